From an optimization exercise on the open Yosys and OpenROAD flow, aimed at small area, a short achievable clock period and few clock cycles per item; shortcuts taken in it are not production practice. Where RTL was checked, it was by simulation tests only, not by an equivalence proof against the original. Order is by start time. A run may have started before the one above it ended, and the first run may already hold edits. The series may have gaps, and a smaller design here may also do less where the tests do not look. For runs 3, 5, 7, 10 and 16, only the layout was checked, not whether the RTL still works. No activity file was given, so power comes from the tool's default toggle rates.

--- design/flow/constraint.sdc ---
create_clock -name core_clock -period 10.0 [get_ports {clk}]
set_input_delay 2.0000 -clock core_clock [delete_from_list [all_inputs] [get_ports {clk}]]
set_output_delay 2.0000 -clock core_clock [all_outputs]
set_load 0.01 [all_outputs]
--- design/flow/design.v ---
module xlate_unit (
    input  wire        clk,
    input  wire        rst,      
    input  wire        start,    
    input  wire [31:0] rate,     
    output wire        ready,
    output reg         done,     
    output reg         err,      
    output reg  [31:0] full,
    output reg  [31:0] half
);
    localparam [31:0] TICKS = 32'd1000000000;
    localparam [1:0] S_IDLE  = 2'd0,
                     S_DIV   = 2'd1,
                     S_ROUND = 2'd2;
    reg [1:0]  state;
    reg        second;       
    reg [31:0] rate_q;       
    reg [31:0] divisor;
    reg [31:0] dividend;     
    reg [32:0] rem;
    reg [31:0] quo;
    reg [4:0]  bitcnt;
    reg [31:0] full_tmp;
    assign ready = (state == S_IDLE);
    wire [32:0] rem_sh  = {rem[31:0], dividend[31]};
    wire [33:0] rem_sub = {1'b0, rem_sh} - {2'b00, divisor};
    wire        fits    = ~rem_sub[33];
    wire [31:0] quo_up  = quo + {31'd0, (rem != 33'd0)};
    always @(posedge clk) begin
        if (rst) begin
            state    <= S_IDLE;
            second   <= 1'b0;
            rate_q   <= 32'd0;
            divisor  <= 32'd0;
            dividend <= 32'd0;
            rem      <= 33'd0;
            quo      <= 32'd0;
            bitcnt   <= 5'd0;
            full_tmp <= 32'd0;
            done     <= 1'b0;
            err      <= 1'b0;
            full     <= 32'd0;
            half     <= 32'd0;
        end else begin
            done <= 1'b0;
            case (state)
                S_IDLE: begin
                    if (start) begin
                        if (rate[31] || rate == 32'd0) begin
                            done <= 1'b1;
                            err  <= 1'b1;
                        end else begin
                            rate_q   <= rate;
                            second   <= 1'b0;
                            divisor  <= rate;
                            dividend <= TICKS;
                            rem      <= 33'd0;
                            quo      <= 32'd0;
                            bitcnt   <= 5'd0;
                            state    <= S_DIV;
                        end
                    end
                end
                S_DIV: begin
                    dividend <= {dividend[30:0], 1'b0};
                    if (fits) begin
                        rem <= rem_sub[32:0];
                        quo <= {quo[30:0], 1'b1};
                    end else begin
                        rem <= rem_sh;
                        quo <= {quo[30:0], 1'b0};
                    end
                    bitcnt <= bitcnt + 5'd1;
                    if (bitcnt == 5'd31)
                        state <= S_ROUND;
                end
                S_ROUND: begin
                    if (!second) begin
                        full_tmp <= quo_up;
                        second   <= 1'b1;
                        divisor  <= {rate_q[30:0], 1'b0};
                        dividend <= TICKS;
                        rem      <= 33'd0;
                        quo      <= 32'd0;
                        bitcnt   <= 5'd0;
                        state    <= S_DIV;
                    end else begin
                        full  <= full_tmp;
                        half  <= quo_up;
                        done  <= 1'b1;
                        err   <= 1'b0;
                        state <= S_IDLE;
                    end
                end
                default: state <= S_IDLE;
            endcase
        end
    end
endmodule
--- design/flow/config.mk ---
export PLATFORM = sky130hd
export DESIGN_NAME = xlate_unit
export DESIGN_NICKNAME = xlate_unit
export VERILOG_FILES = /design/flow/design.v
export SDC_FILE = /design/flow/constraint.sdc
export NUM_CORES = 4
export LEC_CHECK = 0
export CAP_MARGIN = 20
export CORE_MARGIN = 2
export CORE_UTILIZATION = 40
export SLEW_MARGIN = 20
--- design/flow/run.sh ---
#!/bin/bash
# synth_recipe.tcl (not shown) runs the flow's synth.tcl, then flattens the netlist and writes it again
# the make line also repeats each setting of config.mk as NAME=value (left out here)
make -C /OpenROAD-flow-scripts/flow DESIGN_CONFIG=/design/flow/config.mk WORK_HOME=/design/flow/orfs CLKGATE_MAP_FILE= SYNTH_SCRIPT=/design/flow/synth_recipe.tcl finish
==> results of run 1 <==
[worst min-delay path, cell delays in order (launching register included)]
cell	delay, ns
dfxtp_1	0.31
nand2_1	0.05
a21oi_1	0.05
[cells in the mapped netlist, drive strengths merged, types with 2 or more instances]
master / count / area (µm²)
a22o: 2 / 17.5
buf: 21 / 130
o211ai: 9 / 67.6
nand3: 13 / 65.1
nor4: 17 / 121
a311oi: 31 / 272
nor2: 204 / 768
a211o: 3 / 27.5
a221o: 3 / 30.0
a211oi: 58 / 435
o31a: 2 / 18.8
a31oi: 7 / 73.8
inv: 42 / 158
nor2b: 3 / 18.8
o21bai: 2 / 15.0
and4: 4 / 35.0
mux2i: 23 / 230
nand4: 22 / 144
nor3: 35 / 180
a21oi: 108 / 544
nand2b: 4 / 25.0
nand2: 274 / 1030
or3: 6 / 37.5
a2111oi: 3 / 45.1
o21a: 4 / 30.0
clkbuf: 77 / 289
or2: 2 / 12.5
and3: 8 / 55.1
a21o: 11 / 82.6
o21ai: 43 / 226
o31ai: 5 / 42.5
dfxtp: 257 / 5140
and2: 4 / 25.0
xnor2: 26 / 228
ha: 36 / 450
o2bb2a: 2 / 20.0
a22oi: 44 / 330
xor2: 31 / 272
[kinds of logic (layout without fill, tap and decap cells)]
group,Yosys count,after routing,share of synthesized area
buffers and inverters,140,209,0.0489
muxes,23,23,0.0195
xor gates and xnor gates,57,57,0.0423
and+or+nand+nor,598,598,0.215
adders and majority gates,37,37,0.0398
DFF,257,257,0.436
AOI/OAI and AO/OA,345,345,0.199
[routing by layer]
| metal | vias up | part of all wire |
|---|---|---|
| met5 | - | 0 |
| met3 | 54 | 0.049 |
| met2 | 222 | 0.44 |
| met4 | 0 | 0.026 |
| li1 | 5170 | - |
| met1 | 4853 | 0.49 |
[power breakdown]
group / switching (W) / internal (W)
registers: 0.0000156 / 0.00105
clock network: 0.000422 / 0.000689
logic: 0.000174 / 0.000110
[final cells by class]
type                       instances  area, µm²
timing repair buffer             116       1150
fill                            2847      14800
clock buffer                      41        851
inverter                          42        158
multi-input combinational       1060       6130
sequential                       257       5140
clock inverter                    10        153
tap                              384        480
[final timing paths]
path           startpoint          end  slack, ns
max              rate[24]  divisor[22]       5.11
min          full_tmp[20]     full[20]       0.44
max reg2reg       rem[13]     half[28]       6.56
min reg2reg  full_tmp[20]     full[20]       0.44
[metrics by stage]
step	util	instance area, µm²	instances	worst slack [ns]	total power, W
4_1_cts	0.487	14000	1909	5.11	0.00248
3_5_place_dp	0.452	13000	1858	4.55	0.00137
5_1_grt	0.487	14100	1910	4.81	0.00256
2_1_floorplan	-	11800	1457	6.26	0.00129
6_report	0.487	14100	1910	5.11	0.00246
3_3_place_gp	0.451	13000	1857	4.29	0.00136
[flip-flops by register name, indices dropped and copies added, names as in the netlist, 2 cells and up]
| signal | cells |
|---|---|
| half | 32 |
| quo | 32 |
| bitcnt | 5 |
| dividend | 23 |
| rate_q | 31 |
| divisor | 32 |
| state | 2 |
| full_tmp | 32 |
| rem | 33 |
| full | 32 |
==> impl_metrics.py, run 1 <==
metrics = {
    "status": {
        "outcome": "timing/DRC/antenna clean",
    },
    "cts": {
        "cts_hold_buffers": 0,
        "tritoncts": "built",
        "cts_sinks": 257,
        "post_cts_resized": 0,
        "numCtsBuffers": 28,
        "clock_tree.buffer_depth": 3,
        "postCtsSetupBuffers": 0,
        "root_buffer": "clkbuf_16",
        "htree_levels": 1,
        "clkTransAtPathRegs_ns": 0.06,
        "worstSkewPairLatency_ns": 0.54,
    },
    "routing": {
        "routed_wl_um": 30900,
        "drt_iter0_markers": 615,
        "viasPerCell": 5.39,
        "num_vias": 10299,
        "antenna_left": 0,
        "drc": 0,
        "dr.pass1.iters": 5,
        "wl_per_cell_um": 16.2,
    },
    "worst_setup_path": {
        "setup.worst_path.start_class": "input port",
        "arrival_ns": 5.26,
        "critical-path-top-delay-family": "simple AND/OR/NAND/NOR gates",
        "cp_cell_sequence": "clkdlybuf4s50_1 -> nor4_1 -> nand4_1 -> o21bai_1 -> or3_1 -> nand2b_1 -> buf_4 -> nand2_2 -> buf_12 -> nor2_1 -> a311oi_1",
        "cpMaxStageDelayCell": "nor4_1",
        "path_depth": 11,
        "reg2reg_depth": 13,
        "crit_required_ns": 10.37,
        "worst-setup-path-type": "in2reg",
        "max_stage_delay_ns": 0.67,
        "path_max_fanout": 45,
        "crit_path_end_kind": "register",
        "critPathBufInv": 3,
    },
    "timing": {
        "skew_ns": 0.0220,
        "grt_setup_unrepaired": "false",
        "hold_viol": 0,
        "slew_violations": 0,
        "finalCritPeriodShare": 0.489,
        "slew_headroom": 0.284,
        "setup_viol": 0,
        "final.min_clock_period_ns": 4.89,
        "tightest_slew_ns": 1.07,
        "fin_setup_tns_ns": 0,
        "hold_ws_ns": 0.444,
        "fmax_mhz": 205,
    },
    "yosys": {
        "synthCells": 1457,
        "synth_ff_type": "dfxtp_1",
        "yosysWarnings": 1,
        "synth-async-reset-ratio": 0,
        "synth-seq-area-share": 0.436,
        "syn_avg_cell_area_um2": 8.10,
        "ys_seq_elements": 257,
        "synth_edf_count": 0,
        "synthesis.area_mm2": 0.0118,
        "synth.distinct_cells": 65,
    },
    "power_and_ir_drop": {
        "ir_drop_mv": 0.113,
        "leakage_nw": 5.00,
        "p_per_area_mw_per_mm2": 175,
    },
    "global_routing": {
        "grt_use_met3": 0.0310,
        "grt_usage": 0.198,
        "grt-ovfl-total": 0,
        "grt_util_met1": 0.283,
        "antenna_found_initial": 0,
        "grt_first_pass_wirelength_um": 50600,
        "grt_busiest_layer": "met2",
        "use_met2": 0.310,
        "grt_pass1_vias": 9714,
        "grt_max_degree": 146,
    },
    "floorplan": {
        "core_mm2": 0.0289,
        "die_x_um": 176,
        "die_h_um": 176,
        "rows": 62,
        "io_pins": 102,
        "start_util": 0.409,
        "die_area_mm2": 0.0309,
    },
    "placed_design": {
        "dp_hpwl_um": 20600,
        "port_buffers": 101,
        "place_congestion": 0.852,
    },
    "min_path": {
        "min_path_type": "reg2reg",
        "hold_path_depth": 2,
    },
    "finish": {
        "areaGrowthSynthToFinish_pct": 19.1,
        "drive_gt1_frac": 0.0564,
        "finalNetCount": 1577,
        "layout_common_cells": "nand2_1 (273), dfxtp_1 (257), nor2_1 (197)",
        "final_common_cell": "nand2_1",
        "num_antenna_cells": 0,
    },
    "flow_run": {
        "cap_violations": 0,
    },
}
Testbench counts, summed over its fixed seeds: cycles 214,408, items 3,200.
==> inputs of run 2 (changes only) <==
==> design/flow/design.v (replaced) <==
module xlate_unit (
    input  wire        clk,
    input  wire        rst,      
    input  wire        start,    
    input  wire [31:0] rate,     
    output wire        ready,
    output reg         done,     
    output reg         err,      
    output wire [31:0] full,
    output wire [31:0] half
);
    localparam [29:0] NM1 = 30'd999999999;    
    reg        busy;         
    reg        ini;          
    reg [31:0] d;            
    reg [29:0] rem;          
    reg [4:0]  cnt;          
    reg [29:0] fq;           
    reg [28:0] hq;           
    assign ready = ~busy;
    assign full  = {2'b00, fq};
    assign half  = {3'b000, hq};
    reg [4:0] lz;
    integer i;
    always @* begin
        lz = 5'd1;
        for (i = 0; i < 30; i = i + 1)
            if (d[i]) lz = 5'd30 - i[4:0];
        if (d[30]) lz = 5'd1;
    end
    wire bad = d[31] | (d[30:0] == 31'd0);
    wire        nbit   = NM1[cnt - 5'd1];
    wire [30:0] rem_sh = {rem, nbit};
    wire [31:0] diff   = {1'b0, rem_sh} - {1'b0, d[30:0]};
    wire        fits   = ~diff[31];
    wire        last   = (cnt == 5'd1);
    wire [28:0] hinc   = fq[28:0] + 29'd1;
    always @(posedge clk) begin
        if (~busy)
            d <= rate;
        if (ini) begin
            rem <= NM1 >> lz;
            cnt <= lz;
        end else begin
            rem <= fits ? diff[29:0] : rem_sh[29:0];
            cnt <= cnt - 5'd1;
        end
    end
    always @(posedge clk) begin
        if (rst) begin
            busy <= 1'b0;
            ini  <= 1'b0;
            done <= 1'b0;
            fq   <= 30'd0;
            hq   <= 29'd0;
        end else begin
            done <= 1'b0;
            if (~busy) begin
                if (start) begin
                    busy <= 1'b1;
                    ini  <= 1'b1;
                end
            end else if (ini) begin
                ini <= 1'b0;
                if (bad) begin
                    busy <= 1'b0;
                    done <= 1'b1;
                    err  <= 1'b1;
                end else begin
                    fq <= 30'd0;
                end
            end else begin
                if (last) begin
                    hq   <= hinc;
                    fq   <= fits ? {hinc, 1'b0} : {fq[28:0], 1'b1};
                    busy <= 1'b0;
                    done <= 1'b1;
                    err  <= 1'b0;
                end else begin
                    fq <= {fq[28:0], fits};
                end
            end
        end
    end
endmodule
==> run 2 against run 1 <==
Still clean. Count of clock-buffer cells in the layout shrank 24. Critical path depth grew 7. Global-route usage grew 0.56 points. Clock power shrank 46%. Cell count shrank 31%. First-iteration DRC count shrank 29%. Flip-flop and latch count shrank 127. Sequential power shrank 32%. Via count shrank 29%. Non-clock buffer count shrank 11. Clock skew shrank 0.0042 ns.
==> impl_metrics.py, run 2 <==
metrics = {
    "cts": {
        "root_buffer": "clkbuf_16",
        "tritoncts": "built",
        "clkTransAtPathRegs_ns": 0.06,
        "numCtsBuffers": 17,
        "worstSkewPairLatency_ns": 0.43,
        "cts_hold_buffers": 0,
        "htree_levels": 4,
        "postCtsSetupBuffers": 0,
        "post_cts_resized": 0,
        "cts_sinks": 130,
        "clock_tree.buffer_depth": 2,
    },
    "finish": {
        "top_regs": "d: 32 flops, fq: 30 flops, rem: 30 flops",
        "areaGrowthSynthToFinish_pct": 19.9,
        "final_common_cell": "dfxtp_1",
        "regMostFlops": "d",
        "drive_gt1_frac": 0.0647,
        "n_fill_cell": 1957,
        "layout_common_cells": "dfxtp_1 (97), clkdlybuf4s50_1 (96), nor2_1 (93)",
        "ff_latch_area_mm2": 0.00293,
        "multiInputGateArea_mm2": 0.00482,
        "largest_reg_flops": 32,
        "num_antenna_cells": 0,
        "finalNetCount": 1116,
    },
    "routing": {
        "drt_iter0_markers": 436,
        "viasPerCell": 5.50,
        "wl_per_cell_um": 16.3,
        "antenna_left": 0,
        "num_vias": 7269,
        "drc": 0,
        "dr.pass1.iters": 5,
        "routed_wl_um": 21600,
    },
    "floorplan": {
        "die_area_mm2": 0.0217,
        "rows": 52,
        "die_x_um": 147,
        "io_pins": 102,
        "die_h_um": 147,
        "start_util": 0.407,
        "core_mm2": 0.0202,
    },
    "timing": {
        "final.min_clock_period_ns": 4.56,
        "tightest_slew_ns": 1.07,
        "hold_viol": 0,
        "grt_setup_unrepaired": "false",
        "fin_setup_tns_ns": 0,
        "hold_ws_ns": 0.465,
        "slew_headroom": 0.289,
        "setup_viol": 0,
        "skew_ns": 0.0178,
        "fmax_mhz": 219,
        "finalCritPeriodShare": 0.456,
        "slew_violations": 0,
    },
    "power_and_ir_drop": {
        "ir_drop_mv": 0.164,
        "finalPower_w": 0.00240,
        "p_per_area_mw_per_mm2": 244,
        "leakage_nw": 3.57,
    },
    "worst_setup_path": {
        "regToRegSetupSlack_ns": 5.44,
        "path_max_fanout": 36,
        "worst-setup-path-type": "reg2reg",
        "setup.worst_path.start_class": "register",
        "r2r-start": "cnt[0]",
        "crit_path_end_kind": "register",
        "startpoint": "cnt[0]",
        "crit_required_ns": 10.26,
        "arrival_ns": 4.82,
    },
    "yosys": {
        "synth_edf_count": 33,
        "synth-seq-area-share": 0.357,
        "synthesis.area_mm2": 0.00821,
        "ys_top_cells_by_area": "dfxtp_1 (24%), edfxtp_1 (12%), ha_1 (6.4%), xnor2_1 (4.7%), nor2_1 (4.2%)",
        "synth-async-reset-ratio": 0,
        "synth.distinct_cells": 80,
        "ys_seq_elements": 130,
        "synth_largest_type_area_fraction": 0.236,
        "syn_avg_cell_area_um2": 8.44,
        "yosysMostFrequentCell": "dfxtp_1",
        "yosysWarnings": 1,
        "synth_top_area_cell": "dfxtp_1",
        "synth_ff_type": "dfxtp_1",
        "synthCells": 973,
        "synth_common_cells": "dfxtp_1 (97), nor2_1 (93), nand2_1 (89), o21ai_0 (65), a21oi_1 (46)",
    },
    "global_routing": {
        "grt_max_degree": 57,
        "grt_first_pass_wirelength_um": 35600,
        "grt_pass1_vias": 6685,
        "grt_usage": 0.204,
        "grt-ovfl-total": 0,
        "antenna_found_initial": 0,
    },
    "min_path": {
        "min_path_type": "reg2reg",
        "hp-start": "fq[29]",
    },
    "placed_design": {
        "place_congestion": 0.895,
        "dp_hpwl_um": 15600,
        "port_buffers": 96,
    },
    "status": {
        "outcome": "timing/DRC/antenna clean",
    },
    "flow_run": {
        "cap_violations": 0,
    },
}
==> run 2: cell count changes in the layout (fill, tap and decap cells not counted), sizes merged, moves of 22 or more <==
cell | before | now
nand2 | 274 | 89
dfxtp | 257 | 97
nor2 | 204 | 96
a21oi | 108 | 47
a22oi | 44 | 2
edfxtp | 0 | 33
o21ai | 43 | 75
a311oi | 31 | 5
nand3 | 13 | 39
clkbuf | 41 | 17
a211oi | 58 | 36
==> run 2: path summary, 6_finish.rpt <==
| kind | depth (start not counted) | endpoint |
|---|---|---|
| worst max-delay path | 18 | fq[2] |
| worst max register to register | 18 | fq[2] |
| worst min-delay path | 2 | fq[29] |
| worst min register to register | 2 | fq[29] |
==> run 2: cells by family after synthesis <==
family                     share of synthesized area
other                                       0.000457
adders and majority gates                     0.0664
DFF                                            0.357
buffers and inverters                         0.0594
AOI/OAI and AO/OA                              0.217
xor gates and xnor gates                      0.0842
muxes                                         0.0195
and+or+nand+nor                                0.196
==> run 2: metrics by stage <==
step | setup slack (ns) | util | cell area (µm²) | instances
floorplan | 6.23 | - | 8230 | 977
global placement | 5.62 | 0.460 | 9280 | 1289
detailed placement | 5.47 | 0.460 | 9280 | 1289
CTS | 5.46 | 0.488 | 9850 | 1321
global route | 4.96 | 0.488 | 9850 | 1321
finish | 5.44 | 0.488 | 9850 | 1321
==> run 2: layout make-up <==
| class | instances | share of cell area |
|---|---|---|
| multi-input cells | 741 | 0.490 |
| flip-flops and latches | 130 | 0.298 |
| repair buffers | 105 | 0.104 |
| clock buffers | 17 | 0.0432 |
| well taps | 270 | 0.0343 |
| inverters | 43 | 0.0164 |
| clock inverters | 15 | 0.0140 |
==> run 2: worst max-delay path, cell delays in order, from the launching register on <==
cell	delay, ns
dfxtp_1	0.42
inv_1	0.09
ha_1	0.23
xor2_1	0.26
nand2_1	0.08
o21ai_0	0.10
o22ai_1	0.11
o21ai_0	0.15
o31ai_1	0.13
ha_1	0.24
nor2b_1	0.12
o21ai_0	0.10
a21boi_0	0.38
o31ai_1	0.25
o211ai_2	0.32
a31o_2	0.83
nand2_1	0.28
mux2i_1	0.21
o21ai_0	0.08
==> run 2: power by group <==
part | switching, W | internal (W) | total, W | leakage (nW)
clock network | 0.000272 | 0.000329 | 0.000602 | 0.278
logic | 0.000627 | 0.000445 | 0.00107 | 2.17
registers | 0.0000811 | 0.000645 | 0.000726 | 1.13
==> run 2: per-layer routing <==
| metal | up-vias | routed length (µm) | global-route usage |
|---|---|---|---|
| li1 | 3651 | - | - |
| met1 | 3334 | 10600 | 0.298 |
| met2 | 255 | 9450 | 0.308 |
| met3 | 29 | 1140 | 0.0320 |
| met4 | 0 | 371 | 0.0659 |
| met5 | - | 0 | 0 |
Testbench counts for the RTL of run 2, summed over its fixed seeds: cycles 53,932, items 3,200.
==> inputs of run 3 (changes only) <==
==> design/flow/design.v (replaced) <==
module xlate_unit (
    input  wire        clk,
    input  wire        rst,      
    input  wire        start,    
    input  wire [31:0] rate,     
    output reg         ready,
    output reg         done,     
    output reg         err,      
    output wire [31:0] full,
    output wire [31:0] half
);
    localparam [29:0] NM1 = 30'd999999999;    
    localparam [30:0] NM2 = {NM1, 1'b0};
    reg        busy;         
    reg        ini;          
    reg [31:0] d;            
    reg [4:0]  cnt;          
    reg        nb;           
    reg [29:0] fq;           
    reg [29:0] hq;           
    assign full = {2'b00, fq};
    assign half = {3'b000, hq[28:0]};
    reg [4:0]  c0;
    reg        nb0;
    reg [29:0] r0;
    integer i;
    always @* begin
        c0  = 5'd0;
        nb0 = NM1[0];
        r0  = NM1 >> 1;
        for (i = 0; i < 30; i = i + 1)
            if (d[i]) begin
                c0  = 5'd29 - i;
                nb0 = NM1[29 - i];
                r0  = NM1 >> (30 - i);
            end
        if (d[30]) begin
            c0  = 5'd0;
            nb0 = NM1[0];
            r0  = NM1 >> 1;
        end
    end
    wire bad = d[31] | (d[30:0] == 31'd0);
    wire [30:0] rem_sh = {hq, nb};
    wire [31:0] diff   = {1'b0, rem_sh} - {1'b0, d[30:0]};
    wire        fits   = ~diff[31];
    wire        last   = (cnt == 5'd0);
    wire [28:0] hinc   = fq[28:0] + 29'd1;
    always @(posedge clk) begin
        if (~busy)
            d <= rate;
        if (ini) begin
            cnt <= c0;
            nb  <= nb0;
        end else begin
            cnt <= cnt - 5'd1;
            nb  <= NM2[cnt];
        end
    end
    always @(posedge clk) begin
        if (rst) begin
            busy  <= 1'b0;
            ready <= 1'b1;
            ini   <= 1'b0;
            done  <= 1'b0;
            fq    <= 30'd0;
            hq    <= 30'd0;
        end else begin
            done <= 1'b0;
            if (~busy) begin
                if (start) begin
                    busy  <= 1'b1;
                    ready <= 1'b0;
                    ini   <= 1'b1;
                end
            end else if (ini) begin
                ini <= 1'b0;
                if (bad) begin
                    busy  <= 1'b0;
                    ready <= 1'b1;
                    done  <= 1'b1;
                    err   <= 1'b1;
                end else begin
                    fq <= 30'd0;
                    hq <= r0;
                end
            end else if (last) begin
                hq    <= {1'b0, hinc};
                fq    <= fits ? {hinc, 1'b0} : {fq[28:0], 1'b1};
                busy  <= 1'b0;
                ready <= 1'b1;
                done  <= 1'b1;
                err   <= 1'b0;
            end else begin
                hq <= fits ? diff[29:0] : rem_sh[29:0];
                fq <= {fq[28:0], fits};
            end
        end
    end
endmodule
==> design/flow/flow/run.sh (new file) <==
#!/bin/bash
# Standard ORFS layout (standard.sh: unchanged synthesis, SDC and
# clock period), with two layout settings passed to make:
# - repair_timing aims for more setup slack than the clock needs, so the
#   achieved period shrinks;
# - ports are buffered with buf_2 cells instead of the default buffer.
set -euo pipefail
bash standard.sh \
  SETUP_SLACK_MARGIN=7.0 \
  BUFFER_PORTS_ARGS="-buffer_cell sky130_fd_sc_hd__buf_2" \
  finish > standard.log 2>&1
==> design/flow/standard.sh (new file) <==
#!/bin/bash
# synth_recipe.tcl (not shown) runs the flow's synth.tcl, then flattens the netlist and writes it again
# the make line also repeats each setting of config.mk as NAME=value (left out here)
make -C /OpenROAD-flow-scripts/flow DESIGN_CONFIG=/design/flow/config.mk WORK_HOME=/design/flow/orfs CLKGATE_MAP_FILE= SYNTH_SCRIPT=/design/flow/synth_recipe.tcl "${@:-finish}"
removed: design/flow/run.sh
==> run 3 against run 2 <==
Worst setup slack improved by 1.4 ns. Routed wire length increased by 44%. Still clean. Largest cell class unchanged. Clock skew decreased by 0.0064 ns. Count of clock-buffer cells in the layout decreased by 7. Register-to-register slack improved by 1.4 ns.
==> impl_metrics.py, run 3 <==
metrics = {
    "floorplan": {
        "die_area_mm2": 0.0223,
        "die_x_um": 149,
        "start_util": 0.405,
        "io_pins": 102,
        "core_mm2": 0.0209,
        "rows": 53,
        "die_h_um": 149,
    },
    "timing": {
        "finalCritPeriodShare": 0.312,
        "setup_viol": 0,
        "final.min_clock_period_ns": 3.12,
        "slew_headroom": 0.379,
        "grt_setup_unrepaired": "true",
        "tightest_slew_ns": 0.928,
        "skew_ns": 0.0114,
        "fin_setup_tns_ns": 0,
        "hold_viol": 0,
        "fmax_mhz": 321,
        "slew_violations": 0,
    },
    "global_routing": {
        "grt_max_degree": 44,
        "grt-ovfl-total": 0,
        "grt_usage": 0.266,
        "grt_first_pass_wirelength_um": 46100,
        "grt_pass1_vias": 8265,
        "antenna_found_initial": 0,
    },
    "finish": {
        "areaGrowthSynthToFinish_pct": 26.5,
        "top_regs": "d: 32 flops, fq: 30 flops, hq: 30 flops",
        "final_common_cell": "nor2_1",
        "drive_gt1_frac": 0.306,
        "largest_reg_flops": 32,
        "num_antenna_cells": 0,
        "finalNetCount": 1271,
        "regMostFlops": "d",
        "layout_common_cells": "nor2_1 (97), buf_2 (95), nand2_1 (87)",
    },
    "power_and_ir_drop": {
        "p_per_area_mw_per_mm2": 157,
        "ir_drop_mv": 0.0883,
        "finalPower_w": 0.00168,
        "leakage_nw": 4.24,
    },
    "worst_setup_path": {
        "startpoint": "d[16]",
        "crit_required_ns": 10.23,
        "worst-setup-path-type": "reg2reg",
        "path_max_fanout": 6,
        "cp_common_cell": "o31ai_4",
        "cp_cell_sequence": "inv_2 -> ha_4 -> and4_4 -> and3_1 -> a22oi_2 -> a21oi_4 -> o31ai_4 -> o31ai_4 -> buf_6 -> buf_12 -> mux2_4 -> a221oi_2 -> a211oi_1",
        "r2r-start": "d[16]",
        "crit_path_end_kind": "register",
        "arrival_ns": 3.35,
        "setup.worst_path.start_class": "register",
        "max_stage_delay_ns": 0.44,
        "cpMaxStageDelayCell": "edfxtp_1",
    },
    "routing": {
        "viasPerCell": 6.06,
        "drc": 0,
        "drt_iter0_markers": 896,
        "routed_wl_um": 31200,
        "dr.pass1.iters": 6,
        "wl_per_cell_um": 21.1,
        "antenna_left": 0,
        "num_vias": 8970,
    },
    "yosys": {
        "synthCells": 1096,
        "synth_largest_type_area_fraction": 0.166,
        "synth_ff_type": "dfxtp_1",
        "synthMuxAreaShare": 0.0223,
        "synth-async-reset-ratio": 0,
        "syn_avg_cell_area_um2": 7.72,
        "synthSimpleGateAreaFrac": 0.216,
        "synthesis.area_mm2": 0.00846,
        "synth_common_cells": "nor2_1 (105), o21ai_0 (93), nand2_1 (92), dfxtp_1 (70), a21oi_1 (65)",
        "synth_edf_count": 33,
        "yosys.area_share.xor_xnor": 0.0818,
        "synth-compound-area-share": 0.255,
        "yosysWarnings": 1,
        "synth_fa_ha_area_frac": 0.0556,
        "synth_comb_area_leader": "compound AO/OA/AOI/OAI gates",
        "ys_top_cells_by_area": "dfxtp_1 (17%), edfxtp_1 (12%), o21ai_0 (5.5%), ha_1 (5.3%), xor2_1 (4.9%)",
        "ys_seq_elements": 103,
        "yosysMostFrequentCell": "nor2_1",
        "synth_top_area_cell": "dfxtp_1",
        "synth-seq-area-share": 0.283,
        "synth.distinct_cells": 79,
    },
    "placed_design": {
        "port_buffers": 96,
        "place_congestion": 1.01,
        "dp_hpwl_um": 20100,
    },
    "cts": {
        "htree_levels": 3,
        "tritoncts": "built",
        "clkTransAtPathRegs_ns": 0.08,
        "numCtsBuffers": 9,
        "root_buffer": "clkbuf_16",
        "cts_hold_buffers": 0,
        "clock_tree.buffer_depth": 2,
        "worstSkewPairLatency_ns": 0.37,
        "cts_sinks": 103,
    },
    "min_path": {
        "hp-start": "fq[29]",
        "min_path_type": "reg2reg",
    },
    "status": {
        "outcome": "timing/DRC/antenna clean",
    },
    "flow_run": {
        "cap_violations": 0,
    },
}
run 3: changes by cell type after synthesis, moves of 12 or more:
cell | before | now
xnor2_1 | 44 | 32
o21ai_0 | 65 | 93
nor2_1 | 93 | 105
a21oi_1 | 46 | 65
xor2_1 | 35 | 47
dfxtp_1 | 97 | 70
nor3_1 | 26 | 43
clkbuf_1 | 36 | 48
buf_4 | 11 | 37
a211oi_1 | 35 | 16
run 3: cells by family (layout without fill, tap and decap cells):
group           after synthesis  count (layout)
other cells                   1               5
mux                          18              18
xor+xnor                     79              79
buf+inv                     150             252
flops                       103             103
compound gates              328             329
fa+ha+maj                    37              37
simple gates                380             381
run 3: worst max-delay path: cells and delay by family, from the launching register on:
kind / cells / cell delay [ns]
muxes: 1 / 0.30
AOI/OAI and AO/OA: 6 / 1.17
buffers and inverters: 3 / 0.45
and+or+nand+nor: 2 / 0.40
DFF: 1 / 0.44
adders and majority gates: 1 / 0.23
run 3: per-stage QoR:
step	util	hold slack (ns)	cell area, µm²	worst slack [ns]	std cells
6_report	0.513	0.454	10700	6.88	1479
3_5_place_dp	0.423	0.453	8830	5.99	1379
5_1_grt	0.513	0.478	10700	6.78	1479
2_1_floorplan	-	0.431	8490	7.01	1100
4_1_cts	0.478	0.464	9980	6.92	1452
3_3_place_gp	0.423	0.439	8830	5.96	1379
run 3: cell type report:
| class | count | area, µm² |
|---|---|---|
| clock inverters | 6 | 51.3 |
| flip-flops and latches | 103 | 2430 |
| repair buffers | 187 | 1370 |
| inverters | 49 | 184 |
| well taps | 275 | 344 |
| fillers | 2030 | 10200 |
| clock buffers | 10 | 230 |
| multi-input cells | 849 | 6100 |
run 3: path summary, 6_finish.rpt:
| path | endpoint | slack [ns] | depth (start not counted) |
|---|---|---|---|
| setup / recovery | hq[23] | 6.88 | 13 |
| hold reg to reg | fq[29] | 0.45 | 2 |
| hold / removal | fq[29] | 0.45 | 2 |
| setup reg to reg | hq[23] | 6.88 | 13 |
run 3: power breakdown:
part	total, W	switching (W)	internal, W
Combinational	0.000787	0.000462	0.000326
Clock	0.000355	0.000180	0.000174
Sequential	0.000540	0.0000615	0.000478
Total	0.00168	0.000703	0.000979
run 3: routing by layer:
layer | global-route usage | vias to the layer above | routed length (µm)
li1 | - | 4179 | -
met1 | 0.370 | 4270 | 13600
met5 | 0 | - | 0
met2 | 0.425 | 459 | 14200
met3 | 0.0372 | 62 | 2420
met4 | 0.0895 | 0 | 988
run 3: timing repair:
action	4_1_cts	5_1_grt
setup buffers	52	23
setup endpoints to repair	71	82
resized for setup	93	141
cloned	5	4
pin swaps	36	52
==> inputs of run 4 (changes only) <==
--- a/design/flow/design.v
+++ b/design/flow/design.v
@@ -44,4 +44,5 @@
     wire [30:0] rem_sh = {hq, nb};
-    wire [31:0] diff   = {1'b0, rem_sh} - {1'b0, d[30:0]};
-    wire        fits   = ~diff[31];
+    wire [30:0] diff;
+    wire        fits;
+    sub31 u_sub (.a(rem_sh), .b(d[30:0]), .diff(diff), .co(fits));
     wire        last   = (cnt == 5'd0);
@@ -100 +101,113 @@
 endmodule
+module sub31(input [30:0] a, input [30:0] b, output [30:0] diff, output co);
+    wire [30:0] g = a & ~b;
+    wire [30:0] p = a | ~b;
+    wire [30:0] t = a ^ ~b;
+    wire gl0 = g[0] | p[0];
+    wire G0 = g[1] | (p[1] & gl0);
+    wire G1 = g[3] | (p[3] & g[2]);
+    wire P1 = p[3] & p[2];
+    wire G2 = g[5] | (p[5] & g[4]);
+    wire P2 = p[5] & p[4];
+    wire G3 = g[7] | (p[7] & g[6]);
+    wire P3 = p[7] & p[6];
+    wire G4 = g[9] | (p[9] & g[8]);
+    wire P4 = p[9] & p[8];
+    wire G5 = g[11] | (p[11] & g[10]);
+    wire P5 = p[11] & p[10];
+    wire G6 = g[13] | (p[13] & g[12]);
+    wire P6 = p[13] & p[12];
+    wire G7 = g[15] | (p[15] & g[14]);
+    wire P7 = p[15] & p[14];
+    wire G8 = g[17] | (p[17] & g[16]);
+    wire P8 = p[17] & p[16];
+    wire G9 = g[19] | (p[19] & g[18]);
+    wire P9 = p[19] & p[18];
+    wire G10 = g[21] | (p[21] & g[20]);
+    wire P10 = p[21] & p[20];
+    wire G11 = g[23] | (p[23] & g[22]);
+    wire P11 = p[23] & p[22];
+    wire G12 = g[25] | (p[25] & g[24]);
+    wire P12 = p[25] & p[24];
+    wire G13 = g[27] | (p[27] & g[26]);
+    wire P13 = p[27] & p[26];
+    wire G14 = g[29] | (p[29] & g[28]);
+    wire P14 = p[29] & p[28];
+    wire G15 = G1 | (P1 & G0);
+    wire G16 = G3 | (P3 & G2);
+    wire P16 = P3 & P2;
+    wire G17 = G5 | (P5 & G4);
+    wire P17 = P5 & P4;
+    wire G18 = G7 | (P7 & G6);
+    wire P18 = P7 & P6;
+    wire G19 = G9 | (P9 & G8);
+    wire P19 = P9 & P8;
+    wire G20 = G11 | (P11 & G10);
+    wire P20 = P11 & P10;
+    wire G21 = G13 | (P13 & G12);
+    wire P21 = P13 & P12;
+    wire G22 = G16 | (P16 & G15);
+    wire G23 = G18 | (P18 & G17);
+    wire P23 = P18 & P17;
+    wire G24 = G20 | (P20 & G19);
+    wire P24 = P20 & P19;
+    wire G25 = G23 | (P23 & G22);
+    wire G26 = G24 | (P24 & G25);
+    wire G27 = G17 | (P17 & G22);
+    wire G28 = G19 | (P19 & G25);
+    wire G29 = G21 | (P21 & G26);
+    wire G30 = G2 | (P2 & G15);
+    wire G31 = G4 | (P4 & G22);
+    wire G32 = G6 | (P6 & G27);
+    wire G33 = G8 | (P8 & G25);
+    wire G34 = G10 | (P10 & G28);
+    wire G35 = G12 | (P12 & G26);
+    wire G36 = G14 | (P14 & G29);
+    wire G37 = g[2] | (p[2] & G0);
+    wire G38 = g[4] | (p[4] & G15);
+    wire G39 = g[6] | (p[6] & G30);
+    wire G40 = g[8] | (p[8] & G22);
+    wire G41 = g[10] | (p[10] & G31);
+    wire G42 = g[12] | (p[12] & G27);
+    wire G43 = g[14] | (p[14] & G32);
+    wire G44 = g[16] | (p[16] & G25);
+    wire G45 = g[18] | (p[18] & G33);
+    wire G46 = g[20] | (p[20] & G28);
+    wire G47 = g[22] | (p[22] & G34);
+    wire G48 = g[24] | (p[24] & G26);
+    wire G49 = g[26] | (p[26] & G35);
+    wire G50 = g[28] | (p[28] & G29);
+    wire G51 = g[30] | (p[30] & G36);
+    assign diff[0] = ~t[0];
+    assign diff[1] = t[1] ^ gl0;
+    assign diff[2] = t[2] ^ G0;
+    assign diff[3] = t[3] ^ G37;
+    assign diff[4] = t[4] ^ G15;
+    assign diff[5] = t[5] ^ G38;
+    assign diff[6] = t[6] ^ G30;
+    assign diff[7] = t[7] ^ G39;
+    assign diff[8] = t[8] ^ G22;
+    assign diff[9] = t[9] ^ G40;
+    assign diff[10] = t[10] ^ G31;
+    assign diff[11] = t[11] ^ G41;
+    assign diff[12] = t[12] ^ G27;
+    assign diff[13] = t[13] ^ G42;
+    assign diff[14] = t[14] ^ G32;
+    assign diff[15] = t[15] ^ G43;
+    assign diff[16] = t[16] ^ G25;
+    assign diff[17] = t[17] ^ G44;
+    assign diff[18] = t[18] ^ G33;
+    assign diff[19] = t[19] ^ G45;
+    assign diff[20] = t[20] ^ G28;
+    assign diff[21] = t[21] ^ G46;
+    assign diff[22] = t[22] ^ G34;
+    assign diff[23] = t[23] ^ G47;
+    assign diff[24] = t[24] ^ G26;
+    assign diff[25] = t[25] ^ G48;
+    assign diff[26] = t[26] ^ G35;
+    assign diff[27] = t[27] ^ G49;
+    assign diff[28] = t[28] ^ G29;
+    assign diff[29] = t[29] ^ G50;
+    assign diff[30] = t[30] ^ G36;
+    assign co = G51;
+endmodule
--- a/design/flow/config.mk
+++ b/design/flow/config.mk
@@ -7,2 +7,3 @@
 export LEC_CHECK = 0
+export ABC_AREA = 1
 export CAP_MARGIN = 20
==> run 4 against run 3 <==
Largest power group unchanged. Highest routed layer unchanged. Routed wire length shrank 0.18%. Critical path depth is 10 higher. Synthesized area is 3.0% higher. Critical endpoint is now hq[10]. Register-to-register slack got worse by 0.12 ns. Combinational power down 32%.
==> impl_metrics.py, run 4 <==
metrics = {
    "status": {
        "outcome": "timing/DRC/antenna clean",
    },
    "floorplan": {
        "die_x_um": 152,
        "io_pins": 102,
        "die_h_um": 152,
        "start_util": 0.403,
        "core_mm2": 0.0216,
        "die_area_mm2": 0.0230,
        "rows": 54,
    },
    "timing": {
        "setup_viol": 0,
        "fin_setup_tns_ns": 0,
        "slew_headroom": 0.448,
        "tightest_slew_ns": 0.825,
        "hold_viol": 0,
        "finalCritPeriodShare": 0.324,
        "fmax_mhz": 309,
        "grt_setup_unrepaired": "true",
        "final.min_clock_period_ns": 3.24,
        "skew_ns": 0.0103,
        "slew_violations": 0,
        "hold_ws_ns": 0.437,
    },
    "cts": {
        "clock_tree.buffer_depth": 2,
        "clkTransAtPathRegs_ns": 0.09,
        "root_buffer": "clkbuf_16",
        "worstSkewPairLatency_ns": 0.37,
        "htree_levels": 3,
        "tritoncts": "built",
        "cts_sinks": 103,
        "numCtsBuffers": 9,
    },
    "yosys": {
        "synth_top_area_cell": "dfxtp_1",
        "synth_largest_type_area_fraction": 0.161,
        "synth-async-reset-ratio": 0,
        "synthesis.area_mm2": 0.00872,
        "ys_top_cells_by_area": "dfxtp_1 (16%), nand2_1 (12%), edfxtp_1 (11%), ha_1 (8.9%), a21oi_1 (7.2%)",
        "synthCells": 1229,
        "syn_avg_cell_area_um2": 7.09,
        "synth-seq-area-share": 0.274,
        "ys_seq_elements": 103,
        "synth_edf_count": 33,
        "yosysWarnings": 1,
        "synth_ff_type": "dfxtp_1",
        "yosysMostFrequentCell": "nand2_1",
        "synth.distinct_cells": 58,
        "synth_common_cells": "nand2_1 (275), inv_1 (148), a21oi_1 (125), nor2_1 (100), o21ai_0 (81)",
    },
    "min_path": {
        "min_path_type": "reg2reg",
    },
    "placed_design": {
        "port_buffers": 96,
        "dp_hpwl_um": 21700,
        "place_congestion": 0.954,
    },
    "worst_setup_path": {
        "arrival_ns": 3.52,
        "crit_path_end_kind": "register",
        "path_max_fanout": 8,
        "crit_required_ns": 10.29,
        "setup.worst_path.start_class": "register",
        "worst-setup-path-type": "reg2reg",
    },
    "power_and_ir_drop": {
        "ir_drop_mv": 0.0889,
        "p_per_area_mw_per_mm2": 143,
        "pwr-share-seq": 0.366,
        "power.switching_w": 0.000597,
        "cell_internal_pwr_w": 0.000858,
        "comb_power_share": 0.368,
        "leakage_nw": 4.32,
        "switching_share": 0.410,
        "clockPowerShare": 0.266,
    },
    "finish": {
        "regMostFlops": "d",
        "final_common_cell": "nand2_1",
        "areaGrowthSynthToFinish_pct": 16.7,
        "top_regs": "d: 32 flops, fq: 30 flops, hq: 30 flops",
        "drive_gt1_frac": 0.220,
        "layout_common_cells": "nand2_1 (259), inv_1 (146), a21oi_1 (121)",
        "finalNetCount": 1426,
        "largest_reg_flops": 32,
        "num_antenna_cells": 0,
        "utilization": 0.470,
    },
    "flow_run": {
        "cap_violations": 0,
    },
    "global_routing": {
        "grt-ovfl-total": 0,
        "grt_first_pass_wirelength_um": 46500,
        "grt_pass1_vias": 8321,
        "antenna_found_initial": 0,
        "grt_max_degree": 57,
        "grt_usage": 0.266,
    },
    "routing": {
        "dr.pass1.iters": 5,
        "routed_wl_um": 31100,
        "viasPerCell": 5.60,
        "num_vias": 8961,
        "drt_iter0_markers": 799,
        "wl_per_cell_um": 19.5,
        "antenna_left": 0,
        "drc": 0,
    },
}
[run 4: cell types whose count changed after synthesis, sizes merged, moves of 16 or more]
cell | before | now
ha | 36 | 62
nand2 | 92 | 285
nor3 | 43 | 19
a21o | 18 | 1
and3 | 18 | 0
clkbuf | 48 | 21
a21oi | 67 | 132
inv | 48 | 152
xnor2 | 32 | 16
xor2 | 47 | 21
[run 4: cell type report]
| type | instances | area (µm²) |
|---|---|---|
| inverter | 153 | 603 |
| clock buffer | 11 | 254 |
| sequential | 103 | 2440 |
| multi-input combinational | 907 | 5540 |
| timing repair buffer | 137 | 903 |
| clock inverter | 5 | 56.3 |
| fill | 2220 | 11400 |
| timing repair inverter | 3 | 30.0 |
| tap | 280 | 350 |
[run 4: routing by layer]
layer	part of all wire	global-route usage	up-vias
li1	-	-	4168
met1	0.42	0.361	4228
met2	0.46	0.426	479
met3	0.092	0.0542	86
met4	0.032	0.0870	0
met5	0	0	-
[run 4: worst paths after layout]
path | startpoint | end | slack (ns) | depth (start not counted)
setup / recovery | d[0] | hq[10] | 6.76 | 23
hold / removal | busy | ini | 0.44 | 1
setup reg to reg | d[0] | hq[10] | 6.76 | 23
hold reg to reg | busy | ini | 0.44 | 1
[run 4: cell families after synthesis]
| group | synth area share |
|---|---|
| adder cells (fa/ha/maj) | 0.123 |
| AO/OA/AOI/OAI | 0.193 |
| XOR/XNOR | 0.0372 |
| other | 0.000430 |
| flip-flops | 0.274 |
| AND/OR/NAND/NOR | 0.245 |
| buffers and inverters | 0.127 |
[run 4: power groups by stage]
stage	combinational [W]	sequential, W	clock (W)
after floorplan	0.000340	0.000515	0
after global placement	0.000445	0.000544	0
after detailed placement	0.000444	0.000542	0
after CTS	0.000488	0.000532	0.000392
after global routing	0.000589	0.000537	0.000406
final	0.000536	0.000532	0.000387
[run 4: through the flow]
stage / total power, W / setup WS [ns] / std cells / instance area [µm²]
floorplan: 0.000855 / 7.02 / 1233 / 8730
global placement: 0.000989 / 6.44 / 1540 / 9090
detailed placement: 0.000987 / 6.37 / 1540 / 9090
CTS: 0.00141 / 6.74 / 1581 / 9790
global route: 0.00153 / 6.62 / 1599 / 10200
finish: 0.00145 / 6.76 / 1599 / 10200
[run 4: timing repair]
action	in CTS	in global routing
gates cloned	7	5
hold buffers	0	0
setup buffers	18	13
gates resized for setup	51	68
pin swaps	23	15
endpoints found under the setup margin	77	81
[run 4: worst max-delay path: stages (launching register included)]
cell	delay, ns
edfxtp_1	0.41
ha_2	0.19
fa_2	0.35
inv_2	0.07
nand2_2	0.07
o211ai_4	0.09
a21oi_4	0.09
o21ai_4	0.17
a21oi_4	0.09
o21ai_4	0.22
nand3_2	0.10
nand2_2	0.12
nand2_2	0.06
nand2_2	0.08
buf_6	0.10
nand2_4	0.07
nand2_8	0.10
buf_4	0.14
nand2_4	0.13
nand2_2	0.11
nand2_1	0.06
nor2_1	0.10
o21ai_1	0.07
a21oi_1	0.16
Testbench counts for the RTL of run 4, summed over its fixed seeds: cycles 53,932, items 3,200.
==> inputs of run 5 (changes only) <==
--- a/design/flow/design.v
+++ b/design/flow/design.v
@@ -14,4 +14,3 @@
     reg        busy;         
-    reg        ini;          
-    reg [31:0] d;            
+    reg [30:0] d;            
     reg [4:0]  cnt;          
@@ -31,3 +30,3 @@
         for (i = 0; i < 30; i = i + 1)
-            if (d[i]) begin
+            if (rate[i]) begin
                 c0  = 5'd29 - i;
@@ -36,3 +35,3 @@
             end
-        if (d[30]) begin
+        if (rate[30]) begin
             c0  = 5'd0;
@@ -42,3 +41,4 @@
     end
-    wire bad = d[31] | (d[30:0] == 31'd0);
+    wire bad  = rate[31] | (rate[30:0] == 31'd0);
+    wire take = ~busy & start;
     wire [30:0] rem_sh = {hq, nb};
@@ -46,3 +46,3 @@
     wire        fits;
-    sub31 u_sub (.a(rem_sh), .b(d[30:0]), .diff(diff), .co(fits));
+    sub31 u_sub (.a(rem_sh), .b(d), .diff(diff), .co(fits));
     wire        last   = (cnt == 5'd0);
@@ -50,5 +50,4 @@
     always @(posedge clk) begin
-        if (~busy)
-            d <= rate;
-        if (ini) begin
+        if (~busy) begin
+            d   <= rate[30:0];
             cnt <= c0;
@@ -64,3 +63,2 @@
             ready <= 1'b1;
-            ini   <= 1'b0;
             done  <= 1'b0;
@@ -72,16 +70,11 @@
                 if (start) begin
-                    busy  <= 1'b1;
-                    ready <= 1'b0;
-                    ini   <= 1'b1;
-                end
-            end else if (ini) begin
-                ini <= 1'b0;
-                if (bad) begin
-                    busy  <= 1'b0;
-                    ready <= 1'b1;
-                    done  <= 1'b1;
-                    err   <= 1'b1;
-                end else begin
-                    fq <= 30'd0;
-                    hq <= r0;
+                    if (bad) begin
+                        done <= 1'b1;
+                        err  <= 1'b1;
+                    end else begin
+                        busy  <= 1'b1;
+                        ready <= 1'b0;
+                        fq    <= 30'd0;
+                        hq    <= r0;
+                    end
                 end
==> run 5 against run 4 <==
Sequential share of layout area decreased by 1.2 points. Synthesized cell count decreased by 3.6%. Global-route usage decreased by 1.5 points. Critical path type is now in2reg. Non-clock buffer count decreased by 4. Sequential power decreased by 7.9%. Clock power decreased by 2%. Worst setup slack got worse by 0.51 ns. Cell count decreased by 3.6%.
==> impl_metrics.py, run 5 <==
metrics = {
    "status": {
        "outcome": "timing/DRC/antenna clean",
    },
    "floorplan": {
        "rows": 53,
        "core_mm2": 0.0210,
        "die_h_um": 150,
        "io_pins": 102,
        "die_x_um": 150,
        "start_util": 0.408,
        "die_area_mm2": 0.0226,
    },
    "yosys": {
        "synth_edf_count": 32,
        "yosysWarnings": 1,
        "synthCells": 1185,
        "syn_avg_cell_area_um2": 7.23,
        "yosysMostFrequentCell": "nand2_1",
        "ys_seq_elements": 101,
        "synth-async-reset-ratio": 0,
        "synthSimpleGateAreaFrac": 0.211,
        "synth_top_area_cell": "dfxtp_1",
        "synth_ff_type": "dfxtp_1",
        "synth-compound-area-share": 0.218,
        "synth_largest_type_area_fraction": 0.161,
        "synthMuxAreaShare": 0,
        "yosys.area_share.xor_xnor": 0.0399,
        "synth-seq-area-share": 0.273,
        "synth_comb_area_leader": "compound AO/OA/AOI/OAI gates",
        "synthesis.area_mm2": 0.00857,
        "ys_top_cells_by_area": "dfxtp_1 (16%), edfxtp_1 (11%), ha_1 (9.1%), nand2_1 (8.6%), inv_1 (7.4%)",
        "synth_common_cells": "nand2_1 (196), inv_1 (168), a21oi_1 (122), nor2_1 (98), o21ai_0 (92)",
        "synth_fa_ha_area_frac": 0.126,
        "synth.distinct_cells": 53,
    },
    "worst_setup_path": {
        "cpMaxStageDelayCell": "buf_12",
        "r2r-end": "fq[16]",
        "r2r-start": "nb",
        "crit_path_end_kind": "register",
        "crit_required_ns": 10.18,
        "worst-setup-path-type": "in2reg",
        "path_max_fanout": 8,
        "setup.worst_path.start_class": "input port",
        "critPathBufInv": 3,
        "cp_cell_sequence": "buf_2 -> nor2_2 -> nand3_1 -> nor2_1 -> a41oi_2 -> nor2_2 -> nor2_4 -> buf_12 -> inv_16 -> nor3_1 -> o21ai_1 -> o21ai_1 -> a21oi_1",
        "arrival_ns": 3.93,
        "regToRegSetupSlack_ns": 6.62,
        "critical-path-top-delay-family": "simple AND/OR/NAND/NOR gates",
        "reg2reg_depth": 21,
        "max_stage_delay_ns": 0.27,
    },
    "finish": {
        "regMostFlops": "d",
        "final_common_cell": "nand2_1",
        "largest_reg_flops": 31,
        "num_antenna_cells": 0,
        "fin_cells": 1542,
        "finalNetCount": 1374,
        "top_regs": "d: 31 flops, fq: 30 flops, hq: 30 flops",
        "drive_gt1_frac": 0.284,
        "utilization": 0.496,
        "areaGrowthSynthToFinish_pct": 21.6,
        "layout_common_cells": "nand2_1 (169), inv_1 (158), a21oi_1 (98)",
    },
    "cts": {
        "worstSkewPairLatency_ns": 0.36,
        "root_buffer": "clkbuf_16",
        "htree_levels": 3,
        "clock_tree.buffer_depth": 2,
        "numCtsBuffers": 9,
        "cts_sinks": 101,
        "tritoncts": "built",
        "clkTransAtPathRegs_ns": 0.07,
        "cts_hold_buffers": 0,
    },
    "timing": {
        "grt_setup_unrepaired": "true",
        "slew_violations": 0,
        "hold_viol": 0,
        "finalCritPeriodShare": 0.375,
        "setup_viol": 0,
        "final.min_clock_period_ns": 3.75,
        "fin_setup_tns_ns": 0,
        "skew_ns": 0.0114,
        "slew_headroom": 0.188,
        "tightest_slew_ns": 1.22,
        "fmax_mhz": 267,
    },
    "power_and_ir_drop": {
        "p_per_area_mw_per_mm2": 121,
        "comb_power_share": 0.310,
        "cell_internal_pwr_w": 0.000814,
        "pwr-share-seq": 0.388,
        "ir_drop_mv": 0.0863,
        "leakage_nw": 4.36,
        "switching_share": 0.354,
        "clockPowerShare": 0.301,
        "power.switching_w": 0.000447,
    },
    "placed_design": {
        "place_congestion": 0.970,
        "dp_cells": 1485,
        "port_buffers": 96,
        "dp_hpwl_um": 20100,
    },
    "routing": {
        "routed_wl_um": 28700,
        "viasPerCell": 5.44,
        "drc": 0,
        "wl_per_cell_um": 18.6,
        "dr.pass1.iters": 7,
        "drt_iter0_markers": 597,
        "antenna_left": 0,
        "num_vias": 8384,
    },
    "global_routing": {
        "antenna_found_initial": 0,
        "grt-ovfl-total": 0,
        "grt_usage": 0.251,
        "grt_pass1_vias": 7856,
        "grt_max_degree": 53,
        "grt_first_pass_wirelength_um": 43800,
    },
    "min_path": {
        "min_to": "fq[29]",
        "min_path_type": "reg2reg",
        "hp-start": "fq[29]",
        "hold_path_depth": 2,
    },
    "flow_run": {
        "cap_violations": 0,
    },
}
-- run 5: changes by cell type in the layout (fill, tap and decap cells not counted), sizes merged, moves of 4 or more --
| cell | change |
|---|---|
| buf | -4 |
| o221a | +4 |
| nand3b | -4 |
| o21ai | -11 |
| nand4 | -6 |
| nand2 | -86 |
| o211ai | +27 |
| nor3 | +11 |
| inv | +19 |
| nand3 | +4 |
-- run 5: kinds of logic (layout without fill, tap and decap cells) --
logic type                 count (synthesis)  in the layout
buffers and inverters                    253            330
AOI/OAI and AO/OA                        306            306
other                                      1              5
xor gates and xnor gates                  39             39
adders and majority gates                 77             77
and+or+nand+nor                          408            409
DFF                                      101            101
-- run 5: cell type report --
class / instances / area (µm²)
repair buffers: 133 / 937
clock buffers: 10 / 229
multi-input cells: 836 / 5640
clock inverters: 6 / 77.6
inverters: 174 / 706
flip-flops and latches: 101 / 2370
fillers: 2086 / 10600
well taps: 275 / 344
repair inverters: 7 / 115
-- run 5: metal layers --
metal,track usage,vias up,part of all wire
met5,0,-,0
met1,0.341,3983,0.44
met2,0.415,289,0.48
met3,0.0306,59,0.053
li1,-,4053,-
met4,0.0816,0,0.028
-- run 5: worst max path at each step --
stage,from,endpoint,slack (ns),cells past startpoint
2_1_floorplan,rate[2],fq[19],6.32,17
3_3_place_gp,rate[7],hq[21],5.09,17
3_5_place_dp,rate[2],hq[21],5.05,19
4_1_cts,rate[3],hq[6],6.37,17
5_1_grt,rate[2],cnt[0],6.04,31
6_report,rate[26],hq[21],6.25,13
-- run 5: power by group through the flow --
stage	registers (W)	logic (W)	clock network (W)
2_1_floorplan	0.000483	0.000253	0
3_3_place_gp	0.000497	0.000321	0
3_5_place_dp	0.000497	0.000324	0
4_1_cts	0.000489	0.000365	0.000383
5_1_grt	0.000494	0.000434	0.000401
6_report	0.000490	0.000391	0.000380
-- run 5: metrics by stage --
step                      worst slack (ns)  power [W]  instance area [µm²]  hold slack (ns)
after floorplan                       6.32   0.000736                 8680            0.444
after global placement                5.09   0.000818                 9020            0.455
after detailed placement              5.05   0.000822                 9020            0.457
after CTS                             6.37    0.00124                 9960            0.467
after global routing                  6.04    0.00133                10400            0.478
final                                 6.25    0.00126                10400            0.462
-- run 5: timing repair --
action,CTS,global route
endpoints found under the setup margin,78,83
pin swaps,42,45
setup buffers,16,14
gates cloned,7,4
resized for setup,131,109
-- run 5: worst reg2reg max path, cell delays in order (launching register included) --
cell and delay [ns]:
dfxtp_1 0.36, inv_1 0.07, ha_1 0.19, fa_1 0.41
inv_1 0.08, nand2_1 0.06, o211ai_2 0.10, a21oi_4 0.11
o21ai_4 0.19, a21oi_4 0.10, o21ai_4 0.20, nand3_2 0.09
nand2_2 0.12, nand2_1 0.07, nand2_2 0.09, nand2_2 0.09
nand2_8 0.19, nand3_4 0.24, clkinv_16 0.19, nand2_1 0.11
o211ai_2 0.09, a21oi_2 0.08
==> inputs of run 6 (changes only) <==
--- a/design/flow/design.v
+++ b/design/flow/design.v
@@ -14,3 +14,4 @@
     reg        busy;         
-    reg [30:0] d;            
+    reg        ini;          
+    reg [31:0] d;            
     reg [4:0]  cnt;          
@@ -30,3 +31,3 @@
         for (i = 0; i < 30; i = i + 1)
-            if (rate[i]) begin
+            if (d[i]) begin
                 c0  = 5'd29 - i;
@@ -35,3 +36,3 @@
             end
-        if (rate[30]) begin
+        if (d[30]) begin
             c0  = 5'd0;
@@ -41,4 +42,3 @@
     end
-    wire bad  = rate[31] | (rate[30:0] == 31'd0);
-    wire take = ~busy & start;
+    wire bad = d[31] | (d[30:0] == 31'd0);
     wire [30:0] rem_sh = {hq, nb};
@@ -46,3 +46,3 @@
     wire        fits;
-    sub31 u_sub (.a(rem_sh), .b(d), .diff(diff), .co(fits));
+    sub31 u_sub (.a(rem_sh), .b(d[30:0]), .diff(diff), .co(fits));
     wire        last   = (cnt == 5'd0);
@@ -50,4 +50,5 @@
     always @(posedge clk) begin
-        if (~busy) begin
-            d   <= rate[30:0];
+        if (~busy)
+            d <= rate;
+        if (ini) begin
             cnt <= c0;
@@ -63,2 +64,3 @@
             ready <= 1'b1;
+            ini   <= 1'b0;
             done  <= 1'b0;
@@ -70,11 +72,16 @@
                 if (start) begin
-                    if (bad) begin
-                        done <= 1'b1;
-                        err  <= 1'b1;
-                    end else begin
-                        busy  <= 1'b1;
-                        ready <= 1'b0;
-                        fq    <= 30'd0;
-                        hq    <= r0;
-                    end
+                    busy  <= 1'b1;
+                    ready <= 1'b0;
+                    ini   <= 1'b1;
+                end
+            end else if (ini) begin
+                ini <= 1'b0;
+                if (bad) begin
+                    busy  <= 1'b0;
+                    ready <= 1'b1;
+                    done  <= 1'b1;
+                    err   <= 1'b1;
+                end else begin
+                    fq <= 30'd0;
+                    hq <= r0;
                 end
--- a/design/flow/config.mk
+++ b/design/flow/config.mk
@@ -7,3 +7,2 @@
 export LEC_CHECK = 0
-export ABC_AREA = 1
 export CAP_MARGIN = 20
==> run 6 against run 5 <==
Combinational power grew 66%. Largest cell class unchanged. Via count grew 0.78%. Critical path depth grew 1.
==> impl_metrics.py, run 6 <==
metrics = {
    "timing": {
        "slew_violations": 0,
        "grt_setup_unrepaired": "true",
        "tightest_slew_ns": 1.09,
        "skew_ns": 0.00898,
        "hold_viol": 0,
        "final.min_clock_period_ns": 3.16,
        "fin_setup_tns_ns": 0,
        "slew_headroom": 0.268,
        "hold_ws_ns": 0.447,
        "fmax_mhz": 316,
        "finalCritPeriodShare": 0.316,
        "setup_ws_ns": 6.84,
        "setup_viol": 0,
    },
    "routing": {
        "drc": 0,
        "met3_length_um": 2440,
        "antenna_left": 0,
        "top_layer_used": "met4",
        "num_vias": 8449,
        "wl_met1_um": 13000,
        "wl_per_cell_um": 21.0,
        "met2WireLength_um": 13900,
        "drt_iter0_markers": 914,
        "viasPerCell": 5.84,
        "routed_wl_um": 30400,
        "dr.pass1.iters": 5,
    },
    "yosys": {
        "ys_top_cells_by_area": "dfxtp_1 (16%), edfxtp_1 (11%), ha_1 (9.0%), a21oi_1 (4.8%), o21ai_0 (4.8%)",
        "synthCells": 1073,
        "synth_comb_area_leader": "compound AO/OA/AOI/OAI gates",
        "synth_largest_type_area_fraction": 0.162,
        "synth_common_cells": "nand2_1 (96), nor2_1 (89), a21oi_1 (82), o21ai_0 (82), inv_1 (78)",
        "synth_top_area_cell": "dfxtp_1",
        "synth-compound-area-share": 0.224,
        "synth_ff_type": "dfxtp_1",
        "synth.distinct_cells": 76,
        "synthesis.area_mm2": 0.00862,
        "synth_fa_ha_area_frac": 0.125,
        "synth_edf_count": 33,
        "synthSimpleGateAreaFrac": 0.191,
        "ys_seq_elements": 103,
        "synthMuxAreaShare": 0.0104,
        "yosys.area_share.xor_xnor": 0.0711,
        "syn_avg_cell_area_um2": 8.04,
        "synth-seq-area-share": 0.277,
        "yosysMostFrequentCell": "nand2_1",
        "yosysWarnings": 1,
        "synth-async-reset-ratio": 0,
    },
    "global_routing": {
        "antenna_found_initial": 0,
        "grt_pass1_vias": 7977,
        "grt_max_degree": 40,
        "grt_usage": 0.267,
        "grt-ovfl-total": 0,
        "grt_first_pass_wirelength_um": 46000,
    },
    "finish": {
        "areaGrowthSynthToFinish_pct": 18.2,
        "multiInputGateArea_mm2": 0.00567,
        "num_antenna_cells": 0,
        "finalNetCount": 1278,
        "top_regs": "d: 32 flops, fq: 30 flops, hq: 30 flops",
        "regMostFlops": "d",
        "largest_reg_flops": 32,
        "drive_gt1_frac": 0.270,
        "ff_latch_area_mm2": 0.00246,
        "layout_common_cells": "buf_2 (95), nand2_1 (94), nor2_1 (86)",
        "n_fill_cell": 2098,
        "final_common_cell": "buf_2",
    },
    "worst_setup_path": {
        "reg2reg_depth": 14,
        "crit_required_ns": 10.26,
        "regToRegSetupSlack_ns": 6.84,
        "r2r-start": "d[0]",
        "startpoint": "d[0]",
        "setup.worst_path.start_class": "register",
        "worst-setup-path-type": "reg2reg",
        "crit_path_end_kind": "register",
        "r2r-end": "hq[14]",
        "critPathCapture": "hq[14]",
        "arrival_ns": 3.43,
        "path_max_fanout": 2,
    },
    "placed_design": {
        "place_ws_ns": 6.17,
        "place_congestion": 0.970,
        "dp_hpwl_um": 21200,
        "port_buffers": 96,
    },
    "min_path": {
        "min_path_type": "reg2reg",
        "hp-start": "fq[29]",
    },
    "floorplan": {
        "core_mm2": 0.0211,
        "die_x_um": 151,
        "die_h_um": 151,
        "io_pins": 102,
        "rows": 53,
        "die_area_mm2": 0.0228,
        "start_util": 0.409,
    },
    "cts": {
        "tritoncts": "built",
        "clock_tree.buffer_depth": 2,
        "cts_sinks": 103,
        "clkTransAtPathRegs_ns": 0.08,
        "root_buffer": "clkbuf_16",
        "worstSkewPairLatency_ns": 0.37,
        "cts_hold_buffers": 0,
        "htree_levels": 3,
        "numCtsBuffers": 9,
    },
    "power_and_ir_drop": {
        "p_per_area_mw_per_mm2": 155,
        "ir_drop_mv": 0.0875,
        "leakage_nw": 3.98,
    },
    "flow_run": {
        "cap_violations": 0,
    },
    "status": {
        "outcome": "timing/DRC/antenna clean",
    },
}
[run 6: changes by cell type in the layout (fill, tap and decap cells not counted), moves of 19 or more]
cell,previous run,this run
nand3_1,50,27
dfxtp_1,44,25
inv_1,158,76
o211ai_1,33,12
nand2_1,169,94
nor2_1,66,86
buf_4,23,77
a21oi_1,98,75
a21oi_2,34,6
nand2_2,28,1
o21ai_0,57,77
[run 6: what timing repair did]
action                                  4_1_cts  5_1_grt
pin swaps                                    22       22
setup buffers                                51       22
gates resized for setup                      64       53
cloned                                        2        0
endpoints found under the setup margin       88       76
[run 6: layout make-up]
class | count | share of cell area
clock buffers | 12 | 0.0263
repair buffers | 177 | 0.111
multi-input cells | 797 | 0.556
inverters | 78 | 0.0287
flip-flops and latches | 103 | 0.241
clock inverters | 4 | 0.00331
well taps | 275 | 0.0338
[run 6: how the worst min path moves through the flow]
| stage | end | slack (ns) | cells past startpoint |
|---|---|---|---|
| final | fq[29] | 0.45 | 2 |
| after global routing | ready | 0.48 | 2 |
| after CTS | fq[29] | 0.45 | 2 |
| after detailed placement | fq[29] | 0.44 | 2 |
| after global placement | fq[29] | 0.44 | 2 |
| after floorplan | err | 0.41 | 0 |
[run 6: critical path: stages, from the launching register on]
cell and delay [ns]:
edfxtp_1 0.42, ha_2 0.20, fa_2 0.36, nor2_4 0.13, o311ai_2 0.09, nand3b_1 0.16, nor2b_4 0.17, nor3_2 0.04
o31a_1 0.25, o21bai_1 0.16, a21oi_2 0.08, fa_2 0.53, and2_4 0.15, o21ai_4 0.06, a32o_1 0.25
[run 6: cells by family (layout without fill, tap and decap cells)]
| family | after synthesis | count (layout) |
|---|---|---|
| AOI/OAI and AO/OA | 305 | 305 |
| other | 1 | 5 |
| buffers and inverters | 179 | 271 |
| and+or+nand+nor | 329 | 331 |
| adders and majority gates | 77 | 77 |
| muxes | 9 | 9 |
| xor gates and xnor gates | 70 | 70 |
| DFF | 103 | 103 |
[run 6: metal layers]
metal / up-vias / GRT usage
li1: 3923 / -
met4: 0 / 0.107
met3: 65 / 0.0473
met2: 378 / 0.419
met1: 4083 / 0.366
met5: - / 0
[run 6: where the power goes]
group / switching, W / internal, W / leakage [nW]
registers: 0.0000694 / 0.000483 / 0.926
logic: 0.000398 / 0.000252 / 2.91
clock network: 0.000179 / 0.000194 / 0.147
[run 6: through the flow]
step	utilization	area (µm²)	total power [W]	std cells
after detailed placement	0.425	8970	0.00110	1355
after CTS	0.467	9850	0.00154	1424
final	0.483	10200	0.00158	1446
after floorplan	-	8650	0.000949	1077
after global routing	0.483	10200	0.00166	1446
after global placement	0.425	8970	0.00111	1355
Testbench counts for the RTL of run 6, summed over its fixed seeds: cycles 53,932, items 3,200.
==> inputs of run 7 (changes only) <==
==> design/flow/design.v (replaced) <==
module xlate_unit (
    input  wire        clk,
    input  wire        rst,      
    input  wire        start,    
    input  wire [31:0] rate,     
    output reg         ready,
    output reg         done,     
    output reg         err,      
    output wire [31:0] full,
    output wire [31:0] half
);
    localparam [29:0] NM1 = 30'd999999999;    
    localparam [31:0] NMP = {2'b00, NM1};
    localparam [31:0] NMS = {NM1, 2'b00};
    reg        busy;         
    reg        ini;          
    reg [31:0] d;            
    reg [3:0]  cnt;          
    reg [1:0]  nb;           
    reg [29:0] fq;           
    reg [29:0] hq;           
    assign full = {2'b00, fq};
    assign half = {3'b000, hq[28:0]};
    reg [3:0]  c0;
    reg [1:0]  nb0;
    reg [29:0] r0;
    integer i, m;
    always @* begin
        c0  = 4'd0;
        nb0 = NM1[1:0];
        r0  = NM1 >> 2;
        for (i = 0; i < 31; i = i + 1)
            if (d[i]) begin
                m   = (31 - i) / 2;
                if (m < 1) m = 1;
                c0  = m - 1;
                nb0 = NMP[2*m-1 -: 2];
                r0  = NM1 >> (2*m);
            end
    end
    wire bad = d[31] | (d[30:0] == 31'd0);
    wire [31:0] rem4 = {hq, nb};
    wire [32:0] t1   = {1'b0, rem4} - {2'b00, d[30:0]};
    wire [32:0] t2   = {1'b0, rem4} - {1'b0, d[30:0], 1'b0};
    wire [33:0] xa   = {2'b00, rem4};
    wire [33:0] xb   = ~{3'b000, d[30:0]};
    wire [33:0] xc   = ~{2'b00, d[30:0], 1'b0};
    wire [33:0] cs_s = xa ^ xb ^ xc;
    wire [33:0] cs_c = (xa & xb) | (xa & xc) | (xb & xc);
    wire [33:0] t3   = cs_s + {cs_c[32:0], 1'b0} + 34'd2;
    wire        ge1  = ~t1[32];
    wire        ge2  = ~t2[32];
    wire        ge3  = ~t3[33];
    wire        q1   = ge2;
    wire        q0   = ge3 | (ge1 & ~ge2);
    wire [29:0] rnew = ge3 ? t3[29:0] : ge2 ? t2[29:0] : ge1 ? t1[29:0] : rem4[29:0];
    wire        last = (cnt == 4'd0);
    wire [27:0] pinc = fq[27:0] + 28'd1;
    wire [28:0] hfin = q1 ? {pinc, 1'b0} : {fq[27:0], 1'b1};
    always @(posedge clk) begin
        if (~busy)
            d <= rate;
        if (ini) begin
            cnt <= c0;
            nb  <= nb0;
        end else begin
            cnt <= cnt - 4'd1;
            nb  <= NMS[2*cnt+1 -: 2];
        end
    end
    always @(posedge clk) begin
        if (rst) begin
            busy  <= 1'b0;
            ready <= 1'b1;
            ini   <= 1'b0;
            done  <= 1'b0;
            fq    <= 30'd0;
            hq    <= 30'd0;
        end else begin
            done <= 1'b0;
            if (~busy) begin
                if (start) begin
                    busy  <= 1'b1;
                    ready <= 1'b0;
                    ini   <= 1'b1;
                end
            end else if (ini) begin
                ini <= 1'b0;
                if (bad) begin
                    busy  <= 1'b0;
                    ready <= 1'b1;
                    done  <= 1'b1;
                    err   <= 1'b1;
                end else begin
                    fq <= 30'd0;
                    hq <= r0;
                end
            end else if (last) begin
                hq    <= {1'b0, hfin};
                fq    <= q0 ? {hfin, 1'b0} : {fq[27:0], q1, 1'b1};
                busy  <= 1'b0;
                ready <= 1'b1;
                done  <= 1'b1;
                err   <= 1'b0;
            end else begin
                hq <= rnew;
                fq <= {fq[27:0], q1, q0};
            end
        end
    end
endmodule
==> run 7 against run 6 <==
Synthesized cell count up 53%. Critical path depth up 1. First-iteration DRC count up 54%. Core utilization up 4.1 points. Routed wire length up 71%. Synthesized area up 49%. Critical path type unchanged. Highest routed layer is now met5.
==> impl_metrics.py, run 7 <==
metrics = {
    "worst_setup_path": {
        "critical-path-top-delay-family": "compound AO/OA/AOI/OAI gates",
        "r2r-start": "d[11]",
        "critPathBufInv": 3,
        "worst-setup-path-type": "reg2reg",
        "max_stage_delay_ns": 0.46,
        "crit_path_end_kind": "register",
        "arrival_ns": 4.01,
        "reg2reg_depth": 15,
        "r2r-end": "hq[8]",
        "crit_required_ns": 10.25,
        "cpMaxStageDelayCell": "fa_1",
        "cp_cell_sequence": "inv_4 -> fa_1 -> ha_4 -> ha_4 -> and2_4 -> a221o_1 -> a211oi_4 -> nor2_4 -> buf_12 -> o21ai_4 -> buf_6 -> nor2_4 -> a221oi_2 -> o21ai_1 -> o221a_2",
        "setup.worst_path.start_class": "register",
        "path_max_fanout": 4,
        "regToRegSetupSlack_ns": 6.24,
    },
    "placed_design": {
        "placed_cell_area_mm2": 0.0137,
        "place_congestion": 0.981,
        "dp_hpwl_um": 38600,
        "port_buffers": 96,
    },
    "yosys": {
        "synth_edf_count": 33,
        "synth_largest_type_area_fraction": 0.127,
        "yosysWarnings": 1,
        "synth_common_cells": "nand2_1 (166), a21oi_1 (147), ha_1 (130), o21ai_0 (129), nor2_1 (122)",
        "synth-async-reset-ratio": 0,
        "ys_seq_elements": 103,
        "yosysMostFrequentCell": "nand2_1",
        "synth_top_area_cell": "ha_1",
        "ys_top_cells_by_area": "ha_1 (13%), dfxtp_1 (11%), edfxtp_1 (7.7%), a21oi_1 (5.7%), fa_1 (5.1%)",
        "synth.distinct_cells": 96,
        "synthCells": 1645,
        "synth-seq-area-share": 0.186,
        "synth_ff_type": "dfxtp_1",
        "synthesis.area_mm2": 0.0128,
        "syn_avg_cell_area_um2": 7.81,
    },
    "cts": {
        "clkTransAtPathRegs_ns": 0.07,
        "root_buffer": "clkbuf_16",
        "cts_sinks": 103,
        "htree_levels": 3,
        "clock_tree.buffer_depth": 2,
        "numCtsBuffers": 9,
        "tritoncts": "built",
        "worstSkewPairLatency_ns": 0.36,
    },
    "flow_run": {
        "cap_violations": 0,
    },
    "timing": {
        "tightest_slew_ns": 0.996,
        "final.min_clock_period_ns": 3.76,
        "slew_headroom": 0.334,
        "hold_viol": 0,
        "setup_viol": 0,
        "fmax_mhz": 266,
        "grt_setup_unrepaired": "true",
        "slew_violations": 0,
        "fin_setup_tns_ns": 0,
        "finalCritPeriodShare": 0.376,
        "skew_ns": 0.0123,
    },
    "floorplan": {
        "io_pins": 102,
        "core_mm2": 0.0316,
        "die_h_um": 183,
        "rows": 65,
        "start_util": 0.407,
        "die_area_mm2": 0.0336,
        "die_x_um": 183,
    },
    "power_and_ir_drop": {
        "p_per_area_mw_per_mm2": 193,
        "ir_drop_mv": 0.121,
        "leakage_nw": 6.71,
    },
    "min_path": {
        "hold_path_depth": 2,
        "min_to": "fq[28]",
        "min_path_type": "reg2reg",
        "hp-start": "fq[28]",
    },
    "finish": {
        "areaGrowthSynthToFinish_pct": 28.8,
        "num_antenna_cells": 0,
        "layout_common_cells": "nand2_1 (159), a21oi_1 (131), buf_4 (117)",
        "n_fill_cell": 3003,
        "top_regs": "d: 32 flops, fq: 30 flops, hq: 30 flops",
        "final_common_cell": "nand2_1",
        "finalNetCount": 2013,
        "post-route-cell-area_mm2": 0.0165,
        "regMostFlops": "d",
        "drive_gt1_frac": 0.314,
        "largest_reg_flops": 32,
    },
    "global_routing": {
        "grt_first_pass_wirelength_um": 78400,
        "grt-ovfl-total": 0,
        "grt_max_degree": 39,
        "grt_usage": 0.303,
        "antenna_found_initial": 2,
        "grt_pass1_vias": 13098,
    },
    "routing": {
        "wl_per_cell_um": 23.5,
        "viasPerCell": 6.25,
        "dr.pass1.iters": 6,
        "antenna_left": 0,
        "num_vias": 13880,
        "routed_wl_um": 52100,
        "drc": 0,
        "drt_iter0_markers": 1408,
    },
    "status": {
        "outcome": "timing/DRC/antenna clean",
    },
}
==> run 7: worst min-delay path, stage by stage (launching register included) <==
cell and delay, ns:
dfxtp_1 0.31, nand2_1 0.05, o21ai_1 0.05
==> run 7: layout make-up <==
type	count	area, µm²	share of cell area
clock inverters	3	21.3	0.00129
well taps	402	503	0.0304
inverters	75	320	0.0194
flip-flops and latches	103	2510	0.152
clock buffers	13	240	0.0145
repair buffers	258	2000	0.121
multi-input cells	1368	11000	0.662
==> run 7: through the flow <==
stage / utilization / hold slack (ns) / power (W) / std cells / setup WS (ns)
floorplan: - / 0.406 / 0.00184 / 1649 / 6.54
global placement: 0.433 / 0.438 / 0.00225 / 2055 / 5.50
detailed placement: 0.433 / 0.448 / 0.00226 / 2055 / 5.43
CTS: 0.502 / 0.460 / 0.00299 / 2190 / 6.26
global route: 0.524 / 0.473 / 0.00340 / 2222 / 6.11
finish: 0.524 / 0.448 / 0.00320 / 2222 / 6.24
==> run 7: worst max-delay path by stage <==
stage           from      to  slack, ns  cells past startpoint
2_1_floorplan  d[20]   hq[5]       6.54                     16
3_3_place_gp   d[20]   hq[9]       5.50                     13
3_5_place_dp   d[20]   hq[9]       5.43                     13
4_1_cts        d[11]   hq[8]       6.26                     15
5_1_grt        d[11]  hq[19]       6.11                     15
6_report       d[11]   hq[8]       6.24                     15
==> run 7: layer usage <==
layer	track usage	up-vias	part of all wire
li1	-	6415	-
met5	0	-	0.00061
met4	0.115	4	0.039
met3	0.0445	128	0.086
met1	0.428	6668	0.44
met2	0.465	665	0.44
==> run 7: cell families (layout without fill, tap and decap cells) <==
logic type | Yosys count | in the layout | share of synthesized area
compound gates | 567 | 570 | 0.292
xor+xnor | 115 | 115 | 0.0784
fa+ha+maj | 163 | 163 | 0.178
buf+inv | 181 | 349 | 0.0678
flops | 103 | 103 | 0.186
mux | 7 | 7 | 0.00565
other cells | 1 | 5 | 0.000292
simple gates | 508 | 508 | 0.191
==> run 7: power breakdown <==
group	internal [W]	switching, W	leakage (nW)
registers	0.000486	0.0000892	0.934
clock network	0.000170	0.000163	0.124
logic	0.00101	0.00128	5.65
==> run 7: repair_timing <==
| item | in CTS | in global routing |
|---|---|---|
| hold buffers | 0 | 0 |
| pin swaps | 86 | 90 |
| setup buffers | 117 | 29 |
| cloned | 2 | 3 |
| gates resized for setup | 215 | 113 |
| endpoints found under the setup margin | 114 | 77 |
==> inputs of run 8 (changes only) <==
==> design/flow/design.v: back to that of run 4 <==
==> design/flow/flow/run.sh (replaced) <==
#!/bin/bash
set -euo pipefail
bash standard.sh \
  SETUP_SLACK_MARGIN=7.0 \
  MATCH_CELL_FOOTPRINT=0 \
  BUFFER_PORTS_ARGS="-buffer_cell sky130_fd_sc_hd__buf_2" \
  finish > standard.log 2>&1
==> run 8 against run 7 <==
Still clean on timing, DRC and antenna. Flip-flop and latch count unchanged. Clock power up 12%. Synthesized area down 33%. Sequential share of layout area up 8.9 points. Worst hold slack worse by 0.0021 ns. Power down 51%. Critical path depth down 1. Clock skew down 0.0032 ns. Sequential power down 4.0%. Largest cell class unchanged. Largest power group unchanged. Highest routed layer is now met4.
==> impl_metrics.py, run 8 <==
metrics = {
    "routing": {
        "wl_per_cell_um": 21.0,
        "drt_iter0_markers": 905,
        "dr.pass1.iters": 5,
        "viasPerCell": 5.84,
        "antenna_left": 0,
        "num_vias": 8439,
        "routed_wl_um": 30400,
        "drc": 0,
    },
    "finish": {
        "areaGrowthSynthToFinish_pct": 18.2,
        "final_common_cell": "buf_2",
        "multiInputGateArea_mm2": 0.00567,
        "ff_latch_area_mm2": 0.00246,
        "fin_cells": 1446,
        "layout_common_cells": "buf_2 (95), nand2_1 (94), nor2_1 (86)",
        "drive_gt1_frac": 0.270,
        "n_fill_cell": 2098,
        "finalNetCount": 1278,
        "num_antenna_cells": 0,
        "top_regs": "d: 32 flops, fq: 30 flops, hq: 30 flops",
        "largest_reg_flops": 32,
        "regMostFlops": "d",
    },
    "yosys": {
        "ys_top_cells_by_area": "dfxtp_1 (16%), edfxtp_1 (11%), ha_1 (9.0%), a21oi_1 (4.8%), o21ai_0 (4.8%)",
        "yosysMostFrequentCell": "nand2_1",
        "synth-seq-area-share": 0.277,
        "synth_ff_type": "dfxtp_1",
        "synthesis.area_mm2": 0.00862,
        "syn_avg_cell_area_um2": 8.04,
        "yosysWarnings": 1,
        "synth_largest_type_area_fraction": 0.162,
        "ys_seq_elements": 103,
        "synth_top_area_cell": "dfxtp_1",
        "synth.distinct_cells": 76,
        "synth_common_cells": "nand2_1 (96), nor2_1 (89), a21oi_1 (82), o21ai_0 (82), inv_1 (78)",
        "synthCells": 1073,
        "synth_edf_count": 33,
        "synth-async-reset-ratio": 0,
    },
    "timing": {
        "setup_ws_ns": 6.84,
        "fmax_mhz": 316,
        "slew_violations": 0,
        "skew_ns": 0.00912,
        "grt_setup_unrepaired": "true",
        "fin_setup_tns_ns": 0,
        "finalCritPeriodShare": 0.316,
        "tightest_slew_ns": 1.09,
        "final.min_clock_period_ns": 3.16,
        "hold_viol": 0,
        "slew_headroom": 0.270,
        "setup_viol": 0,
    },
    "min_path": {
        "min_path_type": "reg2reg",
        "hp-start": "fq[29]",
        "min_to": "fq[29]",
        "hold_path_depth": 2,
    },
    "floorplan": {
        "rows": 53,
        "die_x_um": 151,
        "io_pins": 102,
        "die_area_mm2": 0.0228,
        "core_mm2": 0.0211,
        "start_util": 0.409,
        "die_h_um": 151,
    },
    "status": {
        "outcome": "timing/DRC/antenna clean",
    },
    "worst_setup_path": {
        "path_max_fanout": 2,
        "worst-setup-path-type": "reg2reg",
        "crit_required_ns": 10.26,
        "arrival_ns": 3.42,
        "cp_common_cell": "fa_2",
        "reg2reg_depth": 14,
        "cp_cell_sequence": "ha_2 -> fa_2 -> nor2_4 -> o311ai_2 -> nand3b_1 -> nor2b_4 -> nor3_2 -> o31a_1 -> o21bai_1 -> a21oi_2 -> fa_2 -> and2_4 -> o21ai_4 -> a32o_1",
        "setup.worst_path.start_class": "register",
        "crit_path_end_kind": "register",
        "r2r-start": "d[0]",
        "regToRegSetupSlack_ns": 6.84,
        "r2r-end": "hq[14]",
        "cpMaxStageDelayCell": "fa_2",
        "max_stage_delay_ns": 0.53,
    },
    "power_and_ir_drop": {
        "p_per_area_mw_per_mm2": 154,
        "ir_drop_mv": 0.0871,
        "leakage_nw": 3.98,
    },
    "placed_design": {
        "place_congestion": 0.970,
        "dp_cells": 1355,
        "place_ws_ns": 6.17,
        "port_buffers": 96,
        "dp_hpwl_um": 21200,
    },
    "cts": {
        "cts_hold_buffers": 0,
        "numCtsBuffers": 9,
        "root_buffer": "clkbuf_16",
        "htree_levels": 3,
        "clkTransAtPathRegs_ns": 0.08,
        "cts_sinks": 103,
        "tritoncts": "built",
        "clock_tree.buffer_depth": 2,
        "worstSkewPairLatency_ns": 0.37,
    },
    "global_routing": {
        "antenna_found_initial": 0,
        "grt_usage": 0.267,
        "grt-ovfl-total": 0,
        "grt_max_degree": 40,
        "grt_pass1_vias": 7977,
        "grt_first_pass_wirelength_um": 46000,
    },
    "flow_run": {
        "cap_violations": 0,
    },
}
run 8: cell count changes in the layout (fill, tap and decap cells not counted), sizes merged, moves of 32 or more:
| cell | before | now |
|---|---|---|
| buf | 256 | 176 |
| nand2 | 170 | 98 |
| a21oi | 152 | 82 |
| ha | 130 | 62 |
| o21ai | 144 | 104 |
| nor2 | 125 | 89 |
| a21o | 34 | 2 |
run 8: power breakdown:
group	internal, W	switching [W]	total (W)
clock network	0.000194	0.000178	0.000373
logic	0.000251	0.000397	0.000649
registers	0.000483	0.0000693	0.000552
run 8: cell families (layout without fill, tap and decap cells):
| family | after synthesis | count (layout) | synth area share |
|---|---|---|---|
| xor+xnor | 70 | 70 | 0.0711 |
| mux | 9 | 9 | 0.0104 |
| flops | 103 | 103 | 0.277 |
| simple gates | 329 | 331 | 0.191 |
| other cells | 1 | 5 | 0.000435 |
| compound gates | 305 | 305 | 0.224 |
| buf+inv | 179 | 271 | 0.101 |
| fa+ha+maj | 77 | 77 | 0.125 |
run 8: final cells by class:
type | count | area share
Multi-Input combinational cell | 797 | 0.556
Sequential cell | 103 | 0.241
Timing Repair Buffer | 177 | 0.111
Tap cell | 275 | 0.0338
Inverter | 78 | 0.0287
Clock buffer | 12 | 0.0263
Clock inverter | 4 | 0.00331
run 8: repair_timing:
action / 4_1_cts / 5_1_grt
setup endpoints to repair: 88 / 76
pin swaps: 22 / 22
gates resized for setup: 64 / 53
setup buffers: 51 / 22
endpoints found under the hold margin: 0 / 0
cloned: 2 / 0
run 8: worst max path at each step:
stage	from	to	slack, ns	depth (start not counted)
CTS	d[0]	hq[14]	6.78	14
global placement	d[20]	hq[25]	6.29	11
floorplan	d[0]	hq[14]	7.02	14
detailed placement	d[20]	hq[25]	6.17	11
finish	d[0]	hq[14]	6.84	14
global route	d[0]	hq[21]	6.67	17
run 8: per-layer routing:
metal,up-vias,part of all wire,global-route usage
met5,-,0,0
met4,0,0.033,0.107
met2,365,0.46,0.419
met3,68,0.080,0.0473
met1,4082,0.43,0.366
li1,3924,-,-
run 8: worst max-delay path, delay by kind of cell (launching register included):
family,cells,cell delay (ns)
AO/OA/AOI/OAI,6,0.89
adder cells (fa/ha/maj),3,1.09
flip-flops,1,0.42
AND/OR/NAND/NOR,5,0.65
run 8: metrics by stage:
step / area [µm²] / hold slack, ns / total power [W] / utilization
global placement: 8970 / 0.435 / 0.00111 / 0.425
CTS: 9850 / 0.449 / 0.00154 / 0.467
detailed placement: 8970 / 0.438 / 0.00110 / 0.425
global route: 10200 / 0.483 / 0.00166 / 0.483
finish: 10200 / 0.446 / 0.00157 / 0.483
floorplan: 8650 / 0.406 / 0.000949 / -
Testbench counts for the RTL of run 8, summed over its fixed seeds: cycles 53,932, items 3,200.
==> inputs of run 9 (changes only) <==
==> design/flow/flow/run.sh (replaced) <==
#!/bin/bash
# Standard ORFS layout (standard.sh: unchanged synthesis, SDC and
# clock period), with two layout settings passed to make:
# - repair_timing aims for more setup slack than the clock needs, so the
#   achieved period shrinks;
# - ports are buffered with buf_2 cells instead of the default buffer.
set -euo pipefail
bash standard.sh \
  SETUP_SLACK_MARGIN=7.0 \
  BUFFER_PORTS_ARGS="-buffer_cell sky130_fd_sc_hd__buf_2" \
  finish > standard.log 2>&1
--- a/design/flow/config.mk
+++ b/design/flow/config.mk
@@ -9,3 +9,4 @@
 export CORE_MARGIN = 2
-export CORE_UTILIZATION = 40
+export CORE_UTILIZATION = 65
+export PLACE_DENSITY = 0.75
 export SLEW_MARGIN = 20
==> run 9 against run 8 <==
Largest power group unchanged. Worst hold slack gained 0.012 ns. Clock power shrank 7.5%. Flip-flop and latch count did not move. Clock skew hardly changed. Critical path type unchanged. Count of clock-buffer cells in the layout fell by 3. Worst setup slack worse by 0.20 ns. Highest routed layer unchanged. Sequential share of layout area up 0.16 points. Global-route usage rose by 13 points. Combinational power rose by 3.1%.
==> impl_metrics.py, run 9 <==
metrics = {
    "status": {
        "outcome": "timing/DRC/antenna clean",
    },
    "floorplan": {
        "rows": 42,
        "start_util": 0.659,
        "io_pins": 102,
        "die_area_mm2": 0.0142,
        "die_x_um": 119,
        "core_mm2": 0.0131,
        "die_h_um": 119,
    },
    "yosys": {
        "synth_edf_count": 33,
        "yosysMostFrequentCell": "nand2_1",
        "synth_common_cells": "nand2_1 (96), nor2_1 (89), a21oi_1 (82), o21ai_0 (82), inv_1 (78)",
        "synthesis.area_mm2": 0.00862,
        "ys_seq_elements": 103,
        "syn_avg_cell_area_um2": 8.04,
        "ys_top_cells_by_area": "dfxtp_1 (16%), edfxtp_1 (11%), ha_1 (9.0%), a21oi_1 (4.8%), o21ai_0 (4.8%)",
        "synth-async-reset-ratio": 0,
        "synth_top_area_cell": "dfxtp_1",
        "synth_ff_type": "dfxtp_1",
        "synth_largest_type_area_fraction": 0.162,
        "synth-seq-area-share": 0.277,
        "synth.distinct_cells": 76,
        "yosysWarnings": 1,
        "synthCells": 1073,
    },
    "cts": {
        "clock_tree.buffer_depth": 2,
        "tritoncts": "built",
        "worstSkewPairLatency_ns": 0.36,
        "htree_levels": 3,
        "clkTransAtPathRegs_ns": 0.07,
        "cts_sinks": 103,
        "cts_hold_buffers": 0,
        "numCtsBuffers": 9,
        "root_buffer": "clkbuf_16",
    },
    "routing": {
        "wl_per_cell_um": 22.0,
        "num_vias": 8878,
        "viasPerCell": 6.61,
        "antenna_left": 0,
        "drt_iter0_markers": 1291,
        "dr.pass1.iters": 8,
        "routed_wl_um": 29500,
        "drc": 0,
    },
    "timing": {
        "tightest_slew_ns": 1.01,
        "finalCritPeriodShare": 0.336,
        "skew_ns": 0.00921,
        "slew_violations": 0,
        "grt_setup_unrepaired": "true",
        "final.min_clock_period_ns": 3.36,
        "hold_viol": 0,
        "fin_setup_tns_ns": 0,
        "fmax_mhz": 297,
        "setup_viol": 0,
        "slew_headroom": 0.321,
    },
    "placed_design": {
        "dp_hpwl_um": 19300,
        "port_buffers": 96,
        "place_congestion": 1.07,
        "dp_cells": 1257,
    },
    "worst_setup_path": {
        "arrival_ns": 3.62,
        "crit_path_end_kind": "register",
        "path_max_fanout": 2,
        "worst-setup-path-type": "reg2reg",
        "crit_required_ns": 10.25,
        "setup.worst_path.start_class": "register",
    },
    "finish": {
        "drive_gt1_frac": 0.258,
        "n_fill_cell": 976,
        "top_regs": "d: 32 flops, fq: 30 flops, hq: 30 flops",
        "regMostFlops": "d",
        "largest_reg_flops": 32,
        "finalNetCount": 1274,
        "final_common_cell": "buf_2",
        "areaGrowthSynthToFinish_pct": 16.4,
        "fin_cells": 1343,
        "num_antenna_cells": 0,
        "layout_common_cells": "buf_2 (95), nand2_1 (92), nor2_1 (85)",
    },
    "global_routing": {
        "grt_pass1_vias": 7997,
        "grt_usage": 0.393,
        "grt-ovfl-total": 0,
        "grt_max_degree": 40,
        "grt_first_pass_wirelength_um": 43400,
        "antenna_found_initial": 0,
    },
    "power_and_ir_drop": {
        "p_per_area_mw_per_mm2": 156,
        "leakage_nw": 3.95,
        "ir_drop_mv": 0.146,
    },
    "min_path": {
        "min_path_type": "reg2reg",
    },
    "flow_run": {
        "cap_violations": 0,
    },
}
-- run 9: cell type report --
class                      count  area, µm²  area share
multi-input combinational    797       5660       0.564
inverter                      78        293      0.0292
sequential                   103       2430       0.243
timing repair buffer         173       1150       0.114
tap                          176        220      0.0219
clock buffer                   9        225      0.0224
clock inverter                 7       53.8     0.00536
-- run 9: final timing paths --
kind                            slack, ns  startpoint  endpoint  depth (start not counted)
worst max-delay path                 6.64        d[0]    hq[14]                         14
worst min-delay path                 0.46      fq[29]    fq[29]                          2
worst max register to register       6.64        d[0]    hq[14]                         14
worst min register to register       0.46      fq[29]    fq[29]                          2
-- run 9: cell families after synthesis --
logic type | after synthesis | synth area share
simple gates | 329 | 0.191
compound gates | 305 | 0.224
buf+inv | 179 | 0.101
flops | 103 | 0.277
fa+ha+maj | 77 | 0.125
xor+xnor | 70 | 0.0711
mux | 9 | 0.0104
other cells | 1 | 0.000435
-- run 9: routing by layer --
layer | GRT usage | up-vias | routed length [µm]
li1 | - | 3923 | -
met1 | 0.539 | 4118 | 11300
met2 | 0.608 | 688 | 13000
met3 | 0.0699 | 149 | 3550
met4 | 0.175 | 0 | 1670
met5 | 0 | - | 0
-- run 9: what timing repair did --
item                       4_1_cts  5_1_grt
setup buffers                   46       20
resized for setup               49       56
cloned                           1        3
setup endpoints to repair       77       65
pin swaps                       12       25
-- run 9: worst max-delay path, cell delays in order, from the launching register on --
cell,delay [ns]
edfxtp_1,0.42
ha_2,0.20
fa_2,0.38
nor2_4,0.16
o311ai_4,0.10
nand3b_1,0.17
nor2b_4,0.17
nor3_2,0.05
o31a_1,0.30
o21bai_1,0.14
a21oi_1,0.10
fa_2,0.56
and2_4,0.15
o21ai_2,0.07
a32o_1,0.28
-- run 9: power breakdown --
group	internal [W]	total, W	leakage, nW	switching, W
clock network	0.000172	0.000345	0.136	0.000172
registers	0.000483	0.000555	0.920	0.0000727
logic	0.000259	0.000669	2.89	0.000410
-- run 9: metrics by stage --
step / hold WS, ns / area (µm²) / worst slack (ns) / util / total power (W)
CTS: 0.462 / 9650 / 6.77 / 0.737 / 0.00149
global route: 0.502 / 10000 / 6.60 / 0.767 / 0.00163
floorplan: 0.406 / 8650 / 7.02 / - / 0.000949
global placement: 0.439 / 8850 / 6.42 / 0.676 / 0.00108
finish: 0.459 / 10000 / 6.64 / 0.767 / 0.00157
detailed placement: 0.452 / 8850 / 6.32 / 0.676 / 0.00109
==> inputs of run 10 (changes only) <==
--- a/design/flow/design.v
+++ b/design/flow/design.v
@@ -135,47 +135,93 @@
     wire P14 = p[29] & p[28];
-    wire G15 = G1 | (P1 & G0);
-    wire G16 = G3 | (P3 & G2);
-    wire P16 = P3 & P2;
-    wire G17 = G5 | (P5 & G4);
-    wire P17 = P5 & P4;
-    wire G18 = G7 | (P7 & G6);
-    wire P18 = P7 & P6;
-    wire G19 = G9 | (P9 & G8);
-    wire P19 = P9 & P8;
-    wire G20 = G11 | (P11 & G10);
-    wire P20 = P11 & P10;
-    wire G21 = G13 | (P13 & G12);
-    wire P21 = P13 & P12;
-    wire G22 = G16 | (P16 & G15);
-    wire G23 = G18 | (P18 & G17);
-    wire P23 = P18 & P17;
-    wire G24 = G20 | (P20 & G19);
-    wire P24 = P20 & P19;
-    wire G25 = G23 | (P23 & G22);
-    wire G26 = G24 | (P24 & G25);
-    wire G27 = G17 | (P17 & G22);
-    wire G28 = G19 | (P19 & G25);
-    wire G29 = G21 | (P21 & G26);
-    wire G30 = G2 | (P2 & G15);
-    wire G31 = G4 | (P4 & G22);
-    wire G32 = G6 | (P6 & G27);
-    wire G33 = G8 | (P8 & G25);
-    wire G34 = G10 | (P10 & G28);
-    wire G35 = G12 | (P12 & G26);
-    wire G36 = G14 | (P14 & G29);
-    wire G37 = g[2] | (p[2] & G0);
-    wire G38 = g[4] | (p[4] & G15);
-    wire G39 = g[6] | (p[6] & G30);
-    wire G40 = g[8] | (p[8] & G22);
-    wire G41 = g[10] | (p[10] & G31);
-    wire G42 = g[12] | (p[12] & G27);
-    wire G43 = g[14] | (p[14] & G32);
-    wire G44 = g[16] | (p[16] & G25);
-    wire G45 = g[18] | (p[18] & G33);
-    wire G46 = g[20] | (p[20] & G28);
-    wire G47 = g[22] | (p[22] & G34);
-    wire G48 = g[24] | (p[24] & G26);
-    wire G49 = g[26] | (p[26] & G35);
-    wire G50 = g[28] | (p[28] & G29);
-    wire G51 = g[30] | (p[30] & G36);
+    wire G15 = g[2] | (p[2] & G0);
+    wire G16 = G1 | (P1 & G0);
+    wire G17 = g[6] | (p[6] & G2);
+    wire P17 = p[6] & P2;
+    wire G18 = G3 | (P3 & G2);
+    wire P18 = P3 & P2;
+    wire G19 = g[10] | (p[10] & G4);
+    wire P19 = p[10] & P4;
+    wire G20 = G5 | (P5 & G4);
+    wire P20 = P5 & P4;
+    wire G21 = g[14] | (p[14] & G6);
+    wire P21 = p[14] & P6;
+    wire G22 = G7 | (P7 & G6);
+    wire P22 = P7 & P6;
+    wire G23 = g[18] | (p[18] & G8);
+    wire P23 = p[18] & P8;
+    wire G24 = G9 | (P9 & G8);
+    wire P24 = P9 & P8;
+    wire G25 = g[22] | (p[22] & G10);
+    wire P25 = p[22] & P10;
+    wire G26 = G11 | (P11 & G10);
+    wire P26 = P11 & P10;
+    wire G27 = g[26] | (p[26] & G12);
+    wire P27 = p[26] & P12;
+    wire G28 = G13 | (P13 & G12);
+    wire P28 = P13 & P12;
+    wire G29 = g[30] | (p[30] & G14);
+    wire P29 = p[30] & P14;
+    wire G30 = g[4] | (p[4] & G16);
+    wire G31 = G2 | (P2 & G16);
+    wire G32 = G17 | (P17 & G16);
+    wire G33 = G18 | (P18 & G16);
+    wire G34 = g[12] | (p[12] & G20);
+    wire P34 = p[12] & P20;
+    wire G35 = G6 | (P6 & G20);
+    wire P35 = P6 & P20;
+    wire G36 = G21 | (P21 & G20);
+    wire P36 = P21 & P20;
+    wire G37 = G22 | (P22 & G20);
+    wire P37 = P22 & P20;
+    wire G38 = g[20] | (p[20] & G24);
+    wire P38 = p[20] & P24;
+    wire G39 = G10 | (P10 & G24);
+    wire P39 = P10 & P24;
+    wire G40 = G25 | (P25 & G24);
+    wire P40 = P25 & P24;
+    wire G41 = G26 | (P26 & G24);
+    wire P41 = P26 & P24;
+    wire G42 = g[28] | (p[28] & G28);
+    wire P42 = p[28] & P28;
+    wire G43 = G14 | (P14 & G28);
+    wire P43 = P14 & P28;
+    wire G44 = G29 | (P29 & G28);
+    wire P44 = P29 & P28;
+    wire G45 = g[8] | (p[8] & G33);
+    wire G46 = G4 | (P4 & G33);
+    wire G47 = G19 | (P19 & G33);
+    wire G48 = G20 | (P20 & G33);
+    wire G49 = G34 | (P34 & G33);
+    wire G50 = G35 | (P35 & G33);
+    wire G51 = G36 | (P36 & G33);
+    wire G52 = G37 | (P37 & G33);
+    wire G53 = g[24] | (p[24] & G41);
+    wire P53 = p[24] & P41;
+    wire G54 = G12 | (P12 & G41);
+    wire P54 = P12 & P41;
+    wire G55 = G27 | (P27 & G41);
+    wire P55 = P27 & P41;
+    wire G56 = G28 | (P28 & G41);
+    wire P56 = P28 & P41;
+    wire G57 = G42 | (P42 & G41);
+    wire P57 = P42 & P41;
+    wire G58 = G43 | (P43 & G41);
+    wire P58 = P43 & P41;
+    wire G59 = G44 | (P44 & G41);
+    wire P59 = P44 & P41;
+    wire G60 = g[16] | (p[16] & G52);
+    wire G61 = G8 | (P8 & G52);
+    wire G62 = G23 | (P23 & G52);
+    wire G63 = G24 | (P24 & G52);
+    wire G64 = G38 | (P38 & G52);
+    wire G65 = G39 | (P39 & G52);
+    wire G66 = G40 | (P40 & G52);
+    wire G67 = G41 | (P41 & G52);
+    wire G68 = G53 | (P53 & G52);
+    wire G69 = G54 | (P54 & G52);
+    wire G70 = G55 | (P55 & G52);
+    wire G71 = G56 | (P56 & G52);
+    wire G72 = G57 | (P57 & G52);
+    wire G73 = G58 | (P58 & G52);
+    wire G74 = G59 | (P59 & G52);
     assign diff[0] = ~t[0];
@@ -183,31 +229,31 @@
     assign diff[2] = t[2] ^ G0;
-    assign diff[3] = t[3] ^ G37;
-    assign diff[4] = t[4] ^ G15;
-    assign diff[5] = t[5] ^ G38;
-    assign diff[6] = t[6] ^ G30;
-    assign diff[7] = t[7] ^ G39;
-    assign diff[8] = t[8] ^ G22;
-    assign diff[9] = t[9] ^ G40;
-    assign diff[10] = t[10] ^ G31;
-    assign diff[11] = t[11] ^ G41;
-    assign diff[12] = t[12] ^ G27;
-    assign diff[13] = t[13] ^ G42;
-    assign diff[14] = t[14] ^ G32;
-    assign diff[15] = t[15] ^ G43;
-    assign diff[16] = t[16] ^ G25;
-    assign diff[17] = t[17] ^ G44;
-    assign diff[18] = t[18] ^ G33;
-    assign diff[19] = t[19] ^ G45;
-    assign diff[20] = t[20] ^ G28;
-    assign diff[21] = t[21] ^ G46;
-    assign diff[22] = t[22] ^ G34;
-    assign diff[23] = t[23] ^ G47;
-    assign diff[24] = t[24] ^ G26;
-    assign diff[25] = t[25] ^ G48;
-    assign diff[26] = t[26] ^ G35;
-    assign diff[27] = t[27] ^ G49;
-    assign diff[28] = t[28] ^ G29;
-    assign diff[29] = t[29] ^ G50;
-    assign diff[30] = t[30] ^ G36;
-    assign co = G51;
+    assign diff[3] = t[3] ^ G15;
+    assign diff[4] = t[4] ^ G16;
+    assign diff[5] = t[5] ^ G30;
+    assign diff[6] = t[6] ^ G31;
+    assign diff[7] = t[7] ^ G32;
+    assign diff[8] = t[8] ^ G33;
+    assign diff[9] = t[9] ^ G45;
+    assign diff[10] = t[10] ^ G46;
+    assign diff[11] = t[11] ^ G47;
+    assign diff[12] = t[12] ^ G48;
+    assign diff[13] = t[13] ^ G49;
+    assign diff[14] = t[14] ^ G50;
+    assign diff[15] = t[15] ^ G51;
+    assign diff[16] = t[16] ^ G52;
+    assign diff[17] = t[17] ^ G60;
+    assign diff[18] = t[18] ^ G61;
+    assign diff[19] = t[19] ^ G62;
+    assign diff[20] = t[20] ^ G63;
+    assign diff[21] = t[21] ^ G64;
+    assign diff[22] = t[22] ^ G65;
+    assign diff[23] = t[23] ^ G66;
+    assign diff[24] = t[24] ^ G67;
+    assign diff[25] = t[25] ^ G68;
+    assign diff[26] = t[26] ^ G69;
+    assign diff[27] = t[27] ^ G70;
+    assign diff[28] = t[28] ^ G71;
+    assign diff[29] = t[29] ^ G72;
+    assign diff[30] = t[30] ^ G73;
+    assign co = G74;
 endmodule
--- a/design/flow/config.mk
+++ b/design/flow/config.mk
@@ -9,4 +9,3 @@
 export CORE_MARGIN = 2
-export CORE_UTILIZATION = 65
-export PLACE_DENSITY = 0.75
+export CORE_UTILIZATION = 40
 export SLEW_MARGIN = 20
==> run 10 against run 9 <==
Routed wire length grew 6.6%. First-iteration DRC count shrank 31%. Clock skew grew 0.0088 ns. Largest cell class unchanged. Non-clock buffer count shrank 4. Register-to-register slack gained 0.02 ns. Worst setup slack gained 0.015 ns.
==> impl_metrics.py, run 10 <==
metrics = {
    "power_and_ir_drop": {
        "power.switching_w": 0.000655,
        "comb_power_share": 0.408,
        "p_per_area_mw_per_mm2": 155,
        "leakage_nw": 4.18,
        "finalPower_w": 0.00158,
        "cell_internal_pwr_w": 0.000930,
        "ir_drop_mv": 0.0875,
        "pwr-share-seq": 0.348,
        "clockPowerShare": 0.244,
        "switching_share": 0.413,
    },
    "yosys": {
        "synthCells": 1077,
        "synth.distinct_cells": 81,
        "yosysWarnings": 1,
        "synth-async-reset-ratio": 0,
        "synth_top_area_cell": "dfxtp_1",
        "syn_avg_cell_area_um2": 7.95,
        "synth_ff_type": "dfxtp_1",
        "synth-seq-area-share": 0.279,
        "ys_top_cells_by_area": "dfxtp_1 (16%), edfxtp_1 (12%), ha_1 (9.1%), o21ai_0 (4.9%), xor2_1 (4.6%)",
        "synth_common_cells": "nand2_1 (90), nor2_1 (88), o21ai_0 (84), inv_1 (81), a21oi_1 (73)",
        "synth_largest_type_area_fraction": 0.164,
        "synth_edf_count": 33,
        "synthesis.area_mm2": 0.00856,
        "ys_seq_elements": 103,
        "yosysMostFrequentCell": "nand2_1",
    },
    "finish": {
        "finalNetCount": 1273,
        "regMostFlops": "d",
        "top_regs": "d: 32 flops, fq: 30 flops, hq: 30 flops",
        "drive_gt1_frac": 0.263,
        "post-route-cell-area_mm2": 0.0102,
        "largest_reg_flops": 32,
        "multiInputGateArea_mm2": 0.00570,
        "ff_latch_area_mm2": 0.00245,
        "areaGrowthSynthToFinish_pct": 19.3,
        "n_fill_cell": 2090,
        "num_antenna_cells": 0,
        "layout_common_cells": "buf_2 (96), nand2_1 (89), nor2_1 (86)",
        "final_common_cell": "buf_2",
    },
    "global_routing": {
        "grt_first_pass_wirelength_um": 46900,
        "grt-ovfl-total": 0,
        "antenna_found_initial": 0,
        "grt_max_degree": 43,
        "grt_pass1_vias": 8016,
        "grt_usage": 0.275,
    },
    "worst_setup_path": {
        "crit_path_end_kind": "register",
        "max_stage_delay_ns": 0.51,
        "setup.worst_path.start_class": "register",
        "cpMaxStageDelayCell": "fa_1",
        "regToRegSetupSlack_ns": 6.65,
        "reg2reg_depth": 14,
        "worst-setup-path-type": "reg2reg",
        "crit_required_ns": 10.25,
        "cp_cell_sequence": "ha_2 -> fa_2 -> o21ba_1 -> or4_4 -> a211oi_4 -> o21ai_1 -> nand2b_1 -> a21oi_2 -> fa_1 -> inv_1 -> a221oi_2 -> a21oi_1 -> nor2_1 -> a211oi_1",
        "arrival_ns": 3.60,
        "path_max_fanout": 3,
    },
    "routing": {
        "dr.pass1.iters": 6,
        "num_vias": 8586,
        "routed_wl_um": 31500,
        "wl_per_cell_um": 21.7,
        "viasPerCell": 5.92,
        "drc": 0,
        "drt_iter0_markers": 885,
        "antenna_left": 0,
    },
    "timing": {
        "finalCritPeriodShare": 0.335,
        "setup_viol": 0,
        "skew_ns": 0.0180,
        "slew_violations": 0,
        "fin_setup_tns_ns": 0,
        "slew_headroom": 0.400,
        "fmax_mhz": 299,
        "tightest_slew_ns": 0.893,
        "hold_viol": 0,
        "final.min_clock_period_ns": 3.35,
        "grt_setup_unrepaired": "true",
    },
    "cts": {
        "tritoncts": "built",
        "cts_sinks": 103,
        "htree_levels": 3,
        "worstSkewPairLatency_ns": 0.37,
        "clkTransAtPathRegs_ns": 0.09,
        "numCtsBuffers": 9,
        "root_buffer": "clkbuf_16",
        "cts_hold_buffers": 0,
        "clock_tree.buffer_depth": 2,
    },
    "floorplan": {
        "core_mm2": 0.0210,
        "start_util": 0.407,
        "die_x_um": 150,
        "die_h_um": 150,
        "io_pins": 102,
        "rows": 53,
        "die_area_mm2": 0.0226,
    },
    "placed_design": {
        "dp_hpwl_um": 22700,
        "placed_cell_area_mm2": 0.00905,
        "place_congestion": 0.947,
        "port_buffers": 96,
    },
    "status": {
        "outcome": "timing/DRC/antenna clean",
    },
    "min_path": {
        "hold_path_depth": 2,
        "min_path_type": "reg2reg",
    },
    "flow_run": {
        "cap_violations": 0,
    },
}
[run 10: cell types whose count changed after synthesis, sizes merged, moves of 5 or more]
cell / change
a222oi: +5
fa: -10
xnor2: -7
a221oi: +9
nand2: -7
clkbuf: -8
or3: +6
o21ai: -12
xor2: +10
a21oi: -9
a311oi: +5
[run 10: stage by stage]
stage | util | hold slack (ns) | instances | setup slack (ns)
6_report | 0.486 | 0.445 | 1451 | 6.65
5_1_grt | 0.486 | 0.495 | 1451 | 6.52
4_1_cts | 0.478 | 0.451 | 1443 | 6.62
3_5_place_dp | 0.431 | 0.440 | 1370 | 6.26
3_3_place_gp | 0.431 | 0.435 | 1370 | 6.31
2_1_floorplan | - | 0.442 | 1081 | 6.76
[run 10: timing repair]
item                                   4_1_cts  5_1_grt
pin swaps                                   29       17
setup endpoints to repair                   93       75
gates cloned                                 3        1
endpoints found under the hold margin        0        0
setup buffers                               54        7
resized for setup                           85       37
[run 10: cell families after synthesis]
| family | Yosys count | synth area share |
|---|---|---|
| adder cells (fa/ha/maj) | 68 | 0.103 |
| other | 1 | 0.000438 |
| flip-flops | 103 | 0.279 |
| buffers and inverters | 177 | 0.0966 |
| XOR/XNOR | 73 | 0.0747 |
| AO/OA/AOI/OAI | 328 | 0.258 |
| multiplexers | 6 | 0.00701 |
| AND/OR/NAND/NOR | 321 | 0.180 |
[run 10: cell type report]
class / count / share of cell area
Clock buffer: 11 / 0.0258
Sequential cell: 103 / 0.240
Clock inverter: 5 / 0.00527
Inverter: 83 / 0.0306
Tap cell: 275 / 0.0337
Multi-Input combinational cell: 805 / 0.558
Timing Repair Buffer: 169 / 0.107
[run 10: path summary, 6_finish.rpt]
check / from / to
max: d[0] / hq[16]
min: fq[29] / fq[29]
max reg2reg: d[0] / hq[16]
min reg2reg: fq[29] / fq[29]
[run 10: metal layers]
layer,global-route usage,wire length (µm),share of wire,up-vias
met5,0,0,0,-
li1,-,-,-,4034
met3,0.0576,2710,0.086,85
met1,0.366,13200,0.42,4070
met4,0.113,1280,0.041,0
met2,0.433,14300,0.46,397
[run 10: power by group through the flow]
| stage | Sequential [W] | Clock, W | Combinational (W) |
|---|---|---|---|
| after floorplan | 0.000522 | 0 | 0.000416 |
| after global placement | 0.000572 | 0 | 0.000530 |
| after detailed placement | 0.000571 | 0 | 0.000532 |
| after CTS | 0.000552 | 0.000394 | 0.000614 |
| after global routing | 0.000558 | 0.000408 | 0.000698 |
| final | 0.000552 | 0.000386 | 0.000646 |
[run 10: critical path, delay by kind of cell (launching register included)]
kind                       cells  cell delay [ns]
buffers and inverters          1             0.07
DFF                            1             0.41
and+or+nand+nor                3             0.70
adders and majority gates      3             1.04
AOI/OAI and AO/OA              7             0.98
==> inputs of run 11 (changes only) <==
==> design/flow/design.v: back to that of run 4 <==
==> design/flow/flow/run.sh (replaced) <==
#!/bin/bash
set -euo pipefail
bash standard.sh \
  SETUP_SLACK_MARGIN=7.0 \
  BUFFER_PORTS_ARGS="-buffer_cell sky130_fd_sc_hd__buf_1" \
  finish > standard.log 2>&1
==> run 11 against run 10 <==
Power shrank 1.2%. Combinational power is essentially flat. Still clean. Critical path depth is the same. Synthesized area grew 0.70%. Clock skew shrank 0.0023 ns. Register-to-register slack gained 0.12 ns. Synthesized cell count shrank 0.37%. Via count shrank 0.87%. Highest routed layer unchanged. Largest cell class unchanged.
==> impl_metrics.py, run 11 <==
metrics = {
    "routing": {
        "num_vias": 8511,
        "routed_wl_um": 30500,
        "drc": 0,
        "drt_iter0_markers": 1171,
        "viasPerCell": 5.89,
        "antenna_left": 0,
        "dr.pass1.iters": 5,
        "wl_per_cell_um": 21.1,
    },
    "yosys": {
        "synth_edf_count": 33,
        "synth-seq-area-share": 0.277,
        "syn_avg_cell_area_um2": 8.04,
        "synthSimpleGateAreaFrac": 0.191,
        "yosysWarnings": 1,
        "yosys.area_share.xor_xnor": 0.0711,
        "yosysMostFrequentCell": "nand2_1",
        "synth-async-reset-ratio": 0,
        "synth_common_cells": "nand2_1 (96), nor2_1 (89), a21oi_1 (82), o21ai_0 (82), inv_1 (78)",
        "synth-compound-area-share": 0.224,
        "ys_top_cells_by_area": "dfxtp_1 (16%), edfxtp_1 (11%), ha_1 (9.0%), a21oi_1 (4.8%), o21ai_0 (4.8%)",
        "synthMuxAreaShare": 0.0104,
        "synth_top_area_cell": "dfxtp_1",
        "synth_ff_type": "dfxtp_1",
        "synth_fa_ha_area_frac": 0.125,
        "synthCells": 1073,
        "synth.distinct_cells": 76,
        "synth_comb_area_leader": "compound AO/OA/AOI/OAI gates",
        "ys_seq_elements": 103,
        "synth_largest_type_area_fraction": 0.162,
        "synthesis.area_mm2": 0.00862,
    },
    "finish": {
        "largest_reg_flops": 32,
        "finalNetCount": 1278,
        "post-route-cell-area_mm2": 0.0101,
        "regMostFlops": "d",
        "areaGrowthSynthToFinish_pct": 16.7,
        "fin_cells": 1446,
        "top_regs": "d: 32 flops, fq: 30 flops, hq: 30 flops",
        "final_common_cell": "buf_1",
        "drive_gt1_frac": 0.181,
        "layout_common_cells": "buf_1 (95), nand2_1 (94), nor2_1 (86)",
        "n_fill_cell": 2134,
        "num_antenna_cells": 0,
    },
    "worst_setup_path": {
        "worst-setup-path-type": "reg2reg",
        "crit_required_ns": 10.25,
        "setup.worst_path.start_class": "register",
        "crit_path_end_kind": "register",
        "path_max_fanout": 2,
        "arrival_ns": 3.48,
    },
    "timing": {
        "setup_viol": 0,
        "tightest_slew_ns": 1.08,
        "hold_ws_ns": 0.456,
        "fmax_mhz": 310,
        "slew_headroom": 0.276,
        "hold_viol": 0,
        "grt_setup_unrepaired": "true",
        "finalCritPeriodShare": 0.323,
        "final.min_clock_period_ns": 3.23,
        "slew_violations": 0,
        "skew_ns": 0.0157,
        "fin_setup_tns_ns": 0,
    },
    "power_and_ir_drop": {
        "p_per_area_mw_per_mm2": 156,
        "leakage_nw": 3.63,
        "ir_drop_mv": 0.0862,
    },
    "cts": {
        "tritoncts": "built",
        "numCtsBuffers": 9,
        "clock_tree.buffer_depth": 2,
        "cts_sinks": 103,
        "cts_hold_buffers": 0,
        "worstSkewPairLatency_ns": 0.36,
        "root_buffer": "clkbuf_16",
        "htree_levels": 3,
        "clkTransAtPathRegs_ns": 0.08,
    },
    "global_routing": {
        "grt_util_met1": 0.376,
        "grt_busiest_layer": "met2",
        "grt_first_pass_wirelength_um": 46100,
        "grt_pass1_vias": 7906,
        "grt_use_met3": 0.0355,
        "antenna_found_initial": 0,
        "grt_max_degree": 40,
        "grt-ovfl-total": 0,
        "grt_usage": 0.265,
        "use_met2": 0.423,
    },
    "floorplan": {
        "die_area_mm2": 0.0228,
        "io_pins": 102,
        "die_h_um": 151,
        "start_util": 0.409,
        "core_mm2": 0.0211,
        "rows": 53,
        "die_x_um": 151,
    },
    "placed_design": {
        "placed_cell_area_mm2": 0.00887,
        "port_buffers": 96,
        "place_congestion": 0.977,
        "dp_cells": 1358,
        "dp_hpwl_um": 21300,
    },
    "status": {
        "outcome": "timing/DRC/antenna clean",
    },
    "min_path": {
        "min_path_type": "reg2reg",
    },
    "flow_run": {
        "cap_violations": 0,
    },
}
-- run 11: cell type report --
class	instances	area [µm²]	area share
Tap cell	275	344	0.0342
Sequential cell	103	2450	0.244
Clock buffer	13	272	0.0270
Clock inverter	3	23.8	0.00236
Timing Repair Buffer	177	1030	0.102
Multi-Input combinational cell	797	5650	0.561
Inverter	78	293	0.0291
-- run 11: final timing paths --
kind	startpoint	endpoint	slack [ns]	depth (start not counted)
hold reg to reg	fq[29]	fq[29]	0.46	2
setup reg to reg	d[0]	hq[14]	6.77	14
hold / removal	fq[29]	fq[29]	0.46	2
setup / recovery	d[0]	hq[14]	6.77	14
-- run 11: stage by stage --
stage	setup slack (ns)	power, W	utilization
5_1_grt	6.60	0.00165	0.477
4_1_cts	6.81	0.00153	0.465
6_report	6.77	0.00157	0.477
3_3_place_gp	6.34	0.00110	0.421
3_5_place_dp	6.24	0.00110	0.421
2_1_floorplan	7.02	0.000949	-
-- run 11: per-layer routing --
layer,part of all wire,vias to the layer above
li1,-,3932
met1,0.43,4094
met2,0.46,426
met3,0.086,59
met4,0.025,0
met5,0,-
-- run 11: what timing repair did --
action | in CTS | in global routing
pin swaps | 14 | 17
endpoints found under the setup margin | 88 | 76
setup buffers | 55 | 14
cloned | 1 | 2
resized for setup | 67 | 41
-- run 11: critical path: stages (launching register included) --
cell and delay, ns:
edfxtp_1 0.43, ha_2 0.20, fa_2 0.37, nor2_4 0.14
o311ai_2 0.10, nand3b_1 0.16, nor2b_4 0.17, nor3_2 0.05
o31a_1 0.26, o21bai_1 0.14, a21oi_1 0.10, fa_2 0.54
and2_4 0.15, o21ai_4 0.05, a32o_1 0.27
-- run 11: cell families (layout without fill, tap and decap cells) --
logic type / Yosys count / count (layout)
simple gates: 329 / 331
compound gates: 305 / 305
buf+inv: 179 / 271
flops: 103 / 103
fa+ha+maj: 77 / 77
xor+xnor: 70 / 70
mux: 9 / 9
other cells: 1 / 5
-- run 11: power by group --
group          internal, W  total (W)  switching [W]
clock network     0.000193   0.000367       0.000174
logic             0.000246   0.000647       0.000400
registers         0.000483   0.000552      0.0000691
total             0.000923    0.00157       0.000643
Testbench counts for the RTL of run 11, summed over its fixed seeds: cycles 53,932, items 3,200.
==> inputs of run 12 (changes only) <==
==> design/flow/flow/run.sh (replaced) <==
#!/bin/bash
set -euo pipefail
bash standard.sh \
  SETUP_SLACK_MARGIN=8.0 \
  BUFFER_PORTS_ARGS="-buffer_cell sky130_fd_sc_hd__buf_1" \
  finish > standard.log 2>&1
==> run 12 against run 11 <==
Maximum frequency fell by 2.0%. Highest routed layer unchanged. Clock power rose by 11%. Still clean. Die area did not move. Synthesized cell count did not move. Critical endpoint unchanged. Combinational power rose by 27%. Flip-flop and latch count did not move. Largest power group unchanged. Critical path depth did not move. Final area rose by 20%. Sequential share of layout area fell by 2.9 points. Via count rose by 8.7%. Worst hold slack improved by 0.0039 ns. First-iteration DRC count fell by 10%.
==> impl_metrics.py, run 12 <==
metrics = {
    "floorplan": {
        "die_x_um": 151,
        "die_area_mm2": 0.0228,
        "core_mm2": 0.0211,
        "io_pins": 102,
        "rows": 53,
        "start_util": 0.409,
        "die_h_um": 151,
    },
    "worst_setup_path": {
        "critical-path-top-delay-family": "adder cells",
        "arrival_ns": 3.55,
        "worst-setup-path-type": "reg2reg",
        "cpMaxStageDelayCell": "fa_2",
        "critPathBufInv": 0,
        "path_max_fanout": 3,
        "crit_required_ns": 10.26,
        "cp_common_cell": "fa_2",
        "crit_path_end_kind": "register",
        "cp_cell_sequence": "ha_2 -> fa_2 -> nor2_4 -> o311ai_2 -> nand3b_1 -> nor2b_4 -> nor3_2 -> o31a_1 -> o21bai_1 -> a21oi_1 -> fa_2 -> and2_1 -> o21ai_1 -> a32o_1",
        "setup.worst_path.start_class": "register",
        "max_stage_delay_ns": 0.53,
    },
    "yosys": {
        "synth_ff_type": "dfxtp_1",
        "synth-async-reset-ratio": 0,
        "synth_edf_count": 33,
        "syn_avg_cell_area_um2": 8.04,
        "synth-seq-area-share": 0.277,
        "synth.distinct_cells": 76,
        "synthesis.area_mm2": 0.00862,
        "synth_common_cells": "nand2_1 (96), nor2_1 (89), a21oi_1 (82), o21ai_0 (82), inv_1 (78)",
        "ys_seq_elements": 103,
        "synth_largest_type_area_fraction": 0.162,
        "synth_top_area_cell": "dfxtp_1",
        "yosysWarnings": 1,
        "yosysMostFrequentCell": "nand2_1",
        "ys_top_cells_by_area": "dfxtp_1 (16%), edfxtp_1 (11%), ha_1 (9.0%), a21oi_1 (4.8%), o21ai_0 (4.8%)",
        "synthCells": 1073,
    },
    "timing": {
        "finalCritPeriodShare": 0.329,
        "final.min_clock_period_ns": 3.29,
        "fin_setup_tns_ns": 0,
        "slew_headroom": 0.308,
        "setup_viol": 0,
        "skew_ns": 0.0103,
        "tightest_slew_ns": 1.03,
        "slew_violations": 0,
        "fmax_mhz": 304,
        "grt_setup_unrepaired": "true",
        "setup_ws_ns": 6.71,
        "hold_viol": 0,
    },
    "power_and_ir_drop": {
        "finalPower_w": 0.00178,
        "ir_drop_mv": 0.0868,
        "leakage_nw": 4.69,
        "p_per_area_mw_per_mm2": 147,
    },
    "finish": {
        "num_antenna_cells": 0,
        "top_regs": "d: 32 flops, fq: 30 flops, hq: 30 flops",
        "final_common_cell": "buf_4",
        "largest_reg_flops": 32,
        "drive_gt1_frac": 0.361,
        "fin_cells": 1527,
        "areaGrowthSynthToFinish_pct": 40.2,
        "ff_latch_area_mm2": 0.00259,
        "regMostFlops": "d",
        "n_fill_cell": 1867,
        "multiInputGateArea_mm2": 0.00618,
        "layout_common_cells": "buf_4 (134), nand2_1 (93), nor2_1 (78)",
        "finalNetCount": 1359,
    },
    "placed_design": {
        "dp_hpwl_um": 22400,
        "port_buffers": 96,
        "place_congestion": 0.963,
        "place_ws_ns": 6.23,
        "dp_cells": 1356,
    },
    "cts": {
        "htree_levels": 3,
        "clock_tree.buffer_depth": 2,
        "root_buffer": "clkbuf_16",
        "worstSkewPairLatency_ns": 0.37,
        "cts_sinks": 103,
        "cts_hold_buffers": 0,
        "tritoncts": "built",
        "numCtsBuffers": 9,
        "clkTransAtPathRegs_ns": 0.08,
    },
    "routing": {
        "dr.pass1.iters": 7,
        "drt_iter0_markers": 1053,
        "met2WireLength_um": 15800,
        "wl_met1_um": 14900,
        "num_vias": 9253,
        "antenna_left": 0,
        "top_layer_used": "met4",
        "drc": 0,
        "met3_length_um": 3680,
        "viasPerCell": 6.06,
        "routed_wl_um": 36000,
        "wl_per_cell_um": 23.6,
    },
    "flow_run": {
        "cap_violations": 0,
    },
    "global_routing": {
        "grt-ovfl-total": 0,
        "grt_pass1_vias": 8751,
        "grt_first_pass_wirelength_um": 53500,
        "grt_max_degree": 39,
        "antenna_found_initial": 0,
        "grt_usage": 0.314,
    },
    "status": {
        "outcome": "timing/DRC/antenna clean",
    },
    "min_path": {
        "min_path_type": "reg2reg",
    },
}
-- run 12: report_power, final --
part	total, W	internal (W)	leakage, nW	switching (W)
sequential	0.000553	0.000480	0.946	0.0000735
clock	0.000409	0.000222	0.153	0.000187
combinational	0.000820	0.000343	3.59	0.000476
total	0.00178	0.00104	4.69	0.000737
-- run 12: timing repair --
action                     in CTS  in global routing
setup endpoints to repair     132                133
gates cloned                   10                  0
pin swaps                      50                 61
setup buffers                 125                 20
resized for setup             264                 59
-- run 12: path summary, 6_finish.rpt --
kind	slack (ns)	to	startpoint	depth (start not counted)
max reg2reg	6.71	hq[14]	d[0]	14
min	0.46	fq[29]	fq[29]	2
max	6.71	hq[14]	d[0]	14
min reg2reg	0.46	fq[29]	fq[29]	2
-- run 12: logic make-up (layout without fill, tap and decap cells) --
kind of cell,Yosys count,after routing,share of synthesized area
AOI/OAI and AO/OA,305,305,0.224
xor gates and xnor gates,70,70,0.0711
adders and majority gates,77,77,0.125
buffers and inverters,179,353,0.101
DFF,103,103,0.277
muxes,9,9,0.0104
other,1,5,0.000435
and+or+nand+nor,329,330,0.191
-- run 12: worst min-delay path: cells and delay by family, from the launching register on --
kind	cells	cell delay [ns]
AO/OA/AOI/OAI	1	0.05
flip-flops	1	0.33
AND/OR/NAND/NOR	1	0.05
-- run 12: per-layer routing --
layer,vias to the layer above,track usage
li1,4110,-
met1,4441,0.443
met2,581,0.475
met3,121,0.0608
met4,0,0.119
met5,-,0
-- run 12: layout make-up --
| type | count | share of cell area |
|---|---|---|
| Multi-Input combinational cell | 796 | 0.511 |
| Sequential cell | 103 | 0.215 |
| Timing Repair Buffer | 259 | 0.195 |
| Tap cell | 275 | 0.0285 |
| Inverter | 78 | 0.0244 |
| Clock buffer | 10 | 0.0189 |
| Clock inverter | 6 | 0.00745 |
-- run 12: through the flow --
| step | area [µm²] | hold slack (ns) | utilization |
|---|---|---|---|
| after CTS | 11600 | 0.463 | 0.552 |
| after detailed placement | 9120 | 0.444 | 0.432 |
| after global placement | 9120 | 0.437 | 0.432 |
| after global routing | 12100 | 0.480 | 0.573 |
| final | 12100 | 0.460 | 0.573 |
| after floorplan | 9160 | 0.406 | - |
==> inputs of run 13 (changes only) <==
==> design/flow/flow/run.sh (replaced) <==
#!/bin/bash
set -euo pipefail
bash standard.sh \
  SETUP_SLACK_MARGIN=6.5 \
  BUFFER_PORTS_ARGS="-buffer_cell sky130_fd_sc_hd__buf_1" \
  finish > standard.log 2>&1
==> run 13 against run 12 <==
Still clean on timing, DRC and antenna. Die area unchanged. Sequential share of layout area increased by 3.4 points. Maximum frequency decreased by 1.8%. Critical path depth increased by 2. Combinational power decreased by 29%. Critical path type unchanged. Largest power group unchanged. Highest routed layer unchanged.
==> impl_metrics.py, run 13 <==
metrics = {
    "status": {
        "outcome": "timing/DRC/antenna clean",
    },
    "worst_setup_path": {
        "crit_required_ns": 10.28,
        "cpMaxStageDelayCell": "fa_1",
        "worst-setup-path-type": "reg2reg",
        "cp_cell_sequence": "ha_2 -> fa_2 -> nor2_2 -> o311ai_2 -> nand3b_1 -> buf_4 -> buf_4 -> a31oi_2 -> nand2_1 -> a21boi_1 -> o21bai_1 -> a21oi_1 -> fa_1 -> nand2_1 -> o211ai_1 -> a211oi_2",
        "arrival_ns": 3.64,
        "reg2reg_depth": 16,
        "regToRegSetupSlack_ns": 6.64,
        "crit_path_end_kind": "register",
        "setup.worst_path.start_class": "register",
        "r2r-end": "hq[28]",
        "startpoint": "d[0]",
        "critPathCapture": "hq[28]",
        "max_stage_delay_ns": 0.43,
        "path_max_fanout": 2,
        "r2r-start": "d[0]",
    },
    "global_routing": {
        "grt-ovfl-total": 0,
        "grt_first_pass_wirelength_um": 44600,
        "grt_usage": 0.259,
        "antenna_found_initial": 0,
        "grt_max_degree": 40,
        "grt_pass1_vias": 7573,
    },
    "flow_run": {
        "cap_violations": 0,
    },
    "placed_design": {
        "port_buffers": 96,
        "dp_cells": 1355,
        "dp_hpwl_um": 21600,
        "place_congestion": 1.04,
    },
    "cts": {
        "htree_levels": 3,
        "cts_sinks": 103,
        "clkTransAtPathRegs_ns": 0.08,
        "tritoncts": "built",
        "cts_hold_buffers": 0,
        "numCtsBuffers": 9,
        "worstSkewPairLatency_ns": 0.37,
        "root_buffer": "clkbuf_16",
        "clock_tree.buffer_depth": 2,
    },
    "yosys": {
        "synth_ff_type": "dfxtp_1",
        "synth-async-reset-ratio": 0,
        "synthesis.area_mm2": 0.00862,
        "synth-seq-area-share": 0.277,
        "synth.distinct_cells": 76,
        "synth_common_cells": "nand2_1 (96), nor2_1 (89), a21oi_1 (82), o21ai_0 (82), inv_1 (78)",
        "synthCells": 1073,
        "synth_top_area_cell": "dfxtp_1",
        "synth_largest_type_area_fraction": 0.162,
        "yosysMostFrequentCell": "nand2_1",
        "ys_seq_elements": 103,
        "yosysWarnings": 1,
        "syn_avg_cell_area_um2": 8.04,
        "synth_edf_count": 33,
        "ys_top_cells_by_area": "dfxtp_1 (16%), edfxtp_1 (11%), ha_1 (9.0%), a21oi_1 (4.8%), o21ai_0 (4.8%)",
    },
    "timing": {
        "finalCritPeriodShare": 0.336,
        "grt_setup_unrepaired": "true",
        "slew_violations": 0,
        "hold_viol": 0,
        "skew_ns": 0.0149,
        "fin_setup_tns_ns": 0,
        "setup_viol": 0,
        "final.min_clock_period_ns": 3.36,
        "fmax_mhz": 298,
        "tightest_slew_ns": 1.16,
        "slew_headroom": 0.222,
    },
    "floorplan": {
        "die_area_mm2": 0.0228,
        "start_util": 0.409,
        "die_x_um": 151,
        "rows": 53,
        "core_mm2": 0.0211,
        "die_h_um": 151,
        "io_pins": 102,
    },
    "finish": {
        "multiInputGateArea_mm2": 0.00547,
        "ff_latch_area_mm2": 0.00239,
        "fin_cells": 1420,
        "top_regs": "d: 32 flops, fq: 30 flops, hq: 30 flops",
        "areaGrowthSynthToFinish_pct": 11.4,
        "num_antenna_cells": 0,
        "drive_gt1_frac": 0.109,
        "largest_reg_flops": 32,
        "utilization": 0.456,
        "finalNetCount": 1252,
        "n_fill_cell": 2161,
        "layout_common_cells": "nand2_1 (95), buf_1 (95), nor2_1 (87)",
        "regMostFlops": "d",
    },
    "routing": {
        "antenna_left": 0,
        "drc": 0,
        "routed_wl_um": 29800,
        "drt_iter0_markers": 844,
        "dr.pass1.iters": 8,
        "num_vias": 8364,
        "wl_per_cell_um": 21.0,
        "viasPerCell": 5.89,
    },
    "power_and_ir_drop": {
        "p_per_area_mw_per_mm2": 161,
        "leakage_nw": 3.42,
        "ir_drop_mv": 0.0976,
    },
    "min_path": {
        "hold_path_depth": 2,
        "hp-start": "fq[29]",
        "min_path_type": "reg2reg",
    },
}
-- run 13: cell counts after synthesis --
Identical to the previous run, type by type.
-- run 13: metrics by stage --
stage / total power, W / cell area (µm²) / hold slack (ns) / setup slack, ns
finish: 0.00155 / 9610 / 0.457 / 6.64
global route: 0.00162 / 9610 / 0.501 / 6.44
CTS: 0.00151 / 9260 / 0.461 / 6.50
detailed placement: 0.00109 / 8840 / 0.449 / 6.03
global placement: 0.00109 / 8840 / 0.438 / 6.16
floorplan: 0.000948 / 8640 / 0.406 / 6.95
-- run 13: worst max-delay path, delay by kind of cell, from the launching register on --
kind | cells | cell delay (ns)
AOI/OAI and AO/OA | 7 | 1.31
adders and majority gates | 3 | 0.84
DFF | 1 | 0.39
buffers and inverters | 2 | 0.31
and+or+nand+nor | 4 | 0.42
-- run 13: layer usage --
metal / part of all wire / up-vias / global-route usage
met5: 0 / - / 0
met4: 0.038 / 0 / 0.104
met3: 0.076 / 67 / 0.0364
met2: 0.45 / 442 / 0.398
met1: 0.43 / 3978 / 0.365
li1: - / 3877 / -
-- run 13: what timing repair did --
item / CTS / global route
endpoints found under the setup margin: 23 / 28
setup buffers: 9 / 39
gates resized for setup: 3 / 18
cloned: 1 / 0
pin swaps: 0 / 5
-- run 13: how the worst min path moves through the flow --
stage / end / slack (ns)
2_1_floorplan: err / 0.41
3_3_place_gp: fq[29] / 0.44
3_5_place_dp: fq[29] / 0.45
4_1_cts: fq[29] / 0.46
5_1_grt: fq[29] / 0.50
6_report: fq[29] / 0.46
-- run 13: kinds of logic after synthesis --
family,after synthesis,share of synthesized area
AO/OA/AOI/OAI,305,0.224
XOR/XNOR,70,0.0711
adder cells (fa/ha/maj),77,0.125
buffers and inverters,179,0.101
flip-flops,103,0.277
multiplexers,9,0.0104
other,1,0.000435
AND/OR/NAND/NOR,329,0.191
-- run 13: cell type report --
| cell class | count | area share |
|---|---|---|
| clock buffer | 11 | 0.0275 |
| multi-input combinational | 796 | 0.569 |
| tap | 275 | 0.0358 |
| inverter | 78 | 0.0305 |
| timing repair buffer | 152 | 0.0817 |
| clock inverter | 5 | 0.00703 |
| sequential | 103 | 0.249 |
-- run 13: report_power, final --
| part | switching [W] | internal, W | leakage, nW |
|---|---|---|---|
| Combinational | 0.000370 | 0.000215 | 2.35 |
| Clock | 0.000184 | 0.000221 | 0.164 |
| Sequential | 0.0000757 | 0.000481 | 0.904 |
| Total | 0.000630 | 0.000917 | 3.42 |
==> inputs of run 14 (changes only) <==
==> design/flow/flow/run.sh (replaced) <==
#!/bin/bash
set -euo pipefail
bash standard.sh \
  SETUP_SLACK_MARGIN=6.8 \
  BUFFER_PORTS_ARGS="-buffer_cell sky130_fd_sc_hd__buf_1" \
  finish > standard.log 2>&1
==> run 14 against run 13 <==
Worst setup slack better by 0.052 ns. Routed wire length up 3.2%. Flip-flop and latch count unchanged. Cell count up 1.3%. Largest cell class unchanged. Non-clock buffer count up 18. Combinational power up 11%. Final area up 3.4%. Clock skew about the same. Synthesized cell count unchanged.
==> impl_metrics.py, run 14 <==
metrics = {
    "power_and_ir_drop": {
        "finalPower_w": 0.00161,
        "power.switching_w": 0.000657,
        "leakage_nw": 3.57,
        "comb_power_share": 0.404,
        "cell_internal_pwr_w": 0.000952,
        "clockPowerShare": 0.253,
        "p_per_area_mw_per_mm2": 162,
        "switching_share": 0.409,
        "pwr-share-seq": 0.344,
        "ir_drop_mv": 0.0865,
    },
    "yosys": {
        "synth_top_area_cell": "dfxtp_1",
        "ys_top_cells_by_area": "dfxtp_1 (16%), edfxtp_1 (11%), ha_1 (9.0%), a21oi_1 (4.8%), o21ai_0 (4.8%)",
        "ys_seq_elements": 103,
        "syn_avg_cell_area_um2": 8.04,
        "synthCells": 1073,
        "synthesis.area_mm2": 0.00862,
        "yosysMostFrequentCell": "nand2_1",
        "yosysWarnings": 1,
        "synth_largest_type_area_fraction": 0.162,
        "synth-async-reset-ratio": 0,
        "synth_edf_count": 33,
        "synth.distinct_cells": 76,
        "synth_common_cells": "nand2_1 (96), nor2_1 (89), a21oi_1 (82), o21ai_0 (82), inv_1 (78)",
        "synth_ff_type": "dfxtp_1",
        "synth-seq-area-share": 0.277,
    },
    "routing": {
        "drc": 0,
        "num_vias": 8481,
        "dr.pass1.iters": 6,
        "wl_per_cell_um": 21.4,
        "antenna_left": 0,
        "viasPerCell": 5.89,
        "drt_iter0_markers": 904,
        "routed_wl_um": 30800,
    },
    "min_path": {
        "min_path_type": "reg2reg",
        "hp-start": "fq[29]",
    },
    "timing": {
        "fin_setup_tns_ns": 0,
        "setup_viol": 0,
        "hold_viol": 0,
        "setup_ws_ns": 6.70,
        "final.min_clock_period_ns": 3.30,
        "skew_ns": 0.0153,
        "slew_headroom": 0.284,
        "fmax_mhz": 303,
        "slew_violations": 0,
        "grt_setup_unrepaired": "true",
        "finalCritPeriodShare": 0.330,
        "tightest_slew_ns": 1.07,
    },
    "cts": {
        "tritoncts": "built",
        "numCtsBuffers": 9,
        "clock_tree.buffer_depth": 2,
        "root_buffer": "clkbuf_16",
        "cts_sinks": 103,
        "worstSkewPairLatency_ns": 0.37,
        "htree_levels": 3,
        "cts_hold_buffers": 0,
        "clkTransAtPathRegs_ns": 0.08,
    },
    "global_routing": {
        "grt-ovfl-total": 0,
        "grt_pass1_vias": 7874,
        "grt_usage": 0.266,
        "grt_max_degree": 40,
        "grt_first_pass_wirelength_um": 45800,
        "antenna_found_initial": 0,
    },
    "placed_design": {
        "port_buffers": 96,
        "place_congestion": 1.04,
        "place_ws_ns": 6.03,
        "dp_hpwl_um": 21600,
    },
    "worst_setup_path": {
        "worst-setup-path-type": "reg2reg",
        "cp_common_cell": "buf_6",
        "r2r-start": "d[0]",
        "arrival_ns": 3.60,
        "path_max_fanout": 2,
        "startpoint": "d[0]",
        "cp_cell_sequence": "ha_2 -> fa_2 -> nor2_4 -> buf_6 -> buf_6 -> buf_6 -> buf_6 -> buf_6 -> buf_6 -> buf_6 -> buf_6 -> buf_6 -> buf_6 -> nor2_2 -> nor2_2 -> nor2_2 -> fa_2 -> xnor2_2 -> o21ai_1 -> o21ai_1 -> o21ai_1 -> a21oi_1",
        "crit_required_ns": 10.30,
        "setup.worst_path.start_class": "register",
        "max_stage_delay_ns": 0.42,
        "crit_path_end_kind": "register",
        "cpMaxStageDelayCell": "edfxtp_1",
    },
    "finish": {
        "top_regs": "d: 32 flops, fq: 30 flops, hq: 30 flops",
        "final_common_cell": "buf_1",
        "num_antenna_cells": 0,
        "layout_common_cells": "buf_1 (95), nand2_1 (93), nor2_1 (82)",
        "finalNetCount": 1271,
        "drive_gt1_frac": 0.142,
        "n_fill_cell": 2127,
        "regMostFlops": "d",
        "largest_reg_flops": 32,
        "areaGrowthSynthToFinish_pct": 15.3,
    },
    "floorplan": {
        "core_mm2": 0.0211,
        "start_util": 0.409,
        "rows": 53,
        "io_pins": 102,
        "die_area_mm2": 0.0228,
        "die_x_um": 151,
        "die_h_um": 151,
    },
    "status": {
        "outcome": "timing/DRC/antenna clean",
    },
    "flow_run": {
        "cap_violations": 0,
    },
}
==> run 14: cell counts after synthesis <==
Identical to the previous run, type by type.
==> run 14: cells by family (layout without fill, tap and decap cells) <==
group	Yosys count	in the layout	share of synthesized area
AND/OR/NAND/NOR	329	331	0.191
other	1	5	0.000435
XOR/XNOR	70	70	0.0711
multiplexers	9	9	0.0104
flip-flops	103	103	0.277
adder cells (fa/ha/maj)	77	77	0.125
AO/OA/AOI/OAI	305	305	0.224
buffers and inverters	179	264	0.101
==> run 14: worst max-delay path: cells and delay by family (launching register included) <==
kind,cells,cell delay (ns)
compound gates,4,0.41
xor+xnor,1,0.22
fa+ha+maj,3,1.02
buf+inv,10,0.82
flops,1,0.42
simple gates,4,0.36
==> run 14: final timing paths <==
kind	endpoint	slack [ns]	cells after the start
worst max-delay path	hq[5]	6.70	22
worst min-delay path	fq[29]	0.46	2
worst max register to register	hq[5]	6.70	22
worst min register to register	fq[29]	0.46	2
==> run 14: cell type report <==
| cell class | instances | area [µm²] | share of cell area |
|---|---|---|---|
| Sequential cell | 103 | 2390 | 0.241 |
| Inverter | 78 | 293 | 0.0294 |
| Tap cell | 275 | 344 | 0.0346 |
| Clock inverter | 5 | 67.6 | 0.00680 |
| Clock buffer | 11 | 264 | 0.0266 |
| Multi-Input combinational cell | 797 | 5610 | 0.564 |
| Timing Repair Buffer | 170 | 972 | 0.0978 |
==> run 14: what timing repair did <==
action,4_1_cts,5_1_grt
setup endpoints to repair,58,54
setup buffers,52,14
gates resized for setup,22,41
gates cloned,1,1
endpoints found under the hold margin,0,0
pin swaps,11,27
==> run 14: power by group through the flow <==
| stage | Clock, W | Combinational, W | Sequential [W] |
|---|---|---|---|
| 6_report | 0.000407 | 0.000650 | 0.000553 |
| 5_1_grt | 0.000425 | 0.000701 | 0.000558 |
| 4_1_cts | 0.000409 | 0.000592 | 0.000551 |
| 3_5_place_dp | 0 | 0.000516 | 0.000578 |
| 3_3_place_gp | 0 | 0.000516 | 0.000578 |
| 2_1_floorplan | 0 | 0.000421 | 0.000527 |
==> run 14: metrics by stage <==
step | instances | utilization | hold slack (ns) | cell area [µm²]
final | 1439 | 0.471 | 0.458 | 9940
after global routing | 1439 | 0.471 | 0.501 | 9940
after CTS | 1424 | 0.458 | 0.461 | 9660
after detailed placement | 1355 | 0.419 | 0.449 | 8840
after global placement | 1355 | 0.419 | 0.438 | 8840
after floorplan | 1077 | - | 0.406 | 8640
==> run 14: metal layers <==
layer,GRT usage,part of all wire,vias up
met1,0.368,0.43,4062
met3,0.0364,0.077,89
met5,0,0,-
met4,0.116,0.047,0
li1,-,-,3910
met2,0.413,0.45,420
==> inputs of run 15 (changes only) <==
==> design/flow/flow/run.sh (replaced) <==
#!/bin/bash
set -euo pipefail
bash standard.sh \
  SETUP_SLACK_MARGIN=7.0 \
  BUFFER_PORTS_ARGS="-buffer_cell sky130_fd_sc_hd__buf_1" \
  finish > standard.log 2>&1
--- a/design/flow/config.mk
+++ b/design/flow/config.mk
@@ -10,2 +10,5 @@
 export CORE_UTILIZATION = 40
+export CTS_BUF_LIST = sky130_fd_sc_hd__clkbuf_8
+export CTS_CLUSTER_DIAMETER = 60
+export CTS_CLUSTER_SIZE = 30
 export SLEW_MARGIN = 20
==> run 15 against run 14 <==
Sequential share of layout area rose by 0.13 points. Count of clock-buffer cells in the layout fell by 1. Largest cell class unchanged. Clock skew rose by 0.0027 ns. Largest power group unchanged. Flip-flop and latch count did not move.
==> impl_metrics.py, run 15 <==
metrics = {
    "timing": {
        "finalCritPeriodShare": 0.329,
        "fin_setup_tns_ns": 0,
        "grt_setup_unrepaired": "true",
        "fmax_mhz": 304,
        "setup_viol": 0,
        "slew_headroom": 0.309,
        "skew_ns": 0.0180,
        "slew_violations": 0,
        "tightest_slew_ns": 1.03,
        "hold_viol": 0,
        "final.min_clock_period_ns": 3.29,
    },
    "routing": {
        "wl_per_cell_um": 21.2,
        "antenna_left": 0,
        "num_vias": 8706,
        "routed_wl_um": 31300,
        "drc": 0,
        "drt_iter0_markers": 1094,
        "viasPerCell": 5.90,
        "dr.pass1.iters": 6,
    },
    "finish": {
        "largest_reg_flops": 32,
        "drive_gt1_frac": 0.238,
        "num_antenna_cells": 0,
        "n_fill_cell": 2088,
        "layout_common_cells": "buf_4 (97), nand2_1 (94), nor2_1 (83)",
        "fin_cells": 1475,
        "finalNetCount": 1307,
        "top_regs": "d: 32 flops, fq: 30 flops, hq: 30 flops",
        "regMostFlops": "d",
        "final_common_cell": "buf_4",
        "areaGrowthSynthToFinish_pct": 21.1,
    },
    "power_and_ir_drop": {
        "leakage_nw": 3.83,
        "ir_drop_mv": 0.0773,
        "p_per_area_mw_per_mm2": 146,
    },
    "global_routing": {
        "grt_max_degree": 40,
        "grt_pass1_vias": 7988,
        "antenna_found_initial": 0,
        "grt_usage": 0.268,
        "grt-ovfl-total": 0,
        "grt_first_pass_wirelength_um": 46500,
    },
    "floorplan": {
        "die_area_mm2": 0.0228,
        "die_h_um": 151,
        "rows": 53,
        "start_util": 0.409,
        "io_pins": 102,
        "core_mm2": 0.0211,
        "die_x_um": 151,
    },
    "worst_setup_path": {
        "cp_cell_sequence": "ha_2 -> fa_2 -> nor2_4 -> o311ai_2 -> nand3b_1 -> nor2b_4 -> nor3_2 -> o31a_1 -> o21bai_1 -> a21oi_2 -> fa_1 -> and2_4 -> o21ai_4 -> a32o_1",
        "arrival_ns": 3.58,
        "setup.worst_path.start_class": "register",
        "cpMaxStageDelayCell": "fa_1",
        "max_stage_delay_ns": 0.51,
        "crit_path_end_kind": "register",
        "critPathBufInv": 0,
        "path_max_fanout": 2,
        "worst-setup-path-type": "reg2reg",
        "critical-path-top-delay-family": "adder cells",
        "crit_required_ns": 10.29,
    },
    "placed_design": {
        "dp_hpwl_um": 21300,
        "dp_cells": 1358,
        "place_congestion": 0.977,
        "port_buffers": 96,
    },
    "yosys": {
        "synth_top_area_cell": "dfxtp_1",
        "synthesis.area_mm2": 0.00862,
        "synth_common_cells": "nand2_1 (96), nor2_1 (89), a21oi_1 (82), o21ai_0 (82), inv_1 (78)",
        "synth-seq-area-share": 0.277,
        "synth.distinct_cells": 76,
        "yosysMostFrequentCell": "nand2_1",
        "synth-async-reset-ratio": 0,
        "yosysWarnings": 1,
        "ys_seq_elements": 103,
        "synthCells": 1073,
        "syn_avg_cell_area_um2": 8.04,
        "synth_largest_type_area_fraction": 0.162,
        "synth_ff_type": "dfxtp_1",
        "synth_edf_count": 33,
        "ys_top_cells_by_area": "dfxtp_1 (16%), edfxtp_1 (11%), ha_1 (9.0%), a21oi_1 (4.8%), o21ai_0 (4.8%)",
    },
    "cts": {
        "numCtsBuffers": 9,
        "cts_sinks": 103,
        "worstSkewPairLatency_ns": 0.39,
        "clock_tree.buffer_depth": 2,
        "clkTransAtPathRegs_ns": 0.11,
        "cts_hold_buffers": 0,
        "root_buffer": "clkbuf_8",
        "tritoncts": "built",
        "htree_levels": 3,
    },
    "status": {
        "outcome": "timing/DRC/antenna clean",
    },
    "flow_run": {
        "cap_violations": 0,
    },
    "min_path": {
        "min_path_type": "reg2reg",
    },
}
run 15: what timing repair did:
action	4_1_cts	5_1_grt
gates resized for setup	97	96
setup endpoints to repair	107	97
gates cloned	2	3
setup buffers	57	39
pin swaps	24	40
run 15: cell type report:
| cell class | count | area, µm² | share of cell area |
|---|---|---|---|
| Timing Repair Buffer | 205 | 1320 | 0.126 |
| Clock inverter | 6 | 61.3 | 0.00587 |
| Inverter | 78 | 293 | 0.0280 |
| Tap cell | 275 | 344 | 0.0329 |
| Clock buffer | 10 | 138 | 0.0132 |
| Sequential cell | 103 | 2530 | 0.242 |
| Multi-Input combinational cell | 798 | 5760 | 0.552 |
run 15: worst register-to-register path, cell delays in order (launching register included):
cell	delay (ns)
edfxtp_1	0.44
ha_2	0.21
fa_2	0.37
nor2_4	0.11
o311ai_2	0.10
nand3b_1	0.18
nor2b_4	0.18
nor3_2	0.05
o31a_1	0.27
o21bai_1	0.21
a21oi_2	0.09
fa_1	0.51
and2_4	0.16
o21ai_4	0.05
a32o_1	0.28
run 15: kinds of logic after synthesis:
kind of cell	Yosys count	synth area share
AOI/OAI and AO/OA	305	0.224
xor gates and xnor gates	70	0.0711
adders and majority gates	77	0.125
buffers and inverters	179	0.101
DFF	103	0.277
muxes	9	0.0104
other	1	0.000435
and+or+nand+nor	329	0.191
run 15: stage by stage:
stage	utilization	hold slack (ns)	power [W]	instance area [µm²]	worst slack, ns
2_1_floorplan	-	0.406	0.000949	8650	7.02
3_3_place_gp	0.421	0.441	0.00110	8870	6.34
3_5_place_dp	0.421	0.444	0.00110	8870	6.24
4_1_cts	0.463	0.460	0.00145	9760	6.71
5_1_grt	0.495	0.507	0.00161	10400	6.59
6_report	0.495	0.462	0.00153	10400	6.71
run 15: final timing paths:
path / start / to / slack (ns) / depth (start not counted)
min: fq[29] / fq[29] / 0.46 / 2
max: d[0] / hq[14] / 6.71 / 14
min reg2reg: fq[29] / fq[29] / 0.46 / 2
max reg2reg: d[0] / hq[14] / 6.71 / 14
run 15: report_power, final:
part,leakage (nW),internal (W),switching [W]
Sequential,0.936,0.000479,0.0000696
Combinational,2.79,0.000278,0.000420
Clock,0.110,0.000123,0.000160
run 15: metal layers:
metal  part of all wire  vias to the layer above  GRT usage
li1                   -                     3986          -
met1               0.42                     4155      0.374
met2               0.46                      483      0.427
met3              0.086                       82     0.0419
met4              0.033                        0     0.0813
met5                  0                        -          0
==> inputs of run 16 (changes only) <==
==> design/flow/design.v (replaced) <==
module xlate_unit (
    input  wire        clk,
    input  wire        rst,      
    input  wire        start,    
    input  wire [31:0] rate,     
    output reg         ready,
    output reg         done,     
    output reg         err,      
    output wire [31:0] full,
    output wire [31:0] half
);
    localparam [29:0] NM1 = 30'd999999999;    
    localparam [30:0] NM2 = {NM1, 1'b0};
    reg        busy;         
    reg        ini;          
    reg [30:0] d;            
    reg [4:0]  cnt;          
    reg        nb;           
    reg [29:0] fq;           
    reg [29:0] hq;           
    assign full = {2'b00, fq};
    assign half = {3'b000, hq[28:0]};
    reg [4:0]  c0;
    reg        nb0;
    reg [29:0] r0;
    integer i;
    always @* begin
        c0  = 5'd0;
        nb0 = NM1[0];
        r0  = NM1 >> 1;
        for (i = 0; i < 30; i = i + 1)
            if (d[i]) begin
                c0  = 5'd29 - i;
                nb0 = NM1[29 - i];
                r0  = NM1 >> (30 - i);
            end
        if (d[30]) begin
            c0  = 5'd0;
            nb0 = NM1[0];
            r0  = NM1 >> 1;
        end
    end
    wire bad  = rate[31] | (rate[30:0] == 31'd0);
    wire take = ~busy & start;
    wire [30:0] rem_sh = {hq, nb};
    wire [30:0] rem_nx;      
    wire        fits;        
    rstep u_step (.a(rem_sh), .b(d), .y(rem_nx), .fits(fits));
    wire        last   = (cnt == 5'd0);
    wire [28:0] hinc   = fq[28:0] + 29'd1;
    always @(posedge clk) begin
        if (~busy)
            d <= rate[30:0];
        if (ini) begin
            cnt <= c0;
            nb  <= nb0;
        end else begin
            cnt <= cnt - 5'd1;
            nb  <= NM2[cnt];
        end
    end
    always @(posedge clk) begin
        err <= take & bad;
        if (rst) begin
            busy  <= 1'b0;
            ready <= 1'b1;
            ini   <= 1'b0;
            done  <= 1'b0;
            fq    <= 30'd0;
            hq    <= 30'd0;
        end else begin
            done <= take & bad;
            ini  <= take & ~bad;
            if (~busy) begin
                if (start & ~bad) begin
                    busy  <= 1'b1;
                    ready <= 1'b0;
                end
            end else if (ini) begin
                fq <= 30'd0;
                hq <= r0;
            end else if (last) begin
                hq    <= {1'b0, hinc};
                fq    <= fits ? {hinc, 1'b0} : {fq[28:0], 1'b1};
                busy  <= 1'b0;
                ready <= 1'b1;
                done  <= 1'b1;
            end else begin
                hq <= rem_nx[29:0];
                fq <= {fq[28:0], fits};
            end
        end
    end
endmodule
module rstep(input [30:0] a, input [30:0] b, output [30:0] y, output fits);
    wire [30:0] g = a & ~b;
    wire [30:0] p = a | ~b;
    wire gl0 = p[0];
    wire G0 = g[1] | (p[1] & gl0);
    wire G1 = g[2] | (p[2] & g[1]);
    wire P1 = p[2] & p[1];
    wire G2 = g[3] | (p[3] & g[2]);
    wire P2 = p[3] & p[2];
    wire G3 = g[4] | (p[4] & g[3]);
    wire P3 = p[4] & p[3];
    wire G4 = g[5] | (p[5] & g[4]);
    wire P4 = p[5] & p[4];
    wire G5 = g[6] | (p[6] & g[5]);
    wire P5 = p[6] & p[5];
    wire G6 = g[7] | (p[7] & g[6]);
    wire P6 = p[7] & p[6];
    wire G7 = g[8] | (p[8] & g[7]);
    wire P7 = p[8] & p[7];
    wire G8 = g[9] | (p[9] & g[8]);
    wire P8 = p[9] & p[8];
    wire G9 = g[10] | (p[10] & g[9]);
    wire P9 = p[10] & p[9];
    wire G10 = g[11] | (p[11] & g[10]);
    wire P10 = p[11] & p[10];
    wire G11 = g[12] | (p[12] & g[11]);
    wire P11 = p[12] & p[11];
    wire G12 = g[13] | (p[13] & g[12]);
    wire P12 = p[13] & p[12];
    wire G13 = g[14] | (p[14] & g[13]);
    wire P13 = p[14] & p[13];
    wire G14 = g[15] | (p[15] & g[14]);
    wire P14 = p[15] & p[14];
    wire G15 = g[16] | (p[16] & g[15]);
    wire P15 = p[16] & p[15];
    wire G16 = g[17] | (p[17] & g[16]);
    wire P16 = p[17] & p[16];
    wire G17 = g[18] | (p[18] & g[17]);
    wire P17 = p[18] & p[17];
    wire G18 = g[19] | (p[19] & g[18]);
    wire P18 = p[19] & p[18];
    wire G19 = g[20] | (p[20] & g[19]);
    wire P19 = p[20] & p[19];
    wire G20 = g[21] | (p[21] & g[20]);
    wire P20 = p[21] & p[20];
    wire G21 = g[22] | (p[22] & g[21]);
    wire P21 = p[22] & p[21];
    wire G22 = g[23] | (p[23] & g[22]);
    wire P22 = p[23] & p[22];
    wire G23 = g[24] | (p[24] & g[23]);
    wire P23 = p[24] & p[23];
    wire G24 = g[25] | (p[25] & g[24]);
    wire P24 = p[25] & p[24];
    wire G25 = g[26] | (p[26] & g[25]);
    wire P25 = p[26] & p[25];
    wire G26 = g[27] | (p[27] & g[26]);
    wire P26 = p[27] & p[26];
    wire G27 = g[28] | (p[28] & g[27]);
    wire P27 = p[28] & p[27];
    wire G28 = g[29] | (p[29] & g[28]);
    wire P28 = p[29] & p[28];
    wire G29 = g[30] | (p[30] & g[29]);
    wire P29 = p[30] & p[29];
    wire G30 = G1 | (P1 & gl0);
    wire G31 = G2 | (P2 & G0);
    wire G32 = G3 | (P3 & G1);
    wire P32 = P3 & P1;
    wire G33 = G4 | (P4 & G2);
    wire P33 = P4 & P2;
    wire G34 = G5 | (P5 & G3);
    wire P34 = P5 & P3;
    wire G35 = G6 | (P6 & G4);
    wire P35 = P6 & P4;
    wire G36 = G7 | (P7 & G5);
    wire P36 = P7 & P5;
    wire G37 = G8 | (P8 & G6);
    wire P37 = P8 & P6;
    wire G38 = G9 | (P9 & G7);
    wire P38 = P9 & P7;
    wire G39 = G10 | (P10 & G8);
    wire P39 = P10 & P8;
    wire G40 = G11 | (P11 & G9);
    wire P40 = P11 & P9;
    wire G41 = G12 | (P12 & G10);
    wire P41 = P12 & P10;
    wire G42 = G13 | (P13 & G11);
    wire P42 = P13 & P11;
    wire G43 = G14 | (P14 & G12);
    wire P43 = P14 & P12;
    wire G44 = G15 | (P15 & G13);
    wire P44 = P15 & P13;
    wire G45 = G16 | (P16 & G14);
    wire P45 = P16 & P14;
    wire G46 = G17 | (P17 & G15);
    wire P46 = P17 & P15;
    wire G47 = G18 | (P18 & G16);
    wire P47 = P18 & P16;
    wire G48 = G19 | (P19 & G17);
    wire P48 = P19 & P17;
    wire G49 = G20 | (P20 & G18);
    wire P49 = P20 & P18;
    wire G50 = G21 | (P21 & G19);
    wire P50 = P21 & P19;
    wire G51 = G22 | (P22 & G20);
    wire P51 = P22 & P20;
    wire G52 = G23 | (P23 & G21);
    wire P52 = P23 & P21;
    wire G53 = G24 | (P24 & G22);
    wire P53 = P24 & P22;
    wire G54 = G25 | (P25 & G23);
    wire P54 = P25 & P23;
    wire G55 = G26 | (P26 & G24);
    wire P55 = P26 & P24;
    wire G56 = G27 | (P27 & G25);
    wire P56 = P27 & P25;
    wire G57 = G28 | (P28 & G26);
    wire P57 = P28 & P26;
    wire G58 = G29 | (P29 & G27);
    wire P58 = P29 & P27;
    wire G59 = G32 | (P32 & gl0);
    wire G60 = G33 | (P33 & G0);
    wire G61 = G34 | (P34 & G30);
    wire G62 = G35 | (P35 & G31);
    wire G63 = G36 | (P36 & G32);
    wire P63 = P36 & P32;
    wire G64 = G37 | (P37 & G33);
    wire P64 = P37 & P33;
    wire G65 = G38 | (P38 & G34);
    wire P65 = P38 & P34;
    wire G66 = G39 | (P39 & G35);
    wire P66 = P39 & P35;
    wire G67 = G40 | (P40 & G36);
    wire P67 = P40 & P36;
    wire G68 = G41 | (P41 & G37);
    wire P68 = P41 & P37;
    wire G69 = G42 | (P42 & G38);
    wire P69 = P42 & P38;
    wire G70 = G43 | (P43 & G39);
    wire P70 = P43 & P39;
    wire G71 = G44 | (P44 & G40);
    wire P71 = P44 & P40;
    wire G72 = G45 | (P45 & G41);
    wire P72 = P45 & P41;
    wire G73 = G46 | (P46 & G42);
    wire P73 = P46 & P42;
    wire G74 = G47 | (P47 & G43);
    wire P74 = P47 & P43;
    wire G75 = G48 | (P48 & G44);
    wire P75 = P48 & P44;
    wire G76 = G49 | (P49 & G45);
    wire P76 = P49 & P45;
    wire G77 = G50 | (P50 & G46);
    wire P77 = P50 & P46;
    wire G78 = G51 | (P51 & G47);
    wire P78 = P51 & P47;
    wire G79 = G52 | (P52 & G48);
    wire P79 = P52 & P48;
    wire G80 = G53 | (P53 & G49);
    wire P80 = P53 & P49;
    wire G81 = G54 | (P54 & G50);
    wire P81 = P54 & P50;
    wire G82 = G55 | (P55 & G51);
    wire P82 = P55 & P51;
    wire G83 = G56 | (P56 & G52);
    wire P83 = P56 & P52;
    wire G84 = G57 | (P57 & G53);
    wire P84 = P57 & P53;
    wire G85 = G58 | (P58 & G54);
    wire P85 = P58 & P54;
    wire G86 = G63 | (P63 & gl0);
    wire G87 = G64 | (P64 & G0);
    wire G88 = G65 | (P65 & G30);
    wire G89 = G66 | (P66 & G31);
    wire G90 = G67 | (P67 & G59);
    wire G91 = G68 | (P68 & G60);
    wire G92 = G69 | (P69 & G61);
    wire G93 = G70 | (P70 & G62);
    wire G94 = G71 | (P71 & G63);
    wire P94 = P71 & P63;
    wire G95 = G72 | (P72 & G64);
    wire P95 = P72 & P64;
    wire G96 = G73 | (P73 & G65);
    wire P96 = P73 & P65;
    wire G97 = G74 | (P74 & G66);
    wire P97 = P74 & P66;
    wire G98 = G75 | (P75 & G67);
    wire P98 = P75 & P67;
    wire G99 = G76 | (P76 & G68);
    wire P99 = P76 & P68;
    wire G100 = G77 | (P77 & G69);
    wire P100 = P77 & P69;
    wire G101 = G78 | (P78 & G70);
    wire P101 = P78 & P70;
    wire G102 = G79 | (P79 & G71);
    wire P102 = P79 & P71;
    wire G103 = G80 | (P80 & G72);
    wire P103 = P80 & P72;
    wire G104 = G81 | (P81 & G73);
    wire P104 = P81 & P73;
    wire G105 = G82 | (P82 & G74);
    wire P105 = P82 & P74;
    wire G106 = G83 | (P83 & G75);
    wire P106 = P83 & P75;
    wire G107 = G84 | (P84 & G76);
    wire P107 = P84 & P76;
    wire G108 = G85 | (P85 & G77);
    wire P108 = P85 & P77;
    wire G109 = G94 | (P94 & gl0);
    wire G110 = G95 | (P95 & G0);
    wire G111 = G96 | (P96 & G30);
    wire G112 = G97 | (P97 & G31);
    wire G113 = G98 | (P98 & G59);
    wire G114 = G99 | (P99 & G60);
    wire G115 = G100 | (P100 & G61);
    wire G116 = G101 | (P101 & G62);
    wire G117 = G102 | (P102 & G86);
    wire G118 = G103 | (P103 & G87);
    wire G119 = G104 | (P104 & G88);
    wire G120 = G105 | (P105 & G89);
    wire G121 = G106 | (P106 & G90);
    wire G122 = G107 | (P107 & G91);
    wire G123 = G108 | (P108 & G92);
    assign fits = G123;
    assign y[0] = a[0] ^ (fits & b[0]);
    assign y[1] = a[1] ^ (fits & ~(b[1] ^ gl0));
    assign y[2] = a[2] ^ (fits & ~(b[2] ^ G0));
    assign y[3] = a[3] ^ (fits & ~(b[3] ^ G30));
    assign y[4] = a[4] ^ (fits & ~(b[4] ^ G31));
    assign y[5] = a[5] ^ (fits & ~(b[5] ^ G59));
    assign y[6] = a[6] ^ (fits & ~(b[6] ^ G60));
    assign y[7] = a[7] ^ (fits & ~(b[7] ^ G61));
    assign y[8] = a[8] ^ (fits & ~(b[8] ^ G62));
    assign y[9] = a[9] ^ (fits & ~(b[9] ^ G86));
    assign y[10] = a[10] ^ (fits & ~(b[10] ^ G87));
    assign y[11] = a[11] ^ (fits & ~(b[11] ^ G88));
    assign y[12] = a[12] ^ (fits & ~(b[12] ^ G89));
    assign y[13] = a[13] ^ (fits & ~(b[13] ^ G90));
    assign y[14] = a[14] ^ (fits & ~(b[14] ^ G91));
    assign y[15] = a[15] ^ (fits & ~(b[15] ^ G92));
    assign y[16] = a[16] ^ (fits & ~(b[16] ^ G93));
    assign y[17] = a[17] ^ (fits & ~(b[17] ^ G109));
    assign y[18] = a[18] ^ (fits & ~(b[18] ^ G110));
    assign y[19] = a[19] ^ (fits & ~(b[19] ^ G111));
    assign y[20] = a[20] ^ (fits & ~(b[20] ^ G112));
    assign y[21] = a[21] ^ (fits & ~(b[21] ^ G113));
    assign y[22] = a[22] ^ (fits & ~(b[22] ^ G114));
    assign y[23] = a[23] ^ (fits & ~(b[23] ^ G115));
    assign y[24] = a[24] ^ (fits & ~(b[24] ^ G116));
    assign y[25] = a[25] ^ (fits & ~(b[25] ^ G117));
    assign y[26] = a[26] ^ (fits & ~(b[26] ^ G118));
    assign y[27] = a[27] ^ (fits & ~(b[27] ^ G119));
    assign y[28] = a[28] ^ (fits & ~(b[28] ^ G120));
    assign y[29] = a[29] ^ (fits & ~(b[29] ^ G121));
    assign y[30] = a[30] ^ (fits & ~(b[30] ^ G122));
endmodule
--- a/design/flow/config.mk
+++ b/design/flow/config.mk
@@ -10,5 +10,2 @@
 export CORE_UTILIZATION = 40
-export CTS_BUF_LIST = sky130_fd_sc_hd__clkbuf_8
-export CTS_CLUSTER_DIAMETER = 60
-export CTS_CLUSTER_SIZE = 30
 export SLEW_MARGIN = 20
==> run 16 against run 15 <==
Worst hold slack improved by 0.020 ns. Final area decreased by 3.7%. Core utilization increased by 1.6 points. Clock power increased by 29%. Routed wire length decreased by 2.7%. Flip-flop and latch count decreased by 1. Power decreased by 9.5%. Global-route usage decreased by 0.13 points. Critical path depth decreased by 2. Worst setup slack improved by 0.11 ns. Combinational power decreased by 31%. Sequential share of layout area decreased by 0.14 points. Largest power group is now registers. Highest routed layer unchanged.
==> impl_metrics.py, run 16 <==
metrics = {
    "yosys": {
        "synthCells": 1056,
        "synth-async-reset-ratio": 0,
        "synth_edf_count": 31,
        "synth_common_cells": "nor2_1 (113), a21oi_1 (91), o21ai_0 (85), nand2_1 (77), dfxtp_1 (71)",
        "synthMuxAreaShare": 0.00775,
        "synth_comb_area_leader": "compound AO/OA/AOI/OAI gates",
        "synthSimpleGateAreaFrac": 0.213,
        "ys_top_cells_by_area": "dfxtp_1 (18%), edfxtp_1 (12%), xnor2_1 (6.4%), a21oi_1 (5.6%), o21ai_0 (5.3%)",
        "ys_seq_elements": 102,
        "synthesis.area_mm2": 0.00807,
        "synth-seq-area-share": 0.291,
        "synth_largest_type_area_fraction": 0.176,
        "synth_ff_type": "dfxtp_1",
        "yosysWarnings": 1,
        "yosys.area_share.xor_xnor": 0.105,
        "yosysMostFrequentCell": "nor2_1",
        "synth_fa_ha_area_frac": 0.0259,
        "synth-compound-area-share": 0.273,
        "synth.distinct_cells": 81,
        "synth_top_area_cell": "dfxtp_1",
        "syn_avg_cell_area_um2": 7.64,
    },
    "worst_setup_path": {
        "crit_required_ns": 10.28,
        "worst-setup-path-type": "reg2reg",
        "setup.worst_path.start_class": "register",
        "arrival_ns": 3.46,
        "path_max_fanout": 5,
        "crit_path_end_kind": "register",
    },
    "timing": {
        "final.min_clock_period_ns": 3.18,
        "fmax_mhz": 314,
        "setup_ws_ns": 6.82,
        "tightest_slew_ns": 1.13,
        "hold_ws_ns": 0.482,
        "setup_viol": 0,
        "fin_setup_tns_ns": 0,
        "slew_violations": 0,
        "grt_setup_unrepaired": "true",
        "hold_viol": 0,
        "slew_headroom": 0.249,
        "skew_ns": 0.0179,
        "finalCritPeriodShare": 0.318,
    },
    "placed_design": {
        "place_ws_ns": 6.11,
        "placed_cell_area_mm2": 0.00836,
        "place_congestion": 0.968,
        "port_buffers": 96,
        "dp_hpwl_um": 20300,
    },
    "power_and_ir_drop": {
        "power.switching_w": 0.000547,
        "comb_power_share": 0.349,
        "switching_share": 0.395,
        "ir_drop_mv": 0.0787,
        "p_per_area_mw_per_mm2": 138,
        "cell_internal_pwr_w": 0.000838,
        "leakage_nw": 3.77,
        "pwr-share-seq": 0.387,
        "clockPowerShare": 0.264,
    },
    "global_routing": {
        "grt_busiest_layer": "met2",
        "grt_first_pass_wirelength_um": 45000,
        "grt_use_met3": 0.0450,
        "grt-ovfl-total": 0,
        "grt_usage": 0.267,
        "grt_util_met1": 0.370,
        "antenna_found_initial": 0,
        "grt_pass1_vias": 7943,
        "grt_max_degree": 45,
        "use_met2": 0.413,
    },
    "cts": {
        "root_buffer": "clkbuf_16",
        "clkTransAtPathRegs_ns": 0.09,
        "cts_sinks": 102,
        "clock_tree.buffer_depth": 2,
        "numCtsBuffers": 9,
        "worstSkewPairLatency_ns": 0.37,
        "htree_levels": 3,
        "tritoncts": "built",
    },
    "floorplan": {
        "io_pins": 102,
        "die_h_um": 146,
        "core_mm2": 0.0197,
        "die_x_um": 146,
        "rows": 51,
        "die_area_mm2": 0.0213,
        "start_util": 0.411,
    },
    "finish": {
        "finalNetCount": 1205,
        "areaGrowthSynthToFinish_pct": 24.6,
        "top_regs": "d: 31 flops, fq: 30 flops, hq: 30 flops",
        "largest_reg_flops": 31,
        "layout_common_cells": "nor2_1 (93), buf_1 (92), a21oi_1 (82), buf_4 (82), o21ai_0 (76)",
        "post-route-cell-area_mm2": 0.0101,
        "drive_gt1_frac": 0.248,
        "final_common_cell": "nor2_1",
        "regMostFlops": "d",
        "utilization": 0.512,
        "n_fill_cell": 1930,
        "num_antenna_cells": 0,
    },
    "routing": {
        "wl_per_cell_um": 21.2,
        "num_vias": 8714,
        "drc": 0,
        "antenna_left": 0,
        "viasPerCell": 6.07,
        "drt_iter0_markers": 1057,
        "routed_wl_um": 30400,
        "dr.pass1.iters": 6,
    },
    "min_path": {
        "min_path_type": "reg2reg",
    },
    "flow_run": {
        "cap_violations": 0,
    },
    "status": {
        "outcome": "timing/DRC/antenna clean",
    },
}
run 16: cell types whose count changed in the layout (fill, tap and decap cells not counted), moves of 22 or more:
cell / change
a22o_1: +37
dfxtp_4: -24
ha_1: -53
inv_1: -45
nand2_1: -26
nand2b_1: +22
o21ai_1: -23
run 16: timing repair:
item                                    in CTS  in global routing
endpoints found under the setup margin     101                 77
hold buffers                                 0                  0
gates resized for setup                    103                107
endpoints found under the hold margin        0                  0
cloned                                       1                  1
setup buffers                               59                 27
pin swaps                                   20                 76
run 16: area by class of cell:
class                      count  area, µm²  area share
clock inverter                 7       63.8     0.00635
tap                          265        332      0.0330
inverter                      38        145      0.0144
clock buffer                   9        225      0.0224
multi-input combinational    821       5660       0.563
timing repair buffer         193       1210       0.121
sequential                   102       2420       0.240
run 16: kinds of logic after synthesis:
group | count (synthesis)
XOR/XNOR | 97
other | 1
buffers and inverters | 138
flip-flops | 102
AO/OA/AOI/OAI | 334
AND/OR/NAND/NOR | 359
multiplexers | 6
adder cells (fa/ha/maj) | 19
run 16: power by group through the flow:
stage / Sequential (W) / Clock [W] / Combinational (W)
global placement: 0.000566 / 0 / 0.000353
detailed placement: 0.000565 / 0 / 0.000354
global route: 0.000541 / 0.000383 / 0.000515
floorplan: 0.000504 / 0 / 0.000309
finish: 0.000536 / 0.000365 / 0.000483
CTS: 0.000534 / 0.000366 / 0.000435
run 16: routing by layer:
metal,part of all wire,up-vias
met5,0,-
met4,0.037,0
met3,0.090,84
met2,0.45,484
met1,0.42,4150
li1,-,3996
run 16: worst paths after layout:
check / from / end / slack [ns] / cells past startpoint
max reg2reg: d[10] / hq[1] / 6.82 / 12
max: d[10] / hq[1] / 6.82 / 12
min: hq[29] / hq[29] / 0.48 / 2
min reg2reg: hq[29] / hq[29] / 0.48 / 2
run 16: worst max-delay path: stages (launching register included):
cell and delay (ns):
edfxtp_1 0.45, buf_4 0.17, nor2_1 0.17, a311oi_1 0.08, o211ai_1 0.38, o21ai_2 0.14
a31oi_4 0.20, o21ai_4 0.10, a221oi_4 0.40, nor2_4 0.08, or3_1 0.37, a311o_1 0.33
a221oi_2 0.23
run 16: stage by stage:
stage | total power [W] | instances
4_1_cts | 0.00134 | 1407
2_1_floorplan | 0.000813 | 1060
3_5_place_dp | 0.000919 | 1331
3_3_place_gp | 0.000918 | 1330
6_report | 0.00138 | 1435
5_1_grt | 0.00144 | 1435
==> inputs of run 17 (changes only) <==
==> design/flow/design.v (replaced) <==
module xlate_unit (
    input  wire        clk,
    input  wire        rst,      
    input  wire        start,    
    input  wire [31:0] rate,     
    output reg         ready,
    output reg         done,     
    output reg         err,      
    output wire [31:0] full,
    output wire [31:0] half
);
    localparam [29:0] NM1 = 30'd999999999;    
    localparam [30:0] NM2 = {NM1, 1'b0};
    reg        busy;         
    reg        ini;          
    reg [30:0] d;            
    reg [4:0]  cnt;          
    reg        nb;           
    reg [29:0] fq;           
    reg [29:0] hq;           
    assign full = {2'b00, fq};
    assign half = {3'b000, hq[28:0]};
    reg [4:0]  c0;
    reg        nb0;
    reg [29:0] r0;
    integer i;
    always @* begin
        c0  = 5'd0;
        nb0 = NM1[0];
        r0  = NM1 >> 1;
        for (i = 0; i < 30; i = i + 1)
            if (d[i]) begin
                c0  = 5'd29 - i;
                nb0 = NM1[29 - i];
                r0  = NM1 >> (30 - i);
            end
        if (d[30]) begin
            c0  = 5'd0;
            nb0 = NM1[0];
            r0  = NM1 >> 1;
        end
    end
    wire bad  = rate[31] | (rate[30:0] == 31'd0);
    wire take = ~busy & start;
    wire [30:0] rem_sh = {hq, nb};
    wire [30:0] rem_nx;      
    wire        fits;        
    rstep u_step (.a(rem_sh), .b(d), .y(rem_nx), .fits(fits));
    wire        last   = (cnt == 5'd0);
    wire [28:0] hinc   = fq[28:0] + 29'd1;
    always @(posedge clk) begin
        if (~busy)
            d <= rate[30:0];
        if (ini) begin
            cnt <= c0;
            nb  <= nb0;
        end else begin
            cnt <= cnt - 5'd1;
            nb  <= NM2[cnt];
        end
    end
    always @(posedge clk) begin
        err <= take & bad;
        if (rst) begin
            busy  <= 1'b0;
            ready <= 1'b1;
            ini   <= 1'b0;
            done  <= 1'b0;
            fq    <= 30'd0;
            hq    <= 30'd0;
        end else begin
            done <= take & bad;
            ini  <= take & ~bad;
            if (~busy) begin
                if (start & ~bad) begin
                    busy  <= 1'b1;
                    ready <= 1'b0;
                end
            end else if (ini) begin
                fq <= 30'd0;
                hq <= r0;
            end else if (last) begin
                hq    <= {1'b0, hinc};
                fq    <= fits ? {hinc, 1'b0} : {fq[28:0], 1'b1};
                busy  <= 1'b0;
                ready <= 1'b1;
                done  <= 1'b1;
            end else begin
                hq <= rem_nx[29:0];
                fq <= {fq[28:0], fits};
            end
        end
    end
endmodule
module rstep(input [30:0] a, input [30:0] b, output [30:0] y, output fits);
    wire [30:0] g = a & ~b;
    wire [30:0] p = a | ~b;
    wire gl0 = p[0];
    wire G0 = g[1] | (p[1] & gl0);
    wire G1 = g[3] | (p[3] & g[2]);
    wire P1 = p[3] & p[2];
    wire G2 = g[5] | (p[5] & g[4]);
    wire P2 = p[5] & p[4];
    wire G3 = g[7] | (p[7] & g[6]);
    wire P3 = p[7] & p[6];
    wire G4 = g[9] | (p[9] & g[8]);
    wire P4 = p[9] & p[8];
    wire G5 = g[11] | (p[11] & g[10]);
    wire P5 = p[11] & p[10];
    wire G6 = g[13] | (p[13] & g[12]);
    wire P6 = p[13] & p[12];
    wire G7 = g[15] | (p[15] & g[14]);
    wire P7 = p[15] & p[14];
    wire G8 = g[17] | (p[17] & g[16]);
    wire P8 = p[17] & p[16];
    wire G9 = g[19] | (p[19] & g[18]);
    wire P9 = p[19] & p[18];
    wire G10 = g[21] | (p[21] & g[20]);
    wire P10 = p[21] & p[20];
    wire G11 = g[23] | (p[23] & g[22]);
    wire P11 = p[23] & p[22];
    wire G12 = g[25] | (p[25] & g[24]);
    wire P12 = p[25] & p[24];
    wire G13 = g[27] | (p[27] & g[26]);
    wire P13 = p[27] & p[26];
    wire G14 = g[29] | (p[29] & g[28]);
    wire P14 = p[29] & p[28];
    wire G15 = G1 | (P1 & G0);
    wire G16 = G3 | (P3 & G2);
    wire P16 = P3 & P2;
    wire G17 = G5 | (P5 & G4);
    wire P17 = P5 & P4;
    wire G18 = G7 | (P7 & G6);
    wire P18 = P7 & P6;
    wire G19 = G9 | (P9 & G8);
    wire P19 = P9 & P8;
    wire G20 = G11 | (P11 & G10);
    wire P20 = P11 & P10;
    wire G21 = G13 | (P13 & G12);
    wire P21 = P13 & P12;
    wire G22 = G16 | (P16 & G15);
    wire G23 = G18 | (P18 & G17);
    wire P23 = P18 & P17;
    wire G24 = G20 | (P20 & G19);
    wire P24 = P20 & P19;
    wire G25 = G23 | (P23 & G22);
    wire G26 = G24 | (P24 & G25);
    wire G27 = G17 | (P17 & G22);
    wire G28 = G19 | (P19 & G25);
    wire G29 = G21 | (P21 & G26);
    wire G30 = G2 | (P2 & G15);
    wire G31 = G4 | (P4 & G22);
    wire G32 = G6 | (P6 & G27);
    wire G33 = G8 | (P8 & G25);
    wire G34 = G10 | (P10 & G28);
    wire G35 = G12 | (P12 & G26);
    wire G36 = G14 | (P14 & G29);
    wire G37 = g[2] | (p[2] & G0);
    wire G38 = g[4] | (p[4] & G15);
    wire G39 = g[6] | (p[6] & G30);
    wire G40 = g[8] | (p[8] & G22);
    wire G41 = g[10] | (p[10] & G31);
    wire G42 = g[12] | (p[12] & G27);
    wire G43 = g[14] | (p[14] & G32);
    wire G44 = g[16] | (p[16] & G25);
    wire G45 = g[18] | (p[18] & G33);
    wire G46 = g[20] | (p[20] & G28);
    wire G47 = g[22] | (p[22] & G34);
    wire G48 = g[24] | (p[24] & G26);
    wire G49 = g[26] | (p[26] & G35);
    wire G50 = g[28] | (p[28] & G29);
    wire G51 = g[30] | (p[30] & G36);
    assign fits = G51;
    assign y[0] = a[0] ^ (fits & b[0]);
    assign y[1] = a[1] ^ (fits & ~(b[1] ^ gl0));
    assign y[2] = a[2] ^ (fits & ~(b[2] ^ G0));
    assign y[3] = a[3] ^ (fits & ~(b[3] ^ G37));
    assign y[4] = a[4] ^ (fits & ~(b[4] ^ G15));
    assign y[5] = a[5] ^ (fits & ~(b[5] ^ G38));
    assign y[6] = a[6] ^ (fits & ~(b[6] ^ G30));
    assign y[7] = a[7] ^ (fits & ~(b[7] ^ G39));
    assign y[8] = a[8] ^ (fits & ~(b[8] ^ G22));
    assign y[9] = a[9] ^ (fits & ~(b[9] ^ G40));
    assign y[10] = a[10] ^ (fits & ~(b[10] ^ G31));
    assign y[11] = a[11] ^ (fits & ~(b[11] ^ G41));
    assign y[12] = a[12] ^ (fits & ~(b[12] ^ G27));
    assign y[13] = a[13] ^ (fits & ~(b[13] ^ G42));
    assign y[14] = a[14] ^ (fits & ~(b[14] ^ G32));
    assign y[15] = a[15] ^ (fits & ~(b[15] ^ G43));
    assign y[16] = a[16] ^ (fits & ~(b[16] ^ G25));
    assign y[17] = a[17] ^ (fits & ~(b[17] ^ G44));
    assign y[18] = a[18] ^ (fits & ~(b[18] ^ G33));
    assign y[19] = a[19] ^ (fits & ~(b[19] ^ G45));
    assign y[20] = a[20] ^ (fits & ~(b[20] ^ G28));
    assign y[21] = a[21] ^ (fits & ~(b[21] ^ G46));
    assign y[22] = a[22] ^ (fits & ~(b[22] ^ G34));
    assign y[23] = a[23] ^ (fits & ~(b[23] ^ G47));
    assign y[24] = a[24] ^ (fits & ~(b[24] ^ G26));
    assign y[25] = a[25] ^ (fits & ~(b[25] ^ G48));
    assign y[26] = a[26] ^ (fits & ~(b[26] ^ G35));
    assign y[27] = a[27] ^ (fits & ~(b[27] ^ G49));
    assign y[28] = a[28] ^ (fits & ~(b[28] ^ G29));
    assign y[29] = a[29] ^ (fits & ~(b[29] ^ G50));
    assign y[30] = a[30] ^ (fits & ~(b[30] ^ G36));
endmodule
==> design/flow/flow/run.sh (replaced) <==
#!/bin/bash
set -euo pipefail
bash standard.sh \
  SETUP_SLACK_MARGIN=7.0 \
  REMOVE_ABC_BUFFERS=1 \
  BUFFER_PORTS_ARGS="-buffer_cell sky130_fd_sc_hd__buf_1" \
  finish > standard.log 2>&1
==> run 17 against run 16 <==
Sequential power down 0.7%. Non-clock buffer count up 2. Sequential share of layout area shrank 0.42 points. Maximum frequency decreased by 2.1%. Die area down 1.1%. Core utilization up 1.2 points. Synthesized cell count fell by 0.47%. Power increased by 5.2%. Clock skew decreased by 0.0072 ns. Routed wire length increased by 3.2%. Register-to-register slack worse by 0.07 ns. Final area grew 1.6%. Critical endpoint is now hq[29].
==> impl_metrics.py, run 17 <==
metrics = {
    "floorplan": {
        "die_x_um": 145,
        "die_h_um": 145,
        "io_pins": 102,
        "die_area_mm2": 0.0211,
        "start_util": 0.409,
        "rows": 51,
        "core_mm2": 0.0195,
    },
    "global_routing": {
        "grt_usage": 0.283,
        "use_met2": 0.453,
        "grt_pass1_vias": 8137,
        "grt_first_pass_wirelength_um": 47200,
        "grt_busiest_layer": "met2",
        "grt-ovfl-total": 0,
        "antenna_found_initial": 0,
        "grt_util_met1": 0.367,
        "grt_use_met3": 0.0494,
        "grt_max_degree": 51,
    },
    "min_path": {
        "min_path_type": "reg2reg",
        "hp-start": "fq[29]",
    },
    "yosys": {
        "synth.distinct_cells": 85,
        "yosys.area_share.xor_xnor": 0.106,
        "synthMuxAreaShare": 0.00408,
        "synthSimpleGateAreaFrac": 0.235,
        "synth-compound-area-share": 0.234,
        "synth-async-reset-ratio": 0,
        "yosysMostFrequentCell": "nor2_1",
        "synth_ff_type": "dfxtp_1",
        "synth_comb_area_leader": "simple AND/OR/NAND/NOR gates",
        "synth_largest_type_area_fraction": 0.178,
        "ys_seq_elements": 102,
        "synth_fa_ha_area_frac": 0.0353,
        "synthCells": 1051,
        "synth_edf_count": 31,
        "syn_avg_cell_area_um2": 7.59,
        "synth-seq-area-share": 0.295,
        "synth_top_area_cell": "dfxtp_1",
        "yosysWarnings": 1,
        "ys_top_cells_by_area": "dfxtp_1 (18%), edfxtp_1 (12%), xnor2_1 (6.7%), o21ai_0 (6.0%), nor2_1 (5.5%)",
        "synthesis.area_mm2": 0.00798,
        "synth_common_cells": "nor2_1 (116), nand2_1 (100), o21ai_0 (95), a21oi_1 (74), dfxtp_1 (71)",
    },
    "timing": {
        "slew_headroom": 0.404,
        "tightest_slew_ns": 0.887,
        "grt_setup_unrepaired": "true",
        "skew_ns": 0.0107,
        "hold_ws_ns": 0.469,
        "fmax_mhz": 307,
        "slew_violations": 0,
        "fin_setup_tns_ns": 0,
        "finalCritPeriodShare": 0.325,
        "final.min_clock_period_ns": 3.25,
        "setup_viol": 0,
        "hold_viol": 0,
    },
    "cts": {
        "root_buffer": "clkbuf_16",
        "htree_levels": 3,
        "cts_sinks": 102,
        "worstSkewPairLatency_ns": 0.37,
        "numCtsBuffers": 9,
        "clock_tree.buffer_depth": 2,
        "clkTransAtPathRegs_ns": 0.08,
        "cts_hold_buffers": 0,
        "tritoncts": "built",
    },
    "finish": {
        "top_regs": "d: 31 flops, fq: 30 flops, hq: 30 flops",
        "largest_reg_flops": 31,
        "num_antenna_cells": 0,
        "regMostFlops": "d",
        "areaGrowthSynthToFinish_pct": 28.0,
        "utilization": 0.523,
        "finalNetCount": 1209,
        "drive_gt1_frac": 0.255,
        "layout_common_cells": "nand2_1 (100), nor2_1 (96), buf_1 (88)",
        "final_common_cell": "nand2_1",
    },
    "worst_setup_path": {
        "r2r-start": "d[14]",
        "cp_cell_sequence": "buf_6 -> buf_6 -> a221o_1 -> a221oi_4 -> buf_6 -> nand3_4 -> o2111a_2 -> buf_6 -> nor3_4 -> buf_12 -> buf_12 -> nor2_4 -> or4_4 -> a21oi_2 -> a211oi_2 -> nand2_1",
        "path_max_fanout": 8,
        "arrival_ns": 3.57,
        "crit_path_end_kind": "register",
        "max_stage_delay_ns": 0.48,
        "cp_common_cell": "buf_6",
        "startpoint": "d[14]",
        "cpMaxStageDelayCell": "or4_4",
        "worst-setup-path-type": "reg2reg",
        "setup.worst_path.start_class": "register",
        "crit_required_ns": 10.32,
    },
    "routing": {
        "wl_per_cell_um": 21.8,
        "viasPerCell": 6.13,
        "antenna_left": 0,
        "drc": 0,
        "drt_iter0_markers": 1218,
        "dr.pass1.iters": 6,
        "num_vias": 8815,
        "routed_wl_um": 31400,
    },
    "power_and_ir_drop": {
        "finalPower_w": 0.00146,
        "leakage_nw": 3.62,
        "ir_drop_mv": 0.0846,
        "p_per_area_mw_per_mm2": 143,
    },
    "placed_design": {
        "port_buffers": 96,
        "dp_hpwl_um": 19700,
        "place_congestion": 1.00,
    },
    "status": {
        "outcome": "timing/DRC/antenna clean",
    },
    "flow_run": {
        "cap_violations": 0,
    },
}
-- run 17: cell count changes in the layout (fill, tap and decap cells not counted), moves of 11 or more --
cell and delta:
nand2b_1 -17, buf_4 -11, nand2_1 +32, a22o_1 -33, o21ai_1 +20, a21oi_1 -12
-- run 17: final timing paths --
path | endpoint | slack [ns] | cells after the start
min | fq[29] | 0.47 | 2
max | hq[29] | 6.75 | 16
min reg2reg | fq[29] | 0.47 | 2
max reg2reg | hq[29] | 6.75 | 16
-- run 17: kinds of logic (layout without fill, tap and decap cells) --
family                   count (synthesis)  in the layout
AO/OA/AOI/OAI                          291            291
XOR/XNOR                                97             97
adder cells (fa/ha/maj)                 25             25
buffers and inverters                  143            254
flip-flops                             102            102
multiplexers                             2              2
other                                    1              5
AND/OR/NAND/NOR                        390            398
-- run 17: layout make-up --
type,instances,area (µm²)
fillers,1874,9310
multi-input cells,818,5630
clock inverters,7,76.3
well taps,265,332
inverters,43,165
clock buffers,9,225
repair buffers,195,1380
flip-flops and latches,102,2410
-- run 17: layer usage --
metal  vias to the layer above  share of wire
met5                         -              0
met1                      4166           0.39
met4                         0          0.060
met3                       138           0.10
met2                       541           0.45
li1                       3970              -
-- run 17: repair_timing --
| action | 4_1_cts | 5_1_grt |
|---|---|---|
| hold endpoints to repair | 0 | 0 |
| gates resized for setup | 137 | 121 |
| cloned | 10 | 0 |
| pin swaps | 58 | 67 |
| setup buffers | 55 | 27 |
| setup endpoints to repair | 95 | 81 |
-- run 17: critical path: cells and delay by family (launching register included) --
family                 cells  cell delay [ns]
flip-flops                 1             0.38
AO/OA/AOI/OAI              5             1.12
buffers and inverters      6             0.86
AND/OR/NAND/NOR            5             0.83
-- run 17: where the power goes --
group	switching, W	internal (W)	total, W
combinational	0.000340	0.000220	0.000560
clock	0.000187	0.000178	0.000365
sequential	0.0000606	0.000471	0.000532
total	0.000588	0.000869	0.00146
-- run 17: per-stage QoR --
stage               worst slack (ns)  instance area (µm²)  instances
global route                    6.68                10200       1439
finish                          6.75                10200       1439
global placement                5.95                 8260       1331
floorplan                       6.43                 7450        955
detailed placement              5.92                 8260       1331
CTS                             6.89                 9630       1412
Testbench counts for the RTL of run 17, summed over its fixed seeds: cycles 53,932, items 3,200.
==> inputs of run 18 (changes only) <==
==> design/flow/flow/run.sh (replaced) <==
#!/bin/bash
set -euo pipefail
bash standard.sh \
  SETUP_SLACK_MARGIN=7.0 \
  BUFFER_PORTS_ARGS="-buffer_cell sky130_fd_sc_hd__buf_1" \
  finish > standard.log 2>&1
--- a/design/flow/config.mk
+++ b/design/flow/config.mk
@@ -7,2 +7,3 @@
 export LEC_CHECK = 0
+export ABC_AREA = 1
 export CAP_MARGIN = 20
==> run 18 against run 17 <==
Routed wire length is 4.3% lower. Final area is 3.5% lower. Register-to-register slack improved by 0.25 ns. Flip-flop and latch count did not move. Clock skew decreased by 0.0029 ns. Die area increased by 6.7%. Critical endpoint is now done. Largest cell class unchanged. Largest power group is now registers. Highest routed layer unchanged.
==> impl_metrics.py, run 18 <==
metrics = {
    "global_routing": {
        "grt-ovfl-total": 0,
        "grt_usage": 0.260,
        "grt_pass1_vias": 8400,
        "grt_max_degree": 71,
        "antenna_found_initial": 0,
        "grt_first_pass_wirelength_um": 45600,
    },
    "worst_setup_path": {
        "path_max_fanout": 2,
        "regToRegSetupSlack_ns": 7.00,
        "r2r-start": "busy",
        "worst-setup-path-type": "in2reg",
        "setup.worst_path.start_class": "input port",
        "r2r-end": "hq[17]",
        "reg2reg_depth": 6,
        "crit_path_end_kind": "register",
        "arrival_ns": 3.46,
        "crit_required_ns": 10.30,
    },
    "routing": {
        "wl_per_cell_um": 17.6,
        "num_vias": 9395,
        "viasPerCell": 5.51,
        "routed_wl_um": 30000,
        "dr.pass1.iters": 6,
        "drc": 0,
        "drt_iter0_markers": 893,
        "antenna_left": 0,
    },
    "min_path": {
        "hold_path_depth": 2,
        "min_path_type": "reg2reg",
        "hp-start": "fq[29]",
        "min_to": "fq[29]",
    },
    "cts": {
        "worstSkewPairLatency_ns": 0.37,
        "clkTransAtPathRegs_ns": 0.07,
        "numCtsBuffers": 9,
        "clock_tree.buffer_depth": 2,
        "cts_hold_buffers": 0,
        "htree_levels": 3,
        "cts_sinks": 102,
        "tritoncts": "built",
        "root_buffer": "clkbuf_16",
    },
    "floorplan": {
        "rows": 53,
        "die_h_um": 150,
        "start_util": 0.407,
        "die_area_mm2": 0.0225,
        "die_x_um": 150,
        "core_mm2": 0.0210,
        "io_pins": 102,
    },
    "yosys": {
        "synthesis.area_mm2": 0.00853,
        "synth_largest_type_area_fraction": 0.167,
        "ys_top_cells_by_area": "dfxtp_1 (17%), nand2_1 (15%), edfxtp_1 (11%), a21oi_1 (6.6%), inv_1 (6.3%)",
        "synth-seq-area-share": 0.276,
        "synthCells": 1333,
        "yosysMostFrequentCell": "nand2_1",
        "synth_edf_count": 31,
        "synth-async-reset-ratio": 0,
        "synth_top_area_cell": "dfxtp_1",
        "ys_seq_elements": 102,
        "syn_avg_cell_area_um2": 6.40,
        "synth_common_cells": "nand2_1 (348), inv_1 (143), a21oi_1 (113), nor2_1 (108), o21ai_0 (106)",
        "synth_ff_type": "dfxtp_1",
        "yosysWarnings": 1,
        "synth.distinct_cells": 55,
    },
    "power_and_ir_drop": {
        "p_per_area_mw_per_mm2": 136,
        "leakage_nw": 3.99,
        "ir_drop_mv": 0.0888,
    },
    "timing": {
        "setup_viol": 0,
        "tightest_slew_ns": 1.06,
        "final.min_clock_period_ns": 3.16,
        "slew_headroom": 0.292,
        "finalCritPeriodShare": 0.316,
        "hold_viol": 0,
        "slew_violations": 0,
        "grt_setup_unrepaired": "true",
        "fin_setup_tns_ns": 0,
        "fmax_mhz": 316,
        "skew_ns": 0.00779,
    },
    "finish": {
        "regMostFlops": "d",
        "utilization": 0.471,
        "areaGrowthSynthToFinish_pct": 15.6,
        "fin_cells": 1705,
        "layout_common_cells": "nand2_1 (347), inv_1 (141), a21oi_1 (113)",
        "final_common_cell": "nand2_1",
        "finalNetCount": 1465,
        "n_fill_cell": 2274,
        "drive_gt1_frac": 0.162,
        "num_antenna_cells": 0,
        "top_regs": "d: 31 flops, fq: 30 flops, hq: 30 flops",
        "largest_reg_flops": 31,
    },
    "placed_design": {
        "dp_cells": 1621,
        "dp_hpwl_um": 21400,
        "port_buffers": 96,
        "place_congestion": 0.959,
    },
    "flow_run": {
        "cap_violations": 0,
    },
    "status": {
        "outcome": "timing/DRC/antenna clean",
    },
}
[run 18: cell count changes after synthesis, sizes merged, moves of 14 or more]
cell	before	now
xnor2	61	3
a21oi	76	129
nand2b	14	0
clkbuf	46	31
and3	16	2
inv	42	156
nand4	6	23
nor2b	17	0
nand2	100	369
or3	14	0
o211ai	1	25
maj3	20	0
nand3	32	78
o21ai	103	123
[run 18: layout make-up]
cell class | instances | area (µm²) | area share
Multi-Input combinational cell | 989 | 5230 | 0.530
Sequential cell | 102 | 2400 | 0.244
Timing Repair Buffer | 165 | 993 | 0.101
Inverter | 158 | 603 | 0.0612
Tap cell | 275 | 344 | 0.0349
Clock buffer | 10 | 230 | 0.0233
Clock inverter | 6 | 60.1 | 0.00609
[run 18: routing by layer]
layer  vias to the layer above  global-route usage  routed length, µm
met5                         -                   0                  0
met4                         0              0.0660                515
met3                        36              0.0293               1910
met2                       337               0.430              13900
met1                      4465               0.361              13700
li1                       4557                   -                  -
[run 18: stage by stage]
stage	worst slack [ns]	instance area [µm²]	hold slack [ns]	total power [W]
after global placement	5.80	8740	0.463	0.000917
after global routing	6.74	9860	0.493	0.00142
after CTS	6.81	9240	0.483	0.00130
final	6.84	9860	0.482	0.00134
after floorplan	7.07	8550	0.432	0.000814
after detailed placement	5.76	8740	0.472	0.000919
[run 18: power breakdown]
group	switching, W	total (W)	internal (W)
sequential	0.0000511	0.000519	0.000468
clock	0.000173	0.000368	0.000195
combinational	0.000301	0.000452	0.000150
[run 18: cell families after synthesis]
group / after synthesis / share of synthesized area
AOI/OAI and AO/OA: 306 / 0.215
other: 1 / 0.000440
buffers and inverters: 249 / 0.135
and+or+nand+nor: 627 / 0.323
DFF: 102 / 0.276
xor gates and xnor gates: 43 / 0.0441
adders and majority gates: 5 / 0.00733
[run 18: how the worst max path moves through the flow]
stage | to | cells past startpoint | slack, ns | startpoint
after global placement | done | 8 | 5.80 | rate[25]
final | done | 8 | 6.84 | rate[26]
after floorplan | done | 7 | 7.07 | rate[25]
after global routing | done | 8 | 6.74 | rate[26]
after detailed placement | done | 8 | 5.76 | rate[25]
after CTS | done | 8 | 6.81 | rate[26]
[run 18: timing repair]
action | CTS | global route
setup endpoints to repair | 85 | 81
cloned | 2 | 4
setup buffers | 8 | 54
pin swaps | 6 | 9
hold endpoints to repair | 0 | 0
gates resized for setup | 41 | 48
[run 18: worst max-delay path, stage by stage]
cell,delay (ns)
buf_6,0.10
nor4_4,0.40
nand4_1,0.33
nor2_4,0.23
nor2_2,0.06
nor3_2,0.17
inv_1,0.06
a21oi_1,0.11
==> inputs of run 19 (changes only) <==
--- a/design/flow/config.mk
+++ b/design/flow/config.mk
@@ -7,3 +7,2 @@
 export LEC_CHECK = 0
-export ABC_AREA = 1
 export CAP_MARGIN = 20
==> run 19 against run 18 <==
Sequential power up 3%. Maximum frequency up 1.4%. Combinational power up 16%. Via count down 7.2%. Routed wire length up 0.30%. Sequential share of layout area about the same. Critical endpoint is now hq[21]. Worst hold slack worse by 0.033 ns. Highest routed layer unchanged. Power up 5.7%. Clock skew up 0.0082 ns. Global-route usage up 0.69 points. Largest cell class unchanged. Clock power down 3%. Largest power group unchanged. Worst setup slack better by 0.043 ns.
==> impl_metrics.py, run 19 <==
metrics = {
    "status": {
        "outcome": "timing/DRC/antenna clean",
    },
    "power_and_ir_drop": {
        "finalPower_w": 0.00142,
        "ir_drop_mv": 0.0858,
        "leakage_nw": 3.61,
        "p_per_area_mw_per_mm2": 142,
    },
    "floorplan": {
        "io_pins": 102,
        "core_mm2": 0.0195,
        "die_h_um": 145,
        "rows": 51,
        "die_x_um": 145,
        "die_area_mm2": 0.0211,
        "start_util": 0.409,
    },
    "global_routing": {
        "grt-ovfl-total": 0,
        "grt_pass1_vias": 7784,
        "antenna_found_initial": 0,
        "grt_usage": 0.267,
        "grt_first_pass_wirelength_um": 44400,
        "grt_max_degree": 53,
    },
    "yosys": {
        "synth_fa_ha_area_frac": 0.0353,
        "synth_largest_type_area_fraction": 0.178,
        "synth_common_cells": "nor2_1 (116), nand2_1 (100), o21ai_0 (95), a21oi_1 (74), dfxtp_1 (71)",
        "synth_ff_type": "dfxtp_1",
        "synth-async-reset-ratio": 0,
        "syn_avg_cell_area_um2": 7.59,
        "synth_edf_count": 31,
        "synthMuxAreaShare": 0.00408,
        "synthesis.area_mm2": 0.00798,
        "synth.distinct_cells": 85,
        "ys_top_cells_by_area": "dfxtp_1 (18%), edfxtp_1 (12%), xnor2_1 (6.7%), o21ai_0 (6.0%), nor2_1 (5.5%)",
        "yosysWarnings": 1,
        "ys_seq_elements": 102,
        "synth_top_area_cell": "dfxtp_1",
        "synth-compound-area-share": 0.234,
        "yosys.area_share.xor_xnor": 0.106,
        "synth-seq-area-share": 0.295,
        "synthSimpleGateAreaFrac": 0.235,
        "yosysMostFrequentCell": "nor2_1",
        "synthCells": 1051,
        "synth_comb_area_leader": "simple AND/OR/NAND/NOR gates",
    },
    "timing": {
        "setup_viol": 0,
        "skew_ns": 0.0160,
        "fmax_mhz": 321,
        "tightest_slew_ns": 1.12,
        "fin_setup_tns_ns": 0,
        "hold_viol": 0,
        "slew_violations": 0,
        "slew_headroom": 0.249,
        "finalCritPeriodShare": 0.312,
        "grt_setup_unrepaired": "true",
        "final.min_clock_period_ns": 3.12,
    },
    "worst_setup_path": {
        "setup.worst_path.start_class": "register",
        "path_max_fanout": 5,
        "crit_required_ns": 10.24,
        "cpMaxStageDelayCell": "a222oi_1",
        "cp_cell_sequence": "nor2b_1 -> maj3_2 -> a21oi_2 -> o21ai_2 -> a31oi_4 -> buf_4 -> nand3b_1 -> maj3_2 -> xnor2_2 -> nor2_4 -> xor2_1 -> a222oi_1 -> a211oi_1",
        "worst-setup-path-type": "reg2reg",
        "crit_path_end_kind": "register",
        "cp_common_cell": "maj3_2",
        "max_stage_delay_ns": 0.39,
        "arrival_ns": 3.36,
    },
    "flow_run": {
        "cap_violations": 0,
    },
    "finish": {
        "multiInputGateArea_mm2": 0.00549,
        "regMostFlops": "d",
        "areaGrowthSynthToFinish_pct": 24.8,
        "ff_latch_area_mm2": 0.00243,
        "drive_gt1_frac": 0.248,
        "num_antenna_cells": 0,
        "final_common_cell": "nor2_1",
        "n_fill_cell": 1894,
        "largest_reg_flops": 31,
        "top_regs": "d: 31 flops, fq: 30 flops, hq: 30 flops",
        "finalNetCount": 1201,
        "utilization": 0.510,
        "layout_common_cells": "nor2_1 (102), nand2_1 (94), buf_1 (91)",
    },
    "cts": {
        "cts_sinks": 102,
        "numCtsBuffers": 9,
        "tritoncts": "built",
        "cts_hold_buffers": 0,
        "htree_levels": 3,
        "clock_tree.buffer_depth": 2,
        "clkTransAtPathRegs_ns": 0.09,
        "root_buffer": "clkbuf_16",
        "worstSkewPairLatency_ns": 0.38,
    },
    "routing": {
        "dr.pass1.iters": 7,
        "drt_iter0_markers": 991,
        "wl_per_cell_um": 21.1,
        "num_vias": 8720,
        "viasPerCell": 6.09,
        "antenna_left": 0,
        "routed_wl_um": 30100,
        "drc": 0,
    },
    "min_path": {
        "min_path_type": "reg2reg",
    },
    "placed_design": {
        "place_congestion": 0.950,
        "dp_hpwl_um": 19600,
        "port_buffers": 96,
    },
}
-- run 19: changes by cell type after synthesis, moves of 16 or more --
cell     previous run  this run
a21oi_1           113        74
inv_1             143        42
nand2_1           348       100
nand3_1            76        31
nand4_1            23         6
nor2b_1             0        17
nor3_1             19        35
xnor2_1             3        61
-- run 19: worst paths after layout --
path	startpoint	end	slack, ns	depth (start not counted)
worst max-delay path	hq[5]	hq[21]	6.88	13
worst min-delay path	fq[29]	fq[29]	0.45	2
worst min register to register	fq[29]	fq[29]	0.45	2
worst max register to register	hq[5]	hq[21]	6.88	13
-- run 19: area by class of cell --
type	count	share of cell area
clock buffer	10	0.0230
clock inverter	6	0.00528
inverter	43	0.0167
multi-input combinational	815	0.551
sequential	102	0.244
tap	265	0.0333
timing repair buffer	190	0.127
-- run 19: cell families after synthesis --
kind of cell,after synthesis
simple gates,390
compound gates,291
buf+inv,143
flops,102
xor+xnor,97
fa+ha+maj,25
mux,2
other cells,1
-- run 19: worst max-delay path: cells and delay by family, from the launching register on --
family                     cells  cell delay, ns
AOI/OAI and AO/OA              5            1.02
adders and majority gates      2            0.75
xor gates and xnor gates       2            0.38
DFF                            1            0.37
and+or+nand+nor                3            0.34
buffers and inverters          1            0.14
-- run 19: per-layer routing --
layer,routed length (µm),global-route usage,vias up
li1,-,-,3949
met1,12200,0.359,4087
met2,13500,0.422,566
met3,3000,0.0412,118
met4,1410,0.122,0
met5,0,0,-
-- run 19: through the flow --
step                      instances  hold slack (ns)  cell area (µm²)  setup slack [ns]
final                          1431            0.449             9960              6.88
after global routing           1431            0.496             9960              6.76
after CTS                      1398            0.460             9290              6.96
after detailed placement       1324            0.440             8210              5.92
after global placement         1324            0.434             8210              5.96
after floorplan                1055            0.450             8000              6.96
-- run 19: report_power, final --
part / switching, W / total (W) / leakage (nW) / internal [W]
registers: 0.0000619 / 0.000533 / 0.923 / 0.000471
clock network: 0.000183 / 0.000357 / 0.139 / 0.000174
logic: 0.000317 / 0.000525 / 2.55 / 0.000208
-- run 19: repair_timing --
action / in CTS / in global routing
gates resized for setup: 100 / 118
setup buffers: 54 / 29
hold endpoints to repair: 0 / 0
pin swaps: 37 / 57
gates cloned: 4 / 4
setup endpoints to repair: 102 / 77
==> inputs of run 20 (changes only) <==
==> design/flow/flow/run.sh (replaced) <==
#!/bin/bash
set -euo pipefail
bash standard.sh \
  SETUP_SLACK_MARGIN=7.0 \
  SETUP_MOVE_SEQUENCE=unbuffer,sizeup,swap,clone \
  BUFFER_PORTS_ARGS="-buffer_cell sky130_fd_sc_hd__buf_1" \
  finish > standard.log 2>&1
==> run 20 against run 19 <==
First-iteration DRC count down 3.6%. Critical path type unchanged. Clock skew shrank 0.0025 ns. Non-clock buffer count decreased by 84. Critical endpoint is now hq[29].
==> impl_metrics.py, run 20 <==
metrics = {
    "status": {
        "outcome": "timing/DRC/antenna clean",
    },
    "power_and_ir_drop": {
        "leakage_nw": 3.09,
        "p_per_area_mw_per_mm2": 148,
        "ir_drop_mv": 0.0987,
    },
    "cts": {
        "cts_hold_buffers": 0,
        "clkTransAtPathRegs_ns": 0.09,
        "worstSkewPairLatency_ns": 0.37,
        "cts_sinks": 102,
        "tritoncts": "built",
        "clock_tree.buffer_depth": 2,
        "numCtsBuffers": 9,
        "htree_levels": 3,
        "postCtsSetupBuffers": 0,
        "root_buffer": "clkbuf_16",
    },
    "yosys": {
        "synth_comb_area_leader": "simple AND/OR/NAND/NOR gates",
        "yosysMostFrequentCell": "nor2_1",
        "ys_seq_elements": 102,
        "synth-async-reset-ratio": 0,
        "synthCells": 1051,
        "synthMuxAreaShare": 0.00408,
        "synth_edf_count": 31,
        "yosys.area_share.xor_xnor": 0.106,
        "synth_ff_type": "dfxtp_1",
        "synthSimpleGateAreaFrac": 0.235,
        "synthesis.area_mm2": 0.00798,
        "ys_top_cells_by_area": "dfxtp_1 (18%), edfxtp_1 (12%), xnor2_1 (6.7%), o21ai_0 (6.0%), nor2_1 (5.5%)",
        "synth-seq-area-share": 0.295,
        "yosysWarnings": 1,
        "synth-compound-area-share": 0.234,
        "synth.distinct_cells": 85,
        "synth_largest_type_area_fraction": 0.178,
        "syn_avg_cell_area_um2": 7.59,
        "synth_common_cells": "nor2_1 (116), nand2_1 (100), o21ai_0 (95), a21oi_1 (74), dfxtp_1 (71)",
        "synth_top_area_cell": "dfxtp_1",
        "synth_fa_ha_area_frac": 0.0353,
    },
    "timing": {
        "slew_violations": 0,
        "finalCritPeriodShare": 0.354,
        "grt_setup_unrepaired": "true",
        "final.min_clock_period_ns": 3.54,
        "slew_headroom": 0.234,
        "tightest_slew_ns": 1.14,
        "fin_setup_tns_ns": 0,
        "skew_ns": 0.0135,
        "setup_viol": 0,
        "hold_viol": 0,
        "fmax_mhz": 283,
    },
    "placed_design": {
        "placed_cell_area_mm2": 0.00821,
        "place_congestion": 0.950,
        "port_buffers": 96,
        "dp_hpwl_um": 19600,
    },
    "min_path": {
        "hp-start": "fq[29]",
        "hold_path_depth": 2,
        "min_path_type": "reg2reg",
        "min_to": "fq[29]",
    },
    "routing": {
        "antenna_left": 0,
        "drc": 0,
        "dr.pass1.iters": 6,
        "drt_iter0_markers": 955,
        "num_vias": 8327,
        "viasPerCell": 6.15,
        "routed_wl_um": 28600,
        "wl_per_cell_um": 21.1,
    },
    "worst_setup_path": {
        "cp_cell_sequence": "nand2b_4 -> maj3_2 -> a221oi_4 -> and2_4 -> a31oi_2 -> o2111a_2 -> nor3_4 -> nor2_4 -> or4_1 -> a21oi_1 -> a211oi_1 -> nand2_1",
        "startpoint": "d[14]",
        "regToRegSetupSlack_ns": 6.46,
        "setup.worst_path.start_class": "register",
        "r2r-end": "hq[29]",
        "worst-setup-path-type": "reg2reg",
        "r2r-start": "d[14]",
        "reg2reg_depth": 12,
        "crit_path_end_kind": "register",
        "crit_required_ns": 10.32,
        "path_max_fanout": 13,
        "max_stage_delay_ns": 0.61,
        "cpMaxStageDelayCell": "edfxtp_1",
        "arrival_ns": 3.85,
    },
    "floorplan": {
        "die_area_mm2": 0.0211,
        "die_h_um": 145,
        "rows": 51,
        "die_x_um": 145,
        "start_util": 0.409,
        "core_mm2": 0.0195,
        "io_pins": 102,
    },
    "finish": {
        "post-route-cell-area_mm2": 0.00910,
        "areaGrowthSynthToFinish_pct": 14.0,
        "layout_common_cells": "nor2_1 (98), nand2_1 (95), buf_1 (86)",
        "final_common_cell": "nor2_1",
        "drive_gt1_frac": 0.178,
        "finalNetCount": 1122,
        "largest_reg_flops": 31,
        "top_regs": "d: 31 flops, fq: 30 flops, hq: 30 flops",
        "regMostFlops": "d",
    },
    "global_routing": {
        "grt_max_degree": 52,
        "grt-ovfl-total": 0,
        "grt_pass1_vias": 7592,
        "grt_first_pass_wirelength_um": 43500,
        "antenna_found_initial": 1,
        "grt_usage": 0.261,
    },
    "flow_run": {
        "cap_violations": 0,
    },
}
-- run 20: changes by cell type in the layout (fill, tap and decap cells not counted), moves of 5 or more --
cell	before	now
buf_4	73	7
buf_6	10	3
o21ai_0	69	76
buf_12	8	2
nand2_4	6	0
nor2_2	7	13
o21ai_2	9	3
buf_1	91	86
nand2_2	0	5
-- run 20: cells by family after synthesis --
family,count (synthesis)
other,1
DFF,102
adders and majority gates,25
xor gates and xnor gates,97
and+or+nand+nor,390
muxes,2
buffers and inverters,143
AOI/OAI and AO/OA,291
-- run 20: worst max-delay path, delay by kind of cell, from the launching register on --
family                     cells  cell delay [ns]
and+or+nand+nor                6             1.69
adders and majority gates      1             0.34
DFF                            1             0.61
AOI/OAI and AO/OA              5             0.83
-- run 20: per-stage QoR --
step / hold slack [ns] / std cells / util / power [W] / setup WS (ns)
floorplan: 0.450 / 1055 / - / 0.000838 / 6.96
global placement: 0.434 / 1324 / 0.420 / 0.000939 / 5.96
detailed placement: 0.440 / 1324 / 0.420 / 0.000943 / 5.92
finish: 0.449 / 1353 / 0.466 / 0.00135 / 6.46
CTS: 0.451 / 1349 / 0.454 / 0.00132 / 6.62
global route: 0.493 / 1353 / 0.466 / 0.00141 / 6.39
-- run 20: per-layer routing --
layer	track usage	up-vias	share of wire
li1	-	3796	-
met3	0.0447	92	0.090
met2	0.403	490	0.44
met1	0.355	3949	0.42
met4	0.123	0	0.047
met5	0	-	0
-- run 20: what timing repair did --
| item | in CTS | in global routing |
|---|---|---|
| endpoints found under the hold margin | 0 | 0 |
| cloned | 9 | 2 |
| pin swaps | 51 | 40 |
| endpoints found under the setup margin | 102 | 79 |
| resized for setup | 107 | 71 |
-- run 20: report_power, final --
part	switching, W	leakage, nW	total (W)	internal [W]
clock network	0.000182	0.139	0.000356	0.000174
logic	0.000267	2.03	0.000427	0.000160
registers	0.0000913	0.921	0.000563	0.000471
total	0.000540	3.09	0.00135	0.000805
-- run 20: layout make-up --
class,instances,area (µm²)
Antenna cell,1,2.50
Clock inverter,6,52.6
Multi-Input combinational cell,820,5410
Clock buffer,10,229
Tap cell,265,332
Sequential cell,102,2420
Fill cell,1980,10400
Timing Repair Buffer,106,489
Inverter,43,161
-- run 20: worst max path at each step --
stage,to
5_1_grt,hq[26]
2_1_floorplan,hq[29]
3_3_place_gp,hq[29]
4_1_cts,hq[1]
6_report,hq[29]
3_5_place_dp,hq[29]
==> inputs of run 21 (changes only) <==
==> design/flow/flow/run.sh (replaced) <==
#!/bin/bash
set -euo pipefail
bash standard.sh \
  SETUP_SLACK_MARGIN=7.0 \
  BUFFER_PORTS_ARGS="-buffer_cell sky130_fd_sc_hd__buf_1" \
  finish > standard.log 2>&1
--- a/design/flow/config.mk
+++ b/design/flow/config.mk
@@ -11 +11,2 @@
 export SLEW_MARGIN = 20
+export TNS_END_PERCENT = 10
==> run 21 against run 20 <==
Still clean. Via count grew 0.11%. Non-clock buffer count is 51 higher. Combinational power grew 11%. Routed wire length down 1.7%. Synthesized cell count is the same. Count of clock-buffer cells in the layout is 1 higher. Core utilization is 0.90 points higher. First-iteration DRC count is 16% lower. Largest cell class unchanged.
==> impl_metrics.py, run 21 <==
metrics = {
    "global_routing": {
        "grt_first_pass_wirelength_um": 42900,
        "antenna_found_initial": 0,
        "grt_usage": 0.258,
        "grt-ovfl-total": 0,
        "grt_pass1_vias": 7570,
        "grt_max_degree": 35,
    },
    "power_and_ir_drop": {
        "switching_share": 0.373,
        "p_per_area_mw_per_mm2": 151,
        "pwr-share-seq": 0.384,
        "comb_power_share": 0.338,
        "ir_drop_mv": 0.0952,
        "power.switching_w": 0.000521,
        "clockPowerShare": 0.278,
        "finalPower_w": 0.00140,
        "cell_internal_pwr_w": 0.000875,
        "leakage_nw": 3.24,
    },
    "worst_setup_path": {
        "worst-setup-path-type": "reg2reg",
        "path_max_fanout": 10,
        "r2r-start": "d[6]",
        "crit_path_end_kind": "register",
        "setup.worst_path.start_class": "register",
        "crit_required_ns": 10.27,
        "startpoint": "d[6]",
        "arrival_ns": 3.43,
    },
    "timing": {
        "hold_viol": 0,
        "grt_setup_unrepaired": "true",
        "slew_headroom": 0.313,
        "tightest_slew_ns": 1.03,
        "final.min_clock_period_ns": 3.16,
        "finalCritPeriodShare": 0.316,
        "hold_ws_ns": 0.460,
        "setup_viol": 0,
        "fmax_mhz": 317,
        "fin_setup_tns_ns": 0,
        "slew_violations": 0,
        "skew_ns": 0.0109,
    },
    "yosys": {
        "yosysMostFrequentCell": "nor2_1",
        "synth-async-reset-ratio": 0,
        "synth-seq-area-share": 0.295,
        "synth_top_area_cell": "dfxtp_1",
        "ys_seq_elements": 102,
        "synth_ff_type": "dfxtp_1",
        "synthesis.area_mm2": 0.00798,
        "yosysWarnings": 1,
        "synthCells": 1051,
        "ys_top_cells_by_area": "dfxtp_1 (18%), edfxtp_1 (12%), xnor2_1 (6.7%), o21ai_0 (6.0%), nor2_1 (5.5%)",
        "synth_common_cells": "nor2_1 (116), nand2_1 (100), o21ai_0 (95), a21oi_1 (74), dfxtp_1 (71)",
        "synth_edf_count": 31,
        "synth.distinct_cells": 85,
        "synth_largest_type_area_fraction": 0.178,
        "syn_avg_cell_area_um2": 7.59,
    },
    "cts": {
        "clkTransAtPathRegs_ns": 0.08,
        "tritoncts": "built",
        "htree_levels": 3,
        "cts_sinks": 102,
        "numCtsBuffers": 9,
        "clock_tree.buffer_depth": 2,
        "worstSkewPairLatency_ns": 0.37,
        "root_buffer": "clkbuf_16",
    },
    "placed_design": {
        "port_buffers": 96,
        "place_congestion": 0.971,
        "dp_hpwl_um": 19500,
        "dp_cells": 1324,
    },
    "finish": {
        "top_regs": "d: 31 flops, fq: 30 flops, hq: 30 flops",
        "regMostFlops": "d",
        "layout_common_cells": "nor2_1 (114), nand2_1 (100), buf_1 (92)",
        "final_common_cell": "nor2_1",
        "drive_gt1_frac": 0.140,
        "fin_cells": 1397,
        "n_fill_cell": 1961,
        "finalNetCount": 1167,
        "largest_reg_flops": 31,
        "num_antenna_cells": 0,
        "areaGrowthSynthToFinish_pct": 16.2,
        "utilization": 0.475,
    },
    "routing": {
        "routed_wl_um": 28100,
        "viasPerCell": 5.97,
        "drt_iter0_markers": 805,
        "wl_per_cell_um": 20.1,
        "num_vias": 8336,
        "antenna_left": 0,
        "drc": 0,
        "dr.pass1.iters": 6,
    },
    "floorplan": {
        "start_util": 0.409,
        "io_pins": 102,
        "die_h_um": 145,
        "core_mm2": 0.0195,
        "rows": 51,
        "die_area_mm2": 0.0211,
        "die_x_um": 145,
    },
    "flow_run": {
        "cap_violations": 0,
    },
    "min_path": {
        "hp-start": "fq[29]",
        "min_path_type": "reg2reg",
    },
    "status": {
        "outcome": "timing/DRC/antenna clean",
    },
}
## run 21: layout make-up
type,instances,area (µm²),share of cell area
Clock inverter,5,82.6,0.00890
Clock buffer,11,233,0.0251
Tap cell,265,332,0.0358
Timing Repair Buffer,157,881,0.0950
Inverter,43,161,0.0174
Sequential cell,102,2360,0.255
Multi-Input combinational cell,814,5220,0.563
## run 21: what timing repair did
action                                  CTS  global route
endpoints found under the setup margin   97           109
setup buffers                            39            14
gates cloned                              4             0
pin swaps                                25            15
hold buffers                              0             0
resized for setup                        47            21
## run 21: final timing paths
path | endpoint | slack [ns] | cells after the start
worst max-delay path | hq[1] | 6.84 | 14
worst min-delay path | fq[29] | 0.46 | 2
worst max register to register | hq[1] | 6.84 | 14
worst min register to register | fq[29] | 0.46 | 2
## run 21: stage by stage
step	instance area, µm²	setup WS (ns)
floorplan	8000	6.96
global placement	8210	5.96
detailed placement	8210	5.96
CTS	9070	6.94
global route	9270	6.73
finish	9270	6.84
## run 21: cells by family (layout without fill, tap and decap cells)
| kind of cell | Yosys count | in the layout | synth area share |
|---|---|---|---|
| flip-flops | 102 | 102 | 0.295 |
| XOR/XNOR | 97 | 97 | 0.106 |
| AO/OA/AOI/OAI | 291 | 291 | 0.234 |
| buffers and inverters | 143 | 216 | 0.0891 |
| AND/OR/NAND/NOR | 390 | 394 | 0.235 |
| other | 1 | 5 | 0.000470 |
| adder cells (fa/ha/maj) | 25 | 25 | 0.0353 |
| multiplexers | 2 | 2 | 0.00408 |
## run 21: critical path: stages, from the launching register on
cell and delay, ns:
edfxtp_1 0.45, nor2b_1 0.10, maj3_2 0.37, a21oi_1 0.21
o21ai_2 0.13, a31oi_2 0.31, o2111a_2 0.32, nor3_4 0.05
buf_6 0.14, nor2_4 0.12, buf_12 0.15, nor2_1 0.06
xnor2_1 0.12, a211o_1 0.31, a221oi_2 0.23
## run 21: layer usage
metal / up-vias / track usage / share of wire
met5: - / 0 / 0
met4: 0 / 0.130 / 0.048
met3: 96 / 0.0381 / 0.079
met2: 452 / 0.405 / 0.45
met1: 3903 / 0.346 / 0.42
li1: 3885 / - / -
## run 21: power groups by stage
stage	logic (W)	registers [W]	clock network, W
floorplan	0.000331	0.000507	0
global placement	0.000373	0.000566	0
detailed placement	0.000376	0.000565	0
CTS	0.000443	0.000537	0.000394
global route	0.000510	0.000541	0.000408
finish	0.000472	0.000537	0.000388
==> inputs of run 22 (changes only) <==
--- a/design/flow/config.mk
+++ b/design/flow/config.mk
@@ -7,2 +7,3 @@
 export LEC_CHECK = 0
+export ABC_AREA = 1
 export CAP_MARGIN = 20
==> run 22 against run 21 <==
Still clean. Clock power down 5%. Final area grew 3.8%. Critical path depth down 6. Synthesized area increased by 6.9%. Routed wire length rose by 5.7%.
==> impl_metrics.py, run 22 <==
metrics = {
    "routing": {
        "antenna_left": 0,
        "dr.pass1.iters": 5,
        "drc": 0,
        "drt_iter0_markers": 821,
        "num_vias": 9265,
        "routed_wl_um": 29700,
        "wl_per_cell_um": 17.6,
        "viasPerCell": 5.50,
    },
    "yosys": {
        "yosysMostFrequentCell": "nand2_1",
        "synth_edf_count": 31,
        "synth_common_cells": "nand2_1 (348), inv_1 (143), a21oi_1 (113), nor2_1 (108), o21ai_0 (106)",
        "ys_top_cells_by_area": "dfxtp_1 (17%), nand2_1 (15%), edfxtp_1 (11%), a21oi_1 (6.6%), inv_1 (6.3%)",
        "syn_avg_cell_area_um2": 6.40,
        "synth_top_area_cell": "dfxtp_1",
        "synth-seq-area-share": 0.276,
        "synth.distinct_cells": 55,
        "ys_seq_elements": 102,
        "synth_ff_type": "dfxtp_1",
        "synth_largest_type_area_fraction": 0.167,
        "synth-async-reset-ratio": 0,
        "synthesis.area_mm2": 0.00853,
        "synthCells": 1333,
        "yosysWarnings": 1,
    },
    "finish": {
        "fin_cells": 1685,
        "num_antenna_cells": 0,
        "final_common_cell": "nand2_1",
        "largest_reg_flops": 31,
        "top_regs": "d: 31 flops, fq: 30 flops, hq: 30 flops",
        "areaGrowthSynthToFinish_pct": 12.9,
        "drive_gt1_frac": 0.121,
        "finalNetCount": 1445,
        "regMostFlops": "d",
        "layout_common_cells": "nand2_1 (347), inv_1 (141), a21oi_1 (113)",
    },
    "floorplan": {
        "rows": 53,
        "die_h_um": 150,
        "core_mm2": 0.0210,
        "die_area_mm2": 0.0225,
        "die_x_um": 150,
        "start_util": 0.407,
        "io_pins": 102,
    },
    "worst_setup_path": {
        "crit_required_ns": 10.30,
        "worst-setup-path-type": "in2reg",
        "path_max_fanout": 2,
        "arrival_ns": 3.44,
        "max_stage_delay_ns": 0.39,
        "crit_path_end_kind": "register",
        "cp_cell_sequence": "buf_6 -> nor4_4 -> nand4_1 -> nor2_4 -> nor2_2 -> nor3_2 -> inv_1 -> a21oi_1",
        "reg2reg_depth": 15,
        "setup.worst_path.start_class": "input port",
        "cpMaxStageDelayCell": "nor4_4",
    },
    "cts": {
        "tritoncts": "built",
        "root_buffer": "clkbuf_16",
        "htree_levels": 3,
        "numCtsBuffers": 9,
        "cts_hold_buffers": 0,
        "clock_tree.buffer_depth": 2,
        "worstSkewPairLatency_ns": 0.37,
        "cts_sinks": 102,
        "clkTransAtPathRegs_ns": 0.07,
    },
    "power_and_ir_drop": {
        "leakage_nw": 3.82,
        "p_per_area_mw_per_mm2": 138,
        "finalPower_w": 0.00133,
        "ir_drop_mv": 0.0874,
    },
    "timing": {
        "slew_violations": 0,
        "setup_viol": 0,
        "grt_setup_unrepaired": "true",
        "final.min_clock_period_ns": 3.14,
        "tightest_slew_ns": 1.04,
        "hold_viol": 0,
        "setup_ws_ns": 6.86,
        "skew_ns": 0.00805,
        "hold_ws_ns": 0.481,
        "fin_setup_tns_ns": 0,
        "slew_headroom": 0.303,
        "finalCritPeriodShare": 0.314,
        "fmax_mhz": 319,
    },
    "global_routing": {
        "grt_usage": 0.260,
        "grt_pass1_vias": 8371,
        "grt_first_pass_wirelength_um": 45500,
        "grt_max_degree": 71,
        "grt-ovfl-total": 0,
        "antenna_found_initial": 0,
    },
    "placed_design": {
        "place_congestion": 0.959,
        "port_buffers": 96,
        "dp_cells": 1621,
        "place_ws_ns": 5.76,
        "dp_hpwl_um": 21400,
    },
    "flow_run": {
        "cap_violations": 0,
    },
    "min_path": {
        "hold_path_depth": 2,
        "min_path_type": "reg2reg",
    },
    "status": {
        "outcome": "timing/DRC/antenna clean",
    },
}
-- run 22: changes by cell type in the layout (fill, tap and decap cells not counted), moves of 13 or more --
cell / previous run / this run
nand2_1: 100 / 347
o21ai_0: 90 / 105
a21oi_1: 74 / 113
nand4_1: 6 / 23
inv_1: 41 / 141
xnor2_1: 57 / 3
nor3_1: 35 / 17
nor2b_1: 16 / 0
or3_1: 13 / 0
nor2_1: 114 / 100
nand3_1: 30 / 75
-- run 22: report_power, final --
part	total [W]	internal (W)	switching (W)
Sequential	0.000519	0.000467	0.0000521
Clock	0.000369	0.000195	0.000174
Combinational	0.000442	0.000142	0.000299
Total	0.00133	0.000804	0.000525
-- run 22: logic make-up after synthesis --
group                    synth area share
AO/OA/AOI/OAI                       0.215
XOR/XNOR                           0.0441
adder cells (fa/ha/maj)           0.00733
buffers and inverters               0.135
flip-flops                          0.276
other                            0.000440
AND/OR/NAND/NOR                     0.323
-- run 22: path summary, 6_finish.rpt --
path | startpoint | end | slack (ns)
setup / recovery | rate[26] | done | 6.86
setup reg to reg | fq[0] | hq[26] | 7.05
hold reg to reg | ready | ready | 0.48
hold / removal | ready | ready | 0.48
-- run 22: per-stage QoR --
stage                     utilization  area (µm²)
after floorplan                     -        8550
after global placement          0.417        8740
after detailed placement        0.417        8740
after CTS                       0.436        9130
after global routing            0.460        9630
final                           0.460        9630
-- run 22: worst max-delay path, delay by kind of cell --
| kind | cells | cell delay (ns) |
|---|---|---|
| buf+inv | 2 | 0.16 |
| compound gates | 1 | 0.11 |
| simple gates | 5 | 1.16 |
-- run 22: final cells by class --
| type | count | area, µm² |
|---|---|---|
| Sequential cell | 102 | 2350 |
| Inverter | 158 | 608 |
| Clock buffer | 10 | 230 |
| Clock inverter | 6 | 60.1 |
| Fill cell | 2313 | 11300 |
| Timing Repair Buffer | 145 | 816 |
| Multi-Input combinational cell | 989 | 5220 |
| Tap cell | 275 | 344 |
-- run 22: timing repair --
action                                  4_1_cts  5_1_grt
setup buffers                                 2       42
endpoints found under the setup margin       85      105
gates resized for setup                      13       33
pin swaps                                     6        7
gates cloned                                  2        2
-- run 22: metal layers --
metal / wire length (µm) / global-route usage
met5: 0 / 0
met4: 596 / 0.0703
met3: 1940 / 0.0287
met2: 13700 / 0.427
met1: 13500 / 0.360
==> inputs of run 23 (changes only) <==
==> design/flow/flow/run.sh (replaced) <==
#!/bin/bash
set -euo pipefail
bash standard.sh \
  SETUP_SLACK_MARGIN=7.5 \
  BUFFER_PORTS_ARGS="-buffer_cell sky130_fd_sc_hd__buf_1" \
  finish > standard.log 2>&1
--- a/design/flow/config.mk
+++ b/design/flow/config.mk
@@ -7,3 +7,2 @@
 export LEC_CHECK = 0
-export ABC_AREA = 1
 export CAP_MARGIN = 20
@@ -12,2 +11,2 @@
 export SLEW_MARGIN = 20
-export TNS_END_PERCENT = 10
+export TNS_END_PERCENT = 0
==> run 23 against run 22 <==
Register-to-register slack worse by 0.17 ns. Clock skew rose by 0.0050 ns. Die area shrank 6.3%. Non-clock buffer count grew 21. First-iteration DRC count up 17%. Worst setup slack better by 0.017 ns. Clock power up 5.4%. Critical endpoint is now fq[18]. Largest power group unchanged.
==> impl_metrics.py, run 23 <==
metrics = {
    "finish": {
        "multiInputGateArea_mm2": 0.00522,
        "drive_gt1_frac": 0.152,
        "regMostFlops": "d",
        "num_antenna_cells": 0,
        "final_common_cell": "nor2_1",
        "layout_common_cells": "nor2_1 (113), nand2_1 (100), buf_1 (92)",
        "fin_cells": 1406,
        "post-route-cell-area_mm2": 0.00943,
        "areaGrowthSynthToFinish_pct": 18.1,
        "n_fill_cell": 1955,
        "top_regs": "d: 31 flops, fq: 30 flops, hq: 30 flops",
        "finalNetCount": 1176,
        "ff_latch_area_mm2": 0.00237,
        "largest_reg_flops": 31,
    },
    "routing": {
        "wl_per_cell_um": 20.2,
        "routed_wl_um": 28400,
        "met3_length_um": 2370,
        "dr.pass1.iters": 5,
        "viasPerCell": 5.92,
        "antenna_left": 0,
        "num_vias": 8329,
        "top_layer_used": "met4",
        "drt_iter0_markers": 960,
        "drc": 0,
        "met2WireLength_um": 12500,
        "wl_met1_um": 12000,
    },
    "placed_design": {
        "place_congestion": 0.971,
        "dp_cells": 1324,
        "dp_hpwl_um": 19500,
        "port_buffers": 96,
        "placed_cell_area_mm2": 0.00821,
    },
    "yosys": {
        "yosysMostFrequentCell": "nor2_1",
        "synth-seq-area-share": 0.295,
        "synth_common_cells": "nor2_1 (116), nand2_1 (100), o21ai_0 (95), a21oi_1 (74), dfxtp_1 (71)",
        "syn_avg_cell_area_um2": 7.59,
        "synthesis.area_mm2": 0.00798,
        "synthCells": 1051,
        "synth-async-reset-ratio": 0,
        "synth_ff_type": "dfxtp_1",
        "synth.distinct_cells": 85,
        "synth_largest_type_area_fraction": 0.178,
        "synth_edf_count": 31,
        "yosysWarnings": 1,
        "ys_top_cells_by_area": "dfxtp_1 (18%), edfxtp_1 (12%), xnor2_1 (6.7%), o21ai_0 (6.0%), nor2_1 (5.5%)",
        "synth_top_area_cell": "dfxtp_1",
        "ys_seq_elements": 102,
    },
    "global_routing": {
        "grt-ovfl-total": 0,
        "grt_first_pass_wirelength_um": 43900,
        "grt_max_degree": 35,
        "grt_pass1_vias": 7773,
        "grt_usage": 0.264,
        "antenna_found_initial": 0,
    },
    "floorplan": {
        "die_x_um": 145,
        "io_pins": 102,
        "die_h_um": 145,
        "die_area_mm2": 0.0211,
        "core_mm2": 0.0195,
        "rows": 51,
        "start_util": 0.409,
    },
    "timing": {
        "hold_ws_ns": 0.450,
        "fin_setup_tns_ns": 0,
        "slew_violations": 0,
        "hold_viol": 0,
        "tightest_slew_ns": 1.02,
        "skew_ns": 0.0130,
        "slew_headroom": 0.317,
        "finalCritPeriodShare": 0.312,
        "fmax_mhz": 320,
        "setup_viol": 0,
        "grt_setup_unrepaired": "true",
        "final.min_clock_period_ns": 3.12,
    },
    "cts": {
        "htree_levels": 3,
        "root_buffer": "clkbuf_16",
        "cts_hold_buffers": 0,
        "numCtsBuffers": 9,
        "worstSkewPairLatency_ns": 0.37,
        "tritoncts": "built",
        "clock_tree.buffer_depth": 2,
        "clkTransAtPathRegs_ns": 0.08,
        "cts_sinks": 102,
    },
    "worst_setup_path": {
        "crit_path_end_kind": "register",
        "setup.worst_path.start_class": "register",
        "worst-setup-path-type": "reg2reg",
        "path_max_fanout": 8,
        "arrival_ns": 3.42,
        "crit_required_ns": 10.30,
    },
    "flow_run": {
        "cap_violations": 0,
    },
    "power_and_ir_drop": {
        "finalPower_w": 0.00140,
        "ir_drop_mv": 0.0913,
        "p_per_area_mw_per_mm2": 149,
        "leakage_nw": 3.31,
    },
    "min_path": {
        "min_path_type": "reg2reg",
    },
    "status": {
        "outcome": "timing/DRC/antenna clean",
    },
}
==> run 23: changes by cell type after synthesis, sizes merged, moves of 20 or more <==
cell    change
nand2     -269
inv       -114
xnor2      +58
a21oi      -53
nand3      -46
o211ai     -24
maj3       +20
o21ai      -20
==> run 23: kinds of logic after synthesis <==
group	after synthesis	share of synthesized area
mux	2	0.00408
xor+xnor	97	0.106
other cells	1	0.000470
flops	102	0.295
buf+inv	143	0.0891
compound gates	291	0.234
fa+ha+maj	25	0.0353
simple gates	390	0.235
==> run 23: cell type report <==
cell class | instances | share of cell area
Clock buffer | 11 | 0.0247
Clock inverter | 5 | 0.00876
Inverter | 43 | 0.0171
Multi-Input combinational cell | 814 | 0.554
Sequential cell | 102 | 0.251
Tap cell | 265 | 0.0352
Timing Repair Buffer | 166 | 0.109
==> run 23: worst max-delay path, cell delays in order, from the launching register on <==
cell	delay [ns]
edfxtp_1	0.44
nand2b_4	0.17
maj3_2	0.33
a221oi_4	0.29
buf_6	0.16
a31oi_4	0.10
o2111a_2	0.22
nor3_4	0.15
buf_6	0.13
nor2_4	0.04
buf_12	0.14
buf_6	0.12
nor2_4	0.18
buf_6	0.14
buf_16	0.12
a21oi_1	0.06
o2bb2ai_1	0.13
nor2b_1	0.14
==> run 23: layer usage <==
| metal | global-route usage | vias to the layer above |
|---|---|---|
| met2 | 0.413 | 466 |
| met1 | 0.355 | 3875 |
| met3 | 0.0346 | 97 |
| met5 | 0 | - |
| met4 | 0.140 | 0 |
| li1 | - | 3891 |
==> run 23: per-stage QoR <==
step | util | setup WS, ns
floorplan | - | 6.96
global placement | 0.420 | 5.96
detailed placement | 0.420 | 5.96
CTS | 0.480 | 6.96
global route | 0.483 | 6.76
finish | 0.483 | 6.88
==> run 23: worst paths after layout <==
kind,start,to,slack [ns],depth (start not counted)
worst max-delay path,d[14],fq[18],6.88,17
worst min register to register,fq[29],fq[29],0.45,2
worst min-delay path,fq[29],fq[29],0.45,2
worst max register to register,d[14],fq[18],6.88,17
==> run 23: timing repair <==
item	CTS	global route
endpoints found under the setup margin	128	129
setup buffers	57	3
resized for setup	83	7
pin swaps	39	3
gates cloned	6	0
==> run 23: power by group <==
group / switching, W / internal (W) / total, W
clock network: 0.000168 / 0.000221 / 0.000389
registers: 0.0000657 / 0.000471 / 0.000536
logic: 0.000288 / 0.000187 / 0.000476
total: 0.000522 / 0.000879 / 0.00140
==> inputs of run 24 (changes only) <==
==> design/flow/flow/run.sh (replaced) <==
#!/bin/bash
set -euo pipefail
bash standard.sh \
  SETUP_SLACK_MARGIN=6.8 \
  BUFFER_PORTS_ARGS="-buffer_cell sky130_fd_sc_hd__buf_1" \
  finish > standard.log 2>&1
==> run 24 against run 23 <==
Still clean on timing, DRC and antenna. Register-to-register slack got worse by 0.10 ns. Maximum frequency decreased by 3.1%. Combinational power decreased by 3%. Cell count decreased by 0.64%. Sequential power about the same. First-iteration DRC count increased by 0.63%. Worst hold slack improved by 0.013 ns. Routed wire length decreased by 0.87%. Critical path type unchanged. Largest cell class unchanged. Largest power group unchanged. Highest routed layer is now met5.
==> impl_metrics.py, run 24 <==
metrics = {
    "status": {
        "outcome": "timing/DRC/antenna clean",
    },
    "worst_setup_path": {
        "cp_cell_sequence": "nor2b_1 -> maj3_2 -> a21oi_1 -> o21ai_2 -> buf_4 -> a22o_1 -> a21oi_2 -> maj3_4 -> maj3_4 -> maj3_2 -> xnor2_1 -> o211ai_1",
        "startpoint": "d[6]",
        "critical-path-top-delay-family": "adder cells",
        "arrival_ns": 3.47,
        "path_max_fanout": 3,
        "worst-setup-path-type": "reg2reg",
        "r2r-end": "hq[19]",
        "critPathBufInv": 1,
        "regToRegSetupSlack_ns": 6.78,
        "cpMaxStageDelayCell": "edfxtp_1",
        "reg2reg_depth": 12,
        "max_stage_delay_ns": 0.45,
        "setup.worst_path.start_class": "register",
        "crit_required_ns": 10.25,
        "crit_path_end_kind": "register",
        "path_depth": 12,
        "r2r-start": "d[6]",
        "critPathCapture": "hq[19]",
    },
    "yosys": {
        "synth_common_cells": "nor2_1 (116), nand2_1 (100), o21ai_0 (95), a21oi_1 (74), dfxtp_1 (71)",
        "synth_largest_type_area_fraction": 0.178,
        "yosysMostFrequentCell": "nor2_1",
        "synth-async-reset-ratio": 0,
        "ys_seq_elements": 102,
        "synth_edf_count": 31,
        "synth.distinct_cells": 85,
        "ys_top_cells_by_area": "dfxtp_1 (18%), edfxtp_1 (12%), xnor2_1 (6.7%), o21ai_0 (6.0%), nor2_1 (5.5%)",
        "syn_avg_cell_area_um2": 7.59,
        "synthCells": 1051,
        "yosysWarnings": 1,
        "synth-seq-area-share": 0.295,
        "synth_top_area_cell": "dfxtp_1",
        "synth_ff_type": "dfxtp_1",
        "synthesis.area_mm2": 0.00798,
    },
    "global_routing": {
        "grt_max_degree": 35,
        "grt_usage": 0.258,
        "grt_first_pass_wirelength_um": 43000,
        "grt-ovfl-total": 0,
        "grt_pass1_vias": 7626,
        "antenna_found_initial": 1,
    },
    "finish": {
        "largest_reg_flops": 31,
        "final_common_cell": "nor2_1",
        "regMostFlops": "d",
        "finalNetCount": 1167,
        "layout_common_cells": "nor2_1 (113), nand2_1 (100), buf_1 (96)",
        "areaGrowthSynthToFinish_pct": 14.0,
        "num_antenna_cells": 0,
        "n_fill_cell": 2016,
        "utilization": 0.466,
        "drive_gt1_frac": 0.121,
        "top_regs": "d: 31 flops, fq: 30 flops, hq: 30 flops",
    },
    "cts": {
        "root_buffer": "clkbuf_16",
        "cts_sinks": 102,
        "clkTransAtPathRegs_ns": 0.08,
        "tritoncts": "built",
        "worstSkewPairLatency_ns": 0.37,
        "numCtsBuffers": 9,
        "htree_levels": 3,
        "cts_hold_buffers": 0,
        "clock_tree.buffer_depth": 2,
    },
    "power_and_ir_drop": {
        "ir_drop_mv": 0.0993,
        "leakage_nw": 3.18,
        "p_per_area_mw_per_mm2": 148,
    },
    "floorplan": {
        "die_x_um": 145,
        "start_util": 0.409,
        "rows": 51,
        "io_pins": 102,
        "die_area_mm2": 0.0211,
        "die_h_um": 145,
        "core_mm2": 0.0195,
    },
    "timing": {
        "final.min_clock_period_ns": 3.22,
        "hold_viol": 0,
        "setup_viol": 0,
        "finalCritPeriodShare": 0.322,
        "fmax_mhz": 310,
        "skew_ns": 0.0132,
        "tightest_slew_ns": 1.06,
        "fin_setup_tns_ns": 0,
        "slew_violations": 0,
        "slew_headroom": 0.290,
        "grt_setup_unrepaired": "true",
    },
    "flow_run": {
        "cap_violations": 0,
    },
    "routing": {
        "drt_iter0_markers": 966,
        "routed_wl_um": 28100,
        "wl_per_cell_um": 20.1,
        "num_vias": 8274,
        "antenna_left": 0,
        "dr.pass1.iters": 5,
        "drc": 0,
        "viasPerCell": 5.92,
    },
    "placed_design": {
        "dp_hpwl_um": 19800,
        "port_buffers": 96,
        "place_congestion": 0.968,
    },
    "min_path": {
        "min_path_type": "reg2reg",
    },
}
[run 24: changes by cell type in the layout (fill, tap and decap cells not counted), sizes merged]
cell | previous run | this run
buf | 166 | 158
bufinv | 2 | 0
clkbuf | 11 | 10
clkinv | 1 | 2
clkinvlp | 1 | 2
inv | 44 | 45
or3 | 15 | 14
[run 24: final cells by class]
class	instances	area [µm²]	share of cell area
clock inverters	6	46.3	0.00509
multi-input cells	813	5110	0.562
clock buffers	10	229	0.0252
repair buffers	158	863	0.0949
well taps	265	332	0.0365
inverters	43	161	0.0177
flip-flops and latches	102	2360	0.259
[run 24: logic make-up (layout without fill, tap and decap cells)]
group,Yosys count,after routing,share of synthesized area
adders and majority gates,25,25,0.0353
xor gates and xnor gates,97,97,0.106
DFF,102,102,0.295
and+or+nand+nor,390,393,0.235
AOI/OAI and AO/OA,291,291,0.234
other,1,5,0.000470
buffers and inverters,143,217,0.0891
muxes,2,2,0.00408
[run 24: tightest hold or removal path: stages, from the launching register on]
cell,delay (ns)
dfxtp_1,0.33
nand2_1,0.05
o21ai_0,0.05
[run 24: worst min path at each step]
stage | start | end | slack (ns) | depth (start not counted)
after floorplan | hq[14] | hq[14] | 0.45 | 1
after global placement | fq[29] | fq[29] | 0.44 | 2
after detailed placement | fq[29] | fq[29] | 0.45 | 2
after CTS | fq[29] | fq[29] | 0.47 | 2
after global routing | fq[29] | fq[29] | 0.48 | 2
final | fq[29] | fq[29] | 0.46 | 2
[run 24: report_power, final]
part / leakage, nW / switching (W) / internal (W) / total [W]
clock: 0.130 / 0.000175 / 0.000171 / 0.000347
sequential: 0.898 / 0.0000658 / 0.000470 / 0.000536
combinational: 2.15 / 0.000282 / 0.000179 / 0.000461
total: 3.18 / 0.000523 / 0.000821 / 0.00134
[run 24: timing repair]
item / 4_1_cts / 5_1_grt
resized for setup: 11 / 23
setup buffers: 21 / 33
pin swaps: 4 / 12
setup endpoints to repair: 63 / 65
gates cloned: 2 / 1
[run 24: through the flow]
step	total power, W	instances	hold slack [ns]	cell area (µm²)	setup slack [ns]
6_report	0.00134	1397	0.463	9100	6.78
5_1_grt	0.00141	1397	0.485	9100	6.63
4_1_cts	0.00131	1363	0.472	8720	6.73
3_5_place_dp	0.000943	1324	0.453	8210	5.93
3_3_place_gp	0.000939	1324	0.439	8210	5.97
2_1_floorplan	0.000838	1055	0.450	8000	6.96
[run 24: metal layers]
layer,track usage,share of wire
met2,0.400,0.45
met1,0.348,0.42
met4,0.133,0.049
met3,0.0374,0.080
met5,0,0.00050
==> inputs of run 25 (changes only) <==
==> design/flow/flow/run.sh (replaced) <==
#!/bin/bash
set -euo pipefail
bash standard.sh \
  SETUP_SLACK_MARGIN=7.0 \
  BUFFER_PORTS_ARGS="-buffer_cell sky130_fd_sc_hd__buf_1" \
  finish > standard.log 2>&1
==> run 25 against run 24 <==
Sequential share of layout area shrank 0.19 points. Non-clock buffer count shrank 7. Combinational power rose by 0.9%. Flip-flop and latch count is the same. Synthesized cell count is the same. Sequential power about the same. Worst hold slack got worse by 0.0029 ns. Final area rose by 0.94%. First-iteration DRC count decreased by 7.7%. Count of clock-buffer cells in the layout grew 1. Power grew 3.4%. Via count decreased by 0.34%.
==> impl_metrics.py, run 25 <==
metrics = {
    "status": {
        "outcome": "timing/DRC/antenna clean",
    },
    "routing": {
        "wl_per_cell_um": 20.1,
        "dr.pass1.iters": 6,
        "drc": 0,
        "num_vias": 8246,
        "viasPerCell": 5.93,
        "routed_wl_um": 28000,
        "drt_iter0_markers": 892,
        "antenna_left": 0,
    },
    "finish": {
        "finalNetCount": 1161,
        "layout_common_cells": "nor2_1 (114), nand2_1 (100), o21ai_0 (92), buf_1 (92), a21oi_1 (74)",
        "utilization": 0.470,
        "areaGrowthSynthToFinish_pct": 15.1,
        "num_antenna_cells": 0,
        "regMostFlops": "d",
        "fin_cells": 1391,
        "largest_reg_flops": 31,
        "top_regs": "d: 31 flops, fq: 30 flops, hq: 30 flops",
        "n_fill_cell": 1986,
        "drive_gt1_frac": 0.130,
        "post-route-cell-area_mm2": 0.00918,
        "final_common_cell": "nor2_1",
    },
    "worst_setup_path": {
        "r2r-start": "d[6]",
        "cp_cell_sequence": "nor2b_1 -> maj3_2 -> a21oi_1 -> o21ai_2 -> a31oi_2 -> o2111a_2 -> nor3_4 -> buf_4 -> nor2_4 -> nor2_1 -> xnor2_1 -> a221oi_1 -> nor2_1",
        "setup.worst_path.start_class": "register",
        "max_stage_delay_ns": 0.44,
        "crit_required_ns": 10.25,
        "cp_common_cell": "nor2_1",
        "startpoint": "d[6]",
        "path_max_fanout": 11,
        "arrival_ns": 3.44,
        "cpMaxStageDelayCell": "edfxtp_1",
        "worst-setup-path-type": "reg2reg",
        "crit_path_end_kind": "register",
    },
    "global_routing": {
        "grt_first_pass_wirelength_um": 42900,
        "grt_max_degree": 35,
        "grt_usage": 0.258,
        "grt_pass1_vias": 7573,
        "grt-ovfl-total": 0,
        "antenna_found_initial": 0,
    },
    "placed_design": {
        "dp_hpwl_um": 19500,
        "place_ws_ns": 5.96,
        "dp_cells": 1324,
        "port_buffers": 96,
        "placed_cell_area_mm2": 0.00821,
        "place_congestion": 0.971,
    },
    "cts": {
        "clock_tree.buffer_depth": 2,
        "htree_levels": 3,
        "root_buffer": "clkbuf_16",
        "cts_sinks": 102,
        "cts_hold_buffers": 0,
        "tritoncts": "built",
        "worstSkewPairLatency_ns": 0.37,
        "clkTransAtPathRegs_ns": 0.08,
        "numCtsBuffers": 9,
    },
    "min_path": {
        "min_path_type": "reg2reg",
        "hp-start": "fq[29]",
    },
    "yosys": {
        "synth_common_cells": "nor2_1 (116), nand2_1 (100), o21ai_0 (95), a21oi_1 (74), dfxtp_1 (71)",
        "synth.distinct_cells": 85,
        "yosysMostFrequentCell": "nor2_1",
        "synth_largest_type_area_fraction": 0.178,
        "yosysWarnings": 1,
        "ys_top_cells_by_area": "dfxtp_1 (18%), edfxtp_1 (12%), xnor2_1 (6.7%), o21ai_0 (6.0%), nor2_1 (5.5%)",
        "synthCells": 1051,
        "synth-seq-area-share": 0.295,
        "synth_top_area_cell": "dfxtp_1",
        "synthesis.area_mm2": 0.00798,
        "synth_edf_count": 31,
        "ys_seq_elements": 102,
        "syn_avg_cell_area_um2": 7.59,
        "synth-async-reset-ratio": 0,
        "synth_ff_type": "dfxtp_1",
    },
    "flow_run": {
        "cap_violations": 0,
    },
    "timing": {
        "fmax_mhz": 314,
        "final.min_clock_period_ns": 3.18,
        "slew_violations": 0,
        "setup_viol": 0,
        "fin_setup_tns_ns": 0,
        "slew_headroom": 0.298,
        "grt_setup_unrepaired": "true",
        "setup_ws_ns": 6.82,
        "skew_ns": 0.0106,
        "hold_viol": 0,
        "tightest_slew_ns": 1.05,
        "finalCritPeriodShare": 0.318,
    },
    "floorplan": {
        "io_pins": 102,
        "start_util": 0.409,
        "die_x_um": 145,
        "core_mm2": 0.0195,
        "die_h_um": 145,
        "die_area_mm2": 0.0211,
        "rows": 51,
    },
    "power_and_ir_drop": {
        "leakage_nw": 3.20,
        "p_per_area_mw_per_mm2": 151,
        "ir_drop_mv": 0.0906,
    },
}
[run 25: what timing repair did]
| item | 4_1_cts | 5_1_grt |
|---|---|---|
| gates cloned | 4 | 0 |
| setup buffers | 39 | 8 |
| resized for setup | 47 | 9 |
| pin swaps | 25 | 11 |
| setup endpoints to repair | 97 | 108 |
[run 25: critical path, delay by kind of cell, from the launching register on]
kind	cells	cell delay, ns
AO/OA/AOI/OAI	5	1.20
XOR/XNOR	1	0.16
adder cells (fa/ha/maj)	1	0.37
buffers and inverters	1	0.17
flip-flops	1	0.44
AND/OR/NAND/NOR	5	0.74
[run 25: worst paths after layout]
kind                               end  slack [ns]  cells after the start
worst min register to register  fq[29]        0.46                      2
worst min-delay path            fq[29]        0.46                      2
worst max register to register  hq[15]        6.82                     13
worst max-delay path            hq[15]        6.82                     13
[run 25: cell families (layout without fill, tap and decap cells)]
kind of cell               count (synthesis)  in the layout  synth area share
and+or+nand+nor                          390            394             0.235
AOI/OAI and AO/OA                        291            291             0.234
buffers and inverters                    143            210            0.0891
DFF                                      102            102             0.295
xor gates and xnor gates                  97             97             0.106
adders and majority gates                 25             25            0.0353
muxes                                      2              2           0.00408
other                                      1              5          0.000470
[run 25: per-layer routing]
metal,GRT usage,share of wire,routed length [µm],vias to the layer above
met2,0.403,0.45,12500,445
met3,0.0396,0.080,2240,85
met4,0.134,0.047,1320,0
li1,-,-,-,3864
met5,0,0,0,-
met1,0.345,0.42,11900,3852
[run 25: power by group]
group / switching [W] / internal (W)
Combinational: 0.000285 / 0.000180
Sequential: 0.0000665 / 0.000470
Clock: 0.000167 / 0.000221
Total: 0.000519 / 0.000871
[run 25: layout make-up]
type,count,area [µm²],area share
inverter,43,161,0.0176
multi-input combinational,814,5190,0.565
tap,265,332,0.0361
clock inverter,5,82.6,0.00899
clock buffer,11,233,0.0253
timing repair buffer,151,823,0.0897
sequential,102,2360,0.257
[run 25: per-stage QoR]
stage	total power [W]	hold slack (ns)
3_5_place_dp	0.000940	0.447
3_3_place_gp	0.000939	0.439
5_1_grt	0.00145	0.499
6_report	0.00139	0.460
4_1_cts	0.00137	0.465
2_1_floorplan	0.000838	0.450
==> inputs of run 26 (changes only) <==
--- a/design/flow/config.mk
+++ b/design/flow/config.mk
@@ -10,2 +10,4 @@
 export CORE_UTILIZATION = 40
+export CTS_CLUSTER_DIAMETER = 200
+export CTS_CLUSTER_SIZE = 40
 export SLEW_MARGIN = 20
==> run 26 against run 25 <==
Final area unchanged. Critical path depth unchanged. Register-to-register slack about the same. First-iteration DRC count unchanged. Combinational power about the same. Via count unchanged. Worst hold slack unchanged. Global-route usage unchanged. Power unchanged. Routed wire length unchanged. Largest power group unchanged.
==> impl_metrics.py, run 26 <==
metrics = {
    "status": {
        "outcome": "timing/DRC/antenna clean",
    },
    "routing": {
        "met2WireLength_um": 12500,
        "wl_per_cell_um": 20.1,
        "met3_length_um": 2240,
        "antenna_left": 0,
        "drt_iter0_markers": 892,
        "routed_wl_um": 28000,
        "num_vias": 8246,
        "viasPerCell": 5.93,
        "drc": 0,
        "wl_met1_um": 11900,
        "dr.pass1.iters": 6,
        "top_layer_used": "met4",
    },
    "yosys": {
        "synthesis.area_mm2": 0.00798,
        "yosysWarnings": 1,
        "ys_seq_elements": 102,
        "synth_common_cells": "nor2_1 (116), nand2_1 (100), o21ai_0 (95), a21oi_1 (74), dfxtp_1 (71)",
        "synth_largest_type_area_fraction": 0.178,
        "synthCells": 1051,
        "synth-seq-area-share": 0.295,
        "syn_avg_cell_area_um2": 7.59,
        "synth.distinct_cells": 85,
        "yosysMostFrequentCell": "nor2_1",
        "ys_top_cells_by_area": "dfxtp_1 (18%), edfxtp_1 (12%), xnor2_1 (6.7%), o21ai_0 (6.0%), nor2_1 (5.5%)",
        "synth-async-reset-ratio": 0,
        "synth_top_area_cell": "dfxtp_1",
        "synth_ff_type": "dfxtp_1",
        "synth_edf_count": 31,
    },
    "finish": {
        "drive_gt1_frac": 0.130,
        "regMostFlops": "d",
        "finalNetCount": 1161,
        "areaGrowthSynthToFinish_pct": 15.1,
        "layout_common_cells": "nor2_1 (114), nand2_1 (100), o21ai_0 (92), buf_1 (92), a21oi_1 (74)",
        "utilization": 0.470,
        "largest_reg_flops": 31,
        "num_antenna_cells": 0,
        "ff_latch_area_mm2": 0.00236,
        "top_regs": "d: 31 flops, fq: 30 flops, hq: 30 flops",
        "final_common_cell": "nor2_1",
        "multiInputGateArea_mm2": 0.00519,
        "n_fill_cell": 1986,
        "post-route-cell-area_mm2": 0.00918,
    },
    "cts": {
        "clock_tree.buffer_depth": 2,
        "cts_sinks": 102,
        "htree_levels": 3,
        "tritoncts": "built",
        "numCtsBuffers": 9,
        "clkTransAtPathRegs_ns": 0.08,
        "worstSkewPairLatency_ns": 0.37,
        "root_buffer": "clkbuf_16",
    },
    "floorplan": {
        "rows": 51,
        "die_x_um": 145,
        "io_pins": 102,
        "core_mm2": 0.0195,
        "die_h_um": 145,
        "start_util": 0.409,
        "die_area_mm2": 0.0211,
    },
    "timing": {
        "skew_ns": 0.0106,
        "grt_setup_unrepaired": "true",
        "fmax_mhz": 314,
        "slew_violations": 0,
        "final.min_clock_period_ns": 3.18,
        "setup_viol": 0,
        "finalCritPeriodShare": 0.318,
        "fin_setup_tns_ns": 0,
        "tightest_slew_ns": 1.05,
        "slew_headroom": 0.298,
        "hold_viol": 0,
        "hold_ws_ns": 0.460,
    },
    "min_path": {
        "min_path_type": "reg2reg",
        "hold_path_depth": 2,
    },
    "global_routing": {
        "grt-ovfl-total": 0,
        "grt_pass1_vias": 7573,
        "grt_usage": 0.258,
        "grt_max_degree": 35,
        "grt_first_pass_wirelength_um": 42900,
        "antenna_found_initial": 0,
    },
    "placed_design": {
        "place_congestion": 0.971,
        "dp_hpwl_um": 19500,
        "placed_cell_area_mm2": 0.00821,
        "port_buffers": 96,
    },
    "worst_setup_path": {
        "reg2reg_depth": 13,
        "max_stage_delay_ns": 0.44,
        "cpMaxStageDelayCell": "edfxtp_1",
        "arrival_ns": 3.44,
        "worst-setup-path-type": "reg2reg",
        "crit_path_end_kind": "register",
        "cp_common_cell": "nor2_1",
        "crit_required_ns": 10.25,
        "path_max_fanout": 11,
        "cp_cell_sequence": "nor2b_1 -> maj3_2 -> a21oi_1 -> o21ai_2 -> a31oi_2 -> o2111a_2 -> nor3_4 -> buf_4 -> nor2_4 -> nor2_1 -> xnor2_1 -> a221oi_1 -> nor2_1",
        "setup.worst_path.start_class": "register",
    },
    "power_and_ir_drop": {
        "finalPower_w": 0.00139,
        "ir_drop_mv": 0.0906,
        "leakage_nw": 3.20,
        "p_per_area_mw_per_mm2": 151,
    },
    "flow_run": {
        "cap_violations": 0,
    },
}
[run 26: cell counts after synthesis]
No cell type changed its count.
[run 26: critical path, delay by kind of cell (launching register included)]
kind	cells	cell delay, ns
DFF	1	0.44
AOI/OAI and AO/OA	5	1.20
adders and majority gates	1	0.37
xor gates and xnor gates	1	0.16
and+or+nand+nor	5	0.74
buffers and inverters	1	0.17
[run 26: logic make-up after synthesis]
kind of cell	synth area share
compound gates	0.234
xor+xnor	0.106
fa+ha+maj	0.0353
buf+inv	0.0891
flops	0.295
mux	0.00408
other cells	0.000470
simple gates	0.235
[run 26: layout make-up]
type | count | share of cell area
Inverter | 43 | 0.0176
Sequential cell | 102 | 0.257
Multi-Input combinational cell | 814 | 0.565
Clock inverter | 5 | 0.00899
Timing Repair Buffer | 151 | 0.0897
Clock buffer | 11 | 0.0253
Tap cell | 265 | 0.0361
[run 26: per-stage QoR]
| step | cells | setup slack, ns |
|---|---|---|
| finish | 1391 | 6.82 |
| global route | 1391 | 6.73 |
| CTS | 1383 | 6.94 |
| detailed placement | 1324 | 5.96 |
| global placement | 1324 | 5.96 |
| floorplan | 1055 | 6.96 |
[run 26: where the power goes]
part	total, W	switching [W]	internal, W	leakage, nW
combinational	0.000465	0.000285	0.000180	2.15
clock	0.000388	0.000167	0.000221	0.151
sequential	0.000537	0.0000665	0.000470	0.899
[run 26: final timing paths]
| kind | to | slack, ns | startpoint |
|---|---|---|---|
| setup reg to reg | hq[15] | 6.82 | d[6] |
| setup / recovery | hq[15] | 6.82 | d[6] |
| hold / removal | fq[29] | 0.46 | fq[29] |
| hold reg to reg | fq[29] | 0.46 | fq[29] |
[run 26: repair_timing]
item,in CTS,in global routing
hold buffers,0,0
setup buffers,39,8
gates cloned,4,0
pin swaps,25,11
setup endpoints to repair,97,108
gates resized for setup,47,9
[run 26: per-layer routing]
| layer | vias to the layer above | GRT usage |
|---|---|---|
| met2 | 445 | 0.403 |
| met1 | 3852 | 0.345 |
| met5 | - | 0 |
| met4 | 0 | 0.134 |
| met3 | 85 | 0.0396 |
| li1 | 3864 | - |
==> inputs of run 27 (changes only) <==
--- a/design/flow/config.mk
+++ b/design/flow/config.mk
@@ -7,2 +7,3 @@
 export LEC_CHECK = 0
+export ABC_AREA = 1
 export CAP_MARGIN = 20
@@ -10,4 +11,2 @@
 export CORE_UTILIZATION = 40
-export CTS_CLUSTER_DIAMETER = 200
-export CTS_CLUSTER_SIZE = 40
 export SLEW_MARGIN = 20
==> run 27 against run 26 <==
Still clean on timing, DRC and antenna. Worst setup slack worse by 0.013 ns. Global-route usage down 0.085 points. Maximum frequency down 0.41%. Critical path type is now in2reg.
==> impl_metrics.py, run 27 <==
metrics = {
    "status": {
        "outcome": "timing/DRC/antenna clean",
    },
    "power_and_ir_drop": {
        "ir_drop_mv": 0.0852,
        "p_per_area_mw_per_mm2": 140,
        "power.switching_w": 0.000513,
        "cell_internal_pwr_w": 0.000788,
        "leakage_nw": 3.65,
        "switching_share": 0.394,
        "pwr-share-seq": 0.401,
        "comb_power_share": 0.316,
        "clockPowerShare": 0.283,
    },
    "global_routing": {
        "antenna_found_initial": 0,
        "grt-ovfl-total": 0,
        "grt_first_pass_wirelength_um": 45200,
        "grt_pass1_vias": 8282,
        "grt_max_degree": 71,
        "grt_usage": 0.257,
    },
    "floorplan": {
        "die_x_um": 150,
        "core_mm2": 0.0210,
        "die_area_mm2": 0.0225,
        "io_pins": 102,
        "die_h_um": 150,
        "rows": 53,
        "start_util": 0.407,
    },
    "yosys": {
        "synthCells": 1333,
        "synth_ff_type": "dfxtp_1",
        "synth_edf_count": 31,
        "synth_largest_type_area_fraction": 0.167,
        "synth_top_area_cell": "dfxtp_1",
        "synth.distinct_cells": 55,
        "ys_seq_elements": 102,
        "syn_avg_cell_area_um2": 6.40,
        "yosysWarnings": 1,
        "synth-seq-area-share": 0.276,
        "synth_common_cells": "nand2_1 (348), inv_1 (143), a21oi_1 (113), nor2_1 (108), o21ai_0 (106)",
        "synthesis.area_mm2": 0.00853,
        "yosysMostFrequentCell": "nand2_1",
        "synth-async-reset-ratio": 0,
        "ys_top_cells_by_area": "dfxtp_1 (17%), nand2_1 (15%), edfxtp_1 (11%), a21oi_1 (6.6%), inv_1 (6.3%)",
    },
    "routing": {
        "viasPerCell": 5.47,
        "dr.pass1.iters": 6,
        "wl_per_cell_um": 17.4,
        "routed_wl_um": 28800,
        "num_vias": 9061,
        "antenna_left": 0,
        "drc": 0,
        "drt_iter0_markers": 804,
    },
    "finish": {
        "ff_latch_area_mm2": 0.00235,
        "final_common_cell": "nand2_1",
        "multiInputGateArea_mm2": 0.00513,
        "regMostFlops": "d",
        "top_regs": "d: 31 flops, fq: 30 flops, hq: 30 flops",
        "drive_gt1_frac": 0.0940,
        "finalNetCount": 1418,
        "areaGrowthSynthToFinish_pct": 8.67,
        "layout_common_cells": "nand2_1 (348), inv_1 (142), a21oi_1 (113)",
        "n_fill_cell": 2347,
        "post-route-cell-area_mm2": 0.00927,
        "num_antenna_cells": 0,
        "largest_reg_flops": 31,
        "fin_cells": 1658,
    },
    "placed_design": {
        "dp_cells": 1621,
        "port_buffers": 96,
        "place_congestion": 0.959,
        "placed_cell_area_mm2": 0.00874,
        "dp_hpwl_um": 21400,
    },
    "cts": {
        "worstSkewPairLatency_ns": 0.37,
        "tritoncts": "built",
        "clock_tree.buffer_depth": 2,
        "cts_hold_buffers": 0,
        "htree_levels": 3,
        "numCtsBuffers": 9,
        "cts_sinks": 102,
        "root_buffer": "clkbuf_16",
        "clkTransAtPathRegs_ns": 0.07,
    },
    "timing": {
        "fin_setup_tns_ns": 0,
        "hold_viol": 0,
        "skew_ns": 0.00728,
        "tightest_slew_ns": 1.13,
        "grt_setup_unrepaired": "true",
        "final.min_clock_period_ns": 3.20,
        "slew_headroom": 0.249,
        "setup_viol": 0,
        "finalCritPeriodShare": 0.320,
        "hold_ws_ns": 0.481,
        "fmax_mhz": 313,
        "slew_violations": 0,
    },
    "min_path": {
        "hp-start": "ready",
        "min_path_type": "reg2reg",
        "hold_path_depth": 2,
        "min_to": "ready",
    },
    "worst_setup_path": {
        "path_depth": 8,
        "max_stage_delay_ns": 0.42,
        "crit_path_end_kind": "register",
        "startpoint": "rate[26]",
        "worst-setup-path-type": "in2reg",
        "r2r-end": "hq[22]",
        "crit_required_ns": 10.29,
        "reg2reg_depth": 17,
        "arrival_ns": 3.49,
        "path_max_fanout": 2,
        "cpMaxStageDelayCell": "nor4_4",
        "r2r-start": "fq[0]",
        "regToRegSetupSlack_ns": 6.92,
        "cp_cell_sequence": "buf_1 -> nor4_4 -> nand4_1 -> nor2_4 -> nor2_1 -> nor3_2 -> inv_1 -> a21oi_1",
        "critical-path-top-delay-family": "simple AND/OR/NAND/NOR gates",
        "critPathBufInv": 2,
        "setup.worst_path.start_class": "input port",
    },
    "flow_run": {
        "cap_violations": 0,
    },
}
[run 27: worst reg2reg max path, stage by stage (launching register included)]
cell	delay (ns)
dfxtp_1	0.51
ha_1	0.27
nand4_1	0.14
nor2_1	0.19
inv_1	0.09
nor4_2	0.23
nand2_1	0.14
nor2_1	0.11
nand2_1	0.07
nor3_1	0.18
nand4_1	0.15
nor2_1	0.15
xor2_1	0.25
o21ai_0	0.17
inv_1	0.11
nand2_1	0.05
nand2_1	0.05
a21oi_1	0.06
[run 27: kinds of logic after synthesis]
| family | count (synthesis) | synth area share |
|---|---|---|
| buffers and inverters | 249 | 0.135 |
| other | 1 | 0.000440 |
| and+or+nand+nor | 627 | 0.323 |
| AOI/OAI and AO/OA | 306 | 0.215 |
| adders and majority gates | 5 | 0.00733 |
| DFF | 102 | 0.276 |
| xor gates and xnor gates | 43 | 0.0441 |
[run 27: power by group through the flow]
stage,Clock (W),Combinational (W),Sequential (W)
floorplan,0,0.000313,0.000501
global placement,0,0.000380,0.000536
detailed placement,0,0.000383,0.000536
CTS,0.000375,0.000388,0.000527
global route,0.000390,0.000461,0.000528
finish,0.000368,0.000412,0.000522
[run 27: final cells by class]
type | instances | share of cell area
inverter | 158 | 0.0650
multi-input combinational | 988 | 0.554
timing repair buffer | 119 | 0.0590
sequential | 102 | 0.254
clock inverter | 6 | 0.00648
tap | 275 | 0.0371
clock buffer | 10 | 0.0248
[run 27: layer usage]
metal  up-vias  wire (µm)  global-route usage
met5         -          0                   0
met4         0        448              0.0618
met3        27       1730              0.0280
met2       303      13300               0.425
met1      4255      13300               0.360
li1       4476          -                   -
[run 27: stage by stage]
| stage | power, W | worst slack [ns] | util |
|---|---|---|---|
| floorplan | 0.000814 | 7.07 | - |
| global placement | 0.000917 | 5.80 | 0.417 |
| detailed placement | 0.000919 | 5.76 | 0.417 |
| CTS | 0.00129 | 6.76 | 0.433 |
| global route | 0.00138 | 6.67 | 0.442 |
| finish | 0.00130 | 6.80 | 0.442 |
[run 27: worst max-delay path by stage]
stage	to	slack, ns
5_1_grt	done	6.67
6_report	done	6.80
3_3_place_gp	done	5.80
4_1_cts	done	6.76
3_5_place_dp	done	5.76
2_1_floorplan	done	7.07
[run 27: what timing repair did]
action / 4_1_cts / 5_1_grt
gates cloned: 1 / 1
pin swaps: 4 / 2
setup buffers: 0 / 19
endpoints found under the setup margin: 85 / 105
resized for setup: 6 / 14
==> inputs of run 28 (changes only) <==
==> design/flow/flow/run.sh (replaced) <==
#!/bin/bash
set -euo pipefail
bash standard.sh \
  SETUP_SLACK_MARGIN=7.2 \
  BUFFER_PORTS_ARGS="-buffer_cell sky130_fd_sc_hd__buf_1" \
  finish > standard.log 2>&1
--- a/design/flow/config.mk
+++ b/design/flow/config.mk
@@ -7,3 +7,2 @@
 export LEC_CHECK = 0
-export ABC_AREA = 1
 export CAP_MARGIN = 20
==> run 28 against run 27 <==
Global-route usage increased by 0.65 points. Combinational power increased by 16%. Core utilization increased by 4.0 points. Synthesized area decreased by 6.5%. Largest power group unchanged. Clock power increased by 5.7%. Clock skew increased by 0.0058 ns. Still clean. Largest cell class unchanged. Critical endpoint is now fq[18].
==> impl_metrics.py, run 28 <==
metrics = {
    "routing": {
        "routed_wl_um": 28400,
        "drc": 0,
        "dr.pass1.iters": 5,
        "drt_iter0_markers": 960,
        "antenna_left": 0,
        "wl_per_cell_um": 20.2,
        "viasPerCell": 5.92,
        "num_vias": 8329,
    },
    "cts": {
        "clock_tree.buffer_depth": 2,
        "worstSkewPairLatency_ns": 0.37,
        "cts_sinks": 102,
        "cts_hold_buffers": 0,
        "htree_levels": 3,
        "clkTransAtPathRegs_ns": 0.08,
        "tritoncts": "built",
        "root_buffer": "clkbuf_16",
        "numCtsBuffers": 9,
    },
    "timing": {
        "finalCritPeriodShare": 0.312,
        "fin_setup_tns_ns": 0,
        "fmax_mhz": 320,
        "final.min_clock_period_ns": 3.12,
        "setup_viol": 0,
        "skew_ns": 0.0130,
        "slew_violations": 0,
        "slew_headroom": 0.317,
        "tightest_slew_ns": 1.02,
        "setup_ws_ns": 6.88,
        "hold_ws_ns": 0.450,
        "grt_setup_unrepaired": "true",
        "hold_viol": 0,
    },
    "floorplan": {
        "die_area_mm2": 0.0211,
        "start_util": 0.409,
        "rows": 51,
        "die_x_um": 145,
        "io_pins": 102,
        "die_h_um": 145,
        "core_mm2": 0.0195,
    },
    "flow_run": {
        "cap_violations": 0,
    },
    "worst_setup_path": {
        "cp_common_cell": "buf_6",
        "max_stage_delay_ns": 0.44,
        "arrival_ns": 3.42,
        "cpMaxStageDelayCell": "edfxtp_1",
        "path_max_fanout": 8,
        "crit_required_ns": 10.30,
        "crit_path_end_kind": "register",
        "worst-setup-path-type": "reg2reg",
        "setup.worst_path.start_class": "register",
        "cp_cell_sequence": "nand2b_4 -> maj3_2 -> a221oi_4 -> buf_6 -> a31oi_4 -> o2111a_2 -> nor3_4 -> buf_6 -> nor2_4 -> buf_12 -> buf_6 -> nor2_4 -> buf_6 -> buf_16 -> a21oi_1 -> o2bb2ai_1 -> nor2b_1",
    },
    "yosys": {
        "synth-async-reset-ratio": 0,
        "synth-seq-area-share": 0.295,
        "synth_common_cells": "nor2_1 (116), nand2_1 (100), o21ai_0 (95), a21oi_1 (74), dfxtp_1 (71)",
        "ys_seq_elements": 102,
        "synth_largest_type_area_fraction": 0.178,
        "synth_top_area_cell": "dfxtp_1",
        "yosysWarnings": 1,
        "synth_edf_count": 31,
        "ys_top_cells_by_area": "dfxtp_1 (18%), edfxtp_1 (12%), xnor2_1 (6.7%), o21ai_0 (6.0%), nor2_1 (5.5%)",
        "syn_avg_cell_area_um2": 7.59,
        "synthesis.area_mm2": 0.00798,
        "yosysMostFrequentCell": "nor2_1",
        "synth_ff_type": "dfxtp_1",
        "synthCells": 1051,
        "synth.distinct_cells": 85,
    },
    "finish": {
        "areaGrowthSynthToFinish_pct": 18.1,
        "drive_gt1_frac": 0.152,
        "finalNetCount": 1176,
        "n_fill_cell": 1955,
        "regMostFlops": "d",
        "final_common_cell": "nor2_1",
        "num_antenna_cells": 0,
        "layout_common_cells": "nor2_1 (113), nand2_1 (100), buf_1 (92)",
        "top_regs": "d: 31 flops, fq: 30 flops, hq: 30 flops",
        "largest_reg_flops": 31,
    },
    "placed_design": {
        "place_congestion": 0.971,
        "place_ws_ns": 5.96,
        "port_buffers": 96,
        "dp_hpwl_um": 19500,
    },
    "power_and_ir_drop": {
        "ir_drop_mv": 0.0913,
        "p_per_area_mw_per_mm2": 149,
        "leakage_nw": 3.31,
    },
    "min_path": {
        "min_path_type": "reg2reg",
    },
    "global_routing": {
        "grt_first_pass_wirelength_um": 43900,
        "antenna_found_initial": 0,
        "grt_pass1_vias": 7773,
        "grt_usage": 0.264,
        "grt-ovfl-total": 0,
        "grt_max_degree": 35,
    },
    "status": {
        "outcome": "timing/DRC/antenna clean",
    },
}
## run 28: layout make-up
| cell class | instances | area [µm²] | share of cell area |
|---|---|---|---|
| Multi-Input combinational cell | 814 | 5220 | 0.554 |
| Sequential cell | 102 | 2370 | 0.251 |
| Timing Repair Buffer | 166 | 1030 | 0.109 |
| Tap cell | 265 | 332 | 0.0352 |
| Clock buffer | 11 | 233 | 0.0247 |
| Inverter | 43 | 161 | 0.0171 |
| Clock inverter | 5 | 82.6 | 0.00876 |
## run 28: kinds of logic after synthesis
group                    count (synthesis)  synth area share
AO/OA/AOI/OAI                          291             0.234
XOR/XNOR                                97             0.106
adder cells (fa/ha/maj)                 25            0.0353
buffers and inverters                  143            0.0891
flip-flops                             102             0.295
multiplexers                             2           0.00408
other                                    1          0.000470
AND/OR/NAND/NOR                        390             0.235
## run 28: per-layer routing
layer  up-vias  wire length, µm  track usage
met2       466            12500        0.413
met3        97             2370       0.0346
met4         0             1500        0.140
li1       3891                -            -
met1      3875            12000        0.355
met5         -                0            0
## run 28: power breakdown
| part | total [W] | switching (W) | internal (W) |
|---|---|---|---|
| Sequential | 0.000536 | 0.0000657 | 0.000471 |
| Clock | 0.000389 | 0.000168 | 0.000221 |
| Combinational | 0.000476 | 0.000288 | 0.000187 |
## run 28: worst max-delay path: cells and delay by family, from the launching register on
kind | cells | cell delay [ns]
AO/OA/AOI/OAI | 5 | 0.80
AND/OR/NAND/NOR | 5 | 0.68
adder cells (fa/ha/maj) | 1 | 0.33
flip-flops | 1 | 0.44
buffers and inverters | 6 | 0.81
## run 28: path summary, 6_finish.rpt
check             cells after the start  endpoint   start  slack, ns
setup / recovery                     17    fq[18]   d[14]       6.88
hold / removal                        2    fq[29]  fq[29]       0.45
setup reg to reg                     17    fq[18]   d[14]       6.88
hold reg to reg                       2    fq[29]  fq[29]       0.45
## run 28: repair_timing
item	in CTS	in global routing
setup buffers	57	3
gates cloned	6	0
setup endpoints to repair	127	127
gates resized for setup	83	7
pin swaps	39	3
## run 28: stage by stage
step | instance area [µm²] | power, W | std cells | utilization
finish | 9430 | 0.00140 | 1406 | 0.483
global route | 9430 | 0.00146 | 1406 | 0.483
CTS | 9370 | 0.00139 | 1403 | 0.480
detailed placement | 8210 | 0.000940 | 1324 | 0.420
global placement | 8210 | 0.000939 | 1324 | 0.420
floorplan | 8000 | 0.000838 | 1055 | -

==> static timing again, ports no longer ideal <==
In the flow no input, the clock included, has a driving cell. The finished layouts below were timed again as built, in two steps. Step 1, drivers: a clkbuf_16 drives clk and a buf_2 each remaining input, both assumed. Step 2 adds t to the input delays and takes it off the output delays; t is the mean of the earliest and latest rising clock arrival at the registers after step 1. Input paths then give back, and output paths get back, about the clock's delay inside the block. a / b / c = no drivers / after step 1 / after step 2; a / b = the first two.
| run | shift t [ns] | setup WS [ns] | worst hold slack (ns) | worst setup path after step 2 | worst data-port slew with drivers (ns) |
|---|---|---|---|---|---|
| run 1 | 0.581 | 5.113 / 5.135 / 4.554 | 0.444 / 0.444 / 0.444 | input to register | 0.08 |
| run 2 | 0.469 | 5.440 / 5.440 / 5.440 | 0.465 / 0.465 / 0.465 | register to register | 0.03 |
| run 3 | 0.410 | 6.881 / 6.881 / 6.638 | 0.454 / 0.454 / 0.454 | input to register | 0.03 |
| run 4 | 0.418 | 6.764 / 6.764 / 6.633 | 0.437 / 0.437 / 0.437 | input to register | 0.04 |
| run 5 | 0.402 | 6.254 / 6.271 / 5.869 | 0.462 / 0.462 / 0.462 | input to register | 0.05 |
| run 6 | 0.412 | 6.836 / 6.836 / 6.749 | 0.447 / 0.447 / 0.447 | input to register | 0.05 |
| run 7 | 0.405 | 6.238 / 6.238 / 6.238 | 0.448 / 0.448 / 0.448 | register to register | 0.06 |
| run 8 | 0.412 | 6.838 / 6.838 / 6.599 | 0.446 / 0.446 / 0.446 | input to register | 0.05 |
| run 9 | 0.401 | 6.636 / 6.636 / 6.627 | 0.459 / 0.459 / 0.459 | input to register | 0.04 |
| run 10 | 0.413 | 6.651 / 6.651 / 6.415 | 0.445 / 0.445 / 0.445 | input to register | 0.04 |
| run 11 | 0.400 | 6.773 / 6.773 / 6.583 | 0.456 / 0.456 / 0.456 | input to register | 0.06 |
| run 12 | 0.414 | 6.706 / 6.706 / 6.706 | 0.460 / 0.460 / 0.460 | register to register | 0.05 |
| run 13 | 0.414 | 6.644 / 6.644 / 6.285 | 0.457 / 0.457 / 0.457 | input to register | 0.05 |
| run 14 | 0.410 | 6.696 / 6.696 / 6.454 | 0.458 / 0.458 / 0.458 | input to register | 0.05 |
| run 15 | 0.424 | 6.707 / 6.707 / 6.581 | 0.462 / 0.462 / 0.462 | input to register | 0.05 |
| run 16 | 0.410 | 6.816 / 6.816 / 6.532 | 0.482 / 0.482 / 0.482 | input to register | 0.06 |
| run 17 | 0.412 | 6.747 / 6.747 / 6.471 | 0.469 / 0.469 / 0.469 | input to register | 0.06 |
| run 18 | 0.412 | 6.839 / 6.846 / 6.434 | 0.482 / 0.482 / 0.482 | input to register | 0.05 |
| run 19 | 0.413 | 6.882 / 6.882 / 6.604 | 0.449 / 0.449 / 0.449 | input to register | 0.05 |
| run 20 | 0.415 | 6.462 / 6.462 / 6.267 | 0.449 / 0.449 / 0.449 | input to register | 0.05 |
| run 21 | 0.407 | 6.844 / 6.844 / 6.579 | 0.460 / 0.460 / 0.460 | input to register | 0.03 |
| run 22 | 0.412 | 6.862 / 6.871 / 6.459 | 0.481 / 0.481 / 0.481 | input to register | 0.05 |
| run 23 | 0.408 | 6.880 / 6.880 / 6.570 | 0.450 / 0.450 / 0.450 | input to register | 0.05 |
| run 24 | 0.413 | 6.779 / 6.779 / 6.430 | 0.463 / 0.463 / 0.463 | input to register | 0.03 |
| run 25 | 0.408 | 6.815 / 6.815 / 6.581 | 0.460 / 0.460 / 0.460 | input to register | 0.03 |
| run 26 | 0.408 | 6.815 / 6.815 / 6.581 | 0.460 / 0.460 / 0.460 | input to register | 0.03 |
| run 27 | 0.410 | 6.802 / 6.818 / 6.408 | 0.481 / 0.481 / 0.481 | input to register | 0.04 |
| run 28 | 0.408 | 6.880 / 6.880 / 6.570 | 0.450 / 0.450 / 0.450 | input to register | 0.05 |
After both steps every run listed still meets setup and hold. The setup slack of run 1, which loses most, moves by +0.022 ns with the drivers and by -0.559 ns with both steps.
